Source: an optimization exercise on an open RTL-to-GDS flow (aim: small area, a short achievable clock period and few clock cycles per item). Production flows keep margins and buffers that such runs may drop. Only simulation tests tie the RTL to the original design; equivalence was not proved. Runs are listed by start time; runs that overlapped did not see each other's results, and the first one shown may already differ from the original design. The series may have gaps, and a smaller design here may also do less where the tests do not look. Power is estimated from default activity; no workload was simulated.

--- design.v ---
module sc_reduce (
    input  wire         clk,
    input  wire         rst,
    input  wire         in_valid,
    output wire         in_ready,
    input  wire [255:0] in_data,
    output wire         out_valid,
    input  wire         out_ready,
    output wire [255:0] out_data
);
    wire [3:0]   h  = in_data[255:252];
    wire [128:0] xl = in_data[128:0];
    wire [122:0] xu = in_data[251:129];
    reg [128:0] t1;      
    reg [128:0] t2;      
    always @(*) begin
        case (h)
            4'd0: t1 = 129'h0;
            4'd1: t1 = 129'h14def9dea2f79cd65812631a5cf5d3ed;
            4'd2: t1 = 129'h29bdf3bd45ef39acb024c634b9eba7da;
            4'd3: t1 = 129'h3e9ced9be8e6d6830837294f16e17bc7;
            4'd4: t1 = 129'h537be77a8bde735960498c6973d74fb4;
            4'd5: t1 = 129'h685ae1592ed6102fb85bef83d0cd23a1;
            4'd6: t1 = 129'h7d39db37d1cdad06106e529e2dc2f78e;
            4'd7: t1 = 129'h9218d51674c549dc6880b5b88ab8cb7b;
            4'd8: t1 = 129'ha6f7cef517bce6b2c09318d2e7ae9f68;
            4'd9: t1 = 129'hbbd6c8d3bab4838918a57bed44a47355;
            4'd10: t1 = 129'hd0b5c2b25dac205f70b7df07a19a4742;
            4'd11: t1 = 129'he594bc9100a3bd35c8ca4221fe901b2f;
            4'd12: t1 = 129'hfa73b66fa39b5a0c20dca53c5b85ef1c;
            4'd13: t1 = 129'h10f52b04e4692f6e278ef0856b87bc309;
            4'd14: t1 = 129'h12431aa2ce98a93b8d1016b71157196f6;
            4'd15: t1 = 129'h13910a40b8c82308f2913ce8b72676ae3;
            default: t1 = 129'h0;
        endcase
    end
    always @(*) begin
        case (h)
            4'd0: t2 = 129'h0;
            4'd1: t2 = 129'h0;
            4'd2: t2 = 129'h14def9dea2f79cd65812631a5cf5d3ed;
            4'd3: t2 = 129'h29bdf3bd45ef39acb024c634b9eba7da;
            4'd4: t2 = 129'h3e9ced9be8e6d6830837294f16e17bc7;
            4'd5: t2 = 129'h537be77a8bde735960498c6973d74fb4;
            4'd6: t2 = 129'h685ae1592ed6102fb85bef83d0cd23a1;
            4'd7: t2 = 129'h7d39db37d1cdad06106e529e2dc2f78e;
            4'd8: t2 = 129'h9218d51674c549dc6880b5b88ab8cb7b;
            4'd9: t2 = 129'ha6f7cef517bce6b2c09318d2e7ae9f68;
            4'd10: t2 = 129'hbbd6c8d3bab4838918a57bed44a47355;
            4'd11: t2 = 129'hd0b5c2b25dac205f70b7df07a19a4742;
            4'd12: t2 = 129'he594bc9100a3bd35c8ca4221fe901b2f;
            4'd13: t2 = 129'hfa73b66fa39b5a0c20dca53c5b85ef1c;
            4'd14: t2 = 129'h10f52b04e4692f6e278ef0856b87bc309;
            4'd15: t2 = 129'h12431aa2ce98a93b8d1016b71157196f6;
            default: t2 = 129'h0;
        endcase
    end
    wire [129:0] d = {1'b0, xl} - {1'b0, t1};
    wire [129:0] e = {1'b0, xl} - {1'b0, t2};
    wire         b1 = d[129];
    wire         b2 = e[129];
    wire         neg = b1 & ~|xu;           
    wire         top = neg & ~b2;           
    wire [252:0] res;
    assign res[128:0]   = neg ? e[128:0] : d[128:0];
    assign res[251:129] = top ? 123'd0 : xu - {122'd0, b1};
    assign res[252]     = top;
    reg         v;
    reg [252:0] r;
    wire        adv = ~v | out_ready;
    assign in_ready  = adv;
    assign out_valid = v;
    assign out_data  = {3'b000, r};
    always @(posedge clk) begin
        if (rst)
            v <= 1'b0;
        else if (adv)
            v <= in_valid;
        if (adv)
            r <= res;
    end
endmodule
--- run.sh ---
#!/bin/bash
# synth_recipe.tcl (not shown) runs the flow's synth.tcl, then flattens the netlist and writes it again
# the make line also repeats each setting of config.mk as NAME=value (left out here)
make -C /OpenROAD-flow-scripts/flow DESIGN_CONFIG=/design/flow/config.mk WORK_HOME=/design/flow/orfs CLKGATE_MAP_FILE= SYNTH_SCRIPT=/design/flow/synth_recipe.tcl finish
--- config.mk ---
export PLATFORM = sky130hd
export DESIGN_NAME = sc_reduce
export DESIGN_NICKNAME = sc_reduce
export VERILOG_FILES = /design/flow/design.v
export SDC_FILE = /design/flow/constraint.sdc
export NUM_CORES = 4
export LEC_CHECK = 0
export CAP_MARGIN = 20
export CORE_MARGIN = 2
export CORE_UTILIZATION = 40
export SLEW_MARGIN = 20
--- constraint.sdc ---
create_clock -name core_clock -period 10.0 [get_ports {clk}]
set_input_delay 2.0000 -clock core_clock [delete_from_list [all_inputs] [get_ports {clk}]]
set_output_delay 2.0000 -clock core_clock [all_outputs]
set_load 0.01 [all_outputs]
==> results.yml, run 1 <==
run_status:
  status: "finished clean"
clocking:
  clockBufferDepth: 3
  ctsHoldBuffers: 0
  cts_sinks: 254
  cts_root_buf: "clkbuf_16"
  clk_latency_ps: 560
  cts_buffers: 34
  post_cts_resize_count: 0
  h-tree-depth: 2
  cts_tree: "done"
  clkTransAtPathRegs_ps: 50
  postCtsSetupRepairBufs: 0
setup_path:
  worstPathRequired_ps: 10290
  reg2reg_slack_ps: 7580
  cp-start-kind: "input pin"
  arrival_ps: 9640
  cp-end-kind: "register"
  crit_family: "simple AND/OR/NAND/NOR gates"
  slowest_stage: "clkdlybuf4s50_1"
  slowest_delay_ps: 600
  reg2reg_depth: 3
  cp.buffers_inverters: 5
  reg2reg_from: "v$_SDFFE_PP0P_"
  path_max_fanout: 9
  criticalPathCategory: "input pin to register"
  r2r_end: "r[114]$_DFFE_PP_"
sta:
  hold_viol_final: 0
  maxSlewHeadroom_pct: 29.63
  setup_viol: 0
  period_share_pct: 93.42
  fin_ws_ps: 657.8
  maxSlewViolCount: 0
  rsz0062_at_grt: "no"
  clock_skew_ps: 16.65
  worst_slew_pin_slew_ps: 1046
  max_clock_freq_mhz: 107.0
  period_needed_ps: 9342
  fin_tns_setup_ps: 0
synth:
  synthesis.area_sq_um: 30510
  synth_most_common_cell: "a21oi_1"
  ys_seq_elements: 254
  synth-seq-area-share_pct: 24.96
  yosysTopAreaCell: "edfxtp_1"
  avgSynthCellArea_sq_um: 7.555
  synthTopCellsByCount: "a21oi_1, nor2_1, nand2_1"
  synthTopCellsByArea: "edfxtp_1, ha_1, a21oi_1"
  yosys_most_used_dff: "edfxtp_1"
  synth_edf_count: 253
  yosys.cell_types.count: 84
  synthCells: 4039
  ys_warn_count: 1
  yosysTopAreaCellShare_pct: 24.90
  async_flop_share_pct: 0
placement:
  dp_hpwl_microns: 126100
  dpl_cell_area_sq_um: 36670
  place_ws_ps: 291.6
  dp.cells: 5405
  port_buffers: 514
  place_congestion: 1.039
pwr:
  p_int_mw: 3.242
  switching_share_pct: 41.73
  seqPwrFrac_pct: 26.6
  p_leak_nw: 14.34
  power.total_mw: 5.563
  switchingPower_mw: 2.321
  power.density_nw_per_um2: 147.5
  p_clk_share_pct: 21.3
  irDropWorstVdd_mv: 0.1383
  pwr-share-comb_pct: 52.1
drt:
  routedWlPerCell_microns: 27.47
  ant_nets: 0
  wirelength_microns: 150100
  drt_iter0_markers: 3251
  via_count: 33530
  drc: 0
  viasPerCell: 6.134
  drt-pass1-iter-count: 6
worst_hold_path:
  hold_start: "v$_SDFFE_PP0P_"
  min_path_cells: 1
  min_to: "r[30]$_DFFE_PP_"
  min_path_type: "register to register"
final_layout:
  drive_gt1_share_pct: 4.012
  final_cells: 5466
  nets: 4989
  area_delta_synth_final_pct: 23.60
  design_area_sq_um: 37710
grt:
  grtUsageTotal_pct: 36.80
  grt-ovfl-total: 0
  grt_max_degree: 143
  grt_pass1_vias: 31220
  antenna_found_initial: 8
  grt_pass1_wl_microns: 213900
floorplan:
  pin_count: 518
  core-area_sq_um: 75700
  start_util_pct: 40.31
  die_h_microns: 280.2
  core.rowCount: 101
  die_x_microns: 280.2
  die_area_sq_um: 78510
run:
  cap_violations: 0
## worst max-delay path by stage
stage,startpoint,end,depth (start not counted)
after floorplan,in_data[253],r[250]$_SDFFCE_PP0P_,34
after global placement,in_data[253],r[250]$_SDFFCE_PP0P_,31
after detailed placement,in_data[253],r[250]$_SDFFCE_PP0P_,32
after CTS,in_data[253],r[250]$_SDFFCE_PP0P_,32
after global routing,in_data[253],r[250]$_SDFFCE_PP0P_,31
final,in_data[253],r[250]$_SDFFCE_PP0P_,32
## cells in the final DEF (no fill, tap or decap), types with 24 or more instances in the layout
cell and instances:
a21oi_1 534, clkdlybuf4s50_1 512, nor2_1 473, nand2_1 449, o21ai_0 340, ha_1 264
edfxtp_1 253, xnor2_1 235, xor2_1 129, nand4_1 125, a21o_1 119, inv_1 106
nor3_1 106, o21bai_1 93, buf_4 78, a31oi_1 49, nand3_1 40, nor4_1 40
o21a_1 38, or3_1 36, clkbuf_16 34, nand2b_1 33, o31ai_1 33, nor2b_1 29
or2_2 24, o211ai_1 24
## layer usage
metal	track usage (%)	vias up	part of all wire, %
met5	0	-	0.043
met4	17.21	10	5.3
met3	5.971	293	7.7
met2	60.73	1644	46
met1	46.93	15900	41
li1	-	15680	-
## final cells by class
type	count	area, sq um
Tap cell	978	1224
Antenna cell	2	5.005
Fill cell	7543	37980
Sequential cell	254	7617
Multi-Input combinational cell	3472	21640
Timing Repair Buffer	595	5796
Clock inverter	18	162.7
Clock buffer	41	877.1
Inverter	106	397.9
## kinds of logic after synthesis
family | share of synthesized area (%)
muxes | 0.6971
other | 0.01229
buffers and inverters | 4.264
DFF | 24.96
AOI/OAI and AO/OA | 26.40
xor gates and xnor gates | 10.45
adders and majority gates | 10.96
and+or+nand+nor | 22.26
## power groups by stage
stage	logic (mW)	clock network, mW	registers, mW
final	2.90	1.19	1.48
after global routing	3.08	1.25	1.50
after CTS	2.84	1.21	1.48
after detailed placement	2.82	0	1.50
after global placement	2.85	0	1.49
after floorplan	1.47	0	1.61
## sequential cells by signal (all words and copies together), names as in the netlist
name and count:
r 253, v 1
## per-stage QoR
stage                     hold slack, ps  util [%]
final                              681.9     49.82
after global routing               702.6     49.82
after CTS                          694.1     49.82
after detailed placement           676.0     48.44
after global placement             681.0     48.44
after floorplan                     2069         -
Testbench counts, summed over its fixed seeds: cycles 1,608, values 1,600.
==> run 2: changes to the inputs <==
--- a/config.mk
+++ b/config.mk
@@ -6,4 +6,5 @@
 export NUM_CORES = 4
 export LEC_CHECK = 0
+export ABC_CLOCK_PERIOD_IN_PS = 2200
 export CAP_MARGIN = 20
 export CORE_MARGIN = 2
==> run 2 against run 1 <==
Still clean. Global-route usage is the same. Via count stayed put. Non-clock buffer count unchanged. Fmax stayed put. Worst hold slack unchanged. Highest routed layer unchanged.
==> results.yml, run 2 <==
run_status:
  status: "finished clean"
drt:
  drt_iter0_markers: 3251
  drc: 0
  wirelength_microns: 150100
  ant_nets: 0
  drt-pass1-iter-count: 6
  via_count: 33530
  viasPerCell: 6.134
  routedWlPerCell_microns: 27.47
grt:
  antenna_found_initial: 8
  grt_max_degree: 143
  grt-ovfl-total: 0
  grt_pass1_vias: 31220
  grtUsageTotal_pct: 36.80
  grt_pass1_wl_microns: 213900
synth:
  ys_seq_elements: 254
  synth-simple-area-share_pct: 22.26
  yosysTopAreaCell: "edfxtp_1"
  yosys.cell_types.count: 84
  synthTopCellsByCount: "a21oi_1, nor2_1, nand2_1"
  synth-compound-area-share_pct: 26.40
  avgSynthCellArea_sq_um: 7.555
  async_flop_share_pct: 0
  synth_most_common_cell: "a21oi_1"
  yosys_most_used_dff: "edfxtp_1"
  synthCells: 4039
  yosysTopAreaCellShare_pct: 24.90
  synth_comb_area_leader: "compound AO/OA/AOI/OAI gates"
  synth-seq-area-share_pct: 24.96
  synthMuxAreaShare_pct: 0.6971
  synthesis.area_sq_um: 30510
  synth-xor-area-share_pct: 10.45
  synthAdderAreaFrac_pct: 10.96
  ys_warn_count: 1
  synthTopCellsByArea: "edfxtp_1, ha_1, a21oi_1"
  synth_edf_count: 253
pwr:
  power.density_nw_per_um2: 147.5
  power.total_mw: 5.563
  irDropWorstVdd_mv: 0.1383
  p_leak_nw: 14.34
final_layout:
  area_delta_synth_final_pct: 23.60
  largest_register: "r"
  drive_gt1_share_pct: 4.012
  final_common_cell: "a21oi_1"
  final_cell_mix: "a21oi_1, clkdlybuf4s50_1, nor2_1"
  nets: 4989
  reg_top3: "r x253, v x1"
  largest_reg_flops: 253
floorplan:
  die_x_microns: 280.2
  core-area_sq_um: 75700
  start_util_pct: 40.31
  pin_count: 518
  core.rowCount: 101
  die_h_microns: 280.2
  die_area_sq_um: 78510
setup_path:
  crit_start: "in_data[253]"
  slowest_delay_ps: 600
  slowest_stage: "clkdlybuf4s50_1"
  path_max_fanout: 9
  worstPathRequired_ps: 10290
  arrival_ps: 9640
  cp-end-kind: "register"
  cp-start-kind: "input pin"
  reg2reg_from: "v$_SDFFE_PP0P_"
  criticalPathCategory: "input pin to register"
worst_hold_path:
  hold_start: "v$_SDFFE_PP0P_"
  min_path_type: "register to register"
clocking:
  h-tree-depth: 2
  ctsHoldBuffers: 0
  clk_latency_ps: 560
  cts_sinks: 254
  postCtsSetupRepairBufs: 0
  post_cts_resize_count: 0
  cts_root_buf: "clkbuf_16"
  clockBufferDepth: 3
  cts_tree: "done"
  cts_buffers: 34
  clkTransAtPathRegs_ps: 50
sta:
  worst_slew_pin_slew_ps: 1046
  max_clock_freq_mhz: 107.0
  hold_viol_final: 0
  rsz0062_at_grt: "no"
  clock_skew_ps: 16.65
  maxSlewHeadroom_pct: 29.63
  setup_viol: 0
  period_needed_ps: 9342
  period_share_pct: 93.42
  fin_tns_setup_ps: 0
  maxSlewViolCount: 0
placement:
  dp_hpwl_microns: 126100
  place_congestion: 1.039
  port_buffers: 514
run:
  cap_violations: 0
## run 2: cell counts after synthesis
No cell type changed its count.
## run 2: cells by family after synthesis
family	count (synthesis)
AOI/OAI and AO/OA	1357
xor gates and xnor gates	364
adders and majority gates	266
buffers and inverters	315
DFF	254
muxes	21
other	1
and+or+nand+nor	1461
## run 2: cell type report
class	instances	area (sq um)
Timing Repair Buffer	595	5796
Clock buffer	41	877.1
Tap cell	978	1224
Multi-Input combinational cell	3472	21640
Inverter	106	397.9
Antenna cell	2	5.005
Sequential cell	254	7617
Fill cell	7543	37980
Clock inverter	18	162.7
## run 2: worst paths after layout
check                                            end  slack (ps)  depth (start not counted)
worst max-delay path            r[250]$_SDFFCE_PP0P_         660                         32
worst min-delay path                 r[30]$_DFFE_PP_         680                          1
worst max register to register      r[114]$_DFFE_PP_        7580                          3
worst min register to register       r[30]$_DFFE_PP_         680                          1
## run 2: through the flow
step | cell area, sq um | hold slack, ps | std cells | util (%) | setup slack [ps]
after global routing | 37710 | 702.6 | 5465 | 49.82 | 264.0
final | 37710 | 681.9 | 5466 | 49.82 | 657.8
after detailed placement | 36670 | 676.0 | 5405 | 48.44 | 291.6
after floorplan | 30520 | 2069 | 4041 | - | 1832
after global placement | 36670 | 681.0 | 5405 | 48.44 | 344.6
after CTS | 37710 | 694.1 | 5464 | 49.82 | 846.1
## run 2: worst max-delay path: cells and delay by family
kind                     cells  cell delay [ps]
AND/OR/NAND/NOR             13             3000
XOR/XNOR                     1              110
buffers and inverters        5             1420
AO/OA/AOI/OAI               10             2270
adder cells (fa/ha/maj)      3              830
## run 2: where the power goes
group          switching, mW  internal, mW
logic                   1.75          1.14
clock network          0.509         0.679
registers             0.0574          1.42
## run 2: routing by layer
metal	GRT usage, %	routed length (microns)
met1	46.93	61520
met2	60.73	68920
met3	5.971	11620
met4	17.21	8026
met5	0	64
==> run 3: changes to the inputs <==
==> design.v (replaced) <==
module sc_reduce (
    input  wire         clk,
    input  wire         rst,
    input  wire         in_valid,
    output wire         in_ready,
    input  wire [255:0] in_data,
    output wire         out_valid,
    input  wire         out_ready,
    output wire [255:0] out_data
);
    reg         v;       
    reg         fx;      
    reg [252:0] r;
    wire [3:0]   h  = in_data[255:252];
    wire [128:0] xl = fx ? r[128:0] : in_data[128:0];
    wire [122:0] xu = in_data[251:129] & {123{~fx}};
    reg  [128:0] th;     
    always @(*) begin
        case (h)
            4'd0: th = 129'h0;
            4'd1: th = 129'h14def9dea2f79cd65812631a5cf5d3ed;
            4'd2: th = 129'h29bdf3bd45ef39acb024c634b9eba7da;
            4'd3: th = 129'h3e9ced9be8e6d6830837294f16e17bc7;
            4'd4: th = 129'h537be77a8bde735960498c6973d74fb4;
            4'd5: th = 129'h685ae1592ed6102fb85bef83d0cd23a1;
            4'd6: th = 129'h7d39db37d1cdad06106e529e2dc2f78e;
            4'd7: th = 129'h9218d51674c549dc6880b5b88ab8cb7b;
            4'd8: th = 129'ha6f7cef517bce6b2c09318d2e7ae9f68;
            4'd9: th = 129'hbbd6c8d3bab4838918a57bed44a47355;
            4'd10: th = 129'hd0b5c2b25dac205f70b7df07a19a4742;
            4'd11: th = 129'he594bc9100a3bd35c8ca4221fe901b2f;
            4'd12: th = 129'hfa73b66fa39b5a0c20dca53c5b85ef1c;
            4'd13: th = 129'h10f52b04e4692f6e278ef0856b87bc309;
            4'd14: th = 129'h12431aa2ce98a93b8d1016b71157196f6;
            4'd15: th = 129'h13910a40b8c82308f2913ce8b72676ae3;
            default: th = 129'h0;
        endcase
    end
    wire [128:0] t = fx ? 129'h1eb2106215d086329a7ed9ce5a30a2c13 : th;    
    wire [128:0] d_g;
    wire [128:0] d_k;
    assign d_g = xl & ~t;   
    assign d_k = ~(xl ^ t);  
    wire d_G0_0 = d_g[3] | d_k[3] & (d_g[2] | d_k[2] & (d_g[1] | d_k[1] & (d_g[0])));
    wire d_P0_0 = d_k[3] & d_k[2] & d_k[1] & d_k[0];
    wire d_G1_0 = d_g[7] | d_k[7] & (d_g[6] | d_k[6] & (d_g[5] | d_k[5] & (d_g[4])));
    wire d_P1_0 = d_k[7] & d_k[6] & d_k[5] & d_k[4];
    wire d_G2_0 = d_g[11] | d_k[11] & (d_g[10] | d_k[10] & (d_g[9] | d_k[9] & (d_g[8])));
    wire d_P2_0 = d_k[11] & d_k[10] & d_k[9] & d_k[8];
    wire d_G3_0 = d_g[15] | d_k[15] & (d_g[14] | d_k[14] & (d_g[13] | d_k[13] & (d_g[12])));
    wire d_P3_0 = d_k[15] & d_k[14] & d_k[13] & d_k[12];
    wire d_G4_0 = d_g[19] | d_k[19] & (d_g[18] | d_k[18] & (d_g[17] | d_k[17] & (d_g[16])));
    wire d_P4_0 = d_k[19] & d_k[18] & d_k[17] & d_k[16];
    wire d_G5_0 = d_g[23] | d_k[23] & (d_g[22] | d_k[22] & (d_g[21] | d_k[21] & (d_g[20])));
    wire d_P5_0 = d_k[23] & d_k[22] & d_k[21] & d_k[20];
    wire d_G6_0 = d_g[27] | d_k[27] & (d_g[26] | d_k[26] & (d_g[25] | d_k[25] & (d_g[24])));
    wire d_P6_0 = d_k[27] & d_k[26] & d_k[25] & d_k[24];
    wire d_G7_0 = d_g[31] | d_k[31] & (d_g[30] | d_k[30] & (d_g[29] | d_k[29] & (d_g[28])));
    wire d_P7_0 = d_k[31] & d_k[30] & d_k[29] & d_k[28];
    wire d_G8_0 = d_g[35] | d_k[35] & (d_g[34] | d_k[34] & (d_g[33] | d_k[33] & (d_g[32])));
    wire d_P8_0 = d_k[35] & d_k[34] & d_k[33] & d_k[32];
    wire d_G9_0 = d_g[39] | d_k[39] & (d_g[38] | d_k[38] & (d_g[37] | d_k[37] & (d_g[36])));
    wire d_P9_0 = d_k[39] & d_k[38] & d_k[37] & d_k[36];
    wire d_G10_0 = d_g[43] | d_k[43] & (d_g[42] | d_k[42] & (d_g[41] | d_k[41] & (d_g[40])));
    wire d_P10_0 = d_k[43] & d_k[42] & d_k[41] & d_k[40];
    wire d_G11_0 = d_g[47] | d_k[47] & (d_g[46] | d_k[46] & (d_g[45] | d_k[45] & (d_g[44])));
    wire d_P11_0 = d_k[47] & d_k[46] & d_k[45] & d_k[44];
    wire d_G12_0 = d_g[51] | d_k[51] & (d_g[50] | d_k[50] & (d_g[49] | d_k[49] & (d_g[48])));
    wire d_P12_0 = d_k[51] & d_k[50] & d_k[49] & d_k[48];
    wire d_G13_0 = d_g[55] | d_k[55] & (d_g[54] | d_k[54] & (d_g[53] | d_k[53] & (d_g[52])));
    wire d_P13_0 = d_k[55] & d_k[54] & d_k[53] & d_k[52];
    wire d_G14_0 = d_g[59] | d_k[59] & (d_g[58] | d_k[58] & (d_g[57] | d_k[57] & (d_g[56])));
    wire d_P14_0 = d_k[59] & d_k[58] & d_k[57] & d_k[56];
    wire d_G15_0 = d_g[63] | d_k[63] & (d_g[62] | d_k[62] & (d_g[61] | d_k[61] & (d_g[60])));
    wire d_P15_0 = d_k[63] & d_k[62] & d_k[61] & d_k[60];
    wire d_G16_0 = d_g[67] | d_k[67] & (d_g[66] | d_k[66] & (d_g[65] | d_k[65] & (d_g[64])));
    wire d_P16_0 = d_k[67] & d_k[66] & d_k[65] & d_k[64];
    wire d_G17_0 = d_g[71] | d_k[71] & (d_g[70] | d_k[70] & (d_g[69] | d_k[69] & (d_g[68])));
    wire d_P17_0 = d_k[71] & d_k[70] & d_k[69] & d_k[68];
    wire d_G18_0 = d_g[75] | d_k[75] & (d_g[74] | d_k[74] & (d_g[73] | d_k[73] & (d_g[72])));
    wire d_P18_0 = d_k[75] & d_k[74] & d_k[73] & d_k[72];
    wire d_G19_0 = d_g[79] | d_k[79] & (d_g[78] | d_k[78] & (d_g[77] | d_k[77] & (d_g[76])));
    wire d_P19_0 = d_k[79] & d_k[78] & d_k[77] & d_k[76];
    wire d_G20_0 = d_g[83] | d_k[83] & (d_g[82] | d_k[82] & (d_g[81] | d_k[81] & (d_g[80])));
    wire d_P20_0 = d_k[83] & d_k[82] & d_k[81] & d_k[80];
    wire d_G21_0 = d_g[87] | d_k[87] & (d_g[86] | d_k[86] & (d_g[85] | d_k[85] & (d_g[84])));
    wire d_P21_0 = d_k[87] & d_k[86] & d_k[85] & d_k[84];
    wire d_G22_0 = d_g[91] | d_k[91] & (d_g[90] | d_k[90] & (d_g[89] | d_k[89] & (d_g[88])));
    wire d_P22_0 = d_k[91] & d_k[90] & d_k[89] & d_k[88];
    wire d_G23_0 = d_g[95] | d_k[95] & (d_g[94] | d_k[94] & (d_g[93] | d_k[93] & (d_g[92])));
    wire d_P23_0 = d_k[95] & d_k[94] & d_k[93] & d_k[92];
    wire d_G24_0 = d_g[99] | d_k[99] & (d_g[98] | d_k[98] & (d_g[97] | d_k[97] & (d_g[96])));
    wire d_P24_0 = d_k[99] & d_k[98] & d_k[97] & d_k[96];
    wire d_G25_0 = d_g[103] | d_k[103] & (d_g[102] | d_k[102] & (d_g[101] | d_k[101] & (d_g[100])));
    wire d_P25_0 = d_k[103] & d_k[102] & d_k[101] & d_k[100];
    wire d_G26_0 = d_g[107] | d_k[107] & (d_g[106] | d_k[106] & (d_g[105] | d_k[105] & (d_g[104])));
    wire d_P26_0 = d_k[107] & d_k[106] & d_k[105] & d_k[104];
    wire d_G27_0 = d_g[111] | d_k[111] & (d_g[110] | d_k[110] & (d_g[109] | d_k[109] & (d_g[108])));
    wire d_P27_0 = d_k[111] & d_k[110] & d_k[109] & d_k[108];
    wire d_G28_0 = d_g[115] | d_k[115] & (d_g[114] | d_k[114] & (d_g[113] | d_k[113] & (d_g[112])));
    wire d_P28_0 = d_k[115] & d_k[114] & d_k[113] & d_k[112];
    wire d_G29_0 = d_g[119] | d_k[119] & (d_g[118] | d_k[118] & (d_g[117] | d_k[117] & (d_g[116])));
    wire d_P29_0 = d_k[119] & d_k[118] & d_k[117] & d_k[116];
    wire d_G30_0 = d_g[123] | d_k[123] & (d_g[122] | d_k[122] & (d_g[121] | d_k[121] & (d_g[120])));
    wire d_P30_0 = d_k[123] & d_k[122] & d_k[121] & d_k[120];
    wire d_G31_0 = d_g[127] | d_k[127] & (d_g[126] | d_k[126] & (d_g[125] | d_k[125] & (d_g[124])));
    wire d_P31_0 = d_k[127] & d_k[126] & d_k[125] & d_k[124];
    wire d_G32_0 = d_g[128];
    wire d_P32_0 = d_k[128];
    wire d_C0 = d_G0_0 | d_P0_0;
    wire d_G1_1 = d_G1_0 | d_P1_0 & d_C0;
    wire d_G3_1 = d_G3_0 | d_P3_0 & d_G2_0;
    wire d_P3_1 = d_P3_0 & d_P2_0;
    wire d_G5_1 = d_G5_0 | d_P5_0 & d_G4_0;
    wire d_P5_1 = d_P5_0 & d_P4_0;
    wire d_G7_1 = d_G7_0 | d_P7_0 & d_G6_0;
    wire d_P7_1 = d_P7_0 & d_P6_0;
    wire d_G9_1 = d_G9_0 | d_P9_0 & d_G8_0;
    wire d_P9_1 = d_P9_0 & d_P8_0;
    wire d_G11_1 = d_G11_0 | d_P11_0 & d_G10_0;
    wire d_P11_1 = d_P11_0 & d_P10_0;
    wire d_G13_1 = d_G13_0 | d_P13_0 & d_G12_0;
    wire d_P13_1 = d_P13_0 & d_P12_0;
    wire d_G15_1 = d_G15_0 | d_P15_0 & d_G14_0;
    wire d_P15_1 = d_P15_0 & d_P14_0;
    wire d_G17_1 = d_G17_0 | d_P17_0 & d_G16_0;
    wire d_P17_1 = d_P17_0 & d_P16_0;
    wire d_G19_1 = d_G19_0 | d_P19_0 & d_G18_0;
    wire d_P19_1 = d_P19_0 & d_P18_0;
    wire d_G21_1 = d_G21_0 | d_P21_0 & d_G20_0;
    wire d_P21_1 = d_P21_0 & d_P20_0;
    wire d_G23_1 = d_G23_0 | d_P23_0 & d_G22_0;
    wire d_P23_1 = d_P23_0 & d_P22_0;
    wire d_G25_1 = d_G25_0 | d_P25_0 & d_G24_0;
    wire d_P25_1 = d_P25_0 & d_P24_0;
    wire d_G27_1 = d_G27_0 | d_P27_0 & d_G26_0;
    wire d_P27_1 = d_P27_0 & d_P26_0;
    wire d_G29_1 = d_G29_0 | d_P29_0 & d_G28_0;
    wire d_P29_1 = d_P29_0 & d_P28_0;
    wire d_G31_1 = d_G31_0 | d_P31_0 & d_G30_0;
    wire d_P31_1 = d_P31_0 & d_P30_0;
    wire d_G2_2 = d_G2_0 | d_P2_0 & d_G1_1;
    wire d_G3_2 = d_G3_1 | d_P3_1 & d_G1_1;
    wire d_G6_2 = d_G6_0 | d_P6_0 & d_G5_1;
    wire d_P6_2 = d_P6_0 & d_P5_1;
    wire d_G7_2 = d_G7_1 | d_P7_1 & d_G5_1;
    wire d_P7_2 = d_P7_1 & d_P5_1;
    wire d_G10_2 = d_G10_0 | d_P10_0 & d_G9_1;
    wire d_P10_2 = d_P10_0 & d_P9_1;
    wire d_G11_2 = d_G11_1 | d_P11_1 & d_G9_1;
    wire d_P11_2 = d_P11_1 & d_P9_1;
    wire d_G14_2 = d_G14_0 | d_P14_0 & d_G13_1;
    wire d_P14_2 = d_P14_0 & d_P13_1;
    wire d_G15_2 = d_G15_1 | d_P15_1 & d_G13_1;
    wire d_P15_2 = d_P15_1 & d_P13_1;
    wire d_G18_2 = d_G18_0 | d_P18_0 & d_G17_1;
    wire d_P18_2 = d_P18_0 & d_P17_1;
    wire d_G19_2 = d_G19_1 | d_P19_1 & d_G17_1;
    wire d_P19_2 = d_P19_1 & d_P17_1;
    wire d_G22_2 = d_G22_0 | d_P22_0 & d_G21_1;
    wire d_P22_2 = d_P22_0 & d_P21_1;
    wire d_G23_2 = d_G23_1 | d_P23_1 & d_G21_1;
    wire d_P23_2 = d_P23_1 & d_P21_1;
    wire d_G26_2 = d_G26_0 | d_P26_0 & d_G25_1;
    wire d_P26_2 = d_P26_0 & d_P25_1;
    wire d_G27_2 = d_G27_1 | d_P27_1 & d_G25_1;
    wire d_P27_2 = d_P27_1 & d_P25_1;
    wire d_G30_2 = d_G30_0 | d_P30_0 & d_G29_1;
    wire d_P30_2 = d_P30_0 & d_P29_1;
    wire d_G31_2 = d_G31_1 | d_P31_1 & d_G29_1;
    wire d_P31_2 = d_P31_1 & d_P29_1;
    wire d_G4_3 = d_G4_0 | d_P4_0 & d_G3_2;
    wire d_G5_3 = d_G5_1 | d_P5_1 & d_G3_2;
    wire d_G6_3 = d_G6_2 | d_P6_2 & d_G3_2;
    wire d_G7_3 = d_G7_2 | d_P7_2 & d_G3_2;
    wire d_G12_3 = d_G12_0 | d_P12_0 & d_G11_2;
    wire d_P12_3 = d_P12_0 & d_P11_2;
    wire d_G13_3 = d_G13_1 | d_P13_1 & d_G11_2;
    wire d_P13_3 = d_P13_1 & d_P11_2;
    wire d_G14_3 = d_G14_2 | d_P14_2 & d_G11_2;
    wire d_P14_3 = d_P14_2 & d_P11_2;
    wire d_G15_3 = d_G15_2 | d_P15_2 & d_G11_2;
    wire d_P15_3 = d_P15_2 & d_P11_2;
    wire d_G20_3 = d_G20_0 | d_P20_0 & d_G19_2;
    wire d_P20_3 = d_P20_0 & d_P19_2;
    wire d_G21_3 = d_G21_1 | d_P21_1 & d_G19_2;
    wire d_P21_3 = d_P21_1 & d_P19_2;
    wire d_G22_3 = d_G22_2 | d_P22_2 & d_G19_2;
    wire d_P22_3 = d_P22_2 & d_P19_2;
    wire d_G23_3 = d_G23_2 | d_P23_2 & d_G19_2;
    wire d_P23_3 = d_P23_2 & d_P19_2;
    wire d_G28_3 = d_G28_0 | d_P28_0 & d_G27_2;
    wire d_P28_3 = d_P28_0 & d_P27_2;
    wire d_G29_3 = d_G29_1 | d_P29_1 & d_G27_2;
    wire d_P29_3 = d_P29_1 & d_P27_2;
    wire d_G30_3 = d_G30_2 | d_P30_2 & d_G27_2;
    wire d_P30_3 = d_P30_2 & d_P27_2;
    wire d_G31_3 = d_G31_2 | d_P31_2 & d_G27_2;
    wire d_P31_3 = d_P31_2 & d_P27_2;
    wire d_G8_4 = d_G8_0 | d_P8_0 & d_G7_3;
    wire d_G9_4 = d_G9_1 | d_P9_1 & d_G7_3;
    wire d_G10_4 = d_G10_2 | d_P10_2 & d_G7_3;
    wire d_G11_4 = d_G11_2 | d_P11_2 & d_G7_3;
    wire d_G12_4 = d_G12_3 | d_P12_3 & d_G7_3;
    wire d_G13_4 = d_G13_3 | d_P13_3 & d_G7_3;
    wire d_G14_4 = d_G14_3 | d_P14_3 & d_G7_3;
    wire d_G15_4 = d_G15_3 | d_P15_3 & d_G7_3;
    wire d_G24_4 = d_G24_0 | d_P24_0 & d_G23_3;
    wire d_P24_4 = d_P24_0 & d_P23_3;
    wire d_G25_4 = d_G25_1 | d_P25_1 & d_G23_3;
    wire d_P25_4 = d_P25_1 & d_P23_3;
    wire d_G26_4 = d_G26_2 | d_P26_2 & d_G23_3;
    wire d_P26_4 = d_P26_2 & d_P23_3;
    wire d_G27_4 = d_G27_2 | d_P27_2 & d_G23_3;
    wire d_P27_4 = d_P27_2 & d_P23_3;
    wire d_G28_4 = d_G28_3 | d_P28_3 & d_G23_3;
    wire d_P28_4 = d_P28_3 & d_P23_3;
    wire d_G29_4 = d_G29_3 | d_P29_3 & d_G23_3;
    wire d_P29_4 = d_P29_3 & d_P23_3;
    wire d_G30_4 = d_G30_3 | d_P30_3 & d_G23_3;
    wire d_P30_4 = d_P30_3 & d_P23_3;
    wire d_G31_4 = d_G31_3 | d_P31_3 & d_G23_3;
    wire d_P31_4 = d_P31_3 & d_P23_3;
    wire d_G16_5 = d_G16_0 | d_P16_0 & d_G15_4;
    wire d_G17_5 = d_G17_1 | d_P17_1 & d_G15_4;
    wire d_G18_5 = d_G18_2 | d_P18_2 & d_G15_4;
    wire d_G19_5 = d_G19_2 | d_P19_2 & d_G15_4;
    wire d_G20_5 = d_G20_3 | d_P20_3 & d_G15_4;
    wire d_G21_5 = d_G21_3 | d_P21_3 & d_G15_4;
    wire d_G22_5 = d_G22_3 | d_P22_3 & d_G15_4;
    wire d_G23_5 = d_G23_3 | d_P23_3 & d_G15_4;
    wire d_G24_5 = d_G24_4 | d_P24_4 & d_G15_4;
    wire d_G25_5 = d_G25_4 | d_P25_4 & d_G15_4;
    wire d_G26_5 = d_G26_4 | d_P26_4 & d_G15_4;
    wire d_G27_5 = d_G27_4 | d_P27_4 & d_G15_4;
    wire d_G28_5 = d_G28_4 | d_P28_4 & d_G15_4;
    wire d_G29_5 = d_G29_4 | d_P29_4 & d_G15_4;
    wire d_G30_5 = d_G30_4 | d_P30_4 & d_G15_4;
    wire d_G31_5 = d_G31_4 | d_P31_4 & d_G15_4;
    wire d_G32_6 = d_G32_0 | d_P32_0 & d_G31_5;
    wire [129:0] d_c;
    assign d_c[0] = 1'b1;
    assign d_c[1] = d_g[0] | (d_k[0]) & 1'b1;
    assign d_c[2] = d_g[1] | d_k[1] & (d_g[0]) | (d_k[1] & d_k[0]) & 1'b1;
    assign d_c[3] = d_g[2] | d_k[2] & (d_g[1] | d_k[1] & (d_g[0])) | (d_k[2] & d_k[1] & d_k[0]) & 1'b1;
    assign d_c[4] = d_C0;
    assign d_c[5] = d_g[4] | (d_k[4]) & d_C0;
    assign d_c[6] = d_g[5] | d_k[5] & (d_g[4]) | (d_k[5] & d_k[4]) & d_C0;
    assign d_c[7] = d_g[6] | d_k[6] & (d_g[5] | d_k[5] & (d_g[4])) | (d_k[6] & d_k[5] & d_k[4]) & d_C0;
    assign d_c[8] = d_G1_1;
    assign d_c[9] = d_g[8] | (d_k[8]) & d_G1_1;
    assign d_c[10] = d_g[9] | d_k[9] & (d_g[8]) | (d_k[9] & d_k[8]) & d_G1_1;
    assign d_c[11] = d_g[10] | d_k[10] & (d_g[9] | d_k[9] & (d_g[8])) | (d_k[10] & d_k[9] & d_k[8]) & d_G1_1;
    assign d_c[12] = d_G2_2;
    assign d_c[13] = d_g[12] | (d_k[12]) & d_G2_2;
    assign d_c[14] = d_g[13] | d_k[13] & (d_g[12]) | (d_k[13] & d_k[12]) & d_G2_2;
    assign d_c[15] = d_g[14] | d_k[14] & (d_g[13] | d_k[13] & (d_g[12])) | (d_k[14] & d_k[13] & d_k[12]) & d_G2_2;
    assign d_c[16] = d_G3_2;
    assign d_c[17] = d_g[16] | (d_k[16]) & d_G3_2;
    assign d_c[18] = d_g[17] | d_k[17] & (d_g[16]) | (d_k[17] & d_k[16]) & d_G3_2;
    assign d_c[19] = d_g[18] | d_k[18] & (d_g[17] | d_k[17] & (d_g[16])) | (d_k[18] & d_k[17] & d_k[16]) & d_G3_2;
    assign d_c[20] = d_G4_3;
    assign d_c[21] = d_g[20] | (d_k[20]) & d_G4_3;
    assign d_c[22] = d_g[21] | d_k[21] & (d_g[20]) | (d_k[21] & d_k[20]) & d_G4_3;
    assign d_c[23] = d_g[22] | d_k[22] & (d_g[21] | d_k[21] & (d_g[20])) | (d_k[22] & d_k[21] & d_k[20]) & d_G4_3;
    assign d_c[24] = d_G5_3;
    assign d_c[25] = d_g[24] | (d_k[24]) & d_G5_3;
    assign d_c[26] = d_g[25] | d_k[25] & (d_g[24]) | (d_k[25] & d_k[24]) & d_G5_3;
    assign d_c[27] = d_g[26] | d_k[26] & (d_g[25] | d_k[25] & (d_g[24])) | (d_k[26] & d_k[25] & d_k[24]) & d_G5_3;
    assign d_c[28] = d_G6_3;
    assign d_c[29] = d_g[28] | (d_k[28]) & d_G6_3;
    assign d_c[30] = d_g[29] | d_k[29] & (d_g[28]) | (d_k[29] & d_k[28]) & d_G6_3;
    assign d_c[31] = d_g[30] | d_k[30] & (d_g[29] | d_k[29] & (d_g[28])) | (d_k[30] & d_k[29] & d_k[28]) & d_G6_3;
    assign d_c[32] = d_G7_3;
    assign d_c[33] = d_g[32] | (d_k[32]) & d_G7_3;
    assign d_c[34] = d_g[33] | d_k[33] & (d_g[32]) | (d_k[33] & d_k[32]) & d_G7_3;
    assign d_c[35] = d_g[34] | d_k[34] & (d_g[33] | d_k[33] & (d_g[32])) | (d_k[34] & d_k[33] & d_k[32]) & d_G7_3;
    assign d_c[36] = d_G8_4;
    assign d_c[37] = d_g[36] | (d_k[36]) & d_G8_4;
    assign d_c[38] = d_g[37] | d_k[37] & (d_g[36]) | (d_k[37] & d_k[36]) & d_G8_4;
    assign d_c[39] = d_g[38] | d_k[38] & (d_g[37] | d_k[37] & (d_g[36])) | (d_k[38] & d_k[37] & d_k[36]) & d_G8_4;
    assign d_c[40] = d_G9_4;
    assign d_c[41] = d_g[40] | (d_k[40]) & d_G9_4;
    assign d_c[42] = d_g[41] | d_k[41] & (d_g[40]) | (d_k[41] & d_k[40]) & d_G9_4;
    assign d_c[43] = d_g[42] | d_k[42] & (d_g[41] | d_k[41] & (d_g[40])) | (d_k[42] & d_k[41] & d_k[40]) & d_G9_4;
    assign d_c[44] = d_G10_4;
    assign d_c[45] = d_g[44] | (d_k[44]) & d_G10_4;
    assign d_c[46] = d_g[45] | d_k[45] & (d_g[44]) | (d_k[45] & d_k[44]) & d_G10_4;
    assign d_c[47] = d_g[46] | d_k[46] & (d_g[45] | d_k[45] & (d_g[44])) | (d_k[46] & d_k[45] & d_k[44]) & d_G10_4;
    assign d_c[48] = d_G11_4;
    assign d_c[49] = d_g[48] | (d_k[48]) & d_G11_4;
    assign d_c[50] = d_g[49] | d_k[49] & (d_g[48]) | (d_k[49] & d_k[48]) & d_G11_4;
    assign d_c[51] = d_g[50] | d_k[50] & (d_g[49] | d_k[49] & (d_g[48])) | (d_k[50] & d_k[49] & d_k[48]) & d_G11_4;
    assign d_c[52] = d_G12_4;
    assign d_c[53] = d_g[52] | (d_k[52]) & d_G12_4;
    assign d_c[54] = d_g[53] | d_k[53] & (d_g[52]) | (d_k[53] & d_k[52]) & d_G12_4;
    assign d_c[55] = d_g[54] | d_k[54] & (d_g[53] | d_k[53] & (d_g[52])) | (d_k[54] & d_k[53] & d_k[52]) & d_G12_4;
    assign d_c[56] = d_G13_4;
    assign d_c[57] = d_g[56] | (d_k[56]) & d_G13_4;
    assign d_c[58] = d_g[57] | d_k[57] & (d_g[56]) | (d_k[57] & d_k[56]) & d_G13_4;
    assign d_c[59] = d_g[58] | d_k[58] & (d_g[57] | d_k[57] & (d_g[56])) | (d_k[58] & d_k[57] & d_k[56]) & d_G13_4;
    assign d_c[60] = d_G14_4;
    assign d_c[61] = d_g[60] | (d_k[60]) & d_G14_4;
    assign d_c[62] = d_g[61] | d_k[61] & (d_g[60]) | (d_k[61] & d_k[60]) & d_G14_4;
    assign d_c[63] = d_g[62] | d_k[62] & (d_g[61] | d_k[61] & (d_g[60])) | (d_k[62] & d_k[61] & d_k[60]) & d_G14_4;
    assign d_c[64] = d_G15_4;
    assign d_c[65] = d_g[64] | (d_k[64]) & d_G15_4;
    assign d_c[66] = d_g[65] | d_k[65] & (d_g[64]) | (d_k[65] & d_k[64]) & d_G15_4;
    assign d_c[67] = d_g[66] | d_k[66] & (d_g[65] | d_k[65] & (d_g[64])) | (d_k[66] & d_k[65] & d_k[64]) & d_G15_4;
    assign d_c[68] = d_G16_5;
    assign d_c[69] = d_g[68] | (d_k[68]) & d_G16_5;
    assign d_c[70] = d_g[69] | d_k[69] & (d_g[68]) | (d_k[69] & d_k[68]) & d_G16_5;
    assign d_c[71] = d_g[70] | d_k[70] & (d_g[69] | d_k[69] & (d_g[68])) | (d_k[70] & d_k[69] & d_k[68]) & d_G16_5;
    assign d_c[72] = d_G17_5;
    assign d_c[73] = d_g[72] | (d_k[72]) & d_G17_5;
    assign d_c[74] = d_g[73] | d_k[73] & (d_g[72]) | (d_k[73] & d_k[72]) & d_G17_5;
    assign d_c[75] = d_g[74] | d_k[74] & (d_g[73] | d_k[73] & (d_g[72])) | (d_k[74] & d_k[73] & d_k[72]) & d_G17_5;
    assign d_c[76] = d_G18_5;
    assign d_c[77] = d_g[76] | (d_k[76]) & d_G18_5;
    assign d_c[78] = d_g[77] | d_k[77] & (d_g[76]) | (d_k[77] & d_k[76]) & d_G18_5;
    assign d_c[79] = d_g[78] | d_k[78] & (d_g[77] | d_k[77] & (d_g[76])) | (d_k[78] & d_k[77] & d_k[76]) & d_G18_5;
    assign d_c[80] = d_G19_5;
    assign d_c[81] = d_g[80] | (d_k[80]) & d_G19_5;
    assign d_c[82] = d_g[81] | d_k[81] & (d_g[80]) | (d_k[81] & d_k[80]) & d_G19_5;
    assign d_c[83] = d_g[82] | d_k[82] & (d_g[81] | d_k[81] & (d_g[80])) | (d_k[82] & d_k[81] & d_k[80]) & d_G19_5;
    assign d_c[84] = d_G20_5;
    assign d_c[85] = d_g[84] | (d_k[84]) & d_G20_5;
    assign d_c[86] = d_g[85] | d_k[85] & (d_g[84]) | (d_k[85] & d_k[84]) & d_G20_5;
    assign d_c[87] = d_g[86] | d_k[86] & (d_g[85] | d_k[85] & (d_g[84])) | (d_k[86] & d_k[85] & d_k[84]) & d_G20_5;
    assign d_c[88] = d_G21_5;
    assign d_c[89] = d_g[88] | (d_k[88]) & d_G21_5;
    assign d_c[90] = d_g[89] | d_k[89] & (d_g[88]) | (d_k[89] & d_k[88]) & d_G21_5;
    assign d_c[91] = d_g[90] | d_k[90] & (d_g[89] | d_k[89] & (d_g[88])) | (d_k[90] & d_k[89] & d_k[88]) & d_G21_5;
    assign d_c[92] = d_G22_5;
    assign d_c[93] = d_g[92] | (d_k[92]) & d_G22_5;
    assign d_c[94] = d_g[93] | d_k[93] & (d_g[92]) | (d_k[93] & d_k[92]) & d_G22_5;
    assign d_c[95] = d_g[94] | d_k[94] & (d_g[93] | d_k[93] & (d_g[92])) | (d_k[94] & d_k[93] & d_k[92]) & d_G22_5;
    assign d_c[96] = d_G23_5;
    assign d_c[97] = d_g[96] | (d_k[96]) & d_G23_5;
    assign d_c[98] = d_g[97] | d_k[97] & (d_g[96]) | (d_k[97] & d_k[96]) & d_G23_5;
    assign d_c[99] = d_g[98] | d_k[98] & (d_g[97] | d_k[97] & (d_g[96])) | (d_k[98] & d_k[97] & d_k[96]) & d_G23_5;
    assign d_c[100] = d_G24_5;
    assign d_c[101] = d_g[100] | (d_k[100]) & d_G24_5;
    assign d_c[102] = d_g[101] | d_k[101] & (d_g[100]) | (d_k[101] & d_k[100]) & d_G24_5;
    assign d_c[103] = d_g[102] | d_k[102] & (d_g[101] | d_k[101] & (d_g[100])) | (d_k[102] & d_k[101] & d_k[100]) & d_G24_5;
    assign d_c[104] = d_G25_5;
    assign d_c[105] = d_g[104] | (d_k[104]) & d_G25_5;
    assign d_c[106] = d_g[105] | d_k[105] & (d_g[104]) | (d_k[105] & d_k[104]) & d_G25_5;
    assign d_c[107] = d_g[106] | d_k[106] & (d_g[105] | d_k[105] & (d_g[104])) | (d_k[106] & d_k[105] & d_k[104]) & d_G25_5;
    assign d_c[108] = d_G26_5;
    assign d_c[109] = d_g[108] | (d_k[108]) & d_G26_5;
    assign d_c[110] = d_g[109] | d_k[109] & (d_g[108]) | (d_k[109] & d_k[108]) & d_G26_5;
    assign d_c[111] = d_g[110] | d_k[110] & (d_g[109] | d_k[109] & (d_g[108])) | (d_k[110] & d_k[109] & d_k[108]) & d_G26_5;
    assign d_c[112] = d_G27_5;
    assign d_c[113] = d_g[112] | (d_k[112]) & d_G27_5;
    assign d_c[114] = d_g[113] | d_k[113] & (d_g[112]) | (d_k[113] & d_k[112]) & d_G27_5;
    assign d_c[115] = d_g[114] | d_k[114] & (d_g[113] | d_k[113] & (d_g[112])) | (d_k[114] & d_k[113] & d_k[112]) & d_G27_5;
    assign d_c[116] = d_G28_5;
    assign d_c[117] = d_g[116] | (d_k[116]) & d_G28_5;
    assign d_c[118] = d_g[117] | d_k[117] & (d_g[116]) | (d_k[117] & d_k[116]) & d_G28_5;
    assign d_c[119] = d_g[118] | d_k[118] & (d_g[117] | d_k[117] & (d_g[116])) | (d_k[118] & d_k[117] & d_k[116]) & d_G28_5;
    assign d_c[120] = d_G29_5;
    assign d_c[121] = d_g[120] | (d_k[120]) & d_G29_5;
    assign d_c[122] = d_g[121] | d_k[121] & (d_g[120]) | (d_k[121] & d_k[120]) & d_G29_5;
    assign d_c[123] = d_g[122] | d_k[122] & (d_g[121] | d_k[121] & (d_g[120])) | (d_k[122] & d_k[121] & d_k[120]) & d_G29_5;
    assign d_c[124] = d_G30_5;
    assign d_c[125] = d_g[124] | (d_k[124]) & d_G30_5;
    assign d_c[126] = d_g[125] | d_k[125] & (d_g[124]) | (d_k[125] & d_k[124]) & d_G30_5;
    assign d_c[127] = d_g[126] | d_k[126] & (d_g[125] | d_k[125] & (d_g[124])) | (d_k[126] & d_k[125] & d_k[124]) & d_G30_5;
    assign d_c[128] = d_G31_5;
    assign d_c[129] = d_G32_6;
    wire [128:0] d_s = d_k ^ d_c[128:0];
    wire d_bo = ~d_c[129];
    wire [123:0] u_z;
    assign u_z[0] = 1'b1;
    wire u_B0_0 = ~|xu[3:0];
    wire u_B1_0 = ~|xu[7:4];
    wire u_B2_0 = ~|xu[11:8];
    wire u_B3_0 = ~|xu[15:12];
    wire u_B4_0 = ~|xu[19:16];
    wire u_B5_0 = ~|xu[23:20];
    wire u_B6_0 = ~|xu[27:24];
    wire u_B7_0 = ~|xu[31:28];
    wire u_B8_0 = ~|xu[35:32];
    wire u_B9_0 = ~|xu[39:36];
    wire u_B10_0 = ~|xu[43:40];
    wire u_B11_0 = ~|xu[47:44];
    wire u_B12_0 = ~|xu[51:48];
    wire u_B13_0 = ~|xu[55:52];
    wire u_B14_0 = ~|xu[59:56];
    wire u_B15_0 = ~|xu[63:60];
    wire u_B16_0 = ~|xu[67:64];
    wire u_B17_0 = ~|xu[71:68];
    wire u_B18_0 = ~|xu[75:72];
    wire u_B19_0 = ~|xu[79:76];
    wire u_B20_0 = ~|xu[83:80];
    wire u_B21_0 = ~|xu[87:84];
    wire u_B22_0 = ~|xu[91:88];
    wire u_B23_0 = ~|xu[95:92];
    wire u_B24_0 = ~|xu[99:96];
    wire u_B25_0 = ~|xu[103:100];
    wire u_B26_0 = ~|xu[107:104];
    wire u_B27_0 = ~|xu[111:108];
    wire u_B28_0 = ~|xu[115:112];
    wire u_B29_0 = ~|xu[119:116];
    wire u_B30_0 = ~|xu[122:120];
    wire u_B1_1 = u_B1_0 & u_B0_0;
    wire u_B3_1 = u_B3_0 & u_B2_0;
    wire u_B5_1 = u_B5_0 & u_B4_0;
    wire u_B7_1 = u_B7_0 & u_B6_0;
    wire u_B9_1 = u_B9_0 & u_B8_0;
    wire u_B11_1 = u_B11_0 & u_B10_0;
    wire u_B13_1 = u_B13_0 & u_B12_0;
    wire u_B15_1 = u_B15_0 & u_B14_0;
    wire u_B17_1 = u_B17_0 & u_B16_0;
    wire u_B19_1 = u_B19_0 & u_B18_0;
    wire u_B21_1 = u_B21_0 & u_B20_0;
    wire u_B23_1 = u_B23_0 & u_B22_0;
    wire u_B25_1 = u_B25_0 & u_B24_0;
    wire u_B27_1 = u_B27_0 & u_B26_0;
    wire u_B29_1 = u_B29_0 & u_B28_0;
    wire u_B2_2 = u_B2_0 & u_B1_1;
    wire u_B3_2 = u_B3_1 & u_B1_1;
    wire u_B6_2 = u_B6_0 & u_B5_1;
    wire u_B7_2 = u_B7_1 & u_B5_1;
    wire u_B10_2 = u_B10_0 & u_B9_1;
    wire u_B11_2 = u_B11_1 & u_B9_1;
    wire u_B14_2 = u_B14_0 & u_B13_1;
    wire u_B15_2 = u_B15_1 & u_B13_1;
    wire u_B18_2 = u_B18_0 & u_B17_1;
    wire u_B19_2 = u_B19_1 & u_B17_1;
    wire u_B22_2 = u_B22_0 & u_B21_1;
    wire u_B23_2 = u_B23_1 & u_B21_1;
    wire u_B26_2 = u_B26_0 & u_B25_1;
    wire u_B27_2 = u_B27_1 & u_B25_1;
    wire u_B30_2 = u_B30_0 & u_B29_1;
    wire u_B4_3 = u_B4_0 & u_B3_2;
    wire u_B5_3 = u_B5_1 & u_B3_2;
    wire u_B6_3 = u_B6_2 & u_B3_2;
    wire u_B7_3 = u_B7_2 & u_B3_2;
    wire u_B12_3 = u_B12_0 & u_B11_2;
    wire u_B13_3 = u_B13_1 & u_B11_2;
    wire u_B14_3 = u_B14_2 & u_B11_2;
    wire u_B15_3 = u_B15_2 & u_B11_2;
    wire u_B20_3 = u_B20_0 & u_B19_2;
    wire u_B21_3 = u_B21_1 & u_B19_2;
    wire u_B22_3 = u_B22_2 & u_B19_2;
    wire u_B23_3 = u_B23_2 & u_B19_2;
    wire u_B28_3 = u_B28_0 & u_B27_2;
    wire u_B29_3 = u_B29_1 & u_B27_2;
    wire u_B30_3 = u_B30_2 & u_B27_2;
    wire u_B8_4 = u_B8_0 & u_B7_3;
    wire u_B9_4 = u_B9_1 & u_B7_3;
    wire u_B10_4 = u_B10_2 & u_B7_3;
    wire u_B11_4 = u_B11_2 & u_B7_3;
    wire u_B12_4 = u_B12_3 & u_B7_3;
    wire u_B13_4 = u_B13_3 & u_B7_3;
    wire u_B14_4 = u_B14_3 & u_B7_3;
    wire u_B15_4 = u_B15_3 & u_B7_3;
    wire u_B24_4 = u_B24_0 & u_B23_3;
    wire u_B25_4 = u_B25_1 & u_B23_3;
    wire u_B26_4 = u_B26_2 & u_B23_3;
    wire u_B27_4 = u_B27_2 & u_B23_3;
    wire u_B28_4 = u_B28_3 & u_B23_3;
    wire u_B29_4 = u_B29_3 & u_B23_3;
    wire u_B30_4 = u_B30_3 & u_B23_3;
    wire u_B16_5 = u_B16_0 & u_B15_4;
    wire u_B17_5 = u_B17_1 & u_B15_4;
    wire u_B18_5 = u_B18_2 & u_B15_4;
    wire u_B19_5 = u_B19_2 & u_B15_4;
    wire u_B20_5 = u_B20_3 & u_B15_4;
    wire u_B21_5 = u_B21_3 & u_B15_4;
    wire u_B22_5 = u_B22_3 & u_B15_4;
    wire u_B23_5 = u_B23_3 & u_B15_4;
    wire u_B24_5 = u_B24_4 & u_B15_4;
    wire u_B25_5 = u_B25_4 & u_B15_4;
    wire u_B26_5 = u_B26_4 & u_B15_4;
    wire u_B27_5 = u_B27_4 & u_B15_4;
    wire u_B28_5 = u_B28_4 & u_B15_4;
    wire u_B29_5 = u_B29_4 & u_B15_4;
    wire u_B30_5 = u_B30_4 & u_B15_4;
    assign u_z[1] = ~|xu[0:0];
    assign u_z[2] = ~|xu[1:0];
    assign u_z[3] = ~|xu[2:0];
    assign u_z[4] = u_B0_0;
    assign u_z[5] = u_B0_0 & ~|xu[4:4];
    assign u_z[6] = u_B0_0 & ~|xu[5:4];
    assign u_z[7] = u_B0_0 & ~|xu[6:4];
    assign u_z[8] = u_B1_1;
    assign u_z[9] = u_B1_1 & ~|xu[8:8];
    assign u_z[10] = u_B1_1 & ~|xu[9:8];
    assign u_z[11] = u_B1_1 & ~|xu[10:8];
    assign u_z[12] = u_B2_2;
    assign u_z[13] = u_B2_2 & ~|xu[12:12];
    assign u_z[14] = u_B2_2 & ~|xu[13:12];
    assign u_z[15] = u_B2_2 & ~|xu[14:12];
    assign u_z[16] = u_B3_2;
    assign u_z[17] = u_B3_2 & ~|xu[16:16];
    assign u_z[18] = u_B3_2 & ~|xu[17:16];
    assign u_z[19] = u_B3_2 & ~|xu[18:16];
    assign u_z[20] = u_B4_3;
    assign u_z[21] = u_B4_3 & ~|xu[20:20];
    assign u_z[22] = u_B4_3 & ~|xu[21:20];
    assign u_z[23] = u_B4_3 & ~|xu[22:20];
    assign u_z[24] = u_B5_3;
    assign u_z[25] = u_B5_3 & ~|xu[24:24];
    assign u_z[26] = u_B5_3 & ~|xu[25:24];
    assign u_z[27] = u_B5_3 & ~|xu[26:24];
    assign u_z[28] = u_B6_3;
    assign u_z[29] = u_B6_3 & ~|xu[28:28];
    assign u_z[30] = u_B6_3 & ~|xu[29:28];
    assign u_z[31] = u_B6_3 & ~|xu[30:28];
    assign u_z[32] = u_B7_3;
    assign u_z[33] = u_B7_3 & ~|xu[32:32];
    assign u_z[34] = u_B7_3 & ~|xu[33:32];
    assign u_z[35] = u_B7_3 & ~|xu[34:32];
    assign u_z[36] = u_B8_4;
    assign u_z[37] = u_B8_4 & ~|xu[36:36];
    assign u_z[38] = u_B8_4 & ~|xu[37:36];
    assign u_z[39] = u_B8_4 & ~|xu[38:36];
    assign u_z[40] = u_B9_4;
    assign u_z[41] = u_B9_4 & ~|xu[40:40];
    assign u_z[42] = u_B9_4 & ~|xu[41:40];
    assign u_z[43] = u_B9_4 & ~|xu[42:40];
    assign u_z[44] = u_B10_4;
    assign u_z[45] = u_B10_4 & ~|xu[44:44];
    assign u_z[46] = u_B10_4 & ~|xu[45:44];
    assign u_z[47] = u_B10_4 & ~|xu[46:44];
    assign u_z[48] = u_B11_4;
    assign u_z[49] = u_B11_4 & ~|xu[48:48];
    assign u_z[50] = u_B11_4 & ~|xu[49:48];
    assign u_z[51] = u_B11_4 & ~|xu[50:48];
    assign u_z[52] = u_B12_4;
    assign u_z[53] = u_B12_4 & ~|xu[52:52];
    assign u_z[54] = u_B12_4 & ~|xu[53:52];
    assign u_z[55] = u_B12_4 & ~|xu[54:52];
    assign u_z[56] = u_B13_4;
    assign u_z[57] = u_B13_4 & ~|xu[56:56];
    assign u_z[58] = u_B13_4 & ~|xu[57:56];
    assign u_z[59] = u_B13_4 & ~|xu[58:56];
    assign u_z[60] = u_B14_4;
    assign u_z[61] = u_B14_4 & ~|xu[60:60];
    assign u_z[62] = u_B14_4 & ~|xu[61:60];
    assign u_z[63] = u_B14_4 & ~|xu[62:60];
    assign u_z[64] = u_B15_4;
    assign u_z[65] = u_B15_4 & ~|xu[64:64];
    assign u_z[66] = u_B15_4 & ~|xu[65:64];
    assign u_z[67] = u_B15_4 & ~|xu[66:64];
    assign u_z[68] = u_B16_5;
    assign u_z[69] = u_B16_5 & ~|xu[68:68];
    assign u_z[70] = u_B16_5 & ~|xu[69:68];
    assign u_z[71] = u_B16_5 & ~|xu[70:68];
    assign u_z[72] = u_B17_5;
    assign u_z[73] = u_B17_5 & ~|xu[72:72];
    assign u_z[74] = u_B17_5 & ~|xu[73:72];
    assign u_z[75] = u_B17_5 & ~|xu[74:72];
    assign u_z[76] = u_B18_5;
    assign u_z[77] = u_B18_5 & ~|xu[76:76];
    assign u_z[78] = u_B18_5 & ~|xu[77:76];
    assign u_z[79] = u_B18_5 & ~|xu[78:76];
    assign u_z[80] = u_B19_5;
    assign u_z[81] = u_B19_5 & ~|xu[80:80];
    assign u_z[82] = u_B19_5 & ~|xu[81:80];
    assign u_z[83] = u_B19_5 & ~|xu[82:80];
    assign u_z[84] = u_B20_5;
    assign u_z[85] = u_B20_5 & ~|xu[84:84];
    assign u_z[86] = u_B20_5 & ~|xu[85:84];
    assign u_z[87] = u_B20_5 & ~|xu[86:84];
    assign u_z[88] = u_B21_5;
    assign u_z[89] = u_B21_5 & ~|xu[88:88];
    assign u_z[90] = u_B21_5 & ~|xu[89:88];
    assign u_z[91] = u_B21_5 & ~|xu[90:88];
    assign u_z[92] = u_B22_5;
    assign u_z[93] = u_B22_5 & ~|xu[92:92];
    assign u_z[94] = u_B22_5 & ~|xu[93:92];
    assign u_z[95] = u_B22_5 & ~|xu[94:92];
    assign u_z[96] = u_B23_5;
    assign u_z[97] = u_B23_5 & ~|xu[96:96];
    assign u_z[98] = u_B23_5 & ~|xu[97:96];
    assign u_z[99] = u_B23_5 & ~|xu[98:96];
    assign u_z[100] = u_B24_5;
    assign u_z[101] = u_B24_5 & ~|xu[100:100];
    assign u_z[102] = u_B24_5 & ~|xu[101:100];
    assign u_z[103] = u_B24_5 & ~|xu[102:100];
    assign u_z[104] = u_B25_5;
    assign u_z[105] = u_B25_5 & ~|xu[104:104];
    assign u_z[106] = u_B25_5 & ~|xu[105:104];
    assign u_z[107] = u_B25_5 & ~|xu[106:104];
    assign u_z[108] = u_B26_5;
    assign u_z[109] = u_B26_5 & ~|xu[108:108];
    assign u_z[110] = u_B26_5 & ~|xu[109:108];
    assign u_z[111] = u_B26_5 & ~|xu[110:108];
    assign u_z[112] = u_B27_5;
    assign u_z[113] = u_B27_5 & ~|xu[112:112];
    assign u_z[114] = u_B27_5 & ~|xu[113:112];
    assign u_z[115] = u_B27_5 & ~|xu[114:112];
    assign u_z[116] = u_B28_5;
    assign u_z[117] = u_B28_5 & ~|xu[116:116];
    assign u_z[118] = u_B28_5 & ~|xu[117:116];
    assign u_z[119] = u_B28_5 & ~|xu[118:116];
    assign u_z[120] = u_B29_5;
    assign u_z[121] = u_B29_5 & ~|xu[120:120];
    assign u_z[122] = u_B29_5 & ~|xu[121:120];
    assign u_z[123] = u_B30_5;
    wire [122:0] xu_dec = xu ^ u_z[122:0];
    wire [252:0] res;
    assign res[128:0]   = d_s;
    assign res[251:129] = d_bo ? xu_dec : xu;
    assign res[252]     = fx & ~d_bo;
    wire neg = ~fx & d_bo & u_z[123];        
    wire adv = ~v | out_ready;
    assign in_ready  = adv & ~fx;
    assign out_valid = v;
    assign out_data  = {3'b000, r};
    always @(posedge clk) begin
        if (rst) begin
            v  <= 1'b0;
            fx <= 1'b0;
        end else if (fx) begin
            v  <= 1'b1;
            fx <= 1'b0;
        end else if (adv) begin
            v  <= in_valid & ~neg;
            fx <= in_valid & neg;
        end
        if (adv)
            r <= res;
    end
endmodule
==> flow/run.sh (new file) <==
#!/bin/bash
# Layout flow: the standard layout (standard.sh), with two changes:
#  - synthesis without the full/half-adder extraction (ADDER_MAP_FILE empty),
#    so ABC maps the hand-built prefix adder itself;
#  - port buffers are buf_1 cells.
# Every register, its name and cell type are those of the standard synthesis.
set -euo pipefail
bash standard.sh ADDER_MAP_FILE= \
  'BUFFER_PORTS_ARGS=-buffer_cell sky130_fd_sc_hd__buf_1' \
  finish > flow_make.log 2>&1
==> standard.sh (new file) <==
#!/bin/bash
# synth_recipe.tcl (not shown) runs the flow's synth.tcl, then flattens the netlist and writes it again
# the make line also repeats each setting of config.mk as NAME=value (left out here)
make -C /OpenROAD-flow-scripts/flow DESIGN_CONFIG=/design/flow/config.mk WORK_HOME=/design/flow/orfs CLKGATE_MAP_FILE= SYNTH_SCRIPT=/design/flow/synth_recipe.tcl "${@:-finish}"
--- a/config.mk
+++ b/config.mk
@@ -6,5 +6,5 @@
 export NUM_CORES = 4
 export LEC_CHECK = 0
-export ABC_CLOCK_PERIOD_IN_PS = 2200
+export ABC_AREA = 1
 export CAP_MARGIN = 20
 export CORE_MARGIN = 2
removed: run.sh
==> run 3 against run 2 <==
Critical path depth decreased by 6. Utilization fell by 3.1 points. First-iteration DRC count shrank 54%. Total power down 33%. Area after synthesis is 33% lower. Wire length is 51% lower. Flip-flop and latch count increased by 1. Largest power group is now sequential cells. Die area down 32%. Sequential share of layout area is 12 points higher. Synthesized cell count fell by 26%. Combinational power is 65% lower.
==> results.yml, run 3 <==
floorplan:
  die_h_microns: 230.7
  die_area_sq_um: 53200
  pin_count: 518
  core-area_sq_um: 51090
  core.rowCount: 83
  start_util_pct: 40.22
  die_x_microns: 230.7
sta:
  hold_slack_ps: 695.3
  clock_skew_ps: 14.06
  period_needed_ps: 7272
  rsz0062_at_grt: "no"
  period_share_pct: 72.72
  fin_tns_setup_ps: 0
  setup_viol: 0
  maxSlewHeadroom_pct: 32.43
  max_clock_freq_mhz: 137.5
  hold_viol_final: 0
  maxSlewViolCount: 0
  worst_slew_pin_slew_ps: 1014
placement:
  port_buffers: 514
  place_congestion: 0.9255
  dp_hpwl_microns: 57020
  dpl_cell_area_sq_um: 22840
drt:
  via_count: 20800
  drc: 0
  viasPerCell: 4.969
  drt-pass1-iter-count: 6
  routedWlPerCell_microns: 17.50
  ant_nets: 0
  drt_iter0_markers: 1509
  wirelength_microns: 73240
synth:
  avgSynthCellArea_sq_um: 6.843
  yosys_most_used_dff: "edfxtp_1"
  async_flop_share_pct: 0
  synth-seq-area-share_pct: 37.17
  synthCells: 3003
  synth_most_common_cell: "nand2_1"
  yosysTopAreaCell: "edfxtp_1"
  ys_warn_count: 1
  synthTopCellsByArea: "edfxtp_1, nand2_1, inv_1"
  synthTopCellsByCount: "nand2_1, inv_1, edfxtp_1"
  synthesis.area_sq_um: 20550
  yosys.cell_types.count: 61
  yosysTopAreaCellShare_pct: 36.97
  synth_edf_count: 253
  ys_seq_elements: 255
clocking:
  cts_buffers: 34
  cts_tree: "done"
  postCtsSetupRepairBufs: 0
  cts_sinks: 255
  post_cts_resize_count: 0
  h-tree-depth: 2
  ctsHoldBuffers: 0
  clkTransAtPathRegs_ps: 60
  cts_root_buf: "clkbuf_16"
  clockBufferDepth: 3
  clk_latency_ps: 550
grt:
  grt_pass1_wl_microns: 107500
  grt-ovfl-total: 0
  grtUsageTotal_pct: 26.49
  grt_pass1_vias: 18720
  grt_max_degree: 171
  antenna_found_initial: 3
setup_path:
  r2r_end: "r[137]$_DFFE_PN_"
  cp-start-kind: "input pin"
  reg2reg_slack_ps: 3700
  cp-end-kind: "register"
  crit_start: "in_data[252]"
  arrival_ps: 7570
  worstPathRequired_ps: 10300
  path_max_fanout: 61
  criticalPathCategory: "input pin to register"
  reg2reg_depth: 25
  reg2reg_from: "fx$_SDFF_PP0_"
  crit_end: "r[137]$_DFFE_PN_"
run:
  cap_violations: 0
pwr:
  irDropWorstVdd_mv: 0.09826
  p_leak_nw: 11.58
  power.total_mw: 3.734
  power.density_nw_per_um2: 156.3
final_layout:
  final_cell_mix: "nand2_1, buf_1, inv_1"
  reg_top3: "r x253, fx x1, v x1"
  multi_input_area_sq_um: 10790
  num-fill-cells: 5459
  largest_reg_flops: 253
  largest_register: "r"
  regArea_sq_um: 7641
  area_delta_synth_final_pct: 16.21
  design_area_sq_um: 23880
  nets: 3739
  drive_gt1_share_pct: 5.993
  final_common_cell: "nand2_1"
worst_hold_path:
  min_path_type: "register to register"
run_status:
  status: "finished clean"
==> run 3: cell count changes in the layout (fill, tap and decap cells not counted), sizes merged, moves of 264 or more <==
| cell | before | now |
|---|---|---|
| clkdlybuf4s50 | 512 | 0 |
| nand2 | 450 | 1212 |
| inv | 108 | 405 |
| a21oi | 534 | 55 |
| buf | 83 | 523 |
| ha | 264 | 0 |
==> run 3: final cells by class <==
cell class / count / share of cell area (%)
tap: 680 / 3.563
inverter: 405 / 6.449
clock inverter: 19 / 0.6497
timing repair buffer: 523 / 8.466
clock buffer: 42 / 3.688
antenna: 2 / 0.02096
multi-input combinational: 2260 / 45.17
sequential: 255 / 32.00
==> run 3: worst min-delay path by stage <==
stage | from | end | cells past startpoint
after floorplan | v$_SDFFE_PP0P_ | v$_SDFFE_PP0P_ | 2
after global placement | v$_SDFFE_PP0P_ | v$_SDFFE_PP0P_ | 2
after detailed placement | v$_SDFFE_PP0P_ | v$_SDFFE_PP0P_ | 2
after CTS | v$_SDFFE_PP0P_ | v$_SDFFE_PP0P_ | 2
after global routing | v$_SDFFE_PP0P_ | v$_SDFFE_PP0P_ | 2
final | v$_SDFFE_PP0P_ | v$_SDFFE_PP0P_ | 2
==> run 3: logic make-up after synthesis <==
group | share of synthesized area [%]
buf+inv | 10.42
flops | 37.17
mux | 0.8280
other cells | 0.01825
xor+xnor | 6.095
simple gates | 37.32
compound gates | 8.153
==> run 3: worst max-delay path, cell delays in order <==
cell     delay (ps)
buf_1           700
nor2_1           70
nand2_1         500
nand2_1         300
inv_1           210
nand2_1          70
nand2_1         120
nand2_1          60
nand3_1          80
nand3_1          70
nand2_1          90
nor2_1           50
nor2_1          120
nand2_2         110
nand2_1          90
nand2_2         120
nand2_1         100
nand2_2         230
nand2_1         160
nand2_2         110
nand2_2         130
nand2_4         430
inv_2           880
buf_4           420
nand2_1         140
xor2_1          160
==> run 3: routing by layer <==
| layer | part of all wire, % | wire length (microns) | track usage, % | vias to the layer above |
|---|---|---|---|---|
| li1 | - | - | - | 10540 |
| met1 | 41 | 30310 | 33.77 | 9327 |
| met2 | 47 | 34230 | 44.35 | 794 |
| met3 | 7.7 | 5671 | 4.879 | 136 |
| met4 | 4.1 | 3016 | 10.60 | 2 |
| met5 | 0.018 | 13 | 0 | - |
==> run 3: power by group <==
| part | switching, mW | internal, mW |
|---|---|---|
| sequential | 0.119 | 1.42 |
| clock | 0.500 | 0.679 |
| combinational | 0.704 | 0.315 |
==> run 3: per-stage QoR <==
step,utilization [%],cells,setup WS [ps]
6_report,46.74,4186,2728
5_1_grt,46.74,4186,2236
4_1_cts,46.73,4184,2733
3_5_place_dp,44.70,4123,2148
3_3_place_gp,44.70,4123,2291
2_1_floorplan,-,3005,1903
Testbench counts for the RTL of run 3, summed over its fixed seeds: cycles 1,608, values 1,600.
==> run 4: changes to the inputs <==
--- a/config.mk
+++ b/config.mk
@@ -10,3 +10,4 @@
 export CORE_MARGIN = 2
 export CORE_UTILIZATION = 40
+export SETUP_SLACK_MARGIN = 5
 export SLEW_MARGIN = 20
==> run 4 against run 3 <==
Largest cell class unchanged. Flip-flop and latch count unchanged. Wire length up 3.9%. Non-clock buffer count up 27. Total power up 2.9%. Critical path depth down 1. Combinational power up 7%. Highest routed layer unchanged. Still clean. Count of clock-buffer cells in the layout up 1.
==> results.yml, run 4 <==
run_status:
  status: "finished clean"
final_layout:
  final_cell_mix: "nand2_1, buf_1, inv_1"
  num-fill-cells: 5274
  final_cells: 4211
  area_delta_synth_final_pct: 20.98
  largest_reg_flops: 253
  drive_gt1_share_pct: 9.516
  post-route-util_pct: 48.66
  reg_top3: "r x253, fx x1, v x1"
  final_common_cell: "nand2_1"
  largest_register: "r"
  nets: 3767
  antennaDiodeCount: 0
  design_area_sq_um: 24860
sta:
  hold_viol_final: 0
  maxSlewHeadroom_pct: 29.65
  maxSlewViolCount: 0
  hold_slack_ps: 759.5
  fin_tns_setup_ps: 0
  worst_slew_pin_slew_ps: 1055
  rsz0062_at_grt: "yes"
  clock_skew_ps: 19.12
  period_needed_ps: 4860
  setup_viol: 0
  fin_ws_ps: 5140
  period_share_pct: 48.60
  max_clock_freq_mhz: 205.8
synth:
  synthTopCellsByCount: "nand2_1, inv_1, edfxtp_1"
  ys_seq_elements: 255
  synth-seq-area-share_pct: 37.17
  yosys_most_used_dff: "edfxtp_1"
  synthCells: 3003
  synth-simple-area-share_pct: 37.32
  synth_most_common_cell: "nand2_1"
  ys_warn_count: 1
  async_flop_share_pct: 0
  yosys.cell_types.count: 61
  synthesis.area_sq_um: 20550
  avgSynthCellArea_sq_um: 6.843
  yosysTopAreaCell: "edfxtp_1"
  synthMuxAreaShare_pct: 0.8281
  synth-xor-area-share_pct: 6.095
  synthAdderAreaFrac_pct: 0
  synth_comb_area_leader: "simple AND/OR/NAND/NOR gates"
  synthTopCellsByArea: "edfxtp_1, nand2_1, inv_1"
  synth_edf_count: 253
  synth-compound-area-share_pct: 8.153
  yosysTopAreaCellShare_pct: 36.97
grt:
  grt-ovfl-total: 0
  grt_max_degree: 131
  grtUsageTotal_pct: 27.41
  antenna_found_initial: 2
  grt_pass1_vias: 19390
  grt_pass1_wl_microns: 111800
clocking:
  cts_buffers: 34
  clockBufferDepth: 3
  clk_latency_ps: 550
  cts_sinks: 255
  h-tree-depth: 2
  cts_root_buf: "clkbuf_16"
  cts_tree: "done"
  clkTransAtPathRegs_ps: 60
pwr:
  p_leak_nw: 11.93
  irDropWorstVdd_mv: 0.1212
  power.total_mw: 3.840
  power.density_nw_per_um2: 154.5
setup_path:
  cp-start-kind: "input pin"
  criticalPathCategory: "input pin to register"
  arrival_ps: 5150
  worstPathRequired_ps: 10290
  cp-end-kind: "register"
  reg2reg_slack_ps: 5350
  path_max_fanout: 21
drt:
  drt_iter0_markers: 1678
  via_count: 21190
  wirelength_microns: 76130
  drt-pass1-iter-count: 9
  drc: 0
  routedWlPerCell_microns: 18.08
  viasPerCell: 5.033
  ant_nets: 0
placement:
  dpl_cell_area_sq_um: 22850
  port_buffers: 514
  dp_hpwl_microns: 57480
  place_ws_ps: 2654
  dp.cells: 4125
  place_congestion: 0.9264
floorplan:
  start_util_pct: 40.22
  die_area_sq_um: 53200
  die_x_microns: 230.7
  die_h_microns: 230.7
  pin_count: 518
  core-area_sq_um: 51090
  core.rowCount: 83
run:
  cap_violations: 0
worst_hold_path:
  min_path_type: "register to register"
[run 4: cells by family (layout without fill, tap and decap cells)]
logic type             Yosys count  count (layout)
AO/OA/AOI/OAI                  298             298
XOR/XNOR                       143             143
buffers and inverters          490            1016
flip-flops                     255             255
multiplexers                    17              17
other                            1               3
AND/OR/NAND/NOR               1799            1799
[run 4: area by class of cell]
cell class | instances | area (sq um) | share of cell area, %
repair inverters | 1 | 8.758 | 0.03523
flip-flops and latches | 255 | 7641 | 30.73
inverters | 405 | 1582 | 6.361
clock inverters | 17 | 153.9 | 0.6190
clock buffers | 43 | 904.6 | 3.639
multi-input cells | 2260 | 11300 | 45.45
well taps | 680 | 850.8 | 3.422
repair buffers | 550 | 2421 | 9.738
[run 4: critical path: stages]
cell	delay (ps)
buf_12	140
buf_12	150
clkinv_8	120
nor2_4	200
nand2_1	90
nand2_2	140
nor2_4	70
or2_1	230
nand2_1	100
nor2_1	70
nand2_1	110
inv_1	50
nand2_1	60
nand2_1	100
a21oi_2	170
nand2_4	110
nand2_2	90
nand2_4	110
nand2_1	100
nand2_2	100
nand2_4	130
nand2_8	120
bufbuf_16	340
nor3_1	140
o21ai_0	100
[run 4: report_power, final]
part	switching (mW)	internal, mW	total (mW)
clock	0.514	0.695	1.21
combinational	0.738	0.355	1.09
sequential	0.121	1.42	1.54
total	1.37	2.47	3.84
[run 4: timing repair]
item | 4_1_cts | 5_1_grt
cloned | 2 | 3
hold buffers | 0 | 0
setup buffers | 11 | 10
setup endpoints to repair | 220 | 170
pin swaps | 5 | 18
gates resized for setup | 83 | 96
[run 4: worst paths after layout]
path | startpoint | to | depth (start not counted)
max reg2reg | fx$_SDFF_PP0_ | r[231]$_DFFE_PN_ | 26
max | in_data[255] | r[182]$_DFFE_PN_ | 25
min | v$_SDFFE_PP0P_ | v$_SDFFE_PP0P_ | 2
min reg2reg | v$_SDFFE_PP0P_ | v$_SDFFE_PP0P_ | 2
[run 4: layer usage]
metal | vias up | GRT usage [%] | wire, microns
li1 | 10610 | - | -
met1 | 9676 | 35.18 | 31820
met2 | 795 | 46.78 | 36260
met3 | 112 | 4.583 | 5456
met4 | 2 | 9.153 | 2576
met5 | - | 0 | 14
==> run 5: changes to the inputs <==
==> design.v (replaced) <==
module sc_reduce (
    input  wire         clk,
    input  wire         rst,
    input  wire         in_valid,
    output wire         in_ready,
    input  wire [255:0] in_data,
    output wire         out_valid,
    input  wire         out_ready,
    output wire [255:0] out_data
);
    reg         v;       
    reg         fx;      
    reg [252:0] r;       
    reg         rb;      
    wire [3:0]   h  = in_data[255:252];
    wire [128:0] xl = fx ? r[128:0] : in_data[128:0];
    wire [122:0] xu = in_data[251:129] & {123{~fx}};
    reg  [128:0] th;     
    always @(*) begin
        case (h)
            4'd0: th = 129'h0;
            4'd1: th = 129'h14def9dea2f79cd65812631a5cf5d3ed;
            4'd2: th = 129'h29bdf3bd45ef39acb024c634b9eba7da;
            4'd3: th = 129'h3e9ced9be8e6d6830837294f16e17bc7;
            4'd4: th = 129'h537be77a8bde735960498c6973d74fb4;
            4'd5: th = 129'h685ae1592ed6102fb85bef83d0cd23a1;
            4'd6: th = 129'h7d39db37d1cdad06106e529e2dc2f78e;
            4'd7: th = 129'h9218d51674c549dc6880b5b88ab8cb7b;
            4'd8: th = 129'ha6f7cef517bce6b2c09318d2e7ae9f68;
            4'd9: th = 129'hbbd6c8d3bab4838918a57bed44a47355;
            4'd10: th = 129'hd0b5c2b25dac205f70b7df07a19a4742;
            4'd11: th = 129'he594bc9100a3bd35c8ca4221fe901b2f;
            4'd12: th = 129'hfa73b66fa39b5a0c20dca53c5b85ef1c;
            4'd13: th = 129'h10f52b04e4692f6e278ef0856b87bc309;
            4'd14: th = 129'h12431aa2ce98a93b8d1016b71157196f6;
            4'd15: th = 129'h13910a40b8c82308f2913ce8b72676ae3;
            default: th = 129'h0;
        endcase
    end
    wire [128:0] t = fx ? 129'h1eb2106215d086329a7ed9ce5a30a2c13 : th;    
    wire [128:0] d_g;
    wire [128:0] d_k;
    assign d_g = xl & ~t;   
    assign d_k = ~(xl ^ t);  
    wire d_G0_0 = d_g[3] | d_k[3] & (d_g[2] | d_k[2] & (d_g[1] | d_k[1] & (d_g[0])));
    wire d_P0_0 = d_k[3] & d_k[2] & d_k[1] & d_k[0];
    wire d_G1_0 = d_g[7] | d_k[7] & (d_g[6] | d_k[6] & (d_g[5] | d_k[5] & (d_g[4])));
    wire d_P1_0 = d_k[7] & d_k[6] & d_k[5] & d_k[4];
    wire d_G2_0 = d_g[11] | d_k[11] & (d_g[10] | d_k[10] & (d_g[9] | d_k[9] & (d_g[8])));
    wire d_P2_0 = d_k[11] & d_k[10] & d_k[9] & d_k[8];
    wire d_G3_0 = d_g[15] | d_k[15] & (d_g[14] | d_k[14] & (d_g[13] | d_k[13] & (d_g[12])));
    wire d_P3_0 = d_k[15] & d_k[14] & d_k[13] & d_k[12];
    wire d_G4_0 = d_g[19] | d_k[19] & (d_g[18] | d_k[18] & (d_g[17] | d_k[17] & (d_g[16])));
    wire d_P4_0 = d_k[19] & d_k[18] & d_k[17] & d_k[16];
    wire d_G5_0 = d_g[23] | d_k[23] & (d_g[22] | d_k[22] & (d_g[21] | d_k[21] & (d_g[20])));
    wire d_P5_0 = d_k[23] & d_k[22] & d_k[21] & d_k[20];
    wire d_G6_0 = d_g[27] | d_k[27] & (d_g[26] | d_k[26] & (d_g[25] | d_k[25] & (d_g[24])));
    wire d_P6_0 = d_k[27] & d_k[26] & d_k[25] & d_k[24];
    wire d_G7_0 = d_g[31] | d_k[31] & (d_g[30] | d_k[30] & (d_g[29] | d_k[29] & (d_g[28])));
    wire d_P7_0 = d_k[31] & d_k[30] & d_k[29] & d_k[28];
    wire d_G8_0 = d_g[35] | d_k[35] & (d_g[34] | d_k[34] & (d_g[33] | d_k[33] & (d_g[32])));
    wire d_P8_0 = d_k[35] & d_k[34] & d_k[33] & d_k[32];
    wire d_G9_0 = d_g[39] | d_k[39] & (d_g[38] | d_k[38] & (d_g[37] | d_k[37] & (d_g[36])));
    wire d_P9_0 = d_k[39] & d_k[38] & d_k[37] & d_k[36];
    wire d_G10_0 = d_g[43] | d_k[43] & (d_g[42] | d_k[42] & (d_g[41] | d_k[41] & (d_g[40])));
    wire d_P10_0 = d_k[43] & d_k[42] & d_k[41] & d_k[40];
    wire d_G11_0 = d_g[47] | d_k[47] & (d_g[46] | d_k[46] & (d_g[45] | d_k[45] & (d_g[44])));
    wire d_P11_0 = d_k[47] & d_k[46] & d_k[45] & d_k[44];
    wire d_G12_0 = d_g[51] | d_k[51] & (d_g[50] | d_k[50] & (d_g[49] | d_k[49] & (d_g[48])));
    wire d_P12_0 = d_k[51] & d_k[50] & d_k[49] & d_k[48];
    wire d_G13_0 = d_g[55] | d_k[55] & (d_g[54] | d_k[54] & (d_g[53] | d_k[53] & (d_g[52])));
    wire d_P13_0 = d_k[55] & d_k[54] & d_k[53] & d_k[52];
    wire d_G14_0 = d_g[59] | d_k[59] & (d_g[58] | d_k[58] & (d_g[57] | d_k[57] & (d_g[56])));
    wire d_P14_0 = d_k[59] & d_k[58] & d_k[57] & d_k[56];
    wire d_G15_0 = d_g[63] | d_k[63] & (d_g[62] | d_k[62] & (d_g[61] | d_k[61] & (d_g[60])));
    wire d_P15_0 = d_k[63] & d_k[62] & d_k[61] & d_k[60];
    wire d_G16_0 = d_g[67] | d_k[67] & (d_g[66] | d_k[66] & (d_g[65] | d_k[65] & (d_g[64])));
    wire d_P16_0 = d_k[67] & d_k[66] & d_k[65] & d_k[64];
    wire d_G17_0 = d_g[71] | d_k[71] & (d_g[70] | d_k[70] & (d_g[69] | d_k[69] & (d_g[68])));
    wire d_P17_0 = d_k[71] & d_k[70] & d_k[69] & d_k[68];
    wire d_G18_0 = d_g[75] | d_k[75] & (d_g[74] | d_k[74] & (d_g[73] | d_k[73] & (d_g[72])));
    wire d_P18_0 = d_k[75] & d_k[74] & d_k[73] & d_k[72];
    wire d_G19_0 = d_g[79] | d_k[79] & (d_g[78] | d_k[78] & (d_g[77] | d_k[77] & (d_g[76])));
    wire d_P19_0 = d_k[79] & d_k[78] & d_k[77] & d_k[76];
    wire d_G20_0 = d_g[83] | d_k[83] & (d_g[82] | d_k[82] & (d_g[81] | d_k[81] & (d_g[80])));
    wire d_P20_0 = d_k[83] & d_k[82] & d_k[81] & d_k[80];
    wire d_G21_0 = d_g[87] | d_k[87] & (d_g[86] | d_k[86] & (d_g[85] | d_k[85] & (d_g[84])));
    wire d_P21_0 = d_k[87] & d_k[86] & d_k[85] & d_k[84];
    wire d_G22_0 = d_g[91] | d_k[91] & (d_g[90] | d_k[90] & (d_g[89] | d_k[89] & (d_g[88])));
    wire d_P22_0 = d_k[91] & d_k[90] & d_k[89] & d_k[88];
    wire d_G23_0 = d_g[95] | d_k[95] & (d_g[94] | d_k[94] & (d_g[93] | d_k[93] & (d_g[92])));
    wire d_P23_0 = d_k[95] & d_k[94] & d_k[93] & d_k[92];
    wire d_G24_0 = d_g[99] | d_k[99] & (d_g[98] | d_k[98] & (d_g[97] | d_k[97] & (d_g[96])));
    wire d_P24_0 = d_k[99] & d_k[98] & d_k[97] & d_k[96];
    wire d_G25_0 = d_g[103] | d_k[103] & (d_g[102] | d_k[102] & (d_g[101] | d_k[101] & (d_g[100])));
    wire d_P25_0 = d_k[103] & d_k[102] & d_k[101] & d_k[100];
    wire d_G26_0 = d_g[107] | d_k[107] & (d_g[106] | d_k[106] & (d_g[105] | d_k[105] & (d_g[104])));
    wire d_P26_0 = d_k[107] & d_k[106] & d_k[105] & d_k[104];
    wire d_G27_0 = d_g[111] | d_k[111] & (d_g[110] | d_k[110] & (d_g[109] | d_k[109] & (d_g[108])));
    wire d_P27_0 = d_k[111] & d_k[110] & d_k[109] & d_k[108];
    wire d_G28_0 = d_g[115] | d_k[115] & (d_g[114] | d_k[114] & (d_g[113] | d_k[113] & (d_g[112])));
    wire d_P28_0 = d_k[115] & d_k[114] & d_k[113] & d_k[112];
    wire d_G29_0 = d_g[119] | d_k[119] & (d_g[118] | d_k[118] & (d_g[117] | d_k[117] & (d_g[116])));
    wire d_P29_0 = d_k[119] & d_k[118] & d_k[117] & d_k[116];
    wire d_G30_0 = d_g[123] | d_k[123] & (d_g[122] | d_k[122] & (d_g[121] | d_k[121] & (d_g[120])));
    wire d_P30_0 = d_k[123] & d_k[122] & d_k[121] & d_k[120];
    wire d_G31_0 = d_g[127] | d_k[127] & (d_g[126] | d_k[126] & (d_g[125] | d_k[125] & (d_g[124])));
    wire d_P31_0 = d_k[127] & d_k[126] & d_k[125] & d_k[124];
    wire d_G32_0 = d_g[128];
    wire d_P32_0 = d_k[128];
    wire d_C0 = d_G0_0 | d_P0_0;
    wire d_G1_1 = d_G1_0 | d_P1_0 & d_C0;
    wire d_G3_2 = d_G3_0 | d_P3_0 & d_G2_0;
    wire d_P3_2 = d_P3_0 & d_P2_0;
    wire d_G5_3 = d_G5_0 | d_P5_0 & d_G4_0;
    wire d_P5_3 = d_P5_0 & d_P4_0;
    wire d_G7_4 = d_G7_0 | d_P7_0 & d_G6_0;
    wire d_P7_4 = d_P7_0 & d_P6_0;
    wire d_G9_5 = d_G9_0 | d_P9_0 & d_G8_0;
    wire d_P9_5 = d_P9_0 & d_P8_0;
    wire d_G11_6 = d_G11_0 | d_P11_0 & d_G10_0;
    wire d_P11_6 = d_P11_0 & d_P10_0;
    wire d_G13_7 = d_G13_0 | d_P13_0 & d_G12_0;
    wire d_P13_7 = d_P13_0 & d_P12_0;
    wire d_G15_8 = d_G15_0 | d_P15_0 & d_G14_0;
    wire d_P15_8 = d_P15_0 & d_P14_0;
    wire d_G17_9 = d_G17_0 | d_P17_0 & d_G16_0;
    wire d_P17_9 = d_P17_0 & d_P16_0;
    wire d_G19_10 = d_G19_0 | d_P19_0 & d_G18_0;
    wire d_P19_10 = d_P19_0 & d_P18_0;
    wire d_G21_11 = d_G21_0 | d_P21_0 & d_G20_0;
    wire d_P21_11 = d_P21_0 & d_P20_0;
    wire d_G23_12 = d_G23_0 | d_P23_0 & d_G22_0;
    wire d_P23_12 = d_P23_0 & d_P22_0;
    wire d_G25_13 = d_G25_0 | d_P25_0 & d_G24_0;
    wire d_P25_13 = d_P25_0 & d_P24_0;
    wire d_G27_14 = d_G27_0 | d_P27_0 & d_G26_0;
    wire d_P27_14 = d_P27_0 & d_P26_0;
    wire d_G29_15 = d_G29_0 | d_P29_0 & d_G28_0;
    wire d_P29_15 = d_P29_0 & d_P28_0;
    wire d_G31_16 = d_G31_0 | d_P31_0 & d_G30_0;
    wire d_P31_16 = d_P31_0 & d_P30_0;
    wire d_G2_17 = d_G2_0 | d_P2_0 & d_G1_1;
    wire d_G3_18 = d_G3_2 | d_P3_2 & d_G1_1;
    wire d_G6_19 = d_G6_0 | d_P6_0 & d_G5_3;
    wire d_P6_19 = d_P6_0 & d_P5_3;
    wire d_G7_20 = d_G7_4 | d_P7_4 & d_G5_3;
    wire d_P7_20 = d_P7_4 & d_P5_3;
    wire d_G10_21 = d_G10_0 | d_P10_0 & d_G9_5;
    wire d_P10_21 = d_P10_0 & d_P9_5;
    wire d_G11_22 = d_G11_6 | d_P11_6 & d_G9_5;
    wire d_P11_22 = d_P11_6 & d_P9_5;
    wire d_G14_23 = d_G14_0 | d_P14_0 & d_G13_7;
    wire d_P14_23 = d_P14_0 & d_P13_7;
    wire d_G15_24 = d_G15_8 | d_P15_8 & d_G13_7;
    wire d_P15_24 = d_P15_8 & d_P13_7;
    wire d_G18_25 = d_G18_0 | d_P18_0 & d_G17_9;
    wire d_P18_25 = d_P18_0 & d_P17_9;
    wire d_G19_26 = d_G19_10 | d_P19_10 & d_G17_9;
    wire d_P19_26 = d_P19_10 & d_P17_9;
    wire d_G22_27 = d_G22_0 | d_P22_0 & d_G21_11;
    wire d_P22_27 = d_P22_0 & d_P21_11;
    wire d_G23_28 = d_G23_12 | d_P23_12 & d_G21_11;
    wire d_P23_28 = d_P23_12 & d_P21_11;
    wire d_G26_29 = d_G26_0 | d_P26_0 & d_G25_13;
    wire d_P26_29 = d_P26_0 & d_P25_13;
    wire d_G27_30 = d_G27_14 | d_P27_14 & d_G25_13;
    wire d_P27_30 = d_P27_14 & d_P25_13;
    wire d_G30_31 = d_G30_0 | d_P30_0 & d_G29_15;
    wire d_P30_31 = d_P30_0 & d_P29_15;
    wire d_G31_32 = d_G31_16 | d_P31_16 & d_G29_15;
    wire d_P31_32 = d_P31_16 & d_P29_15;
    wire d_G4_33 = d_G4_0 | d_P4_0 & d_G3_18;
    wire d_G5_34 = d_G5_3 | d_P5_3 & d_G3_18;
    wire d_G6_35 = d_G6_19 | d_P6_19 & d_G3_18;
    wire d_G7_36 = d_G7_20 | d_P7_20 & d_G3_18;
    wire d_G12_37 = d_G12_0 | d_P12_0 & d_G11_22;
    wire d_P12_37 = d_P12_0 & d_P11_22;
    wire d_G13_38 = d_G13_7 | d_P13_7 & d_G11_22;
    wire d_P13_38 = d_P13_7 & d_P11_22;
    wire d_G14_39 = d_G14_23 | d_P14_23 & d_G11_22;
    wire d_P14_39 = d_P14_23 & d_P11_22;
    wire d_G15_40 = d_G15_24 | d_P15_24 & d_G11_22;
    wire d_P15_40 = d_P15_24 & d_P11_22;
    wire d_G20_41 = d_G20_0 | d_P20_0 & d_G19_26;
    wire d_P20_41 = d_P20_0 & d_P19_26;
    wire d_G21_42 = d_G21_11 | d_P21_11 & d_G19_26;
    wire d_P21_42 = d_P21_11 & d_P19_26;
    wire d_G22_43 = d_G22_27 | d_P22_27 & d_G19_26;
    wire d_P22_43 = d_P22_27 & d_P19_26;
    wire d_G23_44 = d_G23_28 | d_P23_28 & d_G19_26;
    wire d_P23_44 = d_P23_28 & d_P19_26;
    wire d_G28_45 = d_G28_0 | d_P28_0 & d_G27_30;
    wire d_P28_45 = d_P28_0 & d_P27_30;
    wire d_G29_46 = d_G29_15 | d_P29_15 & d_G27_30;
    wire d_P29_46 = d_P29_15 & d_P27_30;
    wire d_G30_47 = d_G30_31 | d_P30_31 & d_G27_30;
    wire d_P30_47 = d_P30_31 & d_P27_30;
    wire d_G31_48 = d_G31_32 | d_P31_32 & d_G27_30;
    wire d_P31_48 = d_P31_32 & d_P27_30;
    wire d_G8_49 = d_G8_0 | d_P8_0 & d_G7_36;
    wire d_G9_50 = d_G9_5 | d_P9_5 & d_G7_36;
    wire d_G10_51 = d_G10_21 | d_P10_21 & d_G7_36;
    wire d_G11_52 = d_G11_22 | d_P11_22 & d_G7_36;
    wire d_G12_53 = d_G12_37 | d_P12_37 & d_G7_36;
    wire d_G13_54 = d_G13_38 | d_P13_38 & d_G7_36;
    wire d_G14_55 = d_G14_39 | d_P14_39 & d_G7_36;
    wire d_G15_56 = d_G15_40 | d_P15_40 & d_G7_36;
    wire d_G24_57 = d_G24_0 | d_P24_0 & d_G23_44;
    wire d_P24_57 = d_P24_0 & d_P23_44;
    wire d_G25_58 = d_G25_13 | d_P25_13 & d_G23_44;
    wire d_P25_58 = d_P25_13 & d_P23_44;
    wire d_G26_59 = d_G26_29 | d_P26_29 & d_G23_44;
    wire d_P26_59 = d_P26_29 & d_P23_44;
    wire d_G27_60 = d_G27_30 | d_P27_30 & d_G23_44;
    wire d_P27_60 = d_P27_30 & d_P23_44;
    wire d_G28_61 = d_G28_45 | d_P28_45 & d_G23_44;
    wire d_P28_61 = d_P28_45 & d_P23_44;
    wire d_G29_62 = d_G29_46 | d_P29_46 & d_G23_44;
    wire d_P29_62 = d_P29_46 & d_P23_44;
    wire d_G30_63 = d_G30_47 | d_P30_47 & d_G23_44;
    wire d_P30_63 = d_P30_47 & d_P23_44;
    wire d_G31_64 = d_G31_48 | d_P31_48 & d_G23_44;
    wire d_P31_64 = d_P31_48 & d_P23_44;
    wire d_G16_65 = d_G16_0 | d_P16_0 & d_G15_56;
    wire d_G17_66 = d_G17_9 | d_P17_9 & d_G15_56;
    wire d_G18_67 = d_G18_25 | d_P18_25 & d_G15_56;
    wire d_G19_68 = d_G19_26 | d_P19_26 & d_G15_56;
    wire d_G20_69 = d_G20_41 | d_P20_41 & d_G15_56;
    wire d_G21_70 = d_G21_42 | d_P21_42 & d_G15_56;
    wire d_G22_71 = d_G22_43 | d_P22_43 & d_G15_56;
    wire d_G23_72 = d_G23_44 | d_P23_44 & d_G15_56;
    wire d_G24_73 = d_G24_57 | d_P24_57 & d_G15_56;
    wire d_G25_74 = d_G25_58 | d_P25_58 & d_G15_56;
    wire d_G26_75 = d_G26_59 | d_P26_59 & d_G15_56;
    wire d_G27_76 = d_G27_60 | d_P27_60 & d_G15_56;
    wire d_G28_77 = d_G28_61 | d_P28_61 & d_G15_56;
    wire d_G29_78 = d_G29_62 | d_P29_62 & d_G15_56;
    wire d_G30_79 = d_G30_63 | d_P30_63 & d_G15_56;
    wire d_G31_80 = d_G31_64 | d_P31_64 & d_G15_56;
    wire d_G32_81 = d_G32_0 | d_P32_0 & d_G31_80;
    wire [129:0] d_c;
    assign d_c[0] = 1'b1;
    assign d_c[1] = d_g[0] | (d_k[0]) & 1'b1;
    assign d_c[2] = d_g[1] | d_k[1] & (d_g[0]) | (d_k[1] & d_k[0]) & 1'b1;
    assign d_c[3] = d_g[2] | d_k[2] & (d_g[1] | d_k[1] & (d_g[0])) | (d_k[2] & d_k[1] & d_k[0]) & 1'b1;
    assign d_c[4] = d_C0;
    assign d_c[5] = d_g[4] | (d_k[4]) & d_C0;
    assign d_c[6] = d_g[5] | d_k[5] & (d_g[4]) | (d_k[5] & d_k[4]) & d_C0;
    assign d_c[7] = d_g[6] | d_k[6] & (d_g[5] | d_k[5] & (d_g[4])) | (d_k[6] & d_k[5] & d_k[4]) & d_C0;
    assign d_c[8] = d_G1_1;
    assign d_c[9] = d_g[8] | (d_k[8]) & d_G1_1;
    assign d_c[10] = d_g[9] | d_k[9] & (d_g[8]) | (d_k[9] & d_k[8]) & d_G1_1;
    assign d_c[11] = d_g[10] | d_k[10] & (d_g[9] | d_k[9] & (d_g[8])) | (d_k[10] & d_k[9] & d_k[8]) & d_G1_1;
    assign d_c[12] = d_G2_17;
    assign d_c[13] = d_g[12] | (d_k[12]) & d_G2_17;
    assign d_c[14] = d_g[13] | d_k[13] & (d_g[12]) | (d_k[13] & d_k[12]) & d_G2_17;
    assign d_c[15] = d_g[14] | d_k[14] & (d_g[13] | d_k[13] & (d_g[12])) | (d_k[14] & d_k[13] & d_k[12]) & d_G2_17;
    assign d_c[16] = d_G3_18;
    assign d_c[17] = d_g[16] | (d_k[16]) & d_G3_18;
    assign d_c[18] = d_g[17] | d_k[17] & (d_g[16]) | (d_k[17] & d_k[16]) & d_G3_18;
    assign d_c[19] = d_g[18] | d_k[18] & (d_g[17] | d_k[17] & (d_g[16])) | (d_k[18] & d_k[17] & d_k[16]) & d_G3_18;
    assign d_c[20] = d_G4_33;
    assign d_c[21] = d_g[20] | (d_k[20]) & d_G4_33;
    assign d_c[22] = d_g[21] | d_k[21] & (d_g[20]) | (d_k[21] & d_k[20]) & d_G4_33;
    assign d_c[23] = d_g[22] | d_k[22] & (d_g[21] | d_k[21] & (d_g[20])) | (d_k[22] & d_k[21] & d_k[20]) & d_G4_33;
    assign d_c[24] = d_G5_34;
    assign d_c[25] = d_g[24] | (d_k[24]) & d_G5_34;
    assign d_c[26] = d_g[25] | d_k[25] & (d_g[24]) | (d_k[25] & d_k[24]) & d_G5_34;
    assign d_c[27] = d_g[26] | d_k[26] & (d_g[25] | d_k[25] & (d_g[24])) | (d_k[26] & d_k[25] & d_k[24]) & d_G5_34;
    assign d_c[28] = d_G6_35;
    assign d_c[29] = d_g[28] | (d_k[28]) & d_G6_35;
    assign d_c[30] = d_g[29] | d_k[29] & (d_g[28]) | (d_k[29] & d_k[28]) & d_G6_35;
    assign d_c[31] = d_g[30] | d_k[30] & (d_g[29] | d_k[29] & (d_g[28])) | (d_k[30] & d_k[29] & d_k[28]) & d_G6_35;
    assign d_c[32] = d_G7_36;
    assign d_c[33] = d_g[32] | (d_k[32]) & d_G7_36;
    assign d_c[34] = d_g[33] | d_k[33] & (d_g[32]) | (d_k[33] & d_k[32]) & d_G7_36;
    assign d_c[35] = d_g[34] | d_k[34] & (d_g[33] | d_k[33] & (d_g[32])) | (d_k[34] & d_k[33] & d_k[32]) & d_G7_36;
    assign d_c[36] = d_G8_49;
    assign d_c[37] = d_g[36] | (d_k[36]) & d_G8_49;
    assign d_c[38] = d_g[37] | d_k[37] & (d_g[36]) | (d_k[37] & d_k[36]) & d_G8_49;
    assign d_c[39] = d_g[38] | d_k[38] & (d_g[37] | d_k[37] & (d_g[36])) | (d_k[38] & d_k[37] & d_k[36]) & d_G8_49;
    assign d_c[40] = d_G9_50;
    assign d_c[41] = d_g[40] | (d_k[40]) & d_G9_50;
    assign d_c[42] = d_g[41] | d_k[41] & (d_g[40]) | (d_k[41] & d_k[40]) & d_G9_50;
    assign d_c[43] = d_g[42] | d_k[42] & (d_g[41] | d_k[41] & (d_g[40])) | (d_k[42] & d_k[41] & d_k[40]) & d_G9_50;
    assign d_c[44] = d_G10_51;
    assign d_c[45] = d_g[44] | (d_k[44]) & d_G10_51;
    assign d_c[46] = d_g[45] | d_k[45] & (d_g[44]) | (d_k[45] & d_k[44]) & d_G10_51;
    assign d_c[47] = d_g[46] | d_k[46] & (d_g[45] | d_k[45] & (d_g[44])) | (d_k[46] & d_k[45] & d_k[44]) & d_G10_51;
    assign d_c[48] = d_G11_52;
    assign d_c[49] = d_g[48] | (d_k[48]) & d_G11_52;
    assign d_c[50] = d_g[49] | d_k[49] & (d_g[48]) | (d_k[49] & d_k[48]) & d_G11_52;
    assign d_c[51] = d_g[50] | d_k[50] & (d_g[49] | d_k[49] & (d_g[48])) | (d_k[50] & d_k[49] & d_k[48]) & d_G11_52;
    assign d_c[52] = d_G12_53;
    assign d_c[53] = d_g[52] | (d_k[52]) & d_G12_53;
    assign d_c[54] = d_g[53] | d_k[53] & (d_g[52]) | (d_k[53] & d_k[52]) & d_G12_53;
    assign d_c[55] = d_g[54] | d_k[54] & (d_g[53] | d_k[53] & (d_g[52])) | (d_k[54] & d_k[53] & d_k[52]) & d_G12_53;
    assign d_c[56] = d_G13_54;
    assign d_c[57] = d_g[56] | (d_k[56]) & d_G13_54;
    assign d_c[58] = d_g[57] | d_k[57] & (d_g[56]) | (d_k[57] & d_k[56]) & d_G13_54;
    assign d_c[59] = d_g[58] | d_k[58] & (d_g[57] | d_k[57] & (d_g[56])) | (d_k[58] & d_k[57] & d_k[56]) & d_G13_54;
    assign d_c[60] = d_G14_55;
    assign d_c[61] = d_g[60] | (d_k[60]) & d_G14_55;
    assign d_c[62] = d_g[61] | d_k[61] & (d_g[60]) | (d_k[61] & d_k[60]) & d_G14_55;
    assign d_c[63] = d_g[62] | d_k[62] & (d_g[61] | d_k[61] & (d_g[60])) | (d_k[62] & d_k[61] & d_k[60]) & d_G14_55;
    assign d_c[64] = d_G15_56;
    assign d_c[65] = d_g[64] | (d_k[64]) & d_G15_56;
    assign d_c[66] = d_g[65] | d_k[65] & (d_g[64]) | (d_k[65] & d_k[64]) & d_G15_56;
    assign d_c[67] = d_g[66] | d_k[66] & (d_g[65] | d_k[65] & (d_g[64])) | (d_k[66] & d_k[65] & d_k[64]) & d_G15_56;
    assign d_c[68] = d_G16_65;
    assign d_c[69] = d_g[68] | (d_k[68]) & d_G16_65;
    assign d_c[70] = d_g[69] | d_k[69] & (d_g[68]) | (d_k[69] & d_k[68]) & d_G16_65;
    assign d_c[71] = d_g[70] | d_k[70] & (d_g[69] | d_k[69] & (d_g[68])) | (d_k[70] & d_k[69] & d_k[68]) & d_G16_65;
    assign d_c[72] = d_G17_66;
    assign d_c[73] = d_g[72] | (d_k[72]) & d_G17_66;
    assign d_c[74] = d_g[73] | d_k[73] & (d_g[72]) | (d_k[73] & d_k[72]) & d_G17_66;
    assign d_c[75] = d_g[74] | d_k[74] & (d_g[73] | d_k[73] & (d_g[72])) | (d_k[74] & d_k[73] & d_k[72]) & d_G17_66;
    assign d_c[76] = d_G18_67;
    assign d_c[77] = d_g[76] | (d_k[76]) & d_G18_67;
    assign d_c[78] = d_g[77] | d_k[77] & (d_g[76]) | (d_k[77] & d_k[76]) & d_G18_67;
    assign d_c[79] = d_g[78] | d_k[78] & (d_g[77] | d_k[77] & (d_g[76])) | (d_k[78] & d_k[77] & d_k[76]) & d_G18_67;
    assign d_c[80] = d_G19_68;
    assign d_c[81] = d_g[80] | (d_k[80]) & d_G19_68;
    assign d_c[82] = d_g[81] | d_k[81] & (d_g[80]) | (d_k[81] & d_k[80]) & d_G19_68;
    assign d_c[83] = d_g[82] | d_k[82] & (d_g[81] | d_k[81] & (d_g[80])) | (d_k[82] & d_k[81] & d_k[80]) & d_G19_68;
    assign d_c[84] = d_G20_69;
    assign d_c[85] = d_g[84] | (d_k[84]) & d_G20_69;
    assign d_c[86] = d_g[85] | d_k[85] & (d_g[84]) | (d_k[85] & d_k[84]) & d_G20_69;
    assign d_c[87] = d_g[86] | d_k[86] & (d_g[85] | d_k[85] & (d_g[84])) | (d_k[86] & d_k[85] & d_k[84]) & d_G20_69;
    assign d_c[88] = d_G21_70;
    assign d_c[89] = d_g[88] | (d_k[88]) & d_G21_70;
    assign d_c[90] = d_g[89] | d_k[89] & (d_g[88]) | (d_k[89] & d_k[88]) & d_G21_70;
    assign d_c[91] = d_g[90] | d_k[90] & (d_g[89] | d_k[89] & (d_g[88])) | (d_k[90] & d_k[89] & d_k[88]) & d_G21_70;
    assign d_c[92] = d_G22_71;
    assign d_c[93] = d_g[92] | (d_k[92]) & d_G22_71;
    assign d_c[94] = d_g[93] | d_k[93] & (d_g[92]) | (d_k[93] & d_k[92]) & d_G22_71;
    assign d_c[95] = d_g[94] | d_k[94] & (d_g[93] | d_k[93] & (d_g[92])) | (d_k[94] & d_k[93] & d_k[92]) & d_G22_71;
    assign d_c[96] = d_G23_72;
    assign d_c[97] = d_g[96] | (d_k[96]) & d_G23_72;
    assign d_c[98] = d_g[97] | d_k[97] & (d_g[96]) | (d_k[97] & d_k[96]) & d_G23_72;
    assign d_c[99] = d_g[98] | d_k[98] & (d_g[97] | d_k[97] & (d_g[96])) | (d_k[98] & d_k[97] & d_k[96]) & d_G23_72;
    assign d_c[100] = d_G24_73;
    assign d_c[101] = d_g[100] | (d_k[100]) & d_G24_73;
    assign d_c[102] = d_g[101] | d_k[101] & (d_g[100]) | (d_k[101] & d_k[100]) & d_G24_73;
    assign d_c[103] = d_g[102] | d_k[102] & (d_g[101] | d_k[101] & (d_g[100])) | (d_k[102] & d_k[101] & d_k[100]) & d_G24_73;
    assign d_c[104] = d_G25_74;
    assign d_c[105] = d_g[104] | (d_k[104]) & d_G25_74;
    assign d_c[106] = d_g[105] | d_k[105] & (d_g[104]) | (d_k[105] & d_k[104]) & d_G25_74;
    assign d_c[107] = d_g[106] | d_k[106] & (d_g[105] | d_k[105] & (d_g[104])) | (d_k[106] & d_k[105] & d_k[104]) & d_G25_74;
    assign d_c[108] = d_G26_75;
    assign d_c[109] = d_g[108] | (d_k[108]) & d_G26_75;
    assign d_c[110] = d_g[109] | d_k[109] & (d_g[108]) | (d_k[109] & d_k[108]) & d_G26_75;
    assign d_c[111] = d_g[110] | d_k[110] & (d_g[109] | d_k[109] & (d_g[108])) | (d_k[110] & d_k[109] & d_k[108]) & d_G26_75;
    assign d_c[112] = d_G27_76;
    assign d_c[113] = d_g[112] | (d_k[112]) & d_G27_76;
    assign d_c[114] = d_g[113] | d_k[113] & (d_g[112]) | (d_k[113] & d_k[112]) & d_G27_76;
    assign d_c[115] = d_g[114] | d_k[114] & (d_g[113] | d_k[113] & (d_g[112])) | (d_k[114] & d_k[113] & d_k[112]) & d_G27_76;
    assign d_c[116] = d_G28_77;
    assign d_c[117] = d_g[116] | (d_k[116]) & d_G28_77;
    assign d_c[118] = d_g[117] | d_k[117] & (d_g[116]) | (d_k[117] & d_k[116]) & d_G28_77;
    assign d_c[119] = d_g[118] | d_k[118] & (d_g[117] | d_k[117] & (d_g[116])) | (d_k[118] & d_k[117] & d_k[116]) & d_G28_77;
    assign d_c[120] = d_G29_78;
    assign d_c[121] = d_g[120] | (d_k[120]) & d_G29_78;
    assign d_c[122] = d_g[121] | d_k[121] & (d_g[120]) | (d_k[121] & d_k[120]) & d_G29_78;
    assign d_c[123] = d_g[122] | d_k[122] & (d_g[121] | d_k[121] & (d_g[120])) | (d_k[122] & d_k[121] & d_k[120]) & d_G29_78;
    assign d_c[124] = d_G30_79;
    assign d_c[125] = d_g[124] | (d_k[124]) & d_G30_79;
    assign d_c[126] = d_g[125] | d_k[125] & (d_g[124]) | (d_k[125] & d_k[124]) & d_G30_79;
    assign d_c[127] = d_g[126] | d_k[126] & (d_g[125] | d_k[125] & (d_g[124])) | (d_k[126] & d_k[125] & d_k[124]) & d_G30_79;
    assign d_c[128] = d_G31_80;
    assign d_c[129] = d_G32_81;
    wire [128:0] d_s = d_k ^ d_c[128:0];
    wire d_bo = ~d_c[129];
    wire neg = ~fx & d_bo & ~|xu;        
    wire adv = ~v | out_ready;
    wire [122:0] ru = r[251:129];
    wire [123:0] u_z;
    assign u_z[0] = 1'b1;
    wire u_B0_0 = ~|ru[3:0];
    wire u_B1_0 = ~|ru[7:4];
    wire u_B2_0 = ~|ru[11:8];
    wire u_B3_0 = ~|ru[15:12];
    wire u_B4_0 = ~|ru[19:16];
    wire u_B5_0 = ~|ru[23:20];
    wire u_B6_0 = ~|ru[27:24];
    wire u_B7_0 = ~|ru[31:28];
    wire u_B8_0 = ~|ru[35:32];
    wire u_B9_0 = ~|ru[39:36];
    wire u_B10_0 = ~|ru[43:40];
    wire u_B11_0 = ~|ru[47:44];
    wire u_B12_0 = ~|ru[51:48];
    wire u_B13_0 = ~|ru[55:52];
    wire u_B14_0 = ~|ru[59:56];
    wire u_B15_0 = ~|ru[63:60];
    wire u_B16_0 = ~|ru[67:64];
    wire u_B17_0 = ~|ru[71:68];
    wire u_B18_0 = ~|ru[75:72];
    wire u_B19_0 = ~|ru[79:76];
    wire u_B20_0 = ~|ru[83:80];
    wire u_B21_0 = ~|ru[87:84];
    wire u_B22_0 = ~|ru[91:88];
    wire u_B23_0 = ~|ru[95:92];
    wire u_B24_0 = ~|ru[99:96];
    wire u_B25_0 = ~|ru[103:100];
    wire u_B26_0 = ~|ru[107:104];
    wire u_B27_0 = ~|ru[111:108];
    wire u_B28_0 = ~|ru[115:112];
    wire u_B29_0 = ~|ru[119:116];
    wire u_B30_0 = ~|ru[122:120];
    wire u_B1_1 = u_B1_0 & u_B0_0;
    wire u_B3_1 = u_B3_0 & u_B2_0;
    wire u_B5_1 = u_B5_0 & u_B4_0;
    wire u_B7_1 = u_B7_0 & u_B6_0;
    wire u_B9_1 = u_B9_0 & u_B8_0;
    wire u_B11_1 = u_B11_0 & u_B10_0;
    wire u_B13_1 = u_B13_0 & u_B12_0;
    wire u_B15_1 = u_B15_0 & u_B14_0;
    wire u_B17_1 = u_B17_0 & u_B16_0;
    wire u_B19_1 = u_B19_0 & u_B18_0;
    wire u_B21_1 = u_B21_0 & u_B20_0;
    wire u_B23_1 = u_B23_0 & u_B22_0;
    wire u_B25_1 = u_B25_0 & u_B24_0;
    wire u_B27_1 = u_B27_0 & u_B26_0;
    wire u_B29_1 = u_B29_0 & u_B28_0;
    wire u_B2_2 = u_B2_0 & u_B1_1;
    wire u_B3_2 = u_B3_1 & u_B1_1;
    wire u_B6_2 = u_B6_0 & u_B5_1;
    wire u_B7_2 = u_B7_1 & u_B5_1;
    wire u_B10_2 = u_B10_0 & u_B9_1;
    wire u_B11_2 = u_B11_1 & u_B9_1;
    wire u_B14_2 = u_B14_0 & u_B13_1;
    wire u_B15_2 = u_B15_1 & u_B13_1;
    wire u_B18_2 = u_B18_0 & u_B17_1;
    wire u_B19_2 = u_B19_1 & u_B17_1;
    wire u_B22_2 = u_B22_0 & u_B21_1;
    wire u_B23_2 = u_B23_1 & u_B21_1;
    wire u_B26_2 = u_B26_0 & u_B25_1;
    wire u_B27_2 = u_B27_1 & u_B25_1;
    wire u_B30_2 = u_B30_0 & u_B29_1;
    wire u_B4_3 = u_B4_0 & u_B3_2;
    wire u_B5_3 = u_B5_1 & u_B3_2;
    wire u_B6_3 = u_B6_2 & u_B3_2;
    wire u_B7_3 = u_B7_2 & u_B3_2;
    wire u_B12_3 = u_B12_0 & u_B11_2;
    wire u_B13_3 = u_B13_1 & u_B11_2;
    wire u_B14_3 = u_B14_2 & u_B11_2;
    wire u_B15_3 = u_B15_2 & u_B11_2;
    wire u_B20_3 = u_B20_0 & u_B19_2;
    wire u_B21_3 = u_B21_1 & u_B19_2;
    wire u_B22_3 = u_B22_2 & u_B19_2;
    wire u_B23_3 = u_B23_2 & u_B19_2;
    wire u_B28_3 = u_B28_0 & u_B27_2;
    wire u_B29_3 = u_B29_1 & u_B27_2;
    wire u_B30_3 = u_B30_2 & u_B27_2;
    wire u_B8_4 = u_B8_0 & u_B7_3;
    wire u_B9_4 = u_B9_1 & u_B7_3;
    wire u_B10_4 = u_B10_2 & u_B7_3;
    wire u_B11_4 = u_B11_2 & u_B7_3;
    wire u_B12_4 = u_B12_3 & u_B7_3;
    wire u_B13_4 = u_B13_3 & u_B7_3;
    wire u_B14_4 = u_B14_3 & u_B7_3;
    wire u_B15_4 = u_B15_3 & u_B7_3;
    wire u_B24_4 = u_B24_0 & u_B23_3;
    wire u_B25_4 = u_B25_1 & u_B23_3;
    wire u_B26_4 = u_B26_2 & u_B23_3;
    wire u_B27_4 = u_B27_2 & u_B23_3;
    wire u_B28_4 = u_B28_3 & u_B23_3;
    wire u_B29_4 = u_B29_3 & u_B23_3;
    wire u_B30_4 = u_B30_3 & u_B23_3;
    wire u_B16_5 = u_B16_0 & u_B15_4;
    wire u_B17_5 = u_B17_1 & u_B15_4;
    wire u_B18_5 = u_B18_2 & u_B15_4;
    wire u_B19_5 = u_B19_2 & u_B15_4;
    wire u_B20_5 = u_B20_3 & u_B15_4;
    wire u_B21_5 = u_B21_3 & u_B15_4;
    wire u_B22_5 = u_B22_3 & u_B15_4;
    wire u_B23_5 = u_B23_3 & u_B15_4;
    wire u_B24_5 = u_B24_4 & u_B15_4;
    wire u_B25_5 = u_B25_4 & u_B15_4;
    wire u_B26_5 = u_B26_4 & u_B15_4;
    wire u_B27_5 = u_B27_4 & u_B15_4;
    wire u_B28_5 = u_B28_4 & u_B15_4;
    wire u_B29_5 = u_B29_4 & u_B15_4;
    wire u_B30_5 = u_B30_4 & u_B15_4;
    assign u_z[1] = ~|ru[0:0];
    assign u_z[2] = ~|ru[1:0];
    assign u_z[3] = ~|ru[2:0];
    assign u_z[4] = u_B0_0;
    assign u_z[5] = u_B0_0 & ~|ru[4:4];
    assign u_z[6] = u_B0_0 & ~|ru[5:4];
    assign u_z[7] = u_B0_0 & ~|ru[6:4];
    assign u_z[8] = u_B1_1;
    assign u_z[9] = u_B1_1 & ~|ru[8:8];
    assign u_z[10] = u_B1_1 & ~|ru[9:8];
    assign u_z[11] = u_B1_1 & ~|ru[10:8];
    assign u_z[12] = u_B2_2;
    assign u_z[13] = u_B2_2 & ~|ru[12:12];
    assign u_z[14] = u_B2_2 & ~|ru[13:12];
    assign u_z[15] = u_B2_2 & ~|ru[14:12];
    assign u_z[16] = u_B3_2;
    assign u_z[17] = u_B3_2 & ~|ru[16:16];
    assign u_z[18] = u_B3_2 & ~|ru[17:16];
    assign u_z[19] = u_B3_2 & ~|ru[18:16];
    assign u_z[20] = u_B4_3;
    assign u_z[21] = u_B4_3 & ~|ru[20:20];
    assign u_z[22] = u_B4_3 & ~|ru[21:20];
    assign u_z[23] = u_B4_3 & ~|ru[22:20];
    assign u_z[24] = u_B5_3;
    assign u_z[25] = u_B5_3 & ~|ru[24:24];
    assign u_z[26] = u_B5_3 & ~|ru[25:24];
    assign u_z[27] = u_B5_3 & ~|ru[26:24];
    assign u_z[28] = u_B6_3;
    assign u_z[29] = u_B6_3 & ~|ru[28:28];
    assign u_z[30] = u_B6_3 & ~|ru[29:28];
    assign u_z[31] = u_B6_3 & ~|ru[30:28];
    assign u_z[32] = u_B7_3;
    assign u_z[33] = u_B7_3 & ~|ru[32:32];
    assign u_z[34] = u_B7_3 & ~|ru[33:32];
    assign u_z[35] = u_B7_3 & ~|ru[34:32];
    assign u_z[36] = u_B8_4;
    assign u_z[37] = u_B8_4 & ~|ru[36:36];
    assign u_z[38] = u_B8_4 & ~|ru[37:36];
    assign u_z[39] = u_B8_4 & ~|ru[38:36];
    assign u_z[40] = u_B9_4;
    assign u_z[41] = u_B9_4 & ~|ru[40:40];
    assign u_z[42] = u_B9_4 & ~|ru[41:40];
    assign u_z[43] = u_B9_4 & ~|ru[42:40];
    assign u_z[44] = u_B10_4;
    assign u_z[45] = u_B10_4 & ~|ru[44:44];
    assign u_z[46] = u_B10_4 & ~|ru[45:44];
    assign u_z[47] = u_B10_4 & ~|ru[46:44];
    assign u_z[48] = u_B11_4;
    assign u_z[49] = u_B11_4 & ~|ru[48:48];
    assign u_z[50] = u_B11_4 & ~|ru[49:48];
    assign u_z[51] = u_B11_4 & ~|ru[50:48];
    assign u_z[52] = u_B12_4;
    assign u_z[53] = u_B12_4 & ~|ru[52:52];
    assign u_z[54] = u_B12_4 & ~|ru[53:52];
    assign u_z[55] = u_B12_4 & ~|ru[54:52];
    assign u_z[56] = u_B13_4;
    assign u_z[57] = u_B13_4 & ~|ru[56:56];
    assign u_z[58] = u_B13_4 & ~|ru[57:56];
    assign u_z[59] = u_B13_4 & ~|ru[58:56];
    assign u_z[60] = u_B14_4;
    assign u_z[61] = u_B14_4 & ~|ru[60:60];
    assign u_z[62] = u_B14_4 & ~|ru[61:60];
    assign u_z[63] = u_B14_4 & ~|ru[62:60];
    assign u_z[64] = u_B15_4;
    assign u_z[65] = u_B15_4 & ~|ru[64:64];
    assign u_z[66] = u_B15_4 & ~|ru[65:64];
    assign u_z[67] = u_B15_4 & ~|ru[66:64];
    assign u_z[68] = u_B16_5;
    assign u_z[69] = u_B16_5 & ~|ru[68:68];
    assign u_z[70] = u_B16_5 & ~|ru[69:68];
    assign u_z[71] = u_B16_5 & ~|ru[70:68];
    assign u_z[72] = u_B17_5;
    assign u_z[73] = u_B17_5 & ~|ru[72:72];
    assign u_z[74] = u_B17_5 & ~|ru[73:72];
    assign u_z[75] = u_B17_5 & ~|ru[74:72];
    assign u_z[76] = u_B18_5;
    assign u_z[77] = u_B18_5 & ~|ru[76:76];
    assign u_z[78] = u_B18_5 & ~|ru[77:76];
    assign u_z[79] = u_B18_5 & ~|ru[78:76];
    assign u_z[80] = u_B19_5;
    assign u_z[81] = u_B19_5 & ~|ru[80:80];
    assign u_z[82] = u_B19_5 & ~|ru[81:80];
    assign u_z[83] = u_B19_5 & ~|ru[82:80];
    assign u_z[84] = u_B20_5;
    assign u_z[85] = u_B20_5 & ~|ru[84:84];
    assign u_z[86] = u_B20_5 & ~|ru[85:84];
    assign u_z[87] = u_B20_5 & ~|ru[86:84];
    assign u_z[88] = u_B21_5;
    assign u_z[89] = u_B21_5 & ~|ru[88:88];
    assign u_z[90] = u_B21_5 & ~|ru[89:88];
    assign u_z[91] = u_B21_5 & ~|ru[90:88];
    assign u_z[92] = u_B22_5;
    assign u_z[93] = u_B22_5 & ~|ru[92:92];
    assign u_z[94] = u_B22_5 & ~|ru[93:92];
    assign u_z[95] = u_B22_5 & ~|ru[94:92];
    assign u_z[96] = u_B23_5;
    assign u_z[97] = u_B23_5 & ~|ru[96:96];
    assign u_z[98] = u_B23_5 & ~|ru[97:96];
    assign u_z[99] = u_B23_5 & ~|ru[98:96];
    assign u_z[100] = u_B24_5;
    assign u_z[101] = u_B24_5 & ~|ru[100:100];
    assign u_z[102] = u_B24_5 & ~|ru[101:100];
    assign u_z[103] = u_B24_5 & ~|ru[102:100];
    assign u_z[104] = u_B25_5;
    assign u_z[105] = u_B25_5 & ~|ru[104:104];
    assign u_z[106] = u_B25_5 & ~|ru[105:104];
    assign u_z[107] = u_B25_5 & ~|ru[106:104];
    assign u_z[108] = u_B26_5;
    assign u_z[109] = u_B26_5 & ~|ru[108:108];
    assign u_z[110] = u_B26_5 & ~|ru[109:108];
    assign u_z[111] = u_B26_5 & ~|ru[110:108];
    assign u_z[112] = u_B27_5;
    assign u_z[113] = u_B27_5 & ~|ru[112:112];
    assign u_z[114] = u_B27_5 & ~|ru[113:112];
    assign u_z[115] = u_B27_5 & ~|ru[114:112];
    assign u_z[116] = u_B28_5;
    assign u_z[117] = u_B28_5 & ~|ru[116:116];
    assign u_z[118] = u_B28_5 & ~|ru[117:116];
    assign u_z[119] = u_B28_5 & ~|ru[118:116];
    assign u_z[120] = u_B29_5;
    assign u_z[121] = u_B29_5 & ~|ru[120:120];
    assign u_z[122] = u_B29_5 & ~|ru[121:120];
    assign u_z[123] = u_B30_5;
    assign in_ready  = adv & ~fx;
    assign out_valid = v;
    assign out_data  = {3'b000, r[252], ru ^ ({123{rb}} & u_z[122:0]), r[128:0]};
    always @(posedge clk) begin
        if (rst) begin
            v  <= 1'b0;
            fx <= 1'b0;
        end else if (fx) begin
            v  <= 1'b1;
            fx <= 1'b0;
        end else if (adv) begin
            v  <= in_valid & ~neg;
            fx <= in_valid & neg;
        end
        if (adv) begin
            r  <= {fx & ~d_bo, xu, d_s};
            rb <= d_bo;
        end
    end
endmodule
==> run 5 against run 4 <==
Still clean on timing, DRC and antenna. First-iteration DRC count shrank 6.7%. Total power shrank 0.30%. Synthesized cell count grew 6.5%. Combinational power is essentially flat. Utilization grew 1.5 points. Global-route usage grew 0.38 points. Largest cell class unchanged. Highest routed layer unchanged.
==> results.yml, run 5 <==
sta:
  clock_skew_ps: 24.27
  setup_viol: 0
  worst_slew_pin_slew_ps: 995.3
  period_needed_ps: 5773
  maxSlewViolCount: 0
  hold_slack_ps: 773.6
  fin_tns_setup_ps: 0
  rsz0062_at_grt: "yes"
  hold_viol_final: 0
  maxSlewHeadroom_pct: 33.64
  fin_ws_ps: 4227
  max_clock_freq_mhz: 173.2
  period_share_pct: 57.73
final_layout:
  regArea_sq_um: 7671
  final_cells: 4445
  final_common_cell: "nand2_1"
  multi_input_area_sq_um: 11480
  drive_gt1_share_pct: 16.09
  design_area_sq_um: 26870
  nets: 3983
  largest_reg_flops: 253
  area_delta_synth_final_pct: 24.39
  num-fill-cells: 5417
  post-route-util_pct: 50.13
  final_cell_mix: "nand2_1, inv_1, buf_1"
  largest_register: "r"
clocking:
  clkTransAtPathRegs_ps: 60
  clockBufferDepth: 3
  cts_buffers: 35
  clk_latency_ps: 560
  cts_root_buf: "clkbuf_16"
  ctsHoldBuffers: 0
  h-tree-depth: 2
  cts_tree: "done"
  cts_sinks: 256
synth:
  ys_warn_count: 1
  yosysTopAreaCell: "edfxtp_1"
  async_flop_share_pct: 0
  synth_edf_count: 254
  yosysTopAreaCellShare_pct: 35.31
  synthCells: 3197
  yosys.cell_types.count: 57
  synthTopCellsByCount: "nand2_1, inv_1, nor2_1"
  synthTopCellsByArea: "edfxtp_1, nand2_1, inv_1"
  synth_most_common_cell: "nand2_1"
  synth-seq-area-share_pct: 35.49
  avgSynthCellArea_sq_um: 6.757
  yosys_most_used_dff: "edfxtp_1"
  ys_seq_elements: 256
  synthesis.area_sq_um: 21600
placement:
  place_congestion: 0.9398
  dp.cells: 4221
  dp_hpwl_microns: 61800
  dpl_cell_area_sq_um: 23090
  port_buffers: 514
  place_ws_ps: 3629
drt:
  viasPerCell: 5.009
  via_count: 22270
  routedWlPerCell_microns: 18.55
  drt_iter0_markers: 1565
  drt-pass1-iter-count: 6
  wirelength_microns: 82460
  drc: 0
  ant_nets: 0
setup_path:
  crit_family: "buffers and inverters"
  cp-end-kind: "output pin"
  slowest_stage: "edfxtp_1"
  slowest_delay_ps: 400
  arrival_ps: 3770
  cp-start-kind: "register"
  cpMostUsedCell: "buf_6"
  criticalPathCategory: "register to output pin"
  path_max_fanout: 3
  cp.buffers_inverters: 17
  worstPathRequired_ps: 8000
grt:
  grt-ovfl-total: 0
  grt_pass1_wl_microns: 119000
  grtUsageTotal_pct: 27.79
  grt_max_degree: 151
  grt_pass1_vias: 20540
  antenna_found_initial: 3
pwr:
  switchingPower_mw: 1.353
  power.total_mw: 3.829
  irDropWorstVdd_mv: 0.1156
  p_clk_share_pct: 31.9
  switching_share_pct: 35.33
  seqPwrFrac_pct: 40.2
  p_leak_nw: 13.36
  pwr-share-comb_pct: 27.9
  p_int_mw: 2.476
  power.density_nw_per_um2: 142.5
floorplan:
  core-area_sq_um: 53600
  die_area_sq_um: 55880
  die_h_microns: 236.4
  core.rowCount: 85
  die_x_microns: 236.4
  start_util_pct: 40.30
  pin_count: 518
run_status:
  status: "finished clean"
run:
  cap_violations: 0
worst_hold_path:
  min_path_type: "register to register"
## run 5: cell types whose count changed after synthesis, sizes merged, moves of 10 or more
cell / previous run / this run
a21oi: 55 / 45
o21ai: 177 / 118
nor4: 6 / 43
nor2: 255 / 344
buf: 79 / 190
inv: 403 / 501
nand2: 1212 / 1148
nand4: 45 / 60
## run 5: path summary, 6_finish.rpt
check | to | depth (start not counted) | startpoint | slack [ps]
worst min register to register | r[58]$_DFFE_PN_ | 3 | r[58]$_DFFE_PN_ | 770
worst max-delay path | out_data[197] | 26 | r[150]$_DFFE_PN_ | 4230
worst min-delay path | r[58]$_DFFE_PN_ | 3 | r[58]$_DFFE_PN_ | 770
worst max register to register | r[98]$_DFFE_PN_ | 23 | fx$_SDFF_PP0_ | 5410
## run 5: cell families (layout without fill, tap and decap cells)
family / after synthesis / after routing / synth area share (%)
flops: 256 / 256 / 35.49
xor+xnor: 140 / 140 / 5.676
simple gates: 1881 / 1881 / 37.35
mux: 15 / 15 / 0.6950
buf+inv: 701 / 1249 / 15.42
compound gates: 203 / 203 / 5.357
other cells: 1 / 5 / 0.01736
## run 5: power by group through the flow
| stage | logic [mW] | registers [mW] | clock network, mW |
|---|---|---|---|
| 2_1_floorplan | 0.802 | 1.48 | 0 |
| 3_3_place_gp | 0.973 | 1.56 | 0 |
| 3_5_place_dp | 0.974 | 1.55 | 0 |
| 4_1_cts | 1.02 | 1.53 | 1.24 |
| 5_1_grt | 1.17 | 1.55 | 1.27 |
| 6_report | 1.07 | 1.54 | 1.22 |
## run 5: cell type report
| class | instances | share of cell area, % |
|---|---|---|
| tap | 696 | 3.241 |
| antenna | 2 | 0.01862 |
| inverter | 505 | 7.170 |
| timing repair inverter | 1 | 0.02794 |
| multi-input combinational | 2242 | 42.71 |
| clock buffer | 47 | 3.506 |
| timing repair buffer | 682 | 14.27 |
| clock inverter | 14 | 0.5075 |
| sequential | 256 | 28.55 |
## run 5: per-layer routing
layer  GRT usage (%)  up-vias  wire length (microns)  part of all wire (%)
met5               0        -                      8                0.0097
met4           12.66        2                   3844                   4.7
met3           4.119      168                   5611                   6.8
met2           47.64      919                  39430                    48
met1           34.50    10180                  33560                    41
li1                -    11000                      -                     -
## run 5: worst register-to-register path, stage by stage, from the launching register on
cell and delay, ps:
dfxtp_4 470, inv_6 380, buf_6 430, buf_6 410, nand2_1 300, a31oi_1 370
inv_1 90, or2_2 300, nand2_1 60, inv_1 70, nand2_1 100, inv_1 40
nand2_1 60, nand2_1 100, nand2_1 70, nand2_1 50, nor2_2 210, nand2_8 130
buf_4 190, a21oi_2 210, inv_1 60, nand2_1 60, nand2_1 50, xor2_1 130
## run 5: repair_timing
action	CTS	global route
resized for setup	239	218
setup buffers	104	54
endpoints found under the hold margin	0	0
pin swaps	57	50
cloned	1	2
endpoints found under the setup margin	200	182
Testbench counts for the RTL of run 5, summed over its fixed seeds: cycles 1,608, values 1,600.
==> run 6: changes to the inputs <==
--- a/design.v
+++ b/design.v
@@ -13,6 +13,7 @@
     reg [252:0] r;       
     reg         rb;      
+    wire hold = v & ~out_ready;          
     wire [3:0]   h  = in_data[255:252];
-    wire [128:0] xl = fx ? r[128:0] : in_data[128:0];
+    wire [128:0] xl = (fx | hold) ? r[128:0] : in_data[128:0];
     wire [122:0] xu = in_data[251:129] & {123{~fx}};
     reg  [128:0] th;     
@@ -38,5 +39,5 @@
         endcase
     end
-    wire [128:0] t = fx ? 129'h1eb2106215d086329a7ed9ce5a30a2c13 : th;    
+    wire [128:0] t = fx ? 129'h1eb2106215d086329a7ed9ce5a30a2c13 : hold ? 129'd0 : th;    
     wire [128:0] d_g;
     wire [128:0] d_k;
@@ -621,6 +622,7 @@
             fx <= in_valid & neg;
         end
+        r[128:0] <= d_s;
         if (adv) begin
-            r  <= {fx & ~d_bo, xu, d_s};
+            r[252:129] <= {fx & ~d_bo, xu};
             rb <= d_bo;
         end
==> run 6 against run 5 <==
Wire length down 0.91%. Die area down 4.2%. Flip-flop and latch count is the same. Worst hold slack worse by 130 ps. Final area shrank 1.7%. Still clean. Clock skew grew 2.6 ps. Sequential share of layout area fell by 4.4 points. Total power grew 14%.
==> results.yml, run 6 <==
run_status:
  status: "finished clean"
synth:
  ys_warn_count: 1
  synth_most_common_cell: "nand2_1"
  async_flop_share_pct: 0
  yosys_most_used_dff: "dfxtp_1"
  synthTopCellsByCount: "nand2_1, inv_1, nor2_1"
  yosysTopAreaCell: "nand2_1"
  synth-seq-area-share_pct: 30.83
  ys_seq_elements: 256
  synth_edf_count: 125
  synthTopCellsByArea: "nand2_1, edfxtp_1, dfxtp_1"
  synthCells: 3285
  yosysTopAreaCellShare_pct: 21.62
  yosys.cell_types.count: 55
  synthesis.area_sq_um: 20680
  avgSynthCellArea_sq_um: 6.295
drt:
  routedWlPerCell_microns: 18.05
  wirelength_microns: 81710
  drc: 0
  drt_iter0_markers: 1912
  drt-pass1-iter-count: 6
  ant_nets: 0
  viasPerCell: 5.027
  via_count: 22760
clocking:
  cts_tree: "done"
  h-tree-depth: 2
  clkTransAtPathRegs_ps: 60
  cts_buffers: 34
  clockBufferDepth: 3
  cts_sinks: 256
  clk_latency_ps: 550
  cts_root_buf: "clkbuf_16"
  ctsHoldBuffers: 0
sta:
  worst_slew_pin_slew_ps: 1011
  period_needed_ps: 5847
  maxSlewHeadroom_pct: 32.50
  setup_viol: 0
  fin_tns_setup_ps: 0
  hold_viol_final: 0
  clock_skew_ps: 26.87
  period_share_pct: 58.47
  rsz0062_at_grt: "yes"
  maxSlewViolCount: 0
  hold_slack_ps: 641.8
  max_clock_freq_mhz: 171.0
final_layout:
  drive_gt1_share_pct: 17.89
  nets: 4080
  largest_reg_flops: 253
  area_delta_synth_final_pct: 27.77
  largest_register: "r"
  final_cell_mix: "nand2_1, inv_1, buf_1"
  multi_input_area_sq_um: 12070
  num-fill-cells: 5236
  regArea_sq_um: 6380
  final_common_cell: "nand2_1"
setup_path:
  arrival_ps: 3850
  path_max_fanout: 3
  worstPathRequired_ps: 8000
  cp-start-kind: "register"
  cp-end-kind: "output pin"
  criticalPathCategory: "register to output pin"
run:
  cap_violations: 0
pwr:
  irDropWorstVdd_mv: 0.09872
  p_clk_share_pct: 29.5
  p_leak_nw: 13.61
  seqPwrFrac_pct: 35.6
  p_int_mw: 2.661
  switchingPower_mw: 1.710
  switching_share_pct: 39.12
  power.density_nw_per_um2: 165.4
  pwr-share-comb_pct: 34.9
placement:
  place_congestion: 0.9677
  port_buffers: 514
  dp_hpwl_microns: 58820
floorplan:
  core.rowCount: 83
  core-area_sq_um: 51200
  pin_count: 518
  die_area_sq_um: 53530
  start_util_pct: 40.39
  die_x_microns: 231.4
  die_h_microns: 231.4
grt:
  grt_max_degree: 64
  grtUsageTotal_pct: 28.39
  grt_pass1_vias: 20620
  antenna_found_initial: 6
  grt-ovfl-total: 0
  grt_pass1_wl_microns: 116300
worst_hold_path:
  min_path_type: "register to register"
[run 6: cell types whose count changed in the layout (fill, tap and decap cells not counted), sizes merged, moves of 7 or more]
cell | previous run | this run
nand4 | 60 | 47
o21ai | 118 | 107
dfxtp | 2 | 131
edfxtp | 254 | 125
nand2 | 1148 | 1246
nand3 | 190 | 203
nor2 | 344 | 354
or2 | 34 | 60
xor2 | 95 | 88
[run 6: final cells by class]
class                           count  share of cell area (%)
Multi-Input combinational cell   2342                   45.69
Sequential cell                   256                   24.15
Timing Repair Buffer              691                   15.35
Inverter                          495                   7.189
Clock buffer                       42                   3.447
Tap cell                          680                   3.220
Clock inverter                     19                  0.9424
Antenna cell                        2                 0.01894
[run 6: path summary, 6_finish.rpt]
path                    endpoint  slack, ps        startpoint  depth (start not counted)
setup / recovery   out_data[176]       4150  r[151]$_DFFE_PN_                         19
hold reg to reg    r[57]$_DFF_P_        640     r[57]$_DFF_P_                          3
hold / removal     r[57]$_DFF_P_        640     r[57]$_DFF_P_                          3
setup reg to reg  v$_SDFFE_PP0P_       5670     fx$_SDFF_PP0_                         22
[run 6: cell families after synthesis]
family,synth area share [%]
and+or+nand+nor,41.38
buffers and inverters,16.22
DFF,30.83
AOI/OAI and AO/OA,5.451
xor gates and xnor gates,5.663
muxes,0.4356
other,0.01813
[run 6: timing repair]
action	in CTS	in global routing
pin swaps	30	88
cloned	10	7
gates resized for setup	225	298
setup endpoints to repair	219	177
setup buffers	78	82
[run 6: metrics by stage]
stage / power [mW] / std cells / setup slack [ps] / util (%) / area [sq um]
floorplan: 2.691 / 3287 / 5124 / - / 20690
global placement: 2.962 / 4287 / 3401 / 43.12 / 22070
detailed placement: 2.955 / 4287 / 3334 / 43.12 / 22070
CTS: 4.313 / 4436 / 4460 / 48.39 / 24770
global route: 4.608 / 4527 / 3974 / 51.61 / 26420
finish: 4.370 / 4527 / 4153 / 51.61 / 26420
[run 6: critical path: stages, from the launching register on]
cell and delay [ps]:
edfxtp_1 400, or2_4 290, nor3_4 190, nand2_2 120, buf_6 140, nor3_4 200
nand2_2 120, nor2_4 130, nand4_1 160, nor2_1 180, inv_1 90, or2_4 260
nor2_2 110, nand4_1 130, nor2_2 160, nand3_2 90, or2_1 260, nand2_1 70
nand2_1 70, buf_2 140
[run 6: metal layers]
layer / global-route usage, % / up-vias / wire [microns]
met3: 4.343 / 217 / 6635
met1: 35.38 / 10330 / 32620
met5: 0 / - / 52
met2: 49.44 / 1029 / 38730
met4: 10.34 / 8 / 3664
li1: - / 11170 / -
[run 6: power groups by stage]
| stage | Sequential, mW | Clock [mW] | Combinational, mW |
|---|---|---|---|
| floorplan | 1.47 | 0 | 1.22 |
| global placement | 1.57 | 0 | 1.39 |
| detailed placement | 1.56 | 0 | 1.40 |
| CTS | 1.55 | 1.31 | 1.45 |
| global route | 1.57 | 1.35 | 1.68 |
| finish | 1.56 | 1.29 | 1.53 |
Testbench counts for the RTL of run 6, summed over its fixed seeds: cycles 1,608, values 1,600.
==> run 7: changes to the inputs <==
--- a/design.v
+++ b/design.v
@@ -16,5 +16,5 @@
     wire [3:0]   h  = in_data[255:252];
     wire [128:0] xl = (fx | hold) ? r[128:0] : in_data[128:0];
-    wire [122:0] xu = in_data[251:129] & {123{~fx}};
+    wire [122:0] xu = in_data[251:129];
     reg  [128:0] th;     
     always @(*) begin
@@ -374,7 +374,37 @@
     wire [128:0] d_s = d_k ^ d_c[128:0];
     wire d_bo = ~d_c[129];
-    wire neg = ~fx & d_bo & ~|xu;        
+    wire neg = ~fx & d_bo & ~|xu;          
     wire adv = ~v | out_ready;
-    wire [122:0] ru = r[251:129];
+    wire [122:0] ru_dec;
+    sc_reduce_dec u_dec (.u(r[251:129]), .b(rb), .y(ru_dec));
+    assign in_ready  = adv & ~fx;
+    assign out_valid = v;
+    assign out_data  = {3'b000, r[252], ru_dec, r[128:0]};
+    always @(posedge clk) begin
+        if (rst) begin
+            v  <= 1'b0;
+            fx <= 1'b0;
+        end else if (fx) begin
+            v  <= 1'b1;
+            fx <= 1'b0;
+        end else if (adv) begin
+            v  <= in_valid & ~neg;
+            fx <= in_valid & neg;
+        end
+        r[128:0] <= d_s;
+        if (adv) begin
+            r[252] <= fx & ~d_bo;
+            rb     <= d_bo;
+        end
+        if (adv & ~fx)
+            r[251:129] <= xu;
+    end
+endmodule
+module sc_reduce_dec (
+    input  wire [122:0] u,
+    input  wire         b,
+    output wire [122:0] y
+);
+    wire [122:0] ru = u;
     wire [123:0] u_z;
     assign u_z[0] = 1'b1;
@@ -608,23 +638,4 @@
     assign u_z[122] = u_B29_5 & ~|ru[121:120];
     assign u_z[123] = u_B30_5;
-    assign in_ready  = adv & ~fx;
-    assign out_valid = v;
-    assign out_data  = {3'b000, r[252], ru ^ ({123{rb}} & u_z[122:0]), r[128:0]};
-    always @(posedge clk) begin
-        if (rst) begin
-            v  <= 1'b0;
-            fx <= 1'b0;
-        end else if (fx) begin
-            v  <= 1'b1;
-            fx <= 1'b0;
-        end else if (adv) begin
-            v  <= in_valid & ~neg;
-            fx <= in_valid & neg;
-        end
-        r[128:0] <= d_s;
-        if (adv) begin
-            r[252:129] <= {fx & ~d_bo, xu};
-            rb <= d_bo;
-        end
-    end
+    assign y = ru ^ ({123{b}} & u_z[122:0]);
 endmodule
--- a/config.mk
+++ b/config.mk
@@ -12,2 +12,3 @@
 export SETUP_SLACK_MARGIN = 5
 export SLEW_MARGIN = 20
+export SYNTH_HIERARCHICAL = 1
==> run 7 against run 6 <==
Worst hold slack worse by 13 ps. Total power is 2.5% lower. Register-to-register slack better by 60 ps. Utilization is 4.5 points lower. Largest cell class unchanged.
==> results.yml, run 7 <==
run_status:
  status: "finished clean"
clocking:
  ctsHoldBuffers: 0
  clkTransAtPathRegs_ps: 50
  clockBufferDepth: 3
  h-tree-depth: 2
  cts_root_buf: "clkbuf_16"
  cts_sinks: 256
  clk_latency_ps: 560
  cts_buffers: 34
  cts_tree: "done"
sta:
  period_share_pct: 48.83
  max_clock_freq_mhz: 204.8
  period_needed_ps: 4883
  worst_slew_pin_slew_ps: 780.5
  setup_viol: 0
  fin_tns_setup_ps: 0
  hold_viol_final: 0
  maxSlewHeadroom_pct: 47.97
  maxSlewViolCount: 0
  clock_skew_ps: 21.91
  rsz0062_at_grt: "no"
grt:
  antenna_found_initial: 9
  grt_max_degree: 67
  grt_pass1_vias: 18360
  grt_pass1_wl_microns: 106100
  grt-ovfl-total: 0
  grtUsageTotal_pct: 27.69
synth:
  synthTopCellsByCount: "nand2_1, inv_1, nor2_1"
  yosys.cell_types.count: 59
  yosys_most_used_dff: "dfxtp_1"
  async_flop_share_pct: 0
  synth_most_common_cell: "nand2_1"
  synthCells: 3000
  avgSynthCellArea_sq_um: 6.504
  synthTopCellsByArea: "nand2_1, edfxtp_1, dfxtp_1"
  synth_edf_count: 125
  ys_seq_elements: 256
  yosysTopAreaCell: "nand2_1"
  synthesis.area_sq_um: 19510
  yosysTopAreaCellShare_pct: 23.45
  synth-seq-area-share_pct: 32.68
  ys_warn_count: 7
final_layout:
  final_common_cell: "nand2_1"
  nets: 3654
  multi_input_area_sq_um: 10710
  num-fill-cells: 5100
  post-route-util_pct: 47.11
  largest_reg_flops: 253
  drive_gt1_share_pct: 7.488
  final_cell_mix: "nand2_1, buf_1, inv_1"
  area_delta_synth_final_pct: 15.77
  regArea_sq_um: 6376
  largest_register: "r"
pwr:
  p_leak_nw: 11.20
  p_clk_share_pct: 30.3
  pwr-share-comb_pct: 33.3
  seqPwrFrac_pct: 36.5
  p_int_mw: 2.611
  power.density_nw_per_um2: 188.7
  irDropWorstVdd_mv: 0.09810
  switching_share_pct: 38.75
  switchingPower_mw: 1.651
setup_path:
  worstPathRequired_ps: 8000
  r2r_end: "r[77]$_DFF_P_"
  crit_start: "out_ready"
  reg2reg_from: "fx$_SDFF_PP0_"
  criticalPathCategory: "input pin to output pin"
  path_max_fanout: 33
  cp-end-kind: "output pin"
  reg2reg_slack_ps: 5730
  arrival_ps: 2880
  crit_end: "in_ready"
  cp-start-kind: "input pin"
  reg2reg_depth: 23
drt:
  routedWlPerCell_microns: 18.08
  drt_iter0_markers: 1676
  viasPerCell: 4.993
  drc: 0
  via_count: 20160
  ant_nets: 0
  drt-pass1-iter-count: 6
  wirelength_microns: 73000
run:
  cap_violations: 0
floorplan:
  die_h_microns: 224.9
  die_area_sq_um: 50560
  core-area_sq_um: 47950
  start_util_pct: 40.69
  pin_count: 518
  core.rowCount: 80
  die_x_microns: 224.9
placement:
  place_congestion: 0.9793
  dp_hpwl_microns: 56590
  port_buffers: 514
worst_hold_path:
  min_path_type: "register to register"
## run 7: Yosys stat by module (local to each module, per instance)
| module | times used | cells | area (sq um) | flip-flops and latches |
|---|---|---|---|---|
| sc_reduce_dec | 1 | 588 | 2536 | 0 |
| sc_reduce | 1 | 2412 | 16980 | 256 |
## run 7: logic make-up after synthesis
group / share of synthesized area [%]
simple gates: 41.35
buf+inv: 13.62
flops: 32.68
compound gates: 5.714
xor+xnor: 6.105
mux: 0.5130
other cells: 0.01922
## run 7: power by group through the flow
stage / clock network (mW) / logic (mW) / registers (mW)
2_1_floorplan: 0 / 1.21 / 1.48
3_3_place_gp: 0 / 1.37 / 1.58
3_5_place_dp: 0 / 1.37 / 1.57
4_1_cts: 1.32 / 1.39 / 1.55
5_1_grt: 1.35 / 1.58 / 1.58
6_report: 1.29 / 1.42 / 1.56
## run 7: per-layer routing
| layer | global-route usage, % | up-vias | wire [microns] |
|---|---|---|---|
| li1 | - | 10180 | - |
| met1 | 34.11 | 9057 | 29800 |
| met2 | 48.18 | 795 | 34610 |
| met3 | 5.709 | 120 | 6147 |
| met4 | 8.930 | 8 | 2394 |
| met5 | 0 | - | 52 |
## run 7: area by class of cell
cell class                      count  area share, %
Multi-Input combinational cell   2229          47.43
Clock inverter                     19         0.9694
Antenna cell                        4        0.04431
Inverter                          330          5.750
Sequential cell                   256          28.23
Timing Repair inverter              2         0.1606
Clock buffer                       42          4.210
Timing Repair Buffer              541          9.804
Tap cell                          615          3.407
## run 7: stage by stage
stage	hold slack [ps]	total power, mW	std cells	area, sq um	setup slack (ps)
6_report	628.9	4.262	4038	22590	5117
5_1_grt	676.0	4.504	4035	22580	5011
4_1_cts	628.9	4.259	4016	22200	5003
3_5_place_dp	619.4	2.939	3947	20900	3367
3_3_place_gp	606.5	2.947	3947	20900	3468
2_1_floorplan	567.0	2.690	3002	19580	4978
## run 7: critical path: stages
cell     delay [ps]
buf_2           180
inv_12           50
nand2_8          80
nand2_8         100
inv_16          190
buf_2           240
## run 7: repair_timing
action                     4_1_cts  5_1_grt
pin swaps                        1        6
gates cloned                     5        1
setup buffers                    3       17
resized for setup               17       64
setup endpoints to repair      125       91
## run 7: how the worst min path moves through the flow
stage / startpoint / end / slack [ps] / cells past startpoint
after floorplan: r[57]$_DFF_P_ / r[57]$_DFF_P_ / 570 / 2
after global placement: r[57]$_DFF_P_ / r[57]$_DFF_P_ / 610 / 2
after global routing: r[57]$_DFF_P_ / r[57]$_DFF_P_ / 680 / 2
after CTS: r[57]$_DFF_P_ / r[57]$_DFF_P_ / 630 / 2
after detailed placement: r[57]$_DFF_P_ / r[57]$_DFF_P_ / 620 / 2
final: r[57]$_DFF_P_ / r[57]$_DFF_P_ / 630 / 2
Testbench counts for the RTL of run 7, summed over its fixed seeds: cycles 1,608, values 1,600.
==> run 8: changes to the inputs <==
--- a/config.mk
+++ b/config.mk
@@ -9,5 +9,6 @@
 export CAP_MARGIN = 20
 export CORE_MARGIN = 2
-export CORE_UTILIZATION = 40
+export CORE_UTILIZATION = 60
+export CTS_BUF_LIST = sky130_fd_sc_hd__clkbuf_4 sky130_fd_sc_hd__clkbuf_8
 export SETUP_SLACK_MARGIN = 5
 export SLEW_MARGIN = 20
==> run 8 against run 7 <==
Global-route usage up 12 points. Total power down 2.9%. Count of clock-buffer cells in the layout up 33. Critical path depth up 1. Sequential power about the same. Die area down 33%. Critical endpoint unchanged. Largest cell class unchanged. Largest power group unchanged.
==> results.yml, run 8 <==
pwr:
  p_leak_nw: 11.27
  irDropWorstVdd_mv: 0.1352
  power.density_nw_per_um2: 184.8
grt:
  antenna_found_initial: 14
  grt_pass1_vias: 19760
  grt-ovfl-total: 0
  grtUsageTotal_pct: 39.81
  grt_max_degree: 80
  grt_pass1_wl_microns: 104300
setup_path:
  cp-end-kind: "output pin"
  worstPathRequired_ps: 8000
  arrival_ps: 2950
  cp-start-kind: "input pin"
  criticalPathCategory: "input pin to output pin"
  path_max_fanout: 23
final_layout:
  largest_reg_flops: 253
  largest_register: "r"
  final_cell_mix: "nand2_1, buf_1, inv_1"
  nets: 3676
  area_delta_synth_final_pct: 14.80
  drive_gt1_share_pct: 8.628
  final_common_cell: "nand2_1"
  design_area_sq_um: 22400
  num-fill-cells: 2936
synth:
  yosys.cell_types.count: 59
  synth-seq-area-share_pct: 32.68
  synthCells: 3000
  synthesis.area_sq_um: 19510
  yosys_most_used_dff: "dfxtp_1"
  yosysTopAreaCell: "nand2_1"
  async_flop_share_pct: 0
  yosysTopAreaCellShare_pct: 23.45
  synth_edf_count: 125
  synthTopCellsByArea: "nand2_1, edfxtp_1, dfxtp_1"
  synth_most_common_cell: "nand2_1"
  ys_warn_count: 7
  avgSynthCellArea_sq_um: 6.504
  ys_seq_elements: 256
  synthTopCellsByCount: "nand2_1, inv_1, nor2_1"
drt:
  drc: 0
  viasPerCell: 5.491
  via_count: 21450
  wirelength_microns: 70580
  ant_nets: 0
  drt-pass1-iter-count: 9
  routedWlPerCell_microns: 18.07
  drt_iter0_markers: 1743
floorplan:
  pin_count: 518
  die_area_sq_um: 33980
  die_h_microns: 184.3
  core.rowCount: 66
  start_util_pct: 60.43
  core-area_sq_um: 32290
  die_x_microns: 184.3
sta:
  max_clock_freq_mhz: 201.9
  maxSlewHeadroom_pct: 42.33
  maxSlewViolCount: 0
  worst_slew_pin_slew_ps: 865.1
  period_share_pct: 49.53
  hold_viol_final: 0
  fin_tns_setup_ps: 0
  rsz0062_at_grt: "yes"
  clock_skew_ps: 22.92
  setup_viol: 0
  period_needed_ps: 4953
run:
  cap_violations: 0
placement:
  place_congestion: 1.039
  dpl_cell_area_sq_um: 20670
  port_buffers: 514
  dp_hpwl_microns: 52460
clocking:
  h-tree-depth: 2
  cts_buffers: 47
  cts_root_buf: "clkbuf_8"
  cts_sinks: 256
  clkTransAtPathRegs_ps: 60
  ctsHoldBuffers: 0
  cts_tree: "done"
  clockBufferDepth: 3
  clk_latency_ps: 590
run_status:
  status: "finished clean"
worst_hold_path:
  min_path_type: "register to register"
==> run 8: routing by layer <==
layer / wire length (microns) / GRT usage (%) / share of wire [%]
met1: 26480 / 47.05 / 38
met2: 31820 / 63.58 / 45
met3: 7385 / 10.59 / 10
met4: 4833 / 26.72 / 6.8
met5: 64 / 0 / 0.091
==> run 8: path summary, 6_finish.rpt <==
kind | from | to | slack [ps] | cells after the start
worst max-delay path | out_ready | in_ready | 5050 | 7
worst min-delay path | r[0]$_DFF_P_ | r[0]$_DFF_P_ | 640 | 4
worst max register to register | fx$_SDFF_PP0_ | r[114]$_DFF_P_ | 5520 | 24
worst min register to register | r[0]$_DFF_P_ | r[0]$_DFF_P_ | 640 | 4
==> run 8: Yosys stat by module, one instance, submodules excluded <==
module	cells inside	times used	area (sq um)
sc_reduce	2412	1	16980
sc_reduce_dec	588	1	2536
==> run 8: timing repair <==
item,in CTS,in global routing
cloned,9,4
endpoints found under the setup margin,188,120
pin swaps,0,5
setup buffers,2,23
resized for setup,15,65
==> run 8: power by group <==
part / internal (mW) / switching, mW
Sequential: 1.36 / 0.186
Clock: 0.653 / 0.491
Combinational: 0.477 / 0.971
==> run 8: layout make-up <==
class	count	area (sq um)	share of cell area [%]
inverter	330	1299	5.798
multi-input combinational	2231	10720	47.84
clock buffer	75	944.7	4.217
sequential	256	6376	28.47
timing repair inverter	4	45.04	0.2011
clock inverter	12	118.9	0.5307
antenna	10	25.02	0.1117
tap	442	553.0	2.469
timing repair buffer	546	2321	10.36
==> run 8: cell families after synthesis <==
| logic type | Yosys count | synth area share, % |
|---|---|---|
| simple gates | 1882 | 41.35 |
| buf+inv | 521 | 13.62 |
| flops | 256 | 32.68 |
| compound gates | 194 | 5.714 |
| xor+xnor | 136 | 6.105 |
| mux | 10 | 0.5130 |
| other cells | 1 | 0.01922 |
==> run 8: metrics by stage <==
| stage | std cells | hold WS, ps | total power, mW | setup WS (ps) | utilization (%) |
|---|---|---|---|---|---|
| CTS | 3869 | 639.7 | 4.062 | 4843 | 67.85 |
| global route | 3904 | 666.1 | 4.345 | 4984 | 69.36 |
| global placement | 3771 | 613.4 | 2.886 | 3369 | 64.01 |
| floorplan | 3002 | 567.0 | 2.690 | 4978 | - |
| detailed placement | 3771 | 623.8 | 2.911 | 3245 | 64.01 |
| finish | 3906 | 643.0 | 4.139 | 5047 | 69.37 |
==> run 8: worst max-delay path, cell delays in order <==
cell,delay [ps]
buf_2,170
inv_12,50
nand2_8,110
nand2_8,110
inv_16,140
buf_16,170
buf_1,170
==> run 9: changes to the inputs <==
==> flow/run.sh (replaced) <==
#!/bin/bash
# Layout flow: the standard layout (standard.sh), with these changes:
#  - synthesis without the full/half-adder extraction (ADDER_MAP_FILE empty),
#    so ABC maps the hand-built prefix adder itself;
#  - port buffers are buf_1 cells;
set -euo pipefail
bash standard.sh ADDER_MAP_FILE= \
  'BUFFER_PORTS_ARGS=-buffer_cell sky130_fd_sc_hd__buf_1' \
  SETUP_SLACK_MARGIN=5.6 \
  finish > flow_make.log 2>&1
--- a/config.mk
+++ b/config.mk
@@ -9,7 +9,5 @@
 export CAP_MARGIN = 20
 export CORE_MARGIN = 2
-export CORE_UTILIZATION = 60
-export CTS_BUF_LIST = sky130_fd_sc_hd__clkbuf_4 sky130_fd_sc_hd__clkbuf_8
-export SETUP_SLACK_MARGIN = 5
+export CORE_UTILIZATION = 40
 export SLEW_MARGIN = 20
 export SYNTH_HIERARCHICAL = 1
==> run 9 against run 8 <==
Fmax increased by 6.3%. Still clean on timing, DRC and antenna. Flip-flop and latch count unchanged. Clock power increased by 7%. Sequential share of layout area decreased by 6.0 points. Wire length increased by 18%. Count of clock-buffer cells in the layout decreased by 38. Final area increased by 26%. Critical path depth increased by 19. Total power increased by 13%.
==> results.yml, run 9 <==
run_status:
  status: "finished clean"
clocking:
  cts_sinks: 256
  clk_latency_ps: 590
  cts_root_buf: "clkbuf_16"
  clockBufferDepth: 3
  cts_buffers: 31
  h-tree-depth: 1
  cts_tree: "done"
  clkTransAtPathRegs_ps: 60
  ctsHoldBuffers: 0
sta:
  fin_tns_setup_ps: 0
  fin_ws_ps: 5339
  worst_slew_pin_slew_ps: 1060
  rsz0062_at_grt: "yes"
  period_share_pct: 46.61
  maxSlewHeadroom_pct: 29.30
  period_needed_ps: 4661
  maxSlewViolCount: 0
  hold_viol_final: 0
  setup_viol: 0
  max_clock_freq_mhz: 214.6
  clock_skew_ps: 21.03
synth:
  synth-seq-area-share_pct: 32.68
  synthesis.area_sq_um: 19510
  synth_edf_count: 125
  synthTopCellsByArea: "nand2_1, edfxtp_1, dfxtp_1"
  avgSynthCellArea_sq_um: 6.504
  yosys.cell_types.count: 59
  async_flop_share_pct: 0
  ys_seq_elements: 256
  synthCells: 3000
  yosysTopAreaCellShare_pct: 23.45
  synthTopCellsByCount: "nand2_1, inv_1, nor2_1"
  yosys_most_used_dff: "dfxtp_1"
  ys_warn_count: 7
  synth_most_common_cell: "nand2_1"
  yosysTopAreaCell: "nand2_1"
setup_path:
  crit_start: "out_ready"
  cp-end-kind: "register"
  reg2reg_from: "fx$_SDFF_PP0_"
  r2r_end: "r[115]$_DFF_P_"
  crit_end: "r[252]$_DFFE_PN_"
  cp-start-kind: "input pin"
  cpMostUsedCell: "buf_12"
  reg2reg_slack_ps: 6050
  crit_cells: 26
  slowest_delay_ps: 210
  cp.buffers_inverters: 8
  reg2reg_depth: 23
  path_max_fanout: 8
  slowest_stage: "o21ai_4"
  arrival_ps: 4960
  criticalPathCategory: "input pin to register"
  worstPathRequired_ps: 10300
  crit_family: "simple AND/OR/NAND/NOR gates"
floorplan:
  start_util_pct: 40.69
  core.rowCount: 80
  die_h_microns: 224.9
  die_x_microns: 224.9
  pin_count: 518
  die_area_sq_um: 50560
  core-area_sq_um: 47950
pwr:
  p_leak_nw: 13.70
  irDropWorstVdd_mv: 0.1439
  power.density_nw_per_um2: 164.6
placement:
  port_buffers: 514
  place_congestion: 0.9829
  dp_hpwl_microns: 56490
  dp.cells: 3949
  dpl_cell_area_sq_um: 20930
  place_ws_ps: 3634
final_layout:
  regArea_sq_um: 6376
  num-fill-cells: 4376
  post-route-util_pct: 59.10
  area_delta_synth_final_pct: 45.22
  drive_gt1_share_pct: 30.91
  final_common_cell: "nand2_1"
  largest_reg_flops: 253
  design_area_sq_um: 28330
  largest_register: "r"
  multi_input_area_sq_um: 13240
  final_cells: 4308
  final_cell_mix: "nand2_1, buf_1, inv_1"
  nets: 3924
grt:
  grt_pass1_vias: 20150
  antenna_found_initial: 10
  grt_pass1_wl_microns: 115100
  grt_max_degree: 82
  grt-ovfl-total: 0
  grtUsageTotal_pct: 29.74
drt:
  drc: 0
  wirelength_microns: 83190
  via_count: 22510
  routedWlPerCell_microns: 19.31
  drt_iter0_markers: 2046
  ant_nets: 0
  drt-pass1-iter-count: 6
  viasPerCell: 5.226
worst_hold_path:
  min_path_type: "register to register"
  hold_start: "r[0]$_DFF_P_"
run:
  cap_violations: 0
## run 9: per-stage QoR
stage	power, mW	hold WS [ps]
global route	4.884	624.6
finish	4.664	577.4
detailed placement	2.935	615.1
floorplan	2.692	567.0
global placement	2.942	598.6
CTS	4.367	582.3
## run 9: cell type report
class / instances / area share, %
Timing Repair Buffer: 800 / 18.50
Multi-Input combinational cell: 2230 / 46.71
Tap cell: 615 / 2.716
Sequential cell: 256 / 22.50
Timing Repair inverter: 15 / 0.8920
Clock inverter: 20 / 0.8920
Clock buffer: 37 / 2.959
Antenna cell: 5 / 0.04416
Inverter: 330 / 4.782
## run 9: power by group
| group | internal, mW | switching [mW] | leakage [nW] |
|---|---|---|---|
| Clock | 0.727 | 0.495 | 0.517 |
| Sequential | 1.36 | 0.200 | 2.40 |
| Combinational | 0.720 | 1.16 | 10.8 |
| Total | 2.81 | 1.86 | 13.7 |
## run 9: how the worst min path moves through the flow
stage / end / slack, ps / cells past startpoint
floorplan: r[57]$_DFF_P_ / 570 / 2
detailed placement: r[57]$_DFF_P_ / 620 / 2
finish: r[0]$_DFF_P_ / 580 / 4
CTS: r[0]$_DFF_P_ / 580 / 4
global route: r[0]$_DFF_P_ / 620 / 4
global placement: r[57]$_DFF_P_ / 600 / 2
## run 9: per-layer routing
metal | part of all wire [%] | GRT usage [%] | vias up
met4 | 5.5 | 13.84 | 10
met1 | 38 | 35.15 | 10410
li1 | - | - | 10730
met2 | 48 | 51.71 | 1098
met3 | 8.5 | 5.996 | 264
met5 | 0.069 | 0 | -
## run 9: cells by family (layout without fill, tap and decap cells)
logic type / count (synthesis) / count (layout) / share of synthesized area, %
simple gates: 1882 / 1887 / 41.35
buf+inv: 521 / 1202 / 13.62
flops: 256 / 256 / 32.68
compound gates: 194 / 194 / 5.714
xor+xnor: 136 / 136 / 6.105
mux: 10 / 10 / 0.5130
other cells: 1 / 8 / 0.01922
## run 9: worst reg2reg max path, cell delays in order, from the launching register on
cell	delay, ps
dfxtp_1	290
buf_4	210
inv_2	270
buf_4	640
nand4_1	340
nand2_2	200
inv_1	130
nand3b_1	200
nand2_2	90
inv_2	80
nand3_2	70
nor2_2	160
nand2_4	60
nand2_4	100
nand2_4	60
nand2_4	90
nand2_4	80
nand2_8	150
buf_12	190
nand3_4	90
nand2_4	100
nand2_2	60
nand2_2	70
xor2_1	150
## run 9: timing repair
item / in CTS / in global routing
gates cloned: 24 / 4
hold endpoints to repair: 0 / 0
setup buffers: 168 / 101
endpoints found under the setup margin: 307 / 213
pin swaps: 110 / 237
resized for setup: 442 / 677
## run 9: per-module statistics from Yosys, one instance, submodules excluded
module / times used / area, sq um
sc_reduce: 1 / 16980
sc_reduce_dec: 1 / 2536
==> run 10: changes to the inputs <==
--- a/design.v
+++ b/design.v
@@ -378,5 +378,5 @@
     wire [122:0] ru_dec;
     sc_reduce_dec u_dec (.u(r[251:129]), .b(rb), .y(ru_dec));
-    assign in_ready  = adv & ~fx;
+    sc_reduce_rdy u_rdy (.out_ready(out_ready), .v(v), .fx(fx), .in_ready(in_ready));
     assign out_valid = v;
     assign out_data  = {3'b000, r[252], ru_dec, r[128:0]};
@@ -640,2 +640,10 @@
     assign y = ru ^ ({123{b}} & u_z[122:0]);
 endmodule
+module sc_reduce_rdy (
+    input  wire out_ready,
+    input  wire v,
+    input  wire fx,
+    output wire in_ready
+);
+    assign in_ready = ~fx & (~v | out_ready);
+endmodule
--- a/flow/run.sh
+++ b/flow/run.sh
@@ -7,4 +7,4 @@
 bash standard.sh ADDER_MAP_FILE= \
   'BUFFER_PORTS_ARGS=-buffer_cell sky130_fd_sc_hd__buf_1' \
-  SETUP_SLACK_MARGIN=5.6 \
+  SETUP_SLACK_MARGIN=5.4 \
   finish > flow_make.log 2>&1
==> run 10 against run 9 <==
Total power fell by 6.8%. Critical path type is now input pin to output pin. Flip-flop and latch count is the same. Sequential share of layout area is 3.8 points higher. Fmax is 1.9% higher. Utilization down 8.4 points. Final area shrank 14%. Non-clock buffer count is 181 lower. Largest cell class unchanged. Synthesized cell count about the same. Register-to-register slack worse by 120 ps. Clock power is essentially flat. Highest routed layer is now met4. Setup slack better by 87 ps.
==> results.yml, run 10 <==
sta:
  maxSlewViolCount: 0
  period_needed_ps: 4574
  hold_slack_ps: 593.3
  maxSlewHeadroom_pct: 49.16
  setup_viol: 0
  max_clock_freq_mhz: 218.6
  fin_tns_setup_ps: 0
  worst_slew_pin_slew_ps: 762.6
  clock_skew_ps: 17.69
  hold_viol_final: 0
  period_share_pct: 45.74
  rsz0062_at_grt: "yes"
grt:
  grt_pass1_vias: 18640
  grt_pass1_wl_microns: 109400
  grtUsageTotal_pct: 28.55
  grt-ovfl-total: 0
  antenna_found_initial: 3
  grt_max_degree: 73
clocking:
  cts_tree: "done"
  clkTransAtPathRegs_ps: 60
  cts_root_buf: "clkbuf_16"
  cts_sinks: 256
  ctsHoldBuffers: 0
  clk_latency_ps: 560
  cts_buffers: 34
  h-tree-depth: 2
  clockBufferDepth: 3
floorplan:
  core-area_sq_um: 47950
  core.rowCount: 80
  die_h_microns: 224.9
  pin_count: 518
  die_x_microns: 224.9
  die_area_sq_um: 50590
  start_util_pct: 40.72
final_layout:
  area_delta_synth_final_pct: 24.38
  nets: 3749
  num-fill-cells: 4903
  largest_register: "r"
  final_common_cell: "nand2_1"
  final_cell_mix: "nand2_1, buf_1, inv_1"
  largest_reg_flops: 253
  drive_gt1_share_pct: 14.64
pwr:
  power.density_nw_per_um2: 179.0
  switchingPower_mw: 1.713
  switching_share_pct: 39.43
  irDropWorstVdd_mv: 0.1009
  p_clk_share_pct: 28.2
  p_leak_nw: 11.96
  p_int_mw: 2.633
  pwr-share-comb_pct: 36.0
  seqPwrFrac_pct: 35.8
synth:
  yosys_most_used_dff: "dfxtp_1"
  yosys.cell_types.count: 59
  synthTopCellsByArea: "nand2_1, edfxtp_1, dfxtp_1"
  synthTopCellsByCount: "nand2_1, inv_1, nor2_1"
  synthesis.area_sq_um: 19520
  synth_most_common_cell: "nand2_1"
  synthCells: 3002
  avgSynthCellArea_sq_um: 6.504
  synth_edf_count: 125
  ys_warn_count: 7
  ys_seq_elements: 256
  yosysTopAreaCellShare_pct: 23.44
  async_flop_share_pct: 0
  yosysTopAreaCell: "nand2_1"
  synth-seq-area-share_pct: 32.66
setup_path:
  path_cells: "clkbuf_4, inv_1, a21oi_4, buf_6"
  reg2reg_from: "fx$_SDFF_PP0_"
  path_max_fanout: 3
  slowest_stage: "a21oi_4"
  arrival_ps: 2570
  worstPathRequired_ps: 8000
  cp-end-kind: "output pin"
  r2r_end: "r[111]$_DFF_P_"
  criticalPathCategory: "input pin to output pin"
  cp-start-kind: "input pin"
  cp.buffers_inverters: 3
  slowest_delay_ps: 200
  reg2reg_depth: 23
  crit_family: "buffers and inverters"
  reg2reg_slack_ps: 5930
worst_hold_path:
  min_path_type: "register to register"
  min_path_cells: 4
  hold_start: "r[0]$_DFF_P_"
  min_to: "r[0]$_DFF_P_"
drt:
  drc: 0
  wirelength_microns: 78820
  viasPerCell: 5.157
  ant_nets: 0
  routedWlPerCell_microns: 19.09
  drt-pass1-iter-count: 6
  drt_iter0_markers: 1750
  via_count: 21300
run_status:
  status: "finished clean"
run:
  cap_violations: 0
placement:
  port_buffers: 514
  dp_hpwl_microns: 57460
  place_congestion: 1.023
## run 10: power groups by stage
stage | combinational, mW | sequential (mW) | clock [mW]
final | 1.56 | 1.56 | 1.23
after global routing | 1.71 | 1.58 | 1.28
after CTS | 1.44 | 1.55 | 1.25
after detailed placement | 1.38 | 1.56 | 0
after global placement | 1.38 | 1.57 | 0
after floorplan | 1.21 | 1.48 | 0
## run 10: repair_timing
item | in CTS | in global routing
resized for setup | 97 | 271
cloned | 11 | 14
endpoints found under the setup margin | 259 | 179
endpoints found under the hold margin | 0 | 0
pin swaps | 14 | 48
setup buffers | 34 | 59
## run 10: layout make-up
cell class / count / area, sq um / share of cell area [%]
flip-flops and latches: 256 / 6376 / 26.26
well taps: 615 / 769.5 / 3.169
repair buffers: 619 / 3055 / 12.58
repair inverters: 13 / 166.4 / 0.6853
multi-input cells: 2234 / 11500 / 47.37
inverters: 331 / 1315 / 5.415
diodes: 3 / 7.507 / 0.03092
clock inverters: 14 / 167.7 / 0.6904
clock buffers: 45 / 922.1 / 3.797
## run 10: stage by stage
stage	instance area, sq um	std cells	setup slack (ps)	utilization [%]	total power [mW]
floorplan	19560	3004	5396	-	2.690
global placement	20900	3950	3614	43.60	2.949
detailed placement	20900	3950	3532	43.60	2.942
CTS	22770	4054	5391	47.48	4.234
global route	24280	4128	5261	50.64	4.576
finish	24280	4130	5426	50.65	4.346
## run 10: worst max path at each step
stage,from,to,slack [ps],depth (start not counted)
2_1_floorplan,out_ready,r[106]$_DFF_P_,5400,23
3_5_place_dp,out_ready,r[77]$_DFF_P_,3530,25
3_3_place_gp,out_ready,r[78]$_DFF_P_,3610,25
5_1_grt,out_ready,r[106]$_DFF_P_,5260,27
6_report,out_ready,in_ready,5430,4
4_1_cts,r[130]$_DFFE_PP_,out_data[239],5390,11
## run 10: routing by layer
| metal | track usage (%) | vias up | share of wire (%) |
|---|---|---|---|
| met5 | 0 | - | 0 |
| met4 | 13.39 | 0 | 4.9 |
| met3 | 5.228 | 202 | 8.6 |
| met2 | 47.17 | 1029 | 47 |
| met1 | 36.09 | 9687 | 40 |
| li1 | - | 10380 | - |
## run 10: logic make-up after synthesis
group / synth area share [%]
flops: 32.66
compound gates: 5.755
buf+inv: 13.63
mux: 0.5127
other cells: 0.01921
xor+xnor: 6.101
simple gates: 41.32
## run 10: modules after synthesis (local to each module, per instance)
module         cells inside  copies in the design
sc_reduce              2412                     1
sc_reduce_dec           588                     1
sc_reduce_rdy             2                     1
## run 10: worst min-delay path, stage by stage, from the launching register on
cell     delay (ps)
dfxtp_1         310
inv_1            50
nand2_1          60
o21ai_2          70
xnor2_1          60
Testbench counts for the RTL of run 10, summed over its fixed seeds: cycles 1,608, values 1,600.
==> run 11: changes to the inputs <==
--- a/config.mk
+++ b/config.mk
@@ -12,2 +12,3 @@
 export SLEW_MARGIN = 20
 export SYNTH_HIERARCHICAL = 1
+export TNS_END_PERCENT = 0
==> run 11 against run 10 <==
Die area unchanged. Setup slack got worse by 16 ps. Flip-flop and latch count unchanged. Utilization decreased by 0.77 points. Critical endpoint is now out_data[194]. Cell count decreased by 0.53%. Global-route usage decreased by 0.34 points. Still clean on timing, DRC and antenna. Critical path depth increased by 6. Via count decreased by 2.7%. Worst hold slack got worse by 9.1 ps. Wire length decreased by 3.0%. Final area decreased by 1.5%.
==> results.yml, run 11 <==
drt:
  drc: 0
  ant_nets: 0
  wirelength_microns: 76440
  routedWlPerCell_microns: 18.61
  viasPerCell: 5.044
  drt-pass1-iter-count: 6
  drt_iter0_markers: 1665
  via_count: 20720
clocking:
  cts_root_buf: "clkbuf_16"
  cts_buffers: 30
  clockBufferDepth: 3
  h-tree-depth: 1
  cts_tree: "done"
  clk_latency_ps: 580
  clkTransAtPathRegs_ps: 60
  cts_sinks: 256
placement:
  dp_hpwl_microns: 57220
  place_congestion: 0.9732
  dpl_cell_area_sq_um: 20900
  port_buffers: 514
floorplan:
  die_area_sq_um: 50590
  pin_count: 518
  die_h_microns: 224.9
  core-area_sq_um: 47950
  start_util_pct: 40.72
  die_x_microns: 224.9
  core.rowCount: 80
setup_path:
  crit_start: "r[169]$_DFFE_PP_"
  cp-end-kind: "output pin"
  slowest_stage: "edfxtp_1"
  path_max_fanout: 9
  crit_cells: 10
  cp-start-kind: "register"
  reg2reg_depth: 23
  arrival_ps: 2590
  reg2reg_slack_ps: 5960
  worstPathRequired_ps: 8000
  r2r_end: "r[90]$_DFF_P_"
  reg2reg_from: "fx$_SDFF_PP0_"
  cpMostUsedCell: "nand2_1"
  slowest_delay_ps: 430
  crit_end: "out_data[194]"
  crit_family: "simple AND/OR/NAND/NOR gates"
  path_cells: "nor2_2, nand2_1, nor2_1, nand2_4, nor2_4, nand2_8, or2_2, nand2_1, nand2_1, buf_1"
  criticalPathCategory: "register to output pin"
  cp.buffers_inverters: 1
grt:
  grt_max_degree: 66
  antenna_found_initial: 8
  grt_pass1_wl_microns: 109500
  grt_pass1_vias: 18860
  grt-ovfl-total: 0
  grtUsageTotal_pct: 28.21
synth:
  synth_most_common_cell: "nand2_1"
  synthCells: 3002
  synth_edf_count: 125
  avgSynthCellArea_sq_um: 6.504
  ys_seq_elements: 256
  yosysTopAreaCellShare_pct: 23.44
  synthTopCellsByCount: "nand2_1, inv_1, nor2_1"
  synthTopCellsByArea: "nand2_1, edfxtp_1, dfxtp_1"
  yosys.cell_types.count: 59
  synthesis.area_sq_um: 19520
  synth-seq-area-share_pct: 32.66
  yosysTopAreaCell: "nand2_1"
  ys_warn_count: 7
  yosys_most_used_dff: "dfxtp_1"
  async_flop_share_pct: 0
final_layout:
  largest_register: "r"
  nets: 3726
  regArea_sq_um: 6376
  drive_gt1_share_pct: 12.61
  final_cell_mix: "nand2_1, buf_1, inv_1"
  area_delta_synth_final_pct: 22.49
  largest_reg_flops: 253
  final_common_cell: "nand2_1"
  design_area_sq_um: 23910
  post-route-util_pct: 49.88
  num-fill-cells: 4982
  multi_input_area_sq_um: 11300
pwr:
  power.total_mw: 4.221
  power.density_nw_per_um2: 176.5
  p_leak_nw: 11.79
  irDropWorstVdd_mv: 0.1252
sta:
  worst_slew_pin_slew_ps: 706.1
  maxSlewHeadroom_pct: 52.43
  period_share_pct: 45.90
  rsz0062_at_grt: "yes"
  max_clock_freq_mhz: 217.8
  hold_slack_ps: 584.2
  fin_tns_setup_ps: 0
  period_needed_ps: 4590
  hold_viol_final: 0
  maxSlewViolCount: 0
  clock_skew_ps: 22.55
  setup_viol: 0
worst_hold_path:
  min_path_type: "register to register"
run:
  cap_violations: 0
run_status:
  status: "finished clean"
-- run 11: cell counts after synthesis --
No cell type changed its count.
-- run 11: what timing repair did --
item	4_1_cts	5_1_grt
resized for setup	98	196
hold buffers	0	0
gates cloned	10	8
setup buffers	36	45
pin swaps	18	40
endpoints found under the setup margin	257	192
-- run 11: worst min-delay path: cells and delay by family (launching register included) --
kind / cells / cell delay [ps]
AND/OR/NAND/NOR: 1 / 50
XOR/XNOR: 1 / 60
AO/OA/AOI/OAI: 1 / 70
buffers and inverters: 1 / 50
flip-flops: 1 / 310
-- run 11: cell families (layout without fill, tap and decap cells) --
group                     Yosys count  after routing  share of synthesized area (%)
AOI/OAI and AO/OA                 195            195                          5.755
and+or+nand+nor                  1882           1887                          41.32
xor gates and xnor gates          136            136                          6.101
buffers and inverters             522           1003                          13.63
other                               1              6                        0.01921
DFF                               256            256                          32.66
muxes                              10             10                         0.5127
-- run 11: area by class of cell --
class / count / area share, %
Inverter: 331 / 5.504
Antenna cell: 3 / 0.03139
Multi-Input combinational cell: 2231 / 47.26
Clock buffer: 31 / 3.155
Timing Repair inverter: 4 / 0.2459
Sequential cell: 256 / 26.66
Clock inverter: 25 / 0.9836
Tap cell: 615 / 3.218
Timing Repair Buffer: 612 / 12.94
-- run 11: how the worst min path moves through the flow --
stage	start	end	slack, ps	cells past startpoint
floorplan	r[57]$_DFF_P_	r[57]$_DFF_P_	570	2
detailed placement	r[57]$_DFF_P_	r[57]$_DFF_P_	620	2
CTS	r[57]$_DFF_P_	r[57]$_DFF_P_	630	2
global route	r[0]$_DFF_P_	r[0]$_DFF_P_	600	4
global placement	r[57]$_DFF_P_	r[57]$_DFF_P_	610	2
finish	r[0]$_DFF_P_	r[0]$_DFF_P_	580	4
-- run 11: modules after synthesis, one instance, submodules excluded --
module | copies in the design | flops+latches | cells | area, sq um
sc_reduce | 1 | 256 | 2412 | 16980
sc_reduce_dec | 1 | 0 | 588 | 2536
sc_reduce_rdy | 1 | 0 | 2 | 12.51
-- run 11: metal layers --
layer	wire (microns)	part of all wire [%]	global-route usage, %	up-vias
li1	-	-	-	10330
met1	30440	40	34.81	9348
met2	36510	48	49.56	873
met3	6532	8.5	5.072	163
met4	2911	3.8	9.293	8
met5	52	0.068	0	-
-- run 11: per-stage QoR --
| stage | instances | setup WS, ps |
|---|---|---|
| 6_report | 4108 | 5410 |
| 5_1_grt | 4105 | 5237 |
| 3_3_place_gp | 3950 | 3557 |
| 2_1_floorplan | 3004 | 5366 |
| 4_1_cts | 4052 | 5358 |
| 3_5_place_dp | 3950 | 3545 |
-- run 11: report_power, final --
group          total, mW  internal (mW)  switching (mW)
clock               1.12          0.631           0.486
sequential          1.55           1.36           0.189
combinational       1.55          0.537            1.02
total               4.22           2.53            1.69
==> run 12: changes to the inputs <==
--- a/flow/run.sh
+++ b/flow/run.sh
@@ -7,4 +7,4 @@
 bash standard.sh ADDER_MAP_FILE= \
   'BUFFER_PORTS_ARGS=-buffer_cell sky130_fd_sc_hd__buf_1' \
-  SETUP_SLACK_MARGIN=5.4 \
+  SETUP_SLACK_MARGIN=5.6 \
   finish > flow_make.log 2>&1
==> run 12 against run 11 <==
Still clean on timing, DRC and antenna. Count of clock-buffer cells in the layout up 6. Setup slack worse by 20 ps. Cell count up 0.37%. Non-clock buffer count up 5. Critical path depth down 6. Utilization up 1.0 points. Total power up 3.9%. Sequential share of layout area down 0.54 points. Worst hold slack better by 20 ps. Clock power up 13%. Fmax down 0.44%. Critical path type is now input pin to output pin.
==> results.yml, run 12 <==
setup_path:
  arrival_ps: 2610
  cp-start-kind: "input pin"
  reg2reg_slack_ps: 6000
  criticalPathCategory: "input pin to output pin"
  reg2reg_depth: 24
  reg2reg_from: "fx$_SDFF_PP0_"
  r2r_end: "r[79]$_DFF_P_"
  worstPathRequired_ps: 8000
  path_max_fanout: 3
  cp-end-kind: "output pin"
placement:
  place_congestion: 0.9790
  port_buffers: 514
  dp_hpwl_microns: 56860
  place_ws_ps: 3685
final_layout:
  nets: 3738
  final_common_cell: "nand2_1"
  drive_gt1_share_pct: 14.07
  largest_register: "r"
  largest_reg_flops: 253
  num-fill-cells: 4910
  regArea_sq_um: 6376
  multi_input_area_sq_um: 11470
  final_cell_mix: "nand2_1, buf_1, inv_1"
  area_delta_synth_final_pct: 25.01
synth:
  synth_edf_count: 125
  synthTopCellsByArea: "nand2_1, edfxtp_1, dfxtp_1"
  yosysTopAreaCell: "nand2_1"
  synth_most_common_cell: "nand2_1"
  synthTopCellsByCount: "nand2_1, inv_1, nor2_1"
  ys_warn_count: 7
  synth-seq-area-share_pct: 32.66
  yosys_most_used_dff: "dfxtp_1"
  synthCells: 3002
  avgSynthCellArea_sq_um: 6.504
  async_flop_share_pct: 0
  synthesis.area_sq_um: 19520
  ys_seq_elements: 256
  yosysTopAreaCellShare_pct: 23.44
  yosys.cell_types.count: 59
sta:
  max_clock_freq_mhz: 216.9
  fin_ws_ps: 5389
  setup_viol: 0
  period_share_pct: 46.11
  maxSlewHeadroom_pct: 51.53
  period_needed_ps: 4611
  rsz0062_at_grt: "yes"
  hold_viol_final: 0
  fin_tns_setup_ps: 0
  hold_slack_ps: 604.1
  worst_slew_pin_slew_ps: 719.5
  clock_skew_ps: 27.90
  maxSlewViolCount: 0
pwr:
  power.density_nw_per_um2: 179.6
  p_leak_nw: 11.99
  irDropWorstVdd_mv: 0.1743
drt:
  drt-pass1-iter-count: 9
  via_count: 21000
  drc: 0
  ant_nets: 0
  routedWlPerCell_microns: 18.93
  viasPerCell: 5.094
  wirelength_microns: 78070
  drt_iter0_markers: 1817
clocking:
  cts_buffers: 31
  ctsHoldBuffers: 0
  clkTransAtPathRegs_ps: 50
  h-tree-depth: 1
  cts_root_buf: "clkbuf_16"
  clk_latency_ps: 610
  cts_tree: "done"
  clockBufferDepth: 3
  cts_sinks: 256
worst_hold_path:
  min_path_cells: 4
  min_path_type: "register to register"
  hold_start: "r[0]$_DFF_P_"
  min_to: "r[0]$_DFF_P_"
floorplan:
  core-area_sq_um: 47950
  pin_count: 518
  core.rowCount: 80
  die_x_microns: 224.9
  die_area_sq_um: 50590
  die_h_microns: 224.9
  start_util_pct: 40.72
run:
  cap_violations: 0
run_status:
  status: "finished clean"
grt:
  grt-ovfl-total: 0
  grt_pass1_vias: 18760
  grtUsageTotal_pct: 27.81
  grt_pass1_wl_microns: 108000
  grt_max_degree: 71
  antenna_found_initial: 7
run 12: cell counts after synthesis:
Identical to the previous run, type by type.
run 12: area by class of cell:
cell class / instances / share of cell area [%]
antenna: 5 / 0.05127
clock buffer: 37 / 3.394
clock inverter: 21 / 1.261
inverter: 331 / 5.537
multi-input combinational: 2232 / 47.00
sequential: 256 / 26.13
tap: 615 / 3.153
timing repair buffer: 617 / 12.94
timing repair inverter: 9 / 0.5383
run 12: worst max path at each step:
stage	start	endpoint	slack, ps	depth (start not counted)
floorplan	in_data[253]	r[252]$_DFFE_PN_	5540	21
global placement	out_ready	r[106]$_DFF_P_	3760	24
detailed placement	out_ready	r[252]$_DFFE_PN_	3680	22
CTS	out_ready	in_ready	5400	4
global route	out_ready	r[119]$_DFF_P_	5230	23
finish	out_ready	in_ready	5390	4
run 12: repair_timing:
| action | 4_1_cts | 5_1_grt |
|---|---|---|
| resized for setup | 101 | 214 |
| endpoints found under the setup margin | 224 | 217 |
| pin swaps | 11 | 47 |
| setup buffers | 18 | 66 |
| gates cloned | 7 | 18 |
| hold endpoints to repair | 0 | 0 |
run 12: kinds of logic (layout without fill, tap and decap cells):
family / after synthesis / in the layout / share of synthesized area, %
AND/OR/NAND/NOR: 1882 / 1888 / 41.32
XOR/XNOR: 136 / 136 / 6.101
buffers and inverters: 522 / 1015 / 13.63
other: 1 / 8 / 0.01921
AO/OA/AOI/OAI: 195 / 195 / 5.755
multiplexers: 10 / 10 / 0.5127
flip-flops: 256 / 256 / 32.66
run 12: critical path, cell delays in order:
cell     delay [ps]
buf_8           110
inv_4            40
a21oi_4         260
buf_2           190
run 12: where the power goes:
part           total, mW  leakage (nW)  internal (mW)  switching [mW]
clock               1.27         0.546          0.773           0.493
combinational       1.56          9.05          0.539            1.02
sequential          1.56          2.40           1.36           0.198
run 12: modules after synthesis (local to each module, per instance):
module / flip-flops and latches / cell area [sq um]
sc_reduce: 256 / 16980
sc_reduce_dec: 0 / 2536
sc_reduce_rdy: 0 / 12.51
run 12: per-layer routing:
metal / wire length, microns / track usage, % / share of wire (%)
met2: 36280 / 47.98 / 46
met1: 30990 / 34.28 / 40
met3: 6808 / 5.280 / 8.7
met5: 23 / 0 / 0.029
met4: 3963 / 10.64 / 5.1
run 12: metrics by stage:
step / total power [mW] / util, % / cells / cell area (sq um)
6_report: 4.383 / 50.90 / 4123 / 24410
5_1_grt: 4.620 / 50.88 / 4119 / 24400
4_1_cts: 4.267 / 47.44 / 4034 / 22750
3_5_place_dp: 2.949 / 43.91 / 3951 / 21050
3_3_place_gp: 2.958 / 43.91 / 3951 / 21050
2_1_floorplan: 2.701 / - / 3004 / 19730
==> run 13: changes to the inputs <==
==> flow/run.sh (replaced) <==
#!/bin/bash
# Layout flow: the standard layout (standard.sh), with two changes:
#  - synthesis without the full/half-adder extraction (ADDER_MAP_FILE empty),
#    so ABC maps the hand-built prefix adder itself;
#  - port buffers are buf_1 cells.
# Every register, its name and cell type are those of the standard synthesis.
set -euo pipefail
bash standard.sh ADDER_MAP_FILE= \
  'BUFFER_PORTS_ARGS=-buffer_cell sky130_fd_sc_hd__buf_1' \
  finish > flow_make.log 2>&1
--- a/config.mk
+++ b/config.mk
@@ -10,5 +10,5 @@
 export CORE_MARGIN = 2
 export CORE_UTILIZATION = 40
+export SETUP_SLACK_MARGIN = 5
 export SLEW_MARGIN = 20
 export SYNTH_HIERARCHICAL = 1
-export TNS_END_PERCENT = 0
==> run 13 against run 12 <==
Still clean. Critical path depth is 18 higher. Synthesized cell count stayed put. Global-route usage is 1.0 points lower. Combinational power is 9% lower. Count of clock-buffer cells in the layout is 3 lower. Cell count is 2.1% lower. Largest cell class unchanged. Highest routed layer is now met4.
==> results.yml, run 13 <==
setup_path:
  arrival_ps: 5170
  worstPathRequired_ps: 10310
  cp-start-kind: "input pin"
  cp-end-kind: "register"
  path_max_fanout: 34
  reg2reg_depth: 24
  criticalPathCategory: "input pin to register"
  reg2reg_from: "fx$_SDFF_PP0_"
  crit_start: "out_ready"
clocking:
  cts_buffers: 30
  cts_tree: "done"
  ctsHoldBuffers: 0
  clkTransAtPathRegs_ps: 60
  cts_root_buf: "clkbuf_16"
  clockBufferDepth: 3
  cts_sinks: 256
  h-tree-depth: 1
  clk_latency_ps: 590
worst_hold_path:
  min_path_type: "register to register"
  min_path_cells: 2
  hold_start: "r[57]$_DFF_P_"
sta:
  max_clock_freq_mhz: 205.6
  hold_viol_final: 0
  maxSlewHeadroom_pct: 35.10
  period_share_pct: 48.65
  period_needed_ps: 4865
  worst_slew_pin_slew_ps: 973.5
  clock_skew_ps: 13.96
  setup_viol: 0
  fin_tns_setup_ps: 0
  maxSlewViolCount: 0
  rsz0062_at_grt: "yes"
final_layout:
  largest_reg_flops: 253
  final_common_cell: "nand2_1"
  largest_register: "r"
  nets: 3656
  drive_gt1_share_pct: 7.222
  area_delta_synth_final_pct: 15.21
  post-route-util_pct: 46.91
  design_area_sq_um: 22490
  final_cells: 4038
  final_cell_mix: "nand2_1, buf_1, inv_1"
  num-fill-cells: 5074
synth:
  synth-seq-area-share_pct: 32.66
  synth_edf_count: 125
  ys_seq_elements: 256
  synthTopCellsByArea: "nand2_1, edfxtp_1, dfxtp_1"
  synthTopCellsByCount: "nand2_1, inv_1, nor2_1"
  yosys_most_used_dff: "dfxtp_1"
  async_flop_share_pct: 0
  ys_warn_count: 7
  yosysTopAreaCell: "nand2_1"
  yosys.cell_types.count: 59
  yosysTopAreaCellShare_pct: 23.44
  synthCells: 3002
  synth_most_common_cell: "nand2_1"
  synthesis.area_sq_um: 19520
  avgSynthCellArea_sq_um: 6.504
floorplan:
  die_area_sq_um: 50590
  die_x_microns: 224.9
  start_util_pct: 40.72
  die_h_microns: 224.9
  core-area_sq_um: 47950
  core.rowCount: 80
  pin_count: 518
pwr:
  irDropWorstVdd_mv: 0.1359
  p_leak_nw: 11.15
  power.total_mw: 4.202
  power.density_nw_per_um2: 186.8
placement:
  dpl_cell_area_sq_um: 20890
  port_buffers: 514
  dp_hpwl_microns: 56480
  place_congestion: 1.008
  dp.cells: 3950
grt:
  grtUsageTotal_pct: 26.79
  grt-ovfl-total: 0
  antenna_found_initial: 3
  grt_pass1_wl_microns: 104100
  grt_max_degree: 77
  grt_pass1_vias: 18190
drt:
  drt_iter0_markers: 1782
  routedWlPerCell_microns: 17.82
  wirelength_microns: 71940
  viasPerCell: 5.004
  drc: 0
  drt-pass1-iter-count: 10
  ant_nets: 0
  via_count: 20210
run:
  cap_violations: 0
run_status:
  status: "finished clean"
-- run 13: cell counts after synthesis --
Identical to the previous run, type by type.
-- run 13: what timing repair did --
action	CTS	global route
gates resized for setup	22	45
gates cloned	3	3
endpoints found under the setup margin	118	108
pin swaps	2	3
setup buffers	8	15
-- run 13: critical path: stages --
cell and delay, ps:
buf_1 150, inv_2 90, nand2_8 150, nand2_8 150
inv_16 180, nand2_1 180, nor2_4 270, clkinvlp_4 210
nand2_1 110, inv_1 60, a21boi_0 240, nor2_1 70
nor2_1 140, nand2_1 60, nand2_1 60, nand2_1 100
a21oi_1 190, nand2_2 170, a21oi_1 200, nand2_2 110
a21boi_1 190, nor2_1 50
-- run 13: through the flow --
| step | hold WS, ps | worst slack (ps) |
|---|---|---|
| global route | 656.7 | 4927 |
| finish | 623.1 | 5135 |
| global placement | 597.3 | 3638 |
| CTS | 627.4 | 5017 |
| detailed placement | 618.4 | 3597 |
| floorplan | 567.0 | 5047 |
-- run 13: modules after synthesis, one instance, submodules excluded --
module | times used | flops+latches | cells
sc_reduce | 1 | 256 | 2412
sc_reduce_dec | 1 | 0 | 588
sc_reduce_rdy | 1 | 0 | 2
-- run 13: where the power goes --
group / total, mW / internal, mW / switching (mW)
logic: 1.42 / 0.466 / 0.953
clock network: 1.23 / 0.748 / 0.483
registers: 1.55 / 1.36 / 0.192
-- run 13: final timing paths --
kind	to	slack (ps)
setup reg to reg	r[78]$_DFF_P_	5850
hold / removal	r[57]$_DFF_P_	620
hold reg to reg	r[57]$_DFF_P_	620
setup / recovery	r[252]$_DFFE_PN_	5140
-- run 13: area by class of cell --
type,count,area (sq um),area share [%]
repair inverters,2,25.02,0.1113
repair buffers,546,2266,10.07
inverters,331,1285,5.713
diodes,3,7.507,0.03338
clock inverters,22,315.3,1.402
well taps,615,769.5,3.421
multi-input cells,2229,10660,47.40
clock buffers,34,785.8,3.493
flip-flops and latches,256,6376,28.35
-- run 13: cell families (layout without fill, tap and decap cells) --
logic type	count (synthesis)	after routing	synth area share [%]
DFF	256	256	32.66
other	1	6	0.01921
muxes	10	10	0.5127
and+or+nand+nor	1882	1885	41.32
xor gates and xnor gates	136	136	6.101
buffers and inverters	522	935	13.63
AOI/OAI and AO/OA	195	195	5.755
-- run 13: per-layer routing --
metal	up-vias	share of wire (%)	global-route usage [%]
met2	851	46	45.85
li1	10160	-	-
met4	0	4.2	10.36
met1	9052	42	33.82
met3	147	7.6	4.289
met5	-	0	0
==> run 14: changes to the inputs <==
--- a/config.mk
+++ b/config.mk
@@ -10,4 +10,6 @@
 export CORE_MARGIN = 2
 export CORE_UTILIZATION = 40
+export CTS_CLUSTER_DIAMETER = 90
+export CTS_CLUSTER_SIZE = 20
 export SETUP_SLACK_MARGIN = 5
 export SLEW_MARGIN = 20
==> run 14 against run 13 <==
Total power is 9.7% lower. Clock power down 34%. Synthesized cell count unchanged. Worst hold slack lost 3.2 ps. Final area down 1.5%. Count of clock-buffer cells in the layout shrank 11. Flip-flop and latch count did not move. Critical path type is now register to output pin.
==> results.yml, run 14 <==
run_status:
  status: "finished clean"
run:
  cap_violations: 0
placement:
  dp_hpwl_microns: 56480
  dpl_cell_area_sq_um: 20890
  port_buffers: 514
  place_congestion: 1.008
clocking:
  cts_sinks: 256
  clkTransAtPathRegs_ps: 80
  h-tree-depth: 1
  clockBufferDepth: 3
  cts_root_buf: "clkbuf_16"
  cts_tree: "done"
  cts_buffers: 17
  clk_latency_ps: 540
setup_path:
  cpMostUsedCell: "nand2_1"
  reg2reg_slack_ps: 5880
  reg2reg_depth: 23
  crit_family: "simple AND/OR/NAND/NOR gates"
  cp-start-kind: "register"
  criticalPathCategory: "register to output pin"
  cp-end-kind: "output pin"
  worstPathRequired_ps: 8000
  slowest_stage: "edfxtp_1"
  cp.buffers_inverters: 1
  reg2reg_from: "fx$_SDFF_PP0_"
  slowest_delay_ps: 440
  path_max_fanout: 8
  r2r_end: "r[85]$_DFF_P_"
  crit_cells: 11
  path_cells: "nor2_2, nand2_1, nor2_2, nand2_1, nor2_4, nand2_2, nor2_2, nand3_1, nand2_1, nand2_1, buf_1"
  arrival_ps: 2830
drt:
  viasPerCell: 5.039
  drc: 0
  wirelength_microns: 72610
  drt-pass1-iter-count: 6
  routedWlPerCell_microns: 18.05
  ant_nets: 0
  via_count: 20270
  drt_iter0_markers: 1732
grt:
  grt_use_met3_pct: 4.302
  grt_max_degree: 77
  grt_pass1_vias: 18070
  antenna_found_initial: 2
  grt-ovfl-total: 0
  use_met2_pct: 45.82
  use_met1_pct: 33.54
  busiest_layer: "met2"
  grtUsageTotal_pct: 26.69
  grt_pass1_wl_microns: 103600
sta:
  hold_viol_final: 0
  period_share_pct: 48.34
  period_needed_ps: 4834
  fin_tns_setup_ps: 0
  maxSlewHeadroom_pct: 35.90
  rsz0062_at_grt: "yes"
  setup_viol: 0
  maxSlewViolCount: 0
  clock_skew_ps: 12.96
  worst_slew_pin_slew_ps: 961.5
  max_clock_freq_mhz: 206.9
final_layout:
  nets: 3655
  largest_reg_flops: 253
  final_cell_mix: "nand2_1, buf_1, inv_1"
  drive_gt1_share_pct: 6.929
  largest_register: "r"
  design_area_sq_um: 22160
  area_delta_synth_final_pct: 13.51
  final_common_cell: "nand2_1"
  post-route-util_pct: 46.22
worst_hold_path:
  min_path_type: "register to register"
  hold_start: "r[57]$_DFF_P_"
  min_to: "r[57]$_DFF_P_"
  min_path_cells: 2
synth:
  synthTopCellsByCount: "nand2_1, inv_1, nor2_1"
  avgSynthCellArea_sq_um: 6.504
  yosys.cell_types.count: 59
  synthesis.area_sq_um: 19520
  ys_warn_count: 7
  yosysTopAreaCellShare_pct: 23.44
  async_flop_share_pct: 0
  synthTopCellsByArea: "nand2_1, edfxtp_1, dfxtp_1"
  synthCells: 3002
  yosysTopAreaCell: "nand2_1"
  synth_most_common_cell: "nand2_1"
  synth_edf_count: 125
  yosys_most_used_dff: "dfxtp_1"
  synth-seq-area-share_pct: 32.66
  ys_seq_elements: 256
floorplan:
  start_util_pct: 40.72
  pin_count: 518
  core-area_sq_um: 47950
  core.rowCount: 80
  die_x_microns: 224.9
  die_h_microns: 224.9
  die_area_sq_um: 50590
pwr:
  irDropWorstVdd_mv: 0.09833
  power.density_nw_per_um2: 171.3
  p_leak_nw: 11.00
## run 14: cell count changes in the layout (fill, tap and decap cells not counted), moves of 3 or more
cell,before,now
clkbuf_16,31,20
clkinv_2,5,0
bufinv_16,7,3
inv_8,0,3
o21ai_0,82,79
clkinv_4,3,0
clkbuf_1,2,5
o21ai_1,20,23
buf_4,27,33
## run 14: area by class of cell
| type | instances | area (sq um) |
|---|---|---|
| Clock inverter | 7 | 128.9 |
| Tap cell | 615 | 769.5 |
| Multi-Input combinational cell | 2230 | 10690 |
| Inverter | 331 | 1289 |
| Fill cell | 5092 | 25780 |
| Sequential cell | 256 | 6376 |
| Antenna cell | 2 | 5.005 |
| Timing Repair inverter | 3 | 42.54 |
| Timing Repair Buffer | 556 | 2399 |
| Clock buffer | 23 | 457.9 |
## run 14: how the worst max path moves through the flow
stage / startpoint / to / slack, ps
floorplan: out_ready / r[127]$_DFF_P_ / 5050
global placement: out_ready / r[252]$_DFFE_PN_ / 3640
detailed placement: out_ready / r[252]$_DFFE_PN_ / 3600
CTS: r[161]$_DFFE_PP_ / out_data[251] / 5000
global route: in_data[255] / v$_SDFFE_PP0P_ / 4960
finish: r[138]$_DFFE_PP_ / out_data[251] / 5170
## run 14: report_power, final
group	total [mW]	internal (mW)	switching [mW]	leakage, nW
logic	1.44	0.478	0.957	8.30
registers	1.55	1.36	0.191	2.40
clock network	0.810	0.418	0.392	0.291
total	3.80	2.26	1.54	11.0
## run 14: logic make-up after synthesis
family | count (synthesis) | share of synthesized area [%]
xor gates and xnor gates | 136 | 6.101
muxes | 10 | 0.5127
other | 1 | 0.01921
DFF | 256 | 32.66
buffers and inverters | 522 | 13.63
AOI/OAI and AO/OA | 195 | 5.755
and+or+nand+nor | 1882 | 41.32
## run 14: layer usage
metal | part of all wire [%] | vias to the layer above | wire [microns]
li1 | - | 10160 | -
met1 | 41 | 9123 | 30020
met2 | 47 | 848 | 33920
met3 | 7.8 | 143 | 5676
met4 | 4.1 | 0 | 2991
met5 | 0 | - | 0
## run 14: modules after synthesis, one instance, submodules excluded
module / copies in the design / cells
sc_reduce_rdy: 1 / 2
sc_reduce: 1 / 2412
sc_reduce_dec: 1 / 588
## run 14: stage by stage
| stage | worst slack (ps) | total power [mW] | hold slack [ps] | instances |
|---|---|---|---|---|
| global placement | 3638 | 2.943 | 597.3 | 3950 |
| global route | 4963 | 4.022 | 661.4 | 4023 |
| finish | 5166 | 3.795 | 619.9 | 4023 |
| detailed placement | 3597 | 2.934 | 618.4 | 3950 |
| CTS | 5001 | 3.760 | 630.9 | 3991 |
| floorplan | 5047 | 2.689 | 567.0 | 3004 |
## run 14: tightest hold or removal path, cell delays in order (launching register included)
cell	delay, ps
dfxtp_1	360
o21ai_1	100
xnor2_1	120
## run 14: repair_timing
action,in CTS,in global routing
setup buffers,8,23
gates resized for setup,26,53
endpoints found under the setup margin,120,93
cloned,3,7
hold buffers,0,0
pin swaps,2,5
==> run 15: changes to the inputs <==
--- a/config.mk
+++ b/config.mk
@@ -10,6 +10,5 @@
 export CORE_MARGIN = 2
 export CORE_UTILIZATION = 40
-export CTS_CLUSTER_DIAMETER = 90
-export CTS_CLUSTER_SIZE = 20
+export PLACE_DENSITY = 0.75
 export SETUP_SLACK_MARGIN = 5
 export SLEW_MARGIN = 20
==> run 15 against run 14 <==
Synthesized cell count stayed put. Critical endpoint is now r[252]$_DFFE_PN_. Register-to-register slack worse by 150 ps. Clock power is 56% higher. Utilization is 0.86 points higher. Non-clock buffer count is 8 lower. Area after synthesis stayed put.
==> results.yml, run 15 <==
run_status:
  status: "finished clean"
pwr:
  power.density_nw_per_um2: 188.6
  irDropWorstVdd_mv: 0.1373
  switching_share_pct: 38.69
  p_leak_nw: 11.20
  seqPwrFrac_pct: 36.3
  pwr-share-comb_pct: 34.1
  p_clk_share_pct: 29.6
  switchingPower_mw: 1.647
  p_int_mw: 2.610
setup_path:
  cp-start-kind: "input pin"
  slowest_stage: "or2_2"
  worstPathRequired_ps: 10330
  slowest_delay_ps: 360
  criticalPathCategory: "input pin to register"
  cpMostUsedCell: "nand2_1"
  crit_family: "simple AND/OR/NAND/NOR gates"
  path_cells: "clkbuf_4, nor2_1, nand2_1, nand2_1, nand2_1, nand2_1, inv_4, or2_2, nand2_1, nor2_1, nand2_1, nor2_1, a21oi_1, nand2_1, nand2_1, nand2_4, a21oi_1, nand2_2, a21boi_1, nor2_1"
  cp-end-kind: "register"
  cp.buffers_inverters: 2
  arrival_ps: 5170
  path_max_fanout: 14
clocking:
  cts_buffers: 31
  clkTransAtPathRegs_ps: 60
  clockBufferDepth: 3
  clk_latency_ps: 600
  h-tree-depth: 1
  cts_tree: "done"
  ctsHoldBuffers: 0
  cts_sinks: 256
  cts_root_buf: "clkbuf_16"
floorplan:
  core-area_sq_um: 47950
  die_h_microns: 224.9
  die_area_sq_um: 50590
  start_util_pct: 40.72
  pin_count: 518
  die_x_microns: 224.9
  core.rowCount: 80
placement:
  dp_hpwl_microns: 55700
  place_congestion: 0.9929
  place_ws_ps: 3285
  port_buffers: 514
final_layout:
  largest_register: "r"
  largest_reg_flops: 253
  final_common_cell: "nand2_1"
  drive_gt1_share_pct: 7.445
  area_delta_synth_final_pct: 15.63
  nets: 3660
  num-fill-cells: 4950
  final_cell_mix: "nand2_1, buf_1, inv_1"
sta:
  worst_slew_pin_slew_ps: 908.4
  maxSlewViolCount: 0
  fin_ws_ps: 5164
  setup_viol: 0
  fin_tns_setup_ps: 0
  period_needed_ps: 4836
  hold_viol_final: 0
  rsz0062_at_grt: "no"
  period_share_pct: 48.36
  clock_skew_ps: 21.12
  maxSlewHeadroom_pct: 39.44
  max_clock_freq_mhz: 206.8
synth:
  ys_warn_count: 7
  async_flop_share_pct: 0
  synth_edf_count: 125
  synthCells: 3002
  synth-simple-area-share_pct: 41.32
  synthMuxAreaShare_pct: 0.5127
  synthTopCellsByCount: "nand2_1, inv_1, nor2_1"
  ys_seq_elements: 256
  synth-seq-area-share_pct: 32.66
  synth_most_common_cell: "nand2_1"
  synth_comb_area_leader: "simple AND/OR/NAND/NOR gates"
  yosysTopAreaCell: "nand2_1"
  synth-compound-area-share_pct: 5.755
  synthAdderAreaFrac_pct: 0
  synthesis.area_sq_um: 19520
  avgSynthCellArea_sq_um: 6.504
  yosysTopAreaCellShare_pct: 23.44
  synth-xor-area-share_pct: 6.101
  synthTopCellsByArea: "nand2_1, edfxtp_1, dfxtp_1"
  yosys_most_used_dff: "dfxtp_1"
  yosys.cell_types.count: 59
grt:
  grt-ovfl-total: 0
  grt_pass1_wl_microns: 105200
  grt_max_degree: 82
  antenna_found_initial: 8
  grtUsageTotal_pct: 27.07
  grt_pass1_vias: 18920
drt:
  routedWlPerCell_microns: 17.88
  viasPerCell: 5.132
  ant_nets: 0
  wirelength_microns: 72300
  drc: 0
  drt_iter0_markers: 1407
  drt-pass1-iter-count: 5
  via_count: 20760
worst_hold_path:
  min_path_type: "register to register"
run:
  cap_violations: 0
run 15: logic make-up after synthesis:
group | Yosys count
buffers and inverters | 522
muxes | 10
other | 1
AOI/OAI and AO/OA | 195
and+or+nand+nor | 1882
xor gates and xnor gates | 136
DFF | 256
run 15: path summary, 6_finish.rpt:
path                            cells past startpoint                to           from  slack [ps]
worst max-delay path                               20  r[252]$_DFFE_PN_   in_data[252]        5160
worst min-delay path                                4      r[0]$_DFF_P_   r[0]$_DFF_P_         630
worst max register to register                     23  r[252]$_DFFE_PN_  fx$_SDFF_PP0_        5730
worst min register to register                      4      r[0]$_DFF_P_   r[0]$_DFF_P_         630
run 15: final cells by class:
type / instances / area [sq um] / area share (%)
timing repair buffer: 548 / 2260 / 10.01
inverter: 331 / 1309 / 5.797
sequential: 256 / 6376 / 28.24
timing repair inverter: 2 / 17.52 / 0.07759
clock buffer: 33 / 783.3 / 3.469
clock inverter: 25 / 337.8 / 1.496
antenna: 4 / 10.01 / 0.04434
tap: 615 / 769.5 / 3.409
multi-input combinational: 2230 / 10710 / 47.45
run 15: routing by layer:
metal / wire, microns / global-route usage [%] / share of wire, %
met1: 27720 / 31.50 / 38
met5: 53 / 0 / 0.073
met2: 34840 / 48.10 / 48
met3: 6388 / 5.007 / 8.8
met4: 3286 / 12.43 / 4.5
run 15: modules after synthesis, one instance, submodules excluded:
| module | flops+latches | area, sq um | copies in the design |
|---|---|---|---|
| sc_reduce_dec | 0 | 2536 | 1 |
| sc_reduce | 256 | 16980 | 1 |
| sc_reduce_rdy | 0 | 12.51 | 1 |
run 15: power groups by stage:
stage	clock [mW]	combinational (mW)	sequential, mW
after floorplan	0	1.21	1.48
after detailed placement	0	1.38	1.55
after CTS	1.28	1.41	1.54
after global routing	1.33	1.60	1.57
final	1.26	1.45	1.54
after global placement	0	1.37	1.56
run 15: per-stage QoR:
stage / std cells / cell area [sq um] / util, % / hold WS (ps) / total power [mW]
after floorplan: 3004 / 19540 / - / 567.0 / 2.689
after global routing: 4043 / 22570 / 47.08 / 673.6 / 4.489
after CTS: 4019 / 22190 / 46.28 / 630.8 / 4.226
final: 4044 / 22580 / 47.09 / 625.8 / 4.257
after detailed placement: 3950 / 20890 / 43.58 / 619.0 / 2.938
after global placement: 3950 / 20890 / 43.58 / 614.3 / 2.933
run 15: worst min-delay path, stage by stage (launching register included):
cell and delay (ps):
dfxtp_1 310, inv_1 50, nand2_1 40, o21ai_1 110
xnor2_1 70
run 15: what timing repair did:
item / 4_1_cts / 5_1_grt
pin swaps: 1 / 5
gates cloned: 5 / 1
endpoints found under the setup margin: 115 / 132
resized for setup: 23 / 56
setup buffers: 6 / 20
==> run 16: changes to the inputs <==
--- a/design.v
+++ b/design.v
@@ -10,34 +10,35 @@
 );
     reg         v;       
-    reg         fx;      
+    reg         lk;      
+    reg         nb;      
     reg [252:0] r;       
     reg         rb;      
-    wire hold = v & ~out_ready;          
     wire [3:0]   h  = in_data[255:252];
-    wire [128:0] xl = (fx | hold) ? r[128:0] : in_data[128:0];
+    wire [128:0] xl = in_data[128:0];
     wire [122:0] xu = in_data[251:129];
-    reg  [128:0] th;     
+    wire         sel = lk & nb;          
+    wire [3:0]   hq = h - {3'b000, sel};
+    reg  [128:0] t;      
     always @(*) begin
-        case (h)
-            4'd0: th = 129'h0;
-            4'd1: th = 129'h14def9dea2f79cd65812631a5cf5d3ed;
-            4'd2: th = 129'h29bdf3bd45ef39acb024c634b9eba7da;
-            4'd3: th = 129'h3e9ced9be8e6d6830837294f16e17bc7;
-            4'd4: th = 129'h537be77a8bde735960498c6973d74fb4;
-            4'd5: th = 129'h685ae1592ed6102fb85bef83d0cd23a1;
-            4'd6: th = 129'h7d39db37d1cdad06106e529e2dc2f78e;
-            4'd7: th = 129'h9218d51674c549dc6880b5b88ab8cb7b;
-            4'd8: th = 129'ha6f7cef517bce6b2c09318d2e7ae9f68;
-            4'd9: th = 129'hbbd6c8d3bab4838918a57bed44a47355;
-            4'd10: th = 129'hd0b5c2b25dac205f70b7df07a19a4742;
-            4'd11: th = 129'he594bc9100a3bd35c8ca4221fe901b2f;
-            4'd12: th = 129'hfa73b66fa39b5a0c20dca53c5b85ef1c;
-            4'd13: th = 129'h10f52b04e4692f6e278ef0856b87bc309;
-            4'd14: th = 129'h12431aa2ce98a93b8d1016b71157196f6;
-            4'd15: th = 129'h13910a40b8c82308f2913ce8b72676ae3;
-            default: th = 129'h0;
+        case (hq)
+            4'd0: t = 129'h0;
+            4'd1: t = 129'h14def9dea2f79cd65812631a5cf5d3ed;
+            4'd2: t = 129'h29bdf3bd45ef39acb024c634b9eba7da;
+            4'd3: t = 129'h3e9ced9be8e6d6830837294f16e17bc7;
+            4'd4: t = 129'h537be77a8bde735960498c6973d74fb4;
+            4'd5: t = 129'h685ae1592ed6102fb85bef83d0cd23a1;
+            4'd6: t = 129'h7d39db37d1cdad06106e529e2dc2f78e;
+            4'd7: t = 129'h9218d51674c549dc6880b5b88ab8cb7b;
+            4'd8: t = 129'ha6f7cef517bce6b2c09318d2e7ae9f68;
+            4'd9: t = 129'hbbd6c8d3bab4838918a57bed44a47355;
+            4'd10: t = 129'hd0b5c2b25dac205f70b7df07a19a4742;
+            4'd11: t = 129'he594bc9100a3bd35c8ca4221fe901b2f;
+            4'd12: t = 129'hfa73b66fa39b5a0c20dca53c5b85ef1c;
+            4'd13: t = 129'h10f52b04e4692f6e278ef0856b87bc309;
+            4'd14: t = 129'h12431aa2ce98a93b8d1016b71157196f6;
+            4'd15: t = 129'h13910a40b8c82308f2913ce8b72676ae3;
+            default: t = 129'h0;
         endcase
     end
-    wire [128:0] t = fx ? 129'h1eb2106215d086329a7ed9ce5a30a2c13 : hold ? 129'd0 : th;    
     wire [128:0] d_g;
     wire [128:0] d_k;
@@ -374,31 +375,42 @@
     wire [128:0] d_s = d_k ^ d_c[128:0];
     wire d_bo = ~d_c[129];
-    wire neg = ~fx & d_bo & ~|xu;          
     wire adv = ~v | out_ready;
+    wire xu_zero;
+    sc_reduce_rdy u_rdy (.out_ready(out_ready), .v(v), .lk(lk), .xu(xu),
+                         .in_ready(in_ready), .xu_zero(xu_zero));
     wire [122:0] ru_dec;
     sc_reduce_dec u_dec (.u(r[251:129]), .b(rb), .y(ru_dec));
-    sc_reduce_rdy u_rdy (.out_ready(out_ready), .v(v), .fx(fx), .in_ready(in_ready));
     assign out_valid = v;
     assign out_data  = {3'b000, r[252], ru_dec, r[128:0]};
     always @(posedge clk) begin
-        if (rst) begin
-            v  <= 1'b0;
-            fx <= 1'b0;
-        end else if (fx) begin
-            v  <= 1'b1;
-            fx <= 1'b0;
-        end else if (adv) begin
-            v  <= in_valid & ~neg;
-            fx <= in_valid & neg;
+        if (rst)
+            v <= 1'b0;
+        else if (adv)
+            v <= in_valid & in_ready;
+        if (rst)
+            lk <= 1'b0;
+        else if (in_valid & in_ready)
+            lk <= 1'b0;
+        else if (in_valid & xu_zero & ~lk) begin
+            lk <= 1'b1;
+            nb <= d_bo;
         end
-        r[128:0] <= d_s;
         if (adv) begin
-            r[252] <= fx & ~d_bo;
-            rb     <= d_bo;
+            r  <= {sel & ~d_bo, xu, d_s};
+            rb <= d_bo;
         end
-        if (adv & ~fx)
-            r[251:129] <= xu;
     end
 endmodule
+module sc_reduce_rdy (
+    input  wire         out_ready,
+    input  wire         v,
+    input  wire         lk,
+    input  wire [122:0] xu,
+    output wire         in_ready,
+    output wire         xu_zero
+);
+    assign xu_zero  = ~|xu;
+    assign in_ready = (~v | out_ready) & (~xu_zero | lk);
+endmodule
 module sc_reduce_dec (
     input  wire [122:0] u,
@@ -640,10 +652,2 @@
     assign y = ru ^ ({123{b}} & u_z[122:0]);
 endmodule
-module sc_reduce_rdy (
-    input  wire out_ready,
-    input  wire v,
-    input  wire fx,
-    output wire in_ready
-);
-    assign in_ready = ~fx & (~v | out_ready);
-endmodule
--- a/config.mk
+++ b/config.mk
@@ -10,5 +10,4 @@
 export CORE_MARGIN = 2
 export CORE_UTILIZATION = 40
-export PLACE_DENSITY = 0.75
 export SETUP_SLACK_MARGIN = 5
 export SLEW_MARGIN = 20
==> run 16 against run 15 <==
Flip-flop and latch count rose by 1. Still clean. Sequential share of layout area rose by 4.1 points. First-iteration DRC count fell by 2.8%. Wire length fell by 2.8%. Sequential power fell by 5%. Clock skew fell by 10 ps. Global-route usage fell by 0.37 points. Via count fell by 5.8%. Non-clock buffer count rose by 28.
==> results.yml, run 16 <==
run_status:
  status: "finished clean"
sta:
  rsz0062_at_grt: "yes"
  fin_tns_setup_ps: 0
  max_clock_freq_mhz: 196.8
  fin_ws_ps: 4918
  period_share_pct: 50.82
  clock_skew_ps: 10.85
  hold_viol_final: 0
  maxSlewHeadroom_pct: 31.27
  maxSlewViolCount: 0
  worst_slew_pin_slew_ps: 1031
  period_needed_ps: 5082
  setup_viol: 0
clocking:
  cts_root_buf: "clkbuf_16"
  cts_sinks: 257
  h-tree-depth: 2
  clkTransAtPathRegs_ps: 50
  cts_buffers: 34
  clk_latency_ps: 550
  clockBufferDepth: 3
  cts_tree: "done"
final_layout:
  final_cell_mix: "nand2_1, buf_1, inv_1"
  area_delta_synth_final_pct: 23.11
  post-route-util_pct: 49.83
  largest_register: "r"
  final_cells: 3891
  final_common_cell: "nand2_1"
  design_area_sq_um: 23790
  nets: 3512
  drive_gt1_share_pct: 14.17
  largest_reg_flops: 253
floorplan:
  die_x_microns: 223.8
  pin_count: 518
  die_h_microns: 223.8
  start_util_pct: 40.48
  core.rowCount: 80
  die_area_sq_um: 50090
  core-area_sq_um: 47750
placement:
  dp_hpwl_microns: 55900
  dpl_cell_area_sq_um: 20930
  port_buffers: 514
  place_ws_ps: 2546
  dp.cells: 3766
  place_congestion: 0.9474
setup_path:
  cp.buffers_inverters: 2
  slowest_delay_ps: 150
  criticalPathCategory: "input pin to output pin"
  cp-end-kind: "output pin"
  path_max_fanout: 2
  cp-start-kind: "input pin"
  worstPathRequired_ps: 8000
  path_cells: "buf_6, nor2_2, nand2_1, nor2_1, nand2_1, nor2_1, nand2_2, nor2_4, a21oi_2, buf_4"
  slowest_stage: "buf_4"
  crit_family: "simple AND/OR/NAND/NOR gates"
  arrival_ps: 3080
synth:
  synthesis.area_sq_um: 19330
  yosys_most_used_dff: "edfxtp_1"
  ys_seq_elements: 257
  synth_edf_count: 255
  synthCells: 2786
  yosys.cell_types.count: 48
  synth_most_common_cell: "nand2_1"
  ys_warn_count: 7
  synthTopCellsByCount: "nand2_1, nor2_1, inv_1"
  synthTopCellsByArea: "edfxtp_1, nand2_1, nor2_1"
  synth-seq-area-share_pct: 39.83
  yosysTopAreaCell: "edfxtp_1"
  async_flop_share_pct: 0
  avgSynthCellArea_sq_um: 6.937
  yosysTopAreaCellShare_pct: 39.62
drt:
  wirelength_microns: 70300
  drt_iter0_markers: 1367
  via_count: 19550
  ant_nets: 0
  viasPerCell: 5.024
  drc: 0
  drt-pass1-iter-count: 6
  routedWlPerCell_microns: 18.07
grt:
  grtUsageTotal_pct: 26.70
  antenna_found_initial: 14
  grt_max_degree: 132
  grt-ovfl-total: 0
  grt_pass1_vias: 17960
  grt_pass1_wl_microns: 101400
pwr:
  switchingPower_mw: 1.265
  power.density_nw_per_um2: 158.1
  seqPwrFrac_pct: 39.1
  switching_share_pct: 33.64
  irDropWorstVdd_mv: 0.08824
  p_leak_nw: 11.51
  p_int_mw: 2.496
  p_clk_share_pct: 33.4
  pwr-share-comb_pct: 27.6
run:
  cap_violations: 0
worst_hold_path:
  min_path_type: "register to register"
## run 16: changes by cell type after synthesis, moves of 12 or more
cell,before,now
xor2_1,95,70
nand2_1,1219,1168
dfxtp_1,131,2
edfxtp_1,125,255
xnor2_1,41,19
nor3_1,24,36
or2_2,31,44
nand3b_1,24,36
inv_1,312,288
buf_4,151,138
nor2_1,227,291
o21ai_0,89,34
nand4_1,47,16
nor4_1,32,2
## run 16: per-layer routing
metal | part of all wire (%) | global-route usage, %
met4 | 3.4 | 8.172
met2 | 49 | 47.44
met1 | 39 | 31.13
met3 | 8.8 | 7.555
met5 | 0.21 | 0
## run 16: power groups by stage
stage	combinational [mW]	clock, mW	sequential, mW
2_1_floorplan	0.765	0	1.46
3_3_place_gp	0.937	0	1.49
3_5_place_dp	0.950	0	1.49
4_1_cts	0.972	1.28	1.47
5_1_grt	1.15	1.32	1.49
6_report	1.04	1.25	1.47
## run 16: cell families after synthesis
group                  after synthesis  share of synthesized area, %
AO/OA/AOI/OAI                      109                         3.256
XOR/XNOR                            89                         4.033
buffers and inverters              456                         11.83
flip-flops                         257                         39.83
other                                1                       0.01940
AND/OR/NAND/NOR                   1874                         41.03
## run 16: final cells by class
cell class                 instances  area [sq um]
tap                              615         769.5
timing repair inverter             1         8.758
antenna                            2         5.005
clock inverter                    19         217.7
sequential                       257          7697
fill                            4808         23950
timing repair buffer             576          2794
clock buffer                      39         890.9
inverter                         302          1161
multi-input combinational       2080         10250
## run 16: tightest hold or removal path: stages (launching register included)
cell     delay [ps]
dfxtp_1         450
a21oi_2         160
nor2_1           40
## run 16: per-stage QoR
step                      hold slack [ps]  total power [mW]
after floorplan                     534.3             2.222
after global placement              630.3             2.427
after detailed placement            642.8             2.439
after CTS                           659.5             3.723
after global routing                736.2             3.948
final                               692.9             3.762
## run 16: worst paths after layout
kind / from / end / slack [ps] / cells after the start
worst min-delay path: lk$_SDFFE_PP0P_ / lk$_SDFFE_PP0P_ / 690 / 2
worst max register to register: lk$_SDFFE_PP0P_ / r[59]$_DFFE_PP_ / 5940 / 25
worst min register to register: lk$_SDFFE_PP0P_ / lk$_SDFFE_PP0P_ / 690 / 2
worst max-delay path: in_data[229] / in_ready / 4920 / 10
## run 16: what timing repair did
action | 4_1_cts | 5_1_grt
gates resized for setup | 91 | 274
hold endpoints to repair | 0 | 0
setup buffers | 30 | 29
cloned | 3 | 3
endpoints found under the setup margin | 126 | 147
pin swaps | 31 | 60
hold buffers | 0 | 0
## run 16: modules after synthesis (local to each module, per instance)
module / cells / flops+latches
sc_reduce_dec: 588 / 0
sc_reduce_rdy: 125 / 0
sc_reduce: 2073 / 257
Testbench counts for the RTL of run 16, summed over its fixed seeds: cycles 1,608, values 1,600.
==> run 17: changes to the inputs <==
--- a/design.v
+++ b/design.v
@@ -376,7 +376,7 @@
     wire d_bo = ~d_c[129];
     wire adv = ~v | out_ready;
-    wire xu_zero;
-    sc_reduce_rdy u_rdy (.out_ready(out_ready), .v(v), .lk(lk), .xu(xu),
-                         .in_ready(in_ready), .xu_zero(xu_zero));
+    wire xu_top_zero;                    
+    sc_reduce_rdy u_rdy (.out_ready(out_ready), .v(v), .lk(lk), .xu_top(xu[122:99]),
+                         .in_ready(in_ready), .xu_top_zero(xu_top_zero));
     wire [122:0] ru_dec;
     sc_reduce_dec u_dec (.u(r[251:129]), .b(rb), .y(ru_dec));
@@ -392,7 +392,7 @@
         else if (in_valid & in_ready)
             lk <= 1'b0;
-        else if (in_valid & xu_zero & ~lk) begin
+        else if (in_valid & xu_top_zero & ~lk) begin
             lk <= 1'b1;
-            nb <= d_bo;
+            nb <= d_bo & ~|xu;
         end
         if (adv) begin
@@ -406,10 +406,10 @@
     input  wire         v,
     input  wire         lk,
-    input  wire [122:0] xu,
+    input  wire [23:0]  xu_top,
     output wire         in_ready,
-    output wire         xu_zero
+    output wire         xu_top_zero
 );
-    assign xu_zero  = ~|xu;
-    assign in_ready = (~v | out_ready) & (~xu_zero | lk);
+    assign xu_top_zero = ~|xu_top;
+    assign in_ready    = (~v | out_ready) & (~xu_top_zero | lk);
 endmodule
 module sc_reduce_dec (
--- a/config.mk
+++ b/config.mk
@@ -10,4 +10,6 @@
 export CORE_MARGIN = 2
 export CORE_UTILIZATION = 40
+export CTS_CLUSTER_DIAMETER = 90
+export CTS_CLUSTER_SIZE = 20
 export SETUP_SLACK_MARGIN = 5
 export SLEW_MARGIN = 20
==> run 17 against run 16 <==
Largest power group unchanged. Synthesized cell count fell by 1.0%. Utilization fell by 2.3 points. Setup slack improved by 190 ps. Largest cell class unchanged. Critical path depth fell by 2. Cell count fell by 1.9%. Total power fell by 10%. Highest routed layer unchanged. Sequential share of layout area rose by 1.6 points. Fmax rose by 4.0%. Flip-flop and latch count did not move. Register-to-register slack barely moved. Critical path type unchanged.
==> results.yml, run 17 <==
run_status:
  status: "finished clean"
grt:
  grt-ovfl-total: 0
  grt_pass1_wl_microns: 99830
  grt_pass1_vias: 17880
  grtUsageTotal_pct: 26.04
  grt_max_degree: 134
  antenna_found_initial: 14
synth:
  synthCells: 2758
  synth-seq-area-share_pct: 39.84
  async_flop_share_pct: 0
  synthTopCellsByCount: "nand2_1, inv_1, edfxtp_1"
  synthesis.area_sq_um: 19320
  ys_warn_count: 7
  synthTopCellsByArea: "edfxtp_1, nand2_1, inv_1"
  ys_seq_elements: 257
  yosys.cell_types.count: 48
  synth_edf_count: 255
  yosysTopAreaCell: "edfxtp_1"
  yosys_most_used_dff: "edfxtp_1"
  synth_most_common_cell: "nand2_1"
  yosysTopAreaCellShare_pct: 39.63
  avgSynthCellArea_sq_um: 7.005
pwr:
  irDropWorstVdd_mv: 0.1512
  p_leak_nw: 10.84
  power.density_nw_per_um2: 149.1
  power.total_mw: 3.384
clocking:
  cts_sinks: 257
  clk_latency_ps: 550
  cts_root_buf: "clkbuf_16"
  clkTransAtPathRegs_ps: 70
  cts_tree: "done"
  ctsHoldBuffers: 0
  clockBufferDepth: 3
  cts_buffers: 21
  h-tree-depth: 1
sta:
  hold_viol_final: 0
  maxSlewHeadroom_pct: 39.18
  maxSlewViolCount: 0
  worst_slew_pin_slew_ps: 912.3
  max_clock_freq_mhz: 204.6
  fin_ws_ps: 5112
  rsz0062_at_grt: "yes"
  period_needed_ps: 4888
  period_share_pct: 48.88
  fin_tns_setup_ps: 0
  clock_skew_ps: 20.07
  hold_slack_ps: 715.7
  setup_viol: 0
setup_path:
  crit_start: "in_data[229]"
  criticalPathCategory: "input pin to output pin"
  cp-start-kind: "input pin"
  cpMostUsedCell: "nor2_1"
  slowest_delay_ps: 150
  crit_family: "simple AND/OR/NAND/NOR gates"
  path_max_fanout: 3
  slowest_stage: "nor2_2"
  cp-end-kind: "output pin"
  reg2reg_from: "lk$_SDFFE_PP0P_"
  path_cells: "buf_1, nor2_2, nand2_1, nor2_1, nand3_2, nor2_1, nor2_1, clkbuf_2"
  arrival_ps: 2890
  cp.buffers_inverters: 2
  worstPathRequired_ps: 8000
run:
  cap_violations: 0
drt:
  routed-wl-met3_microns: 5677
  drt_iter0_markers: 1331
  routedLengthMet1_microns: 27950
  drc: 0
  via_count: 19290
  met2_length_microns: 33450
  top_layer_used: "met5"
  wirelength_microns: 69710
  routedWlPerCell_microns: 18.25
  drt-pass1-iter-count: 7
  ant_nets: 0
  viasPerCell: 5.052
final_layout:
  largest_reg_flops: 253
  drive_gt1_share_pct: 10.10
  design_area_sq_um: 22700
  num-fill-cells: 4924
  final_common_cell: "nand2_1"
  final_cell_mix: "nand2_1, buf_1, inv_1"
  nets: 3443
  largest_register: "r"
  area_delta_synth_final_pct: 17.49
  post-route-util_pct: 47.54
  final_cells: 3819
placement:
  port_buffers: 514
  dp_hpwl_microns: 55600
  dpl_cell_area_sq_um: 20910
  place_ws_ps: 3252
  dp.cells: 3739
  place_congestion: 0.9564
floorplan:
  die_x_microns: 223.8
  core-area_sq_um: 47750
  pin_count: 518
  start_util_pct: 40.46
  die_area_sq_um: 50070
  die_h_microns: 223.8
  core.rowCount: 80
worst_hold_path:
  hold_start: "lk$_SDFFE_PP0P_"
  min_path_type: "register to register"
run 17: cell count changes after synthesis, moves of 7 or more:
| cell | change |
|---|---|
| nor2_1 | -61 |
| nor4_1 | +32 |
| nand2_1 | -27 |
| inv_1 | +14 |
| nand2_2 | +13 |
| nand4_1 | +7 |
| or2_2 | -7 |
| xor2_1 | -7 |
run 17: what timing repair did:
action / CTS / global route
endpoints found under the setup margin: 126 / 118
setup buffers: 9 / 21
cloned: 0 / 5
resized for setup: 40 / 136
pin swaps: 4 / 25
run 17: where the power goes:
group / total (mW) / internal (mW) / switching, mW
registers: 1.47 / 1.39 / 0.0850
logic: 1.02 / 0.322 / 0.695
clock network: 0.893 / 0.434 / 0.459
run 17: cell families after synthesis:
kind of cell | count (synthesis) | synth area share, %
AOI/OAI and AO/OA | 106 | 3.134
DFF | 257 | 39.84
buffers and inverters | 473 | 12.23
and+or+nand+nor | 1843 | 41.24
xor gates and xnor gates | 78 | 3.536
other | 1 | 0.01941
run 17: layout make-up:
type	count	area (sq um)	share of cell area, %
antenna	6	15.01	0.06614
tap	615	769.5	3.390
inverter	319	1216	5.358
clock buffer	23	533.0	2.348
multi-input combinational	2034	10010	44.10
clock inverter	15	166.4	0.7331
sequential	257	7697	33.91
timing repair buffer	550	2291	10.09
run 17: routing by layer:
layer	GRT usage (%)	up-vias
li1	-	9543
met1	31.44	8902
met2	45.96	710
met3	5.771	126
met4	8.538	12
met5	0	-
run 17: worst register-to-register path, delay by kind of cell, from the launching register on:
family                    cells  cell delay, ps
AOI/OAI and AO/OA             1              70
xor gates and xnor gates      1             130
DFF                           1             600
and+or+nand+nor              19            2650
buffers and inverters         2             340
run 17: path summary, 6_finish.rpt:
kind,to,cells past startpoint,slack [ps]
max,in_ready,8,5110
min,lk$_SDFFE_PP0P_,2,720
max reg2reg,r[112]$_DFFE_PP_,23,5950
min reg2reg,lk$_SDFFE_PP0P_,2,720
run 17: Yosys stat by module (local to each module, per instance):
module | flops+latches | times used | area [sq um]
sc_reduce | 257 | 1 | 16680
sc_reduce_dec | 0 | 1 | 2536
sc_reduce_rdy | 0 | 1 | 102.6
Testbench counts for the RTL of run 17, summed over its fixed seeds: cycles 1,608, values 1,600.
==> run 18: changes to the inputs <==
==> flow/run.sh (replaced) <==
#!/bin/bash
# Layout flow: the standard layout (standard.sh), with these changes:
#  - synthesis without the full/half-adder extraction (ADDER_MAP_FILE empty),
#    so ABC maps the hand-built prefix adder itself;
#  - port buffers are buf_1 cells;
set -euo pipefail
bash standard.sh ADDER_MAP_FILE= \
  'BUFFER_PORTS_ARGS=-buffer_cell sky130_fd_sc_hd__buf_1' \
  SETUP_SLACK_MARGIN=5.3 \
  finish > flow_make.log 2>&1
--- a/config.mk
+++ b/config.mk
@@ -12,5 +12,4 @@
 export CTS_CLUSTER_DIAMETER = 90
 export CTS_CLUSTER_SIZE = 20
-export SETUP_SLACK_MARGIN = 5
 export SLEW_MARGIN = 20
 export SYNTH_HIERARCHICAL = 1
==> run 18 against run 17 <==
Synthesized cell count unchanged. Wire length increased by 5.5%. First-iteration DRC count decreased by 2.7%. Final area increased by 11%. Largest cell class unchanged.
==> results.yml, run 18 <==
synth:
  synthCells: 2758
  synth_edf_count: 255
  synthTopCellsByCount: "nand2_1, inv_1, edfxtp_1"
  yosysTopAreaCell: "edfxtp_1"
  avgSynthCellArea_sq_um: 7.005
  synthTopCellsByArea: "edfxtp_1, nand2_1, inv_1"
  ys_warn_count: 7
  async_flop_share_pct: 0
  synthesis.area_sq_um: 19320
  synth_most_common_cell: "nand2_1"
  synth-seq-area-share_pct: 39.84
  yosys_most_used_dff: "edfxtp_1"
  ys_seq_elements: 257
  yosys.cell_types.count: 48
  yosysTopAreaCellShare_pct: 39.63
sta:
  setup_viol: 0
  rsz0062_at_grt: "yes"
  hold_viol_final: 0
  maxSlewHeadroom_pct: 29.98
  period_share_pct: 48.40
  max_clock_freq_mhz: 206.6
  clock_skew_ps: 22.51
  period_needed_ps: 4840
  worst_slew_pin_slew_ps: 1050
  fin_tns_setup_ps: 0
  fin_ws_ps: 5160
  maxSlewViolCount: 0
grt:
  grt_pass1_vias: 18030
  grt-ovfl-total: 0
  grtUsageTotal_pct: 26.77
  grt_max_degree: 127
  antenna_found_initial: 18
  grt_pass1_wl_microns: 101100
floorplan:
  core-area_sq_um: 47750
  die_x_microns: 223.8
  start_util_pct: 40.46
  die_area_sq_um: 50070
  die_h_microns: 223.8
  pin_count: 518
  core.rowCount: 80
pwr:
  irDropWorstVdd_mv: 0.09421
  p_int_mw: 2.259
  power.density_nw_per_um2: 141.7
  pwr-share-comb_pct: 32.5
  p_clk_share_pct: 26.2
  switchingPower_mw: 1.311
  p_leak_nw: 11.81
  seqPwrFrac_pct: 41.3
  switching_share_pct: 36.72
setup_path:
  reg2reg_depth: 25
  criticalPathCategory: "input pin to output pin"
  slowest_delay_ps: 150
  cp-end-kind: "output pin"
  path_max_fanout: 3
  r2r_end: "r[100]$_DFFE_PP_"
  cpMostUsedCell: "nor2_2"
  path_cells: "buf_4, nor2_4, nand2_1, nor2_2, nand3_4, nor2_2, nor2_1, buf_2"
  slowest_stage: "buf_2"
  cp-start-kind: "input pin"
  reg2reg_slack_ps: 6100
  reg2reg_from: "lk$_SDFFE_PP0P_"
  worstPathRequired_ps: 8000
  arrival_ps: 2840
final_layout:
  largest_register: "r"
  regArea_sq_um: 7697
  post-route-util_pct: 52.77
  area_delta_synth_final_pct: 30.41
  design_area_sq_um: 25190
  final_common_cell: "nand2_1"
  final_cells: 3917
  drive_gt1_share_pct: 20.65
  largest_reg_flops: 253
  multi_input_area_sq_um: 11560
  final_cell_mix: "nand2_1, buf_1, inv_1"
  nets: 3536
  num-fill-cells: 4657
placement:
  place_congestion: 0.9814
  dp.cells: 3739
  port_buffers: 514
  dpl_cell_area_sq_um: 20920
  place_ws_ps: 3345
  dp_hpwl_microns: 56470
worst_hold_path:
  min_to: "lk$_SDFFE_PP0P_"
  min_path_cells: 2
  min_path_type: "register to register"
  hold_start: "lk$_SDFFE_PP0P_"
clocking:
  clk_latency_ps: 540
  cts_tree: "done"
  cts_sinks: 257
  clkTransAtPathRegs_ps: 80
  cts_buffers: 21
  clockBufferDepth: 3
  cts_root_buf: "clkbuf_16"
  h-tree-depth: 1
  ctsHoldBuffers: 0
drt:
  via_count: 19970
  ant_nets: 0
  drt_iter0_markers: 1295
  routedWlPerCell_microns: 18.78
  drc: 0
  viasPerCell: 5.098
  drt-pass1-iter-count: 6
  wirelength_microns: 73550
run:
  cap_violations: 0
run_status:
  status: "finished clean"
## run 18: worst max path at each step
stage,startpoint,end
finish,in_data[229],in_ready
global route,in_data[234],in_ready
CTS,in_data[230],in_ready
detailed placement,in_data[252],r[127]$_DFFE_PP_
global placement,in_data[252],r[107]$_DFFE_PP_
floorplan,in_data[254],r[127]$_DFFE_PP_
## run 18: layer usage
metal	vias up	wire (microns)	GRT usage, %
met3	176	6089	6.637
met2	754	35150	45.66
met5	-	55	0
met1	9264	28240	31.29
met4	8	4022	13.61
li1	9767	-	-
## run 18: final cells by class
class | instances | area share (%)
Timing Repair Buffer | 636 | 12.57
Inverter | 319 | 4.852
Tap cell | 615 | 3.054
Timing Repair inverter | 1 | 0.03476
Clock inverter | 14 | 0.8145
Clock buffer | 21 | 2.086
Sequential cell | 257 | 30.55
Antenna cell | 14 | 0.1391
Multi-Input combinational cell | 2040 | 45.90
## run 18: repair_timing
| action | 4_1_cts | 5_1_grt |
|---|---|---|
| setup endpoints to repair | 189 | 177 |
| setup buffers | 24 | 91 |
| gates resized for setup | 181 | 429 |
| pin swaps | 37 | 121 |
| cloned | 6 | 8 |
## run 18: critical path, delay by kind of cell
family                 cells  cell delay (ps)
buffers and inverters      2              280
and+or+nand+nor            6              550
## run 18: Yosys stat by module, one instance, submodules excluded
module | cells inside | times used | flip-flops and latches
sc_reduce | 2143 | 1 | 257
sc_reduce_dec | 588 | 1 | 0
sc_reduce_rdy | 27 | 1 | 0
## run 18: stage by stage
stage          total power [mW]  hold WS (ps)
2_1_floorplan             2.215         546.6
3_3_place_gp              2.427         688.5
3_5_place_dp              2.438         706.0
4_1_cts                   3.432         735.9
5_1_grt                   3.744         817.2
6_report                  3.571         741.2
## run 18: kinds of logic (layout without fill, tap and decap cells)
family	count (synthesis)	in the layout	synth area share, %
buf+inv	473	991	12.23
other cells	1	17	0.01941
flops	257	257	39.84
simple gates	1843	1853	41.24
compound gates	106	106	3.134
xor+xnor	78	78	3.536
## run 18: power groups by stage
stage,registers [mW],logic (mW),clock network (mW)
after floorplan,1.45,0.761,0
after global placement,1.50,0.930,0
after detailed placement,1.49,0.944,0
after CTS,1.47,1.00,0.956
after global routing,1.49,1.27,0.986
final,1.48,1.16,0.934
==> run 19: changes to the inputs <==
==> design.v: back to that of run 10 <==
==> flow/run.sh (replaced) <==
#!/bin/bash
# Layout flow: the standard layout (standard.sh), with two changes:
#  - synthesis without the full/half-adder extraction (ADDER_MAP_FILE empty),
#    so ABC maps the hand-built prefix adder itself;
#  - port buffers are buf_1 cells.
# Every register, its name and cell type are those of the standard synthesis.
set -euo pipefail
bash standard.sh ADDER_MAP_FILE= \
  'BUFFER_PORTS_ARGS=-buffer_cell sky130_fd_sc_hd__buf_1' \
  finish > flow_make.log 2>&1
--- a/config.mk
+++ b/config.mk
@@ -10,6 +10,7 @@
 export CORE_MARGIN = 2
 export CORE_UTILIZATION = 40
-export CTS_CLUSTER_DIAMETER = 90
-export CTS_CLUSTER_SIZE = 20
+export CTS_CLUSTER_DIAMETER = 110
+export CTS_CLUSTER_SIZE = 26
+export SETUP_SLACK_MARGIN = 5
 export SLEW_MARGIN = 20
 export SYNTH_HIERARCHICAL = 1
==> run 19 against run 18 <==
Die area is 1.0% higher. Area after synthesis is 1.1% higher. Wire length is 1.6% lower. Total power is 2.7% higher. Final area is 13% lower. Non-clock buffer count is 82 lower. Fmax is 0.88% lower. Critical path depth is 14 higher.
==> results.yml, run 19 <==
synth:
  synth-compound-area-share_pct: 5.755
  yosysTopAreaCellShare_pct: 23.44
  avgSynthCellArea_sq_um: 6.504
  synthCells: 3002
  synthTopCellsByArea: "nand2_1, edfxtp_1, dfxtp_1"
  synth-seq-area-share_pct: 32.66
  synthAdderAreaFrac_pct: 0
  synthMuxAreaShare_pct: 0.5127
  synth-simple-area-share_pct: 41.32
  synthTopCellsByCount: "nand2_1, inv_1, nor2_1"
  synth_most_common_cell: "nand2_1"
  synth_comb_area_leader: "simple AND/OR/NAND/NOR gates"
  async_flop_share_pct: 0
  synth-xor-area-share_pct: 6.101
  yosys.cell_types.count: 59
  ys_seq_elements: 256
  synth_edf_count: 125
  yosys_most_used_dff: "dfxtp_1"
  synthesis.area_sq_um: 19520
  ys_warn_count: 7
  yosysTopAreaCell: "nand2_1"
placement:
  port_buffers: 514
  place_congestion: 1.008
  place_ws_ps: 3597
  dp_hpwl_microns: 56480
run_status:
  status: "finished clean"
setup_path:
  criticalPathCategory: "input pin to register"
  path_cells: "buf_1, inv_2, nand2_8, nand2_8, clkinv_16, nand2_1, nor2_4, clkinvlp_4, nand2_1, inv_1, a21boi_0, nor2_1, nor2_1, nand2_1, nand2_1, nand2_1, a21oi_1, nand2_2, a21oi_1, nand2_2, a21boi_1, nor2_1"
  cp-start-kind: "input pin"
  arrival_ps: 5140
  slowest_delay_ps: 260
  path_max_fanout: 17
  cp-end-kind: "register"
  slowest_stage: "nor2_4"
  cpMostUsedCell: "nand2_1"
  worstPathRequired_ps: 10260
clocking:
  cts_tree: "done"
  clockBufferDepth: 3
  clk_latency_ps: 530
  clkTransAtPathRegs_ps: 100
  cts_sinks: 256
  cts_buffers: 14
  h-tree-depth: 1
  ctsHoldBuffers: 0
  cts_root_buf: "clkbuf_16"
sta:
  period_share_pct: 48.83
  clock_skew_ps: 22.83
  hold_viol_final: 0
  rsz0062_at_grt: "no"
  setup_viol: 0
  fin_tns_setup_ps: 0
  maxSlewHeadroom_pct: 35.13
  maxSlewViolCount: 0
  period_needed_ps: 4883
  fin_ws_ps: 5117
  max_clock_freq_mhz: 204.8
  worst_slew_pin_slew_ps: 973.1
final_layout:
  post-route-util_pct: 45.89
  drive_gt1_share_pct: 6.739
  area_delta_synth_final_pct: 12.70
  nets: 3650
  final_cell_mix: "nand2_1, buf_1, inv_1"
  largest_register: "r"
  final_common_cell: "nand2_1"
  largest_reg_flops: 253
floorplan:
  core-area_sq_um: 47950
  die_x_microns: 224.9
  pin_count: 518
  die_h_microns: 224.9
  start_util_pct: 40.72
  core.rowCount: 80
  die_area_sq_um: 50590
pwr:
  power.density_nw_per_um2: 166.6
  power.total_mw: 3.666
  irDropWorstVdd_mv: 0.1051
  p_leak_nw: 10.90
run:
  cap_violations: 0
worst_hold_path:
  min_path_type: "register to register"
drt:
  ant_nets: 0
  drt_iter0_markers: 1731
  via_count: 20260
  wirelength_microns: 72380
  drc: 0
  viasPerCell: 5.044
  routedWlPerCell_microns: 18.02
  drt-pass1-iter-count: 8
grt:
  grt_pass1_vias: 17980
  grt_pass1_wl_microns: 103400
  antenna_found_initial: 3
  grt_max_degree: 77
  grtUsageTotal_pct: 26.63
  grt-ovfl-total: 0
-- run 19: changes by cell type in the layout (fill, tap and decap cells not counted), moves of 39 or more --
cell      change
nor2_1       +51
nand2_2     -123
buf_4        -70
nand3_1      +39
o21ai_0      +56
nand2_4      -53
nand2_1     +255
edfxtp_1    -130
dfxtp_1     +129
-- run 19: report_power, final --
| part | internal [mW] | leakage, nW | total, mW | switching (mW) |
|---|---|---|---|---|
| clock | 0.299 | 0.211 | 0.681 | 0.382 |
| combinational | 0.479 | 8.29 | 1.44 | 0.957 |
| sequential | 1.36 | 2.40 | 1.55 | 0.190 |
-- run 19: Yosys stat by module (local to each module, per instance) --
module         area (sq um)  flip-flops and latches  times used
sc_reduce_dec          2536                       0           1
sc_reduce             16980                     256           1
sc_reduce_rdy         12.51                       0           1
-- run 19: logic make-up after synthesis --
| family | count (synthesis) |
|---|---|
| other | 1 |
| multiplexers | 10 |
| AND/OR/NAND/NOR | 1882 |
| buffers and inverters | 522 |
| flip-flops | 256 |
| AO/OA/AOI/OAI | 195 |
| XOR/XNOR | 136 |
-- run 19: worst paths after layout --
kind,start,to,slack (ps),depth (start not counted)
hold / removal,r[57]$_DFF_P_,r[57]$_DFF_P_,630,2
setup reg to reg,fx$_SDFF_PP0_,r[85]$_DFF_P_,5940,23
hold reg to reg,r[57]$_DFF_P_,r[57]$_DFF_P_,630,2
setup / recovery,out_ready,r[252]$_DFFE_PN_,5120,22
-- run 19: area by class of cell --
class,count,area (sq um)
tap,615,769.5
inverter,331,1289
antenna,3,7.507
sequential,256,6376
timing repair inverter,3,42.54
multi-input combinational,2230,10690
clock buffer,20,415.4
clock inverter,4,32.53
fill,5123,25940
timing repair buffer,554,2382
-- run 19: per-layer routing --
metal	global-route usage (%)	vias up	wire length (microns)
li1	-	10140	-
met1	33.82	9139	30230
met2	45.72	844	33780
met3	3.937	130	5436
met4	9.998	0	2924
met5	0	-	0
-- run 19: per-stage QoR --
stage | instance area, sq um | instances | hold WS (ps)
2_1_floorplan | 19540 | 3004 | 567.0
3_3_place_gp | 20890 | 3950 | 597.3
3_5_place_dp | 20890 | 3950 | 618.4
4_1_cts | 21510 | 3983 | 633.6
5_1_grt | 22000 | 4016 | 663.3
6_report | 22000 | 4016 | 633.7
-- run 19: worst max-delay path: cells and delay by family --
kind / cells / cell delay, ps
compound gates: 4 / 850
buf+inv: 5 / 630
simple gates: 13 / 1640
-- run 19: what timing repair did --
| action | CTS | global route |
|---|---|---|
| setup buffers | 6 | 23 |
| cloned | 3 | 7 |
| gates resized for setup | 23 | 57 |
| pin swaps | 2 | 3 |
| endpoints found under the setup margin | 120 | 96 |
Testbench counts for the RTL of run 19, summed over its fixed seeds: cycles 1,608, values 1,600.
==> run 20: changes to the inputs <==
--- a/config.mk
+++ b/config.mk
@@ -10,7 +10,8 @@
 export CORE_MARGIN = 2
 export CORE_UTILIZATION = 40
-export CTS_CLUSTER_DIAMETER = 110
-export CTS_CLUSTER_SIZE = 26
+export CTS_CLUSTER_DIAMETER = 90
+export CTS_CLUSTER_SIZE = 20
 export SETUP_SLACK_MARGIN = 5
 export SLEW_MARGIN = 20
 export SYNTH_HIERARCHICAL = 1
+export TNS_END_PERCENT = 0
==> run 20 against run 19 <==
Largest cell class unchanged. Fmax decreased by 0.81%. Sequential share of layout area down 0.15 points. Largest power group unchanged. First-iteration DRC count up 1.5%. Register-to-register slack lost 100 ps.
==> results.yml, run 20 <==
grt:
  grt_pass1_vias: 18070
  grt_pass1_wl_microns: 103500
  grt_max_degree: 77
  grt-ovfl-total: 0
  antenna_found_initial: 4
  grtUsageTotal_pct: 26.64
placement:
  dpl_cell_area_sq_um: 20890
  port_buffers: 514
  dp_hpwl_microns: 56480
  place_ws_ps: 3597
  place_congestion: 1.008
  dp.cells: 3950
final_layout:
  multi_input_area_sq_um: 10690
  nets: 3654
  final_cell_mix: "nand2_1, buf_1, inv_1"
  final_cells: 4023
  largest_reg_flops: 253
  regArea_sq_um: 6376
  num-fill-cells: 5108
  design_area_sq_um: 22120
  final_common_cell: "nand2_1"
  post-route-util_pct: 46.14
  area_delta_synth_final_pct: 13.30
  largest_register: "r"
  drive_gt1_share_pct: 6.872
setup_path:
  path_cells: "buf_4, clkinvlp_4, buf_4, buf_4, nand3_1, nand3_1, o21ai_0, inv_1, nand2_1, nand2_1, inv_1, nand2_1, nor2_1, nand2_1, nor2_2, nand2_1, clkinv_2, nand3_1, nand2_1, nand2_1, nand2_1, nand2_1, nand2_1, nand2_1"
  criticalPathCategory: "input pin to register"
  cp-end-kind: "register"
  cp-start-kind: "input pin"
  reg2reg_slack_ps: 5840
  reg2reg_from: "fx$_SDFF_PP0_"
  cp.buffers_inverters: 7
  arrival_ps: 5360
  crit_cells: 24
  crit_family: "simple AND/OR/NAND/NOR gates"
  r2r_end: "r[77]$_DFF_P_"
  crit_start: "in_data[254]"
  cpMostUsedCell: "nand2_1"
  slowest_delay_ps: 290
  reg2reg_depth: 24
  slowest_stage: "nand3_1"
  worstPathRequired_ps: 10440
  crit_end: "r[106]$_DFF_P_"
  path_max_fanout: 17
worst_hold_path:
  min_path_type: "register to register"
  min_path_cells: 2
drt:
  viasPerCell: 5.042
  wirelength_microns: 72300
  routedWlPerCell_microns: 17.97
  drc: 0
  drt_iter0_markers: 1757
  ant_nets: 0
  via_count: 20280
  drt-pass1-iter-count: 7
sta:
  setup_viol: 0
  period_needed_ps: 4923
  hold_viol_final: 0
  clock_skew_ps: 15.91
  maxSlewHeadroom_pct: 35.29
  max_clock_freq_mhz: 203.1
  worst_slew_pin_slew_ps: 970.6
  fin_tns_setup_ps: 0
  maxSlewViolCount: 0
  rsz0062_at_grt: "yes"
  period_share_pct: 49.23
  fin_ws_ps: 5077
floorplan:
  core.rowCount: 80
  pin_count: 518
  die_area_sq_um: 50590
  die_x_microns: 224.9
  start_util_pct: 40.72
  core-area_sq_um: 47950
  die_h_microns: 224.9
run_status:
  status: "finished clean"
clocking:
  clk_latency_ps: 540
  cts_sinks: 256
  cts_root_buf: "clkbuf_16"
  cts_tree: "done"
  h-tree-depth: 1
  clkTransAtPathRegs_ps: 90
  cts_buffers: 17
  clockBufferDepth: 3
synth:
  synthTopCellsByArea: "nand2_1, edfxtp_1, dfxtp_1"
  ys_seq_elements: 256
  yosys_most_used_dff: "dfxtp_1"
  ys_warn_count: 7
  avgSynthCellArea_sq_um: 6.504
  async_flop_share_pct: 0
  synthTopCellsByCount: "nand2_1, inv_1, nor2_1"
  synthesis.area_sq_um: 19520
  yosysTopAreaCell: "nand2_1"
  synthCells: 3002
  synth_edf_count: 125
  synth-seq-area-share_pct: 32.66
  yosysTopAreaCellShare_pct: 23.44
  synth_most_common_cell: "nand2_1"
  yosys.cell_types.count: 59
pwr:
  irDropWorstVdd_mv: 0.09887
  p_leak_nw: 10.97
  power.density_nw_per_um2: 171.1
run:
  cap_violations: 0
==> run 20: cell counts after synthesis <==
Identical to the previous run, type by type.
==> run 20: cell type report <==
class | count | area share, %
inverters | 331 | 5.820
diodes | 3 | 0.03394
flip-flops and latches | 256 | 28.83
clock buffers | 23 | 2.070
multi-input cells | 2230 | 48.31
repair buffers | 555 | 10.70
repair inverters | 3 | 0.1753
clock inverters | 7 | 0.5826
well taps | 615 | 3.479
==> run 20: metal layers <==
layer	vias up	wire length (microns)	track usage, %
met5	-	13	0
li1	10160	-	-
met3	139	5915	4.198
met2	863	34030	45.71
met1	9122	29540	33.56
met4	2	2800	10.30
==> run 20: how the worst min path moves through the flow <==
| stage | startpoint | to | slack [ps] |
|---|---|---|---|
| after global routing | r[57]$_DFF_P_ | r[57]$_DFF_P_ | 660 |
| after detailed placement | r[57]$_DFF_P_ | r[57]$_DFF_P_ | 620 |
| final | r[57]$_DFF_P_ | r[57]$_DFF_P_ | 620 |
| after floorplan | r[57]$_DFF_P_ | r[57]$_DFF_P_ | 570 |
| after CTS | r[57]$_DFF_P_ | r[57]$_DFF_P_ | 630 |
| after global placement | r[57]$_DFF_P_ | r[57]$_DFF_P_ | 600 |
==> run 20: kinds of logic after synthesis <==
family	after synthesis	synth area share, %
flops	256	32.66
compound gates	195	5.755
simple gates	1882	41.32
xor+xnor	136	6.101
mux	10	0.5127
other cells	1	0.01921
buf+inv	522	13.63
==> run 20: where the power goes <==
part / internal [mW] / switching [mW] / total [mW]
Clock: 0.418 / 0.391 / 0.809
Sequential: 1.36 / 0.191 / 1.55
Combinational: 0.471 / 0.956 / 1.43
==> run 20: per-module statistics from Yosys (local to each module, per instance) <==
module / flip-flops and latches / cells / copies in the design
sc_reduce: 256 / 2412 / 1
sc_reduce_dec: 0 / 588 / 1
sc_reduce_rdy: 0 / 2 / 1
==> run 20: repair_timing <==
action,in CTS,in global routing
setup buffers,2,28
setup endpoints to repair,120,103
hold buffers,0,0
pin swaps,2,4
gates cloned,3,7
endpoints found under the hold margin,0,0
resized for setup,17,54
==> run 20: metrics by stage <==
stage	hold slack, ps	power (mW)
6_report	622.0	3.786
5_1_grt	661.4	4.013
4_1_cts	630.9	3.755
3_5_place_dp	618.4	2.934
3_3_place_gp	597.3	2.943
2_1_floorplan	567.0	2.689
==> run 20: tightest hold or removal path, stage by stage, from the launching register on <==
cell     delay (ps)
dfxtp_1         360
o21ai_1         100
xnor2_1         120

-- what the ideal ports hide --
No port has a modelled driver above. Below, the same layouts with a new extraction and two added sets of constraints. Step 1 assumes that a clkbuf_16 drives the clock port and a buf_2 every other input. Step 2 times the ports against the registers' clock, not the clock port: input delays grow and output delays shrink by t, the midpoint of the rising clock arrivals with the driver on. a / b / c = no drivers / after step 1 / after step 2; a / b = the first two.
run | t (ns) | setup WS [ns] | hold WS [ns]
run 1 | 0.625 | 0.658 / 0.635 / 0.009 | 0.682 / 0.682 / 0.682
run 2 | 0.625 | 0.658 / 0.635 / 0.009 | 0.682 / 0.682 / 0.682
run 3 | 0.603 | 2.728 / 2.736 / 2.133 | 0.695 / 0.695 / 0.695
run 4 | 0.603 | 5.140 / 5.080 / 4.476 | 0.759 / 0.759 / 0.759
run 5 | 0.607 | 4.227 / 4.167 / 4.600 | 0.774 / 0.774 / 0.774
run 6 | 0.605 | 4.153 / 4.088 / 4.607 | 0.642 / 0.642 / 0.642
run 7 | 0.605 | 5.117 / 5.024 / 4.659 | 0.629 / 0.629 / 0.629
run 8 | 0.635 | 5.047 / 4.997 / 4.519 | 0.643 / 0.643 / 0.643
run 9 | 0.642 | 5.339 / 5.294 / 4.653 | 0.577 / 0.577 / 0.577
run 10 | 0.609 | 5.426 / 5.349 / 4.825 | 0.593 / 0.593 / 0.593
run 11 | 0.631 | 5.410 / 5.350 / 4.796 | 0.584 / 0.584 / 0.584
run 12 | 0.655 | 5.389 / 5.297 / 4.736 | 0.604 / 0.604 / 0.604
run 13 | 0.637 | 5.135 / 5.119 / 4.483 | 0.623 / 0.623 / 0.623
run 14 | 0.586 | 5.166 / 5.108 / 4.537 | 0.620 / 0.620 / 0.620
run 15 | 0.645 | 5.164 / 5.118 / 4.520 | 0.626 / 0.626 / 0.626
run 16 | 0.597 | 4.918 / 4.876 / 4.365 | 0.693 / 0.693 / 0.693
run 17 | 0.595 | 5.112 / 5.072 / 4.597 | 0.716 / 0.716 / 0.716
run 18 | 0.595 | 5.160 / 5.131 / 4.736 | 0.741 / 0.741 / 0.741
run 19 | 0.578 | 5.117 / 5.092 / 4.522 | 0.634 / 0.634 / 0.634
run 20 | 0.586 | 5.077 / 5.063 / 4.477 | 0.622 / 0.622 / 0.622
After both steps every run listed still meets setup and hold. The setup slack of run 9, which loses most, moves by -0.045 ns with the drivers and by -0.686 ns with both steps.
